This design comes from an exercise in tuning for small area, a short achievable clock period and few clock cycles per item on the open sky130 flow, not from production work. The RTL was checked by simulation tests, not by an equivalence proof against the original design. The runs stand in the order in which they began. Some may have run side by side, so a run need not build on the results above it, and the first need not be the original design. The series may have gaps, and a smaller design here may also do less where the tests do not look. Power and IR drop assume default switching activity.

<file path="config.mk">
export PLATFORM = sky130hd
export DESIGN_NAME = xover_f32
export DESIGN_NICKNAME = xover_f32
export VERILOG_FILES = /design/flow/design.v
export SDC_FILE = /design/flow/constraint.sdc
export NUM_CORES = 4
export LEC_CHECK = 0
export CAP_MARGIN = 20
export CORE_MARGIN = 2
export CORE_UTILIZATION = 40
export SLEW_MARGIN = 20
</file>
<file path="constraint.sdc">
create_clock -name core_clock -period 25.0 [get_ports {clk}]
set_input_delay 5.0000 -clock core_clock [delete_from_list [all_inputs] [get_ports {clk}]]
set_output_delay 5.0000 -clock core_clock [all_outputs]
set_load 0.01 [all_outputs]
</file>
<file path="design.v">
module fp32_mul (
    input  wire [31:0] a,
    input  wire [31:0] b,
    output reg  [31:0] y
);
    wire        sa = a[31];
    wire        sb = b[31];
    wire [7:0]  ea = a[30:23];
    wire [7:0]  eb = b[30:23];
    wire [22:0] fa = a[22:0];
    wire [22:0] fb = b[22:0];
    wire a_nan  = (ea == 8'hFF) && (fa != 0);
    wire b_nan  = (eb == 8'hFF) && (fb != 0);
    wire a_inf  = (ea == 8'hFF) && (fa == 0);
    wire b_inf  = (eb == 8'hFF) && (fb == 0);
    wire a_zero = (ea == 8'h00) && (fa == 0);
    wire b_zero = (eb == 8'h00) && (fb == 0);
    wire sy     = sa ^ sb;
    wire [23:0] ma = {(ea != 0), fa};
    wire [23:0] mb = {(eb != 0), fb};
    wire [9:0]  xa = (ea == 0) ? 10'd1 : {2'b00, ea};
    wire [9:0]  xb = (eb == 0) ? 10'd1 : {2'b00, eb};
    wire [47:0] prod = ma * mb;
    function [5:0] lzc48(input [47:0] v);
        integer i;
        reg     found;
        begin
            lzc48 = 6'd48;
            found = 1'b0;
            for (i = 47; i >= 0; i = i - 1)
                if (!found && v[i]) begin
                    lzc48 = 6'd47 - i[5:0];
                    found = 1'b1;
                end
        end
    endfunction
    reg [5:0]          lz;
    reg [47:0]         pn;       
    reg signed [11:0]  be;       
    reg [11:0]         sh;       
    reg [47:0]         ps;
    reg                st;       
    reg [7:0]          efield;
    reg [23:0]         keep;
    reg                g, s, inc;
    integer            k;
    always @* begin
        lz = lzc48(prod);
        pn = prod << lz;
        be = $signed({2'b00, xa}) + $signed({2'b00, xb}) - 12'sd126 - $signed({6'd0, lz});
        ps = pn;
        st = 1'b0;
        sh = 12'd0;
        efield = 8'd0;
        if (be >= 1) begin
            efield = be[7:0];
        end else begin
            sh = 12'd1 - be;
            if (sh > 12'd48) sh = 12'd48;
            for (k = 0; k < 48; k = k + 1)
                if (k < sh) st = st | pn[k];
            ps = pn >> sh;
        end
        keep = ps[47:24];
        g    = ps[23];
        s    = (|ps[22:0]) | st;
        inc  = g & (s | keep[0]);
        if (a_nan || b_nan || (a_inf && b_zero) || (b_inf && a_zero))
            y = 32'h7FC00000;
        else if (a_inf || b_inf)
            y = {sy, 8'hFF, 23'd0};
        else if (a_zero || b_zero)
            y = {sy, 31'd0};
        else if (be >= 255)
            y = {sy, 8'hFF, 23'd0};
        else
            y = {sy, {efield, keep[22:0]} + {30'd0, inc}};
    end
endmodule
module fp32_add (
    input  wire [31:0] a,
    input  wire [31:0] b,
    input  wire        sub,
    output reg  [31:0] y
);
    wire [31:0] bb = {b[31] ^ sub, b[30:0]};
    wire a_nan = (a[30:23] == 8'hFF) && (a[22:0] != 0);
    wire b_nan = (bb[30:23] == 8'hFF) && (bb[22:0] != 0);
    wire a_inf = (a[30:23] == 8'hFF) && (a[22:0] == 0);
    wire b_inf = (bb[30:23] == 8'hFF) && (bb[22:0] == 0);
    wire        swap  = (bb[30:0] > a[30:0]);
    wire [31:0] opl   = swap ? bb : a;
    wire [31:0] ops = swap ? a : bb;
    wire        sbig = opl[31];
    wire        eff_sub = opl[31] ^ ops[31];
    wire [7:0]  ebig = (opl[30:23] == 0) ? 8'd1 : opl[30:23];
    wire [7:0]  esml = (ops[30:23] == 0) ? 8'd1 : ops[30:23];
    wire [23:0] mbig = {(opl[30:23] != 0), opl[22:0]};
    wire [23:0] msml = {(ops[30:23] != 0), ops[22:0]};
    wire [7:0]  d    = ebig - esml;
    wire [26:0] msml_x = {msml, 3'b000};
    function [4:0] lzc27(input [26:0] v);
        integer i;
        reg     found;
        begin
            lzc27 = 5'd27;
            found = 1'b0;
            for (i = 26; i >= 0; i = i - 1)
                if (!found && v[i]) begin
                    lzc27 = 5'd26 - i[4:0];
                    found = 1'b1;
                end
        end
    endfunction
    reg [26:0] abig, asml;    
    reg        st;
    reg [27:0] sum;
    reg [26:0] norm;
    reg [9:0]  e;
    reg [4:0]  lz;
    reg [4:0]  shl;
    reg [7:0]  efield;
    reg [23:0] keep;
    reg        g, s, inc;
    integer    k;
    always @* begin
        abig = {mbig, 3'b000};
        st   = 1'b0;
        for (k = 0; k < 27; k = k + 1)
            if (k < d) st = st | msml_x[k];
        asml = msml_x >> ((d > 8'd27) ? 8'd27 : d);
        asml[0] = asml[0] | st;
        sum = eff_sub ? ({1'b0, abig} - {1'b0, asml}) : ({1'b0, abig} + {1'b0, asml});
        e   = {2'b00, ebig};
        lz  = 5'd0;
        shl = 5'd0;
        if (sum[27]) begin
            norm = sum[27:1] | {26'd0, sum[0]};
            e    = e + 10'd1;
        end else begin
            lz  = lzc27(sum[26:0]);
            shl = ({3'b000, lz} > ebig - 8'd1) ? (ebig[4:0] - 5'd1) : lz;
            norm = sum[26:0] << shl;
            e    = e - {5'd0, shl};
        end
        efield = norm[26] ? e[7:0] : 8'd0;
        keep = norm[26:3];
        g    = norm[2];
        s    = |norm[1:0];
        inc  = g & (s | keep[0]);
        if (a_nan || b_nan || (a_inf && b_inf && (a[31] != bb[31])))
            y = 32'h7FC00000;
        else if (a_inf)
            y = a;
        else if (b_inf)
            y = bb;
        else if (sum == 28'd0)
            y = eff_sub ? 32'h00000000 : {sbig, 31'd0};
        else if (e >= 10'd255)
            y = {sbig, 8'hFF, 23'd0};
        else
            y = {sbig, {efield, keep[22:0]} + {30'd0, inc}};
    end
endmodule
module xover_f32 (
    input  wire        clk,
    input  wire        rst,         
    input  wire        cfg_we,
    input  wire [3:0]  cfg_addr,
    input  wire [31:0] cfg_data,
    input  wire        clear,       
    input  wire        in_valid,
    output wire        in_ready,
    input  wire [31:0] in_x,
    output reg         out_valid,
    output reg  [31:0] out_low,
    output reg  [31:0] out_mid,
    output reg  [31:0] out_high
);
    localparam S_B0X  = 4'd0;    
    localparam S_Y    = 4'd1;    
    localparam S_B1X  = 4'd2;    
    localparam S_A1Y  = 4'd3;    
    localparam S_T1   = 4'd4;    
    localparam S_S1   = 4'd5;    
    localparam S_B2X  = 4'd6;    
    localparam S_A2Y  = 4'd7;    
    localparam S_S2   = 4'd8;    
    localparam S_MID1 = 4'd9;    
    localparam S_MID2 = 4'd10;   
    reg [31:0] coef [0:9];
    reg [31:0] s1 [0:3];
    reg [31:0] s2 [0:3];
    reg        busy;
    reg [1:0]  sec;              
    reg [3:0]  step;
    reg [31:0] x_r;              
    reg [31:0] u;                
    reg [31:0] y_r;              
    reg [31:0] p, q;
    reg [31:0] low_r, high_r;
    assign in_ready = !busy;
    wire [3:0] cbase = sec[1] ? 4'd5 : 4'd0;
    reg  [31:0] mul_a, mul_b;
    reg  [31:0] add_a, add_b;
    reg         add_sub;
    wire [31:0] mul_y, add_y;
    always @* begin
        mul_a   = u;
        mul_b   = coef[cbase];
        add_a   = p;
        add_b   = s1[sec];
        add_sub = 1'b0;
        case (step)
            S_B0X:  begin mul_a = u;   mul_b = coef[cbase];        end
            S_B1X:  begin mul_a = u;   mul_b = coef[cbase + 4'd1]; end
            S_B2X:  begin mul_a = u;   mul_b = coef[cbase + 4'd2]; end
            S_A1Y:  begin mul_a = y_r; mul_b = coef[cbase + 4'd3]; end
            S_A2Y:  begin mul_a = y_r; mul_b = coef[cbase + 4'd4]; end
            default: ;
        endcase
        case (step)
            S_Y:    begin add_a = p;   add_b = s1[sec]; add_sub = 1'b0; end
            S_T1:   begin add_a = p;   add_b = q;       add_sub = 1'b1; end
            S_S1:   begin add_a = p;   add_b = s2[sec]; add_sub = 1'b0; end
            S_S2:   begin add_a = p;   add_b = q;       add_sub = 1'b1; end
            S_MID1: begin add_a = x_r; add_b = low_r;   add_sub = 1'b1; end
            S_MID2: begin add_a = p;   add_b = high_r;  add_sub = 1'b1; end
            default: ;
        endcase
    end
    fp32_mul u_mul (.a(mul_a), .b(mul_b), .y(mul_y));
    fp32_add u_add (.a(add_a), .b(add_b), .sub(add_sub), .y(add_y));
    integer i;
    always @(posedge clk) begin
        if (rst) begin
            busy      <= 1'b0;
            sec       <= 2'd0;
            step      <= 4'd0;
            out_valid <= 1'b0;
            for (i = 0; i < 10; i = i + 1)
                coef[i] <= 32'd0;
            for (i = 0; i < 4; i = i + 1) begin
                s1[i] <= 32'd0;
                s2[i] <= 32'd0;
            end
        end else begin
            out_valid <= 1'b0;
            if (cfg_we && !busy && cfg_addr < 4'd10)
                coef[cfg_addr] <= cfg_data;
            if (clear && !busy) begin
                for (i = 0; i < 4; i = i + 1) begin
                    s1[i] <= 32'd0;
                    s2[i] <= 32'd0;
                end
            end
            if (!busy) begin
                if (in_valid) begin
                    busy <= 1'b1;
                    x_r  <= in_x;
                    u    <= in_x;
                    sec  <= 2'd0;
                    step <= S_B0X;
                end
            end else begin
                step <= step + 4'd1;
                case (step)
                    S_B0X, S_B1X, S_B2X: p <= mul_y;
                    S_A1Y, S_A2Y:        q <= mul_y;
                    S_Y:                 y_r <= add_y;
                    S_T1:                p <= add_y;
                    S_S1:                s1[sec] <= add_y;
                    S_S2: begin
                        s2[sec] <= add_y;
                        sec     <= sec + 2'd1;
                        step    <= S_B0X;
                        case (sec)
                            2'd0: u <= y_r;
                            2'd1: begin low_r <= y_r; u <= x_r; end
                            2'd2: u <= y_r;
                            2'd3: begin high_r <= y_r; step <= S_MID1; end
                        endcase
                    end
                    S_MID1:              p <= add_y;
                    S_MID2: begin
                        busy      <= 1'b0;
                        out_valid <= 1'b1;
                        out_low   <= low_r;
                        out_mid   <= add_y;
                        out_high  <= high_r;
                    end
                    default: ;
                endcase
            end
        end
    end
endmodule
</file>
<file path="run.sh">
#!/bin/bash
# synth_recipe.tcl (not shown) runs the flow's synth.tcl, then flattens the netlist and writes it again
# the make line also repeats each setting of config.mk as NAME=value (left out here)
make -C /OpenROAD-flow-scripts/flow DESIGN_CONFIG=/design/flow/config.mk WORK_HOME=/design/flow/orfs CLKGATE_MAP_FILE= SYNTH_SCRIPT=/design/flow/synth_recipe.tcl finish
</file>
==> flow_metrics.py, run 1 <==
metrics = {
    "outcome": {
        "status": "finished clean",
    },
    "floorplanning": {
        "rows": 162,
        "floorplan.initialDensity": 0.403,
        "boundaryPins": 171,
        "dieWidth_um": 448,
        "area_of_the_core_sq_mm": 0.195,
        "die_height_um": 448,
        "dieArea_sq_mm": 0.200,
    },
    "logic_synthesis": {
        "syn_nets": 9323,
        "syn-cell-area_sq_mm": 0.0787,
        "dominant_combinational_cell_family_by_area_after_synthesis": "simple AND/OR/NAND/NOR gates",
        "post_synth_and_or_nand_nor_area_fraction": 0.178,
        "synth_warnings": 3,
        "synth-seq-cells": 906,
        "synth_xor_xnor_area_share": 0.0155,
        "share_of_the_synthesized_area_in_compound_gates_ao_oa_aoi_oai": 0.154,
        "synth-adder-area-share": 0.173,
        "synth.area.mux_share": 0.0726,
        "synth_area_per_cell_sq_um": 9.31,
        "sequential_to_total_area_share_from_yosys_stat": 0.344,
        "synth_cell_types": 121,
        "synth_cells": 8456,
        "postSynth.topFlopCell": "edfxtp_1",
        "synth_enable_flop_cells": 896,
        "ys_async_sr_fraction": 0,
    },
    "sta": {
        "setup_tns_ps": 0,
        "rsz0062_at_grt": "no",
        "clock.fmax_ghz": 0.0445,
        "report.final.slew_viol_count": 0,
        "hold_viol": 0,
        "post-route-period-util": 0.899,
        "worst_clock_skew_ps": 49.5,
        "slew-limit-headroom": 0.191,
        "hold_slack_ps": 438,
        "setup_viol": 0,
        "final_period_minus_worst_setup_slack_ps": 22470,
        "worst-slew-pin-transition_ps": 1210,
    },
    "setup_path": {
        "crit_required_ps": 25430,
        "worstPathBufferInverterCount": 6,
        "critPathMostFrequentCell": "a21oi_1",
        "crit_path_top_delay_cell": "nor2b_1",
        "critPathMaxFanout": 29,
        "worst_path_largest_cell_delay_ps": 930,
        "critPathArrivalTime_ps": 22900,
        "timing.critical_path.max_delay_family": "compound AO/OA/AOI/OAI gates",
        "worst-setup-path-type": "reg2reg",
        "worst_setup_path_end_kind": "flop",
        "startpoint_type": "flop",
    },
    "route": {
        "drt.antenna.violating_nets": 0,
        "route.detailed.drc": 0,
        "vias_after_detailed_routing": 70200,
        "firstDrtPassIters": 8,
        "routedWlPerCell_um": 29.9,
        "drt-vias-per-instance": 6.31,
        "drt-initial-drc-count": 8846,
        "detail_route.wirelength_um": 332000,
    },
    "clock_tree": {
        "tritoncts": "done",
        "hold_buffers": 0,
        "h-tree-depth": 3,
        "clock_latency_ps": 750,
        "cts.sinks": 906,
        "cts_post_setup_buffers_inserted": 0,
        "cts-root-buf": "clkbuf_16",
        "cts_max_path_buffers": 3,
        "post_cts_resize_count": 0,
        "cts.reportedPaths.clkPinSlew_ps": 60,
        "tritoncts.num_buffers": 96,
    },
    "global_route": {
        "first_global_vias": 68800,
        "maximum_number_of_pins_on_one_net_before_global_route_repair": 89,
        "grt_use_total": 0.327,
        "initial_antenna_violation_count": 14,
        "first_pass_grt_wire_length_um": 481000,
        "grt_remaining_overflow": 0,
    },
    "final_layout": {
        "areaGrowthSynthToFinish_pct": 10.1,
        "largest_reg_flops": 320,
        "biggestRegsByFlops": "coef: 320 flops, s1: 128 flops, s2: 128 flops",
        "top_register": "coef",
        "most-common-layout-cells": "1130 x nor2_1, 933 x nand2_1, 896 x edfxtp_1, 752 x inv_1, 487 x fa_1",
        "final.fill_count": 18900,
        "fraction_of_layout_instances_using_a_drive_strength_above_1": 0.0752,
        "layout.cells.most_common": "nor2_1",
        "final_net_count": 9280,
    },
    "flow_run": {
        "max_cap_viol_count": 0,
    },
    "worst_hold_path": {
        "worst_hold_path_type": "reg2reg",
    },
    "place": {
        "place.gp.congestion": 1.03,
        "port_buffers": 170,
        "detailed_place_hpwl_um": 247000,
    },
}
## layer usage
| layer | global-route usage | part of all wire |
|---|---|---|
| met2 | 0.509 | 0.45 |
| met3 | 0.0587 | 0.096 |
| met4 | 0.210 | 0.077 |
| met5 | 0 | 0.00027 |
| met1 | 0.418 | 0.38 |
## through the flow
stage / instance area (sq um) / cells / setup WS (ps) / utilization
after CTS: 86600 / 11100 / 2990 / 0.444
after global placement: 83400 / 10900 / 3270 / 0.427
after detailed placement: 83500 / 10900 / 3130 / 0.428
after floorplan: 78700 / 8456 / 4830 / -
after global routing: 86600 / 11100 / 891 / 0.444
final: 86600 / 11100 / 2530 / 0.444
## path summary, 6_finish.rpt
check / startpoint / endpoint / slack, ps / depth (start not counted)
setup / recovery: step[1] / p[22] / 2530 / 78
setup reg to reg: step[1] / p[22] / 2530 / 78
hold reg to reg: low_r[20] / out_low[20] / 440 / 0
hold / removal: low_r[20] / out_low[20] / 440 / 0
## final cells by class
class                           instances  area, sq um  share of cell area
Antenna cell                            4         10.0            0.000116
Tap cell                             2624         3280              0.0379
Inverter                              763         2860              0.0331
Timing Repair Buffer                  379         3280              0.0379
Multi-Input combinational cell       6267        46900               0.542
Clock inverter                         59          638             0.00737
Clock buffer                          115         2470              0.0286
Sequential cell                       906        27100               0.313
## Yosys cell counts (102+ instances only)
| cell type | n | area, sq um |
|---|---|---|
| and2_1 | 106 | 663 |
| nand3_1 | 197 | 986 |
| nor2_1 | 1139 | 4280 |
| clkbuf_1 | 415 | 1560 |
| o211ai_1 | 102 | 766 |
| nand2_1 | 935 | 3510 |
| ha_1 | 307 | 3840 |
| inv_1 | 754 | 2830 |
| nor3_1 | 208 | 1040 |
| a21oi_1 | 410 | 2050 |
| mux2i_1 | 350 | 3500 |
| fa_1 | 487 | 9750 |
| edfxtp_1 | 896 | 26900 |
| o21ai_0 | 283 | 1420 |
## kinds of logic after synthesis
kind of cell,Yosys count
simple gates,3088
compound gates,1769
buf+inv,1283
flops,906
fa+ha+maj,794
mux,480
xor+xnor,136
Testbench counts, summed over its fixed seeds: cycles 312,008, items 8,000.
Power of run 1 is left out: the tool's default activity adds up to more than one toggle a clock period on the data nets, which glitch-free logic cannot reach.
==> inputs of run 2 (changes only) <==
==> design.v (replaced) <==
module fp32_mul_s1 (
    input  wire [31:0] a,
    input  wire [31:0] b,
    output wire [47:0] prod,       
    output wire        sy,         
    output wire [1:0]  spc,        
    output wire [7:0]  e0,         
    output wire        e0_hi,      
    output wire        e0_ff,      
    output wire        adj_ok,     
    output wire [6:0]  amt,        
    output wire        st_a,       
    output wire        st_b        
);
    wire [7:0]  ea = a[30:23];
    wire [7:0]  eb = b[30:23];
    wire [22:0] fa = a[22:0];
    wire [22:0] fb = b[22:0];
    wire a_e0 = (ea == 8'h00);
    wire b_e0 = (eb == 8'h00);
    wire a_e1 = (ea == 8'hFF);
    wire b_e1 = (eb == 8'hFF);
    wire a_f0 = (fa == 23'd0);
    wire b_f0 = (fb == 23'd0);
    wire a_nan  = a_e1 & ~a_f0;
    wire b_nan  = b_e1 & ~b_f0;
    wire a_inf  = a_e1 & a_f0;
    wire b_inf  = b_e1 & b_f0;
    wire a_zero = a_e0 & a_f0;
    wire b_zero = b_e0 & b_f0;
    wire a_sub  = a_e0 & ~a_f0;
    wire b_sub  = b_e0 & ~b_f0;
    assign sy = a[31] ^ b[31];
    wire is_nan  = a_nan | b_nan | (a_inf & b_zero) | (b_inf & a_zero);
    wire is_inf  = a_inf | b_inf;
    wire is_zero = a_zero | b_zero | (a_sub & b_sub);
    assign spc = is_nan ? 2'd3 : is_inf ? 2'd2 : is_zero ? 2'd1 : 2'd0;
    wire [23:0] ma = {~a_e0, fa};
    wire [23:0] mb = {~b_e0, fb};
    assign prod = ma * mb;
    wire [22:0] fs = a_sub ? fa : (b_sub ? fb : 23'h400000);
    reg  [4:0]  lzs;
    integer i;
    always @* begin
        lzs = 5'd23;
        for (i = 0; i < 23; i = i + 1)
            if (fs[i]) lzs = 5'd23 - i[4:0];
    end
    wire [4:0] lzs_eff = (a_sub | b_sub) ? lzs : 5'd0;
    reg [4:0] tza, tzb;
    always @* begin
        tza = 5'd23;
        for (i = 22; i >= 0; i = i - 1)
            if (ma[i]) tza = i[4:0];
        tzb = 5'd23;
        for (i = 22; i >= 0; i = i - 1)
            if (mb[i]) tzb = i[4:0];
    end
    wire [5:0] tz = {1'b0, tza} + {1'b0, tzb};
    wire [8:0] xa = {1'b0, ea[7:1], ea[0] | a_e0};
    wire [8:0] xb = {1'b0, eb[7:1], eb[0] | b_e0};
    wire [9:0] xs = {1'b0, xa} + {1'b0, xb};
    wire signed [10:0] k  = $signed({1'b0, xs}) - 11'sd127;
    wire signed [10:0] lz = $signed({6'd0, lzs_eff});
    wire               k_gt = (k > lz);
    wire signed [10:0] s1 = k_gt ? lz : k;                   
    wire signed [10:0] e0w = $signed({1'b0, xs}) - 11'sd126 - lz;
    assign adj_ok = k_gt;
    assign e0     = e0w[7:0];
    assign e0_hi  = (e0w >= 11'sd256);
    assign e0_ff  = (e0w == 11'sd255);
    wire signed [10:0] s1c  = (s1 < -11'sd75) ? -11'sd75 : s1;
    wire signed [10:0] amtw = 11'sd46 - s1c;
    assign amt = amtw[6:0];
    wire signed [10:0] tzs = $signed({5'd0, tz});
    assign st_a = (tzs < (11'sd22 - s1));
    assign st_b = (tzs < (11'sd23 - s1));
endmodule
module fp32_mul_s2 (
    input  wire [47:0] prod,
    input  wire        sy,
    input  wire [1:0]  spc,
    input  wire [7:0]  e0,
    input  wire        e0_hi,
    input  wire        e0_ff,
    input  wire        adj_ok,
    input  wire [6:0]  amt,
    input  wire        st_a,
    input  wire        st_b,
    output reg  [31:0] y
);
    wire [97:0] pe  = {26'd0, prod, 24'd0};
    wire [97:0] psh = pe >> amt;
    wire [25:0] w   = psh[25:0];
    wire        top = w[25];
    wire        adj = ~top & adj_ok;                  
    wire [23:0] keep = adj ? w[24:1] : w[25:2];
    wire        g    = adj ? w[0]    : w[1];
    wire        s    = adj ? st_a    : st_b;
    wire        inc  = g & (s | keep[0]);
    wire [7:0]  ef   = top ? e0 : (adj_ok ? e0 - 8'd1 : 8'd0);
    wire        ovf  = e0_hi | (e0_ff & top);
    wire [30:0] mag  = {ef, keep[22:0]} + {30'd0, inc};
    always @* begin
        case (spc)
            2'd3:    y = 32'h7FC00000;
            2'd2:    y = {sy, 8'hFF, 23'd0};
            2'd1:    y = {sy, 31'd0};
            default: y = ovf ? {sy, 8'hFF, 23'd0} : {sy, mag};
        endcase
    end
endmodule
module fp32_add_s1 (
    input  wire [31:0] a,
    input  wire [31:0] b,
    input  wire        sub,
    output wire [27:0] sum,        
    output wire [7:0]  ebig,       
    output wire        sgn,        
    output wire        esub,       
    output wire [1:0]  spc         
);
    wire        sb = b[31] ^ sub;
    wire [30:0] ma = a[30:0];
    wire [30:0] mb = b[30:0];
    wire a_e1 = (a[30:23] == 8'hFF);
    wire b_e1 = (b[30:23] == 8'hFF);
    wire a_f0 = (a[22:0] == 23'd0);
    wire b_f0 = (b[22:0] == 23'd0);
    wire a_nan = a_e1 & ~a_f0;
    wire b_nan = b_e1 & ~b_f0;
    wire a_inf = a_e1 & a_f0;
    wire a_zero = (a[30:0] == 31'd0);
    wire b_zero = (b[30:0] == 31'd0);
    wire b_inf = b_e1 & b_f0;
    assign spc = (a_nan | b_nan | (a_inf & b_inf & (a[31] != sb))) ? 2'd3 :
                 (a_inf | b_inf) ? 2'd2 : 2'd0;
    wire        swap = (mb > ma);
    assign sgn  = swap ? sb : a[31];
    assign esub = a[31] ^ sb;
    wire        a_e0 = (a[30:23] == 8'd0);
    wire        b_e0 = (b[30:23] == 8'd0);
    wire [7:0]  xa = {a[30:24], a[23] | a_e0};
    wire [7:0]  xb = {b[30:24], b[23] | b_e0};
    wire [7:0]  dab = xa - xb;
    wire [7:0]  dba = xb - xa;
    assign ebig = swap ? xb : xa;
    wire [7:0]  d = swap ? dba : dab;
    wire [23:0] mxa = {~a_e0, a[22:0]};
    wire [23:0] mxb = {~b_e0, b[22:0]};
    wire [23:0] mbig = swap ? mxb : mxa;
    wire [23:0] msml = swap ? mxa : mxb;
    reg  [4:0]  tza, tzb;
    integer i;
    always @* begin
        tza = 5'd31;
        for (i = 23; i >= 0; i = i - 1)
            if (mxa[i]) tza = i[4:0];
        tzb = 5'd31;
        for (i = 23; i >= 0; i = i - 1)
            if (mxb[i]) tzb = i[4:0];
    end
    wire [4:0]  tzs = swap ? tza : tzb;
    wire        s_nz = swap ? ~a_zero : ~b_zero;
    wire [4:0]  dc = (d > 8'd26) ? 5'd27 : d[4:0];
    wire [26:0] msx = {msml, 3'b000};
    wire [26:0] ash = msx >> dc;
    wire [8:0]  tz3 = {4'd0, tzs} + 9'd3;
    wire        st  = s_nz & ({1'b0, d} > tz3);
    wire [26:0] asml = {ash[26:1], ash[0] | st};
    wire [27:0] bx = {1'b0, mbig, 3'b000};
    assign sum = esub ? (bx - {1'b0, asml}) : (bx + {1'b0, asml});
endmodule
module fp32_add_s2 (
    input  wire [27:0] sum,
    input  wire [7:0]  ebig,
    input  wire        sgn,
    input  wire        esub,
    input  wire [1:0]  spc,
    output reg  [31:0] y
);
    function [4:0] lzc27(input [26:0] v);
        integer i;
        begin
            lzc27 = 5'd27;
            for (i = 0; i < 27; i = i + 1)
                if (v[i]) lzc27 = 5'd26 - i[4:0];
        end
    endfunction
    reg [26:0] norm;
    reg [9:0]  e;
    reg [4:0]  lz, shl;
    reg [7:0]  efield;
    reg [23:0] keep;
    reg        g, s, inc;
    reg [30:0] mag;
    always @* begin
        e   = {2'b00, ebig};
        lz  = lzc27(sum[26:0]);
        shl = ({3'b000, lz} > ebig - 8'd1) ? (ebig[4:0] - 5'd1) : lz;
        if (sum[27]) begin
            norm = {sum[27:2], sum[1] | sum[0]};
            e    = e + 10'd1;
        end else begin
            norm = sum[26:0] << shl;
            e    = e - {5'd0, shl};
        end
        efield = norm[26] ? e[7:0] : 8'd0;
        keep = norm[26:3];
        g    = norm[2];
        s    = |norm[1:0];
        inc  = g & (s | keep[0]);
        mag  = {efield, keep[22:0]} + {30'd0, inc};
        if (spc == 2'd3)
            y = 32'h7FC00000;
        else if (spc == 2'd2)
            y = {sgn, 8'hFF, 23'd0};
        else if (sum == 28'd0)
            y = esub ? 32'h00000000 : {sgn, 31'd0};
        else if (e >= 10'd255)
            y = {sgn, 8'hFF, 23'd0};
        else
            y = {sgn, mag};
    end
endmodule
module xover_f32 (
    input  wire        clk,
    input  wire        rst,         
    input  wire        cfg_we,
    input  wire [3:0]  cfg_addr,
    input  wire [31:0] cfg_data,
    input  wire        clear,       
    input  wire        in_valid,
    output wire        in_ready,
    input  wire [31:0] in_x,
    output reg         out_valid,
    output wire [31:0] out_low,
    output wire [31:0] out_mid,
    output wire [31:0] out_high
);
    reg  [9:0]  ph;
    reg         v0, v1;             
    reg  [31:0] x, x2;
    reg         we_r, clr_r;
    reg  [3:0]  addr_r;
    reg  [31:0] data_r;
    assign in_ready = ph[9];
    wire acc = in_valid & ph[9];
    always @(posedge clk) begin
        if (rst) ph <= 10'd1;
        else     ph <= {ph[8:0], ph[9]};
        we_r   <= cfg_we;
        addr_r <= cfg_addr;
        data_r <= cfg_data;
        clr_r  <= clear;
        if (ph[9]) x <= in_x;
        x2 <= x;
        if (rst) begin
            v0 <= 1'b0;
            v1 <= 1'b0;
        end else begin
            if (ph[9]) begin
                v0 <= acc;
                v1 <= v0;
            end
            if (clr_r) v1 <= 1'b0;    
        end
        out_valid <= ~rst & ph[3] & v1;
    end
    wire [31:0] radd_l, yb_l, yb_h, radd_h;
    xover_engine #(.OFS(0), .BASE(0)) u_lp (
        .clk(clk), .rst(rst), .ph(ph), .v0(v0), .v1(v1), .clr(clr_r),
        .we(we_r), .addr(addr_r), .data(data_r),
        .x(x), .ext(x2), .radd(radd_l), .yb(yb_l));
    xover_engine #(.OFS(2), .BASE(5)) u_hp (
        .clk(clk), .rst(rst), .ph(ph), .v0(v0), .v1(v1), .clr(clr_r),
        .we(we_r), .addr(addr_r), .data(data_r),
        .x(x), .ext(radd_l), .radd(radd_h), .yb(yb_h));
    assign out_low  = yb_l;
    assign out_high = yb_h;
    assign out_mid  = radd_h;
endmodule
module xover_engine #(
    parameter OFS  = 0,
    parameter BASE = 0
) (
    input  wire        clk,
    input  wire        rst,
    input  wire [9:0]  ph,
    input  wire        v0,
    input  wire        v1,
    input  wire        clr,
    input  wire        we,
    input  wire [3:0]  addr,
    input  wire [31:0] data,
    input  wire [31:0] x,
    input  wire [31:0] ext,
    output reg  [31:0] radd,
    output reg  [31:0] yb
);
    wire [9:0] lp;
    genvar gi;
    generate
        for (gi = 0; gi < 10; gi = gi + 1) begin : g_lp
            assign lp[gi] = ph[(gi + OFS) % 10];
        end
    endgenerate
    wire [4:0] q5 = lp[4:0] | lp[9:5];
    reg  [31:0] c [0:4];
    reg  [4:0]  cz;                 
    wire        hit = we && (addr >= BASE) && (addr < BASE + 5);
    wire [3:0]  la  = addr - BASE;
    reg  [2:0]  j;
    always @* begin
        case (la)
            4'd0:    j = 3'd0;
            4'd1:    j = 3'd3;
            4'd2:    j = 3'd2;
            4'd3:    j = 3'd4;
            default: j = 3'd1;
        endcase
    end
    reg  [4:0]  wsel;
    integer ii, pp;
    always @* begin
        wsel = 5'd0;
        for (ii = 0; ii < 5; ii = ii + 1)
            for (pp = 0; pp < 5; pp = pp + 1)
                if (q5[pp] && (((pp + 1 + ii) % 5) == j)) wsel[ii] = hit;
    end
    always @(posedge clk) begin
        for (ii = 0; ii < 5; ii = ii + 1) begin
            c[ii] <= wsel[ii] ? data : c[(ii + 1) % 5];
        end
        if (rst)
            cz <= 5'b11111;
        else
            cz <= {cz[0], cz[4:1]} & ~wsel;
    end
    wire [31:0] coef = cz[0] ? 32'd0 : c[0];
    reg  [31:0] ya;
    reg  [31:0] rmul, h;
    wire sel_x  = lp[0] | lp[3] | lp[7];
    wire sel_yb = lp[1] | lp[9];
    wire [31:0] mul_a = sel_x ? x : (sel_yb ? yb : ya);
    wire [47:0] m_prod;
    wire        m_sy, m_e0_hi, m_e0_ff, m_adj_ok, m_st_a, m_st_b;
    wire [1:0]  m_spc;
    wire [7:0]  m_e0;
    wire [6:0]  m_amt;
    fp32_mul_s1 u_m1 (.a(mul_a), .b(coef), .prod(m_prod), .sy(m_sy), .spc(m_spc),
        .e0(m_e0), .e0_hi(m_e0_hi), .e0_ff(m_e0_ff), .adj_ok(m_adj_ok), .amt(m_amt),
        .st_a(m_st_a), .st_b(m_st_b));
    reg [47:0] mr_prod;
    reg        mr_sy, mr_e0_hi, mr_e0_ff, mr_adj_ok, mr_st_a, mr_st_b;
    reg [1:0]  mr_spc;
    reg [7:0]  mr_e0;
    reg [6:0]  mr_amt;
    always @(posedge clk) begin
        mr_prod <= m_prod; mr_sy <= m_sy; mr_spc <= m_spc; mr_e0 <= m_e0;
        mr_e0_hi <= m_e0_hi; mr_e0_ff <= m_e0_ff; mr_adj_ok <= m_adj_ok;
        mr_amt <= m_amt; mr_st_a <= m_st_a; mr_st_b <= m_st_b;
    end
    wire [31:0] mul_y;
    fp32_mul_s2 u_m2 (.prod(mr_prod), .sy(mr_sy), .spc(mr_spc), .e0(mr_e0),
        .e0_hi(mr_e0_hi), .e0_ff(mr_e0_ff), .adj_ok(mr_adj_ok), .amt(mr_amt),
        .st_a(mr_st_a), .st_b(mr_st_b), .y(mul_y));
    always @(posedge clk) begin
        rmul <= mul_y;
        h    <= rmul;
    end
    reg  [31:0] s1a, s2a, s1b, s2b;
    reg  [3:0]  sz;                 
    reg  [31:0] add_a, add_b;
    always @* begin
        add_a = rmul;
        if (lp[3] | lp[8]) add_a = radd;
        if (lp[1] | lp[6]) add_a = h;
        if (lp[0])         add_a = ext;
        add_b = 32'd0;
        if (lp[2] & ~sz[0]) add_b = s1a;
        if (lp[7] & ~sz[2]) add_b = s1b;
        if (lp[8] & ~sz[1]) add_b = s2a;
        if (lp[3] & ~sz[3]) add_b = s2b;
        if (lp[1] | lp[6])  add_b = rmul;
        if (lp[4] | lp[9])  add_b = h;
        if (lp[0])          add_b = yb;
    end
    wire add_sub = lp[0] | lp[1] | lp[4] | lp[6] | lp[9];
    wire [27:0] a_sum;
    wire [7:0]  a_ebig;
    wire        a_sgn, a_esub;
    wire [1:0]  a_spc;
    fp32_add_s1 u_a1 (.a(add_a), .b(add_b), .sub(add_sub), .sum(a_sum), .ebig(a_ebig),
        .sgn(a_sgn), .esub(a_esub), .spc(a_spc));
    reg [27:0] ar_sum;
    reg [7:0]  ar_ebig;
    reg        ar_sgn, ar_esub;
    reg [1:0]  ar_spc;
    always @(posedge clk) begin
        ar_sum <= a_sum; ar_ebig <= a_ebig; ar_sgn <= a_sgn; ar_esub <= a_esub;
        ar_spc <= a_spc;
    end
    wire [31:0] add_y;
    fp32_add_s2 u_a2 (.sum(ar_sum), .ebig(ar_ebig), .sgn(ar_sgn), .esub(ar_esub),
        .spc(ar_spc), .y(add_y));
    wire w_s1a = lp[9] & ((9 + OFS <= 9) ? v0 : v1);
    wire w_s2a = lp[0] & v1;
    wire w_s1b = lp[4] & v1;
    wire w_s2b = lp[5] & v1;
    wire kill  = rst | clr;
    always @(posedge clk) begin
        radd <= add_y;
        if (lp[3]) ya <= add_y;
        if (lp[8]) yb <= add_y;
        if (w_s1a & ~kill) s1a <= add_y;
        if (w_s2a & ~kill) s2a <= add_y;
        if (w_s1b & ~kill) s1b <= add_y;
        if (w_s2b & ~kill) s2b <= add_y;
        if (kill)
            sz <= 4'b1111;
        else
            sz <= sz & ~{w_s2b, w_s1b, w_s2a, w_s1a};
    end
endmodule
==> run 2 against run 1 <==
Register-to-register slack gained 10000 ps; synthesized cell count grew 51%; final area grew 43%; hold slack lost 40 ps; cell count grew 48%; critical endpoint is now u_hp.ar_sum[27]; largest cell class unchanged; highest routed layer unchanged.
==> flow_metrics.py, run 2 <==
metrics = {
    "logic_synthesis": {
        "synth_cells": 12800,
        "synth-seq-cells": 1251,
        "post_synth_most_frequent_cells": "1526 x nand2_1, 1298 x inv_1, 1284 x nor2_1",
        "synth_warnings": 9,
        "synth_cell_types": 117,
        "syn-cell-area_sq_mm": 0.113,
        "ys_async_sr_fraction": 0,
        "synth_enable_flop_cells": 416,
        "sequential_to_total_area_share_from_yosys_stat": 0.259,
        "synth_top_area_share": 0.174,
        "synth_area_per_cell_sq_um": 8.85,
        "postSynth.topFlopCell": "dfxtp_1",
        "synth.most_common_cell": "nand2_1",
        "synth_area_leaders": "fa_1 17%, dfxtp_1 15%, edfxtp_1 11%",
        "most_area_hungry_cell_type_in_the_yosys_netlist": "fa_1",
        "syn_nets": 14500,
    },
    "sta": {
        "worst-slew-pin-transition_ps": 1260,
        "rsz0062_at_grt": "no",
        "post-route-period-util": 0.497,
        "clock.fmax_ghz": 0.0805,
        "worst_clock_skew_ps": 91.2,
        "setup_tns_ps": 0,
        "report.final.slew_viol_count": 0,
        "hold_viol": 0,
        "final_period_minus_worst_setup_slack_ps": 12420,
        "hold_slack_ps": 399,
        "setup_viol": 0,
        "slew-limit-headroom": 0.157,
    },
    "route": {
        "routedWlPerCell_um": 25.8,
        "vias_after_detailed_routing": 96000,
        "drt-initial-drc-count": 10500,
        "detail_route.wirelength_um": 424000,
        "firstDrtPassIters": 7,
        "drt-vias-per-instance": 5.85,
        "route.detailed.drc": 0,
        "drt.antenna.violating_nets": 0,
    },
    "setup_path": {
        "critPathMostFrequentCell": "a21oi_1",
        "worstPathBufferInverterCount": 3,
        "worst-setup-path-type": "reg2reg",
        "worst_path_largest_cell_delay_ps": 920,
        "critPathArrivalTime_ps": 13110,
        "startpoint_type": "flop",
        "crit_path_top_delay_cell": "a211oi_2",
        "worstReg2RegStart": "ph[3]",
        "critPathMaxFanout": 85,
        "crit_path_start": "ph[3]",
        "crit_required_ps": 25690,
        "worst_setup_path_end_kind": "flop",
        "timing.critical_path.max_delay_family": "compound AO/OA/AOI/OAI gates",
    },
    "global_route": {
        "grt_use_total": 0.290,
        "grt_remaining_overflow": 0,
        "first_global_vias": 91200,
        "maximum_number_of_pins_on_one_net_before_global_route_repair": 136,
        "first_pass_grt_wire_length_um": 622000,
        "initial_antenna_violation_count": 45,
    },
    "clock_tree": {
        "h-tree-depth": 4,
        "cts_post_setup_buffers_inserted": 0,
        "hold_buffers": 0,
        "cts-root-buf": "clkbuf_16",
        "tritoncts": "done",
        "clock_latency_ps": 840,
        "cts.reportedPaths.clkPinSlew_ps": 70,
        "cts.sinks": 1251,
        "post_cts_resize_count": 0,
        "cts_max_path_buffers": 3,
        "tritoncts.num_buffers": 139,
    },
    "worst_hold_path": {
        "worst_hold_path_type": "reg2reg",
        "hp-start": "u_hp.rmul[17]",
    },
    "final_layout": {
        "final.fill_count": 27200,
        "finalInstanceArea_sq_mm": 0.124,
        "area.sequential_sq_mm": 0.0292,
        "biggestRegsByFlops": "u_hp.c: 160 flops, u_lp.c: 160 flops",
        "layout.cells.most_common": "nand2_1",
        "multi_input_logic_area_sq_mm": 0.0761,
        "final_net_count": 14300,
        "fraction_of_layout_instances_using_a_drive_strength_above_1": 0.0972,
        "finish.cell_count_without_fillers": 16400,
        "final_core_util": 0.442,
        "areaGrowthSynthToFinish_pct": 9.60,
        "most-common-layout-cells": "1525 x nand2_1, 1298 x inv_1, 1268 x nor2_1, 978 x fa_1, 822 x dfxtp_1",
    },
    "place": {
        "place.gp.congestion": 1.01,
        "dp_cells": 16200,
        "detailed_place_hpwl_um": 328000,
        "port_buffers": 170,
        "postPlaceCellArea_sq_mm": 0.119,
    },
    "floorplanning": {
        "area_of_the_core_sq_mm": 0.280,
        "floorplan.initialDensity": 0.403,
        "rows": 194,
        "die_height_um": 535,
        "dieWidth_um": 535,
        "boundaryPins": 171,
        "dieArea_sq_mm": 0.286,
    },
    "power": {
        "cellPowerDensity_mw_per_mm2": 102,
        "total_leakage_power_uw": 0.0525,
        "ir_worst_vdd_mv": 0.0952,
    },
    "flow_run": {
        "max_cap_viol_count": 0,
    },
    "outcome": {
        "status": "finished clean",
    },
}
[run 2: cell count changes in the layout (fill, tap and decap cells not counted), sizes merged, moves of 341 or more]
cell	delta
edfxtp	-480
a21oi	+343
ha	+341
nand2	+590
fa	+491
dfxtp	+825
inv	+557
[run 2: final cells by class]
| type | count | share of cell area |
|---|---|---|
| flip-flops and latches | 1251 | 0.236 |
| diodes | 15 | 0.000304 |
| inverters | 1324 | 0.0402 |
| multi-input cells | 9407 | 0.615 |
| well taps | 3724 | 0.0377 |
| clock buffers | 182 | 0.0312 |
| repair buffers | 445 | 0.0306 |
| clock inverters | 75 | 0.00856 |
[run 2: path summary, 6_finish.rpt]
path / endpoint / slack [ps] / depth (start not counted)
worst max-delay path: u_hp.ar_sum[27] / 12580 / 42
worst min-delay path: u_hp.h[17] / 400 / 0
worst max register to register: u_hp.ar_sum[27] / 12580 / 42
worst min register to register: u_hp.h[17] / 400 / 0
[run 2: per-layer routing]
| layer | track usage | up-vias | part of all wire |
|---|---|---|---|
| li1 | - | 43200 | - |
| met1 | 0.399 | 47500 | 0.42 |
| met2 | 0.442 | 4602 | 0.43 |
| met3 | 0.0552 | 760 | 0.093 |
| met4 | 0.131 | 8 | 0.051 |
| met5 | 0 | - | 0.00011 |
[run 2: per-stage QoR]
step | total power (uW) | worst slack (ps)
finish | 12700 | 12580
global route | 13300 | 11610
CTS | 12500 | 12730
detailed placement | 10300 | 12770
global placement | 10300 | 12810
floorplan | 7560 | 14440
[run 2: kinds of logic after synthesis]
group / share of synthesized area
xor+xnor: 0.0251
buf+inv: 0.0711
fa+ha+maj: 0.245
compound gates: 0.153
simple gates: 0.158
flops: 0.259
mux: 0.0884
[run 2: where the power goes]
group	leakage [uW]	total (uW)	switching [uW]	internal, uW
Sequential	0.0108	3420	581	2840
Combinational	0.0393	7050	4610	2430
Clock	0.00239	2210	939	1270
Total	0.0525	12700	6130	6540
Testbench counts for the RTL of run 2, summed over its fixed seeds: cycles 80,120, items 8,000.
==> inputs of run 3 (changes only) <==
--- a/design.v
+++ b/design.v
@@ -3,3 +3,4 @@
     input  wire [31:0] b,
-    output wire [47:0] prod,       
+    output wire [35:0] p_lo,       
+    output wire [35:0] p_hi,       
     output wire        sy,         
@@ -10,3 +11,3 @@
     output wire        adj_ok,     
-    output wire [6:0]  amt,        
+    output wire [5:0]  amt,        
     output wire        st_a,       
@@ -39,3 +40,4 @@
     wire [23:0] mb = {~b_e0, fb};
-    assign prod = ma * mb;
+    assign p_lo = ma * mb[11:0];
+    assign p_hi = ma * mb[23:12];
     wire [22:0] fs = a_sub ? fa : (b_sub ? fb : 23'h400000);
@@ -71,5 +73,5 @@
     assign e0_ff  = (e0w == 11'sd255);
-    wire signed [10:0] s1c  = (s1 < -11'sd75) ? -11'sd75 : s1;
-    wire signed [10:0] amtw = 11'sd46 - s1c;
-    assign amt = amtw[6:0];
+    wire signed [10:0] s1c  = (s1 < -11'sd26) ? -11'sd26 : s1;
+    wire signed [10:0] amtw = 11'sd23 - s1c;
+    assign amt = amtw[5:0];
     wire signed [10:0] tzs = $signed({5'd0, tz});
@@ -79,3 +81,4 @@
 module fp32_mul_s2 (
-    input  wire [47:0] prod,
+    input  wire [35:0] p_lo,
+    input  wire [35:0] p_hi,
     input  wire        sy,
@@ -86,3 +89,3 @@
     input  wire        adj_ok,
-    input  wire [6:0]  amt,
+    input  wire [5:0]  amt,
     input  wire        st_a,
@@ -91,4 +94,5 @@
 );
-    wire [97:0] pe  = {26'd0, prod, 24'd0};
-    wire [97:0] psh = pe >> amt;
+    wire [47:0] prod = {p_hi + {12'd0, p_lo[35:12]}, p_lo[11:0]};
+    wire [48:0] pe  = {prod, 1'b0};
+    wire [48:0] psh = pe >> amt;
     wire [25:0] w   = psh[25:0];
@@ -123,4 +127,4 @@
     wire        sb = b[31] ^ sub;
-    wire [30:0] ma = a[30:0];
-    wire [30:0] mb = b[30:0];
+    wire a_e0 = (a[30:23] == 8'h00);
+    wire b_e0 = (b[30:23] == 8'h00);
     wire a_e1 = (a[30:23] == 8'hFF);
@@ -132,22 +136,20 @@
     wire a_inf = a_e1 & a_f0;
-    wire a_zero = (a[30:0] == 31'd0);
-    wire b_zero = (b[30:0] == 31'd0);
     wire b_inf = b_e1 & b_f0;
+    wire a_zero = a_e0 & a_f0;
+    wire b_zero = b_e0 & b_f0;
     assign spc = (a_nan | b_nan | (a_inf & b_inf & (a[31] != sb))) ? 2'd3 :
                  (a_inf | b_inf) ? 2'd2 : 2'd0;
-    wire        swap = (mb > ma);
-    assign sgn  = swap ? sb : a[31];
     assign esub = a[31] ^ sb;
-    wire        a_e0 = (a[30:23] == 8'd0);
-    wire        b_e0 = (b[30:23] == 8'd0);
-    wire [7:0]  xa = {a[30:24], a[23] | a_e0};
-    wire [7:0]  xb = {b[30:24], b[23] | b_e0};
-    wire [7:0]  dab = xa - xb;
-    wire [7:0]  dba = xb - xa;
-    assign ebig = swap ? xb : xa;
-    wire [7:0]  d = swap ? dba : dab;
+    wire [7:0]  xa  = {a[30:24], a[23] | a_e0};
+    wire [7:0]  xb  = {b[30:24], b[23] | b_e0};
     wire [23:0] mxa = {~a_e0, a[22:0]};
     wire [23:0] mxb = {~b_e0, b[22:0]};
-    wire [23:0] mbig = swap ? mxb : mxa;
-    wire [23:0] msml = swap ? mxa : mxb;
+    wire [8:0]  dab = {1'b0, xa} - {1'b0, xb};
+    wire [7:0]  dba = xb - xa;
+    wire        ge  = ~dab[8];                   
+    wire        eq  = (xa == xb);
+    wire [7:0]  d   = ge ? dab[7:0] : dba;
+    assign ebig = ge ? xa : xb;
+    wire [23:0] mbig = ge ? mxa : mxb;
+    wire [23:0] msml = ge ? mxb : mxa;
     reg  [4:0]  tza, tzb;
@@ -162,5 +164,5 @@
     end
-    wire [4:0]  tzs = swap ? tza : tzb;
-    wire        s_nz = swap ? ~a_zero : ~b_zero;
-    wire [4:0]  dc = (d > 8'd26) ? 5'd27 : d[4:0];
+    wire [4:0]  tzs  = ge ? tzb : tza;
+    wire        s_nz = ge ? ~b_zero : ~a_zero;
+    wire [4:0]  dc  = (d > 8'd26) ? 5'd27 : d[4:0];
     wire [26:0] msx = {msml, 3'b000};
@@ -170,4 +172,11 @@
     wire [26:0] asml = {ash[26:1], ash[0] | st};
-    wire [27:0] bx = {1'b0, mbig, 3'b000};
-    assign sum = esub ? (bx - {1'b0, asml}) : (bx + {1'b0, asml});
+    wire [27:0] bx   = {1'b0, mbig, 3'b000};
+    wire [27:0] sumf;
+    fp_pfx_add #(.N(28)) u_sum (.a(bx), .b({1'b0, asml} ^ {28{esub}}), .cin(esub), .s(sumf));
+    wire [24:0] dn_ab = {1'b0, mxa} - {1'b0, mxb};
+    wire [23:0] dn_ba = mxb - mxa;
+    wire        b_gt  = dn_ab[24];               
+    wire [23:0] dn    = b_gt ? dn_ba : dn_ab[23:0];
+    assign sum = (eq & esub) ? {1'b0, dn, 3'b000} : sumf;
+    assign sgn = eq ? (b_gt ? sb : a[31]) : (ge ? a[31] : sb);
 endmodule
@@ -225,2 +234,32 @@
 endmodule
+module fp_pfx_add #(
+    parameter N = 28,
+    parameter L = 5              
+) (
+    input  wire [N-1:0] a,
+    input  wire [N-1:0] b,
+    input  wire         cin,
+    output wire [N-1:0] s
+);
+    wire [N:0] g [0:L];
+    wire [N:0] p [0:L];
+    assign g[0] = {a & b, cin};
+    assign p[0] = {a ^ b, 1'b0};
+    genvar l, i;
+    generate
+        for (l = 0; l < L; l = l + 1) begin : g_lv
+            for (i = 0; i <= N; i = i + 1) begin : g_bt
+                if ((i >> l) & 1) begin : g_op
+                    localparam integer J = ((i >> l) << l) - 1;
+                    assign g[l+1][i] = g[l][i] | (p[l][i] & g[l][J]);
+                    assign p[l+1][i] = p[l][i] & p[l][J];
+                end else begin : g_pass
+                    assign g[l+1][i] = g[l][i];
+                    assign p[l+1][i] = p[l][i];
+                end
+            end
+        end
+    endgenerate
+    assign s = p[0][N:1] ^ g[L][N-1:0];
+endmodule
 module xover_f32 (
@@ -246,3 +285,4 @@
     reg  [31:0] data_r;
-    assign in_ready = ph[9];
+    reg         rdy;                
+    assign in_ready = rdy;
     wire acc = in_valid & ph[9];
@@ -251,2 +291,3 @@
         else     ph <= {ph[8:0], ph[9]};
+        rdy <= ~rst & ph[8];
         we_r   <= cfg_we;
@@ -340,8 +381,26 @@
     wire [31:0] coef = cz[0] ? 32'd0 : c[0];
+    wire [9:0]  lpn = {lp[8:0], lp[9]};
+    reg         sm_x, sm_yb;
+    reg         sa_s1a, sa_s1b, sa_radd, sa_h, sa_rmul, sa_ext;
+    reg         sb_rmul, sb_s2a, sb_s2b, sb_h, sb_yb, sub_r;
+    always @(posedge clk) begin
+        sm_x    <= lpn[0] | lpn[3] | lpn[7];
+        sm_yb   <= lpn[1] | lpn[9];
+        sa_s1a  <= lpn[2];
+        sa_s1b  <= lpn[7];
+        sa_radd <= lpn[3] | lpn[8];
+        sa_h    <= lpn[1] | lpn[6];
+        sa_rmul <= lpn[4] | lpn[9];
+        sa_ext  <= lpn[0];
+        sb_rmul <= lpn[1] | lpn[2] | lpn[6] | lpn[7];
+        sb_s2a  <= lpn[8];
+        sb_s2b  <= lpn[3];
+        sb_h    <= lpn[4] | lpn[9];
+        sb_yb   <= lpn[0];
+        sub_r   <= lpn[0] | lpn[1] | lpn[4] | lpn[6] | lpn[9];
+    end
     reg  [31:0] ya;
     reg  [31:0] rmul, h;
-    wire sel_x  = lp[0] | lp[3] | lp[7];
-    wire sel_yb = lp[1] | lp[9];
-    wire [31:0] mul_a = sel_x ? x : (sel_yb ? yb : ya);
-    wire [47:0] m_prod;
+    wire [31:0] mul_a = sm_x ? x : (sm_yb ? yb : ya);
+    wire [35:0] m_p_lo, m_p_hi;
     wire        m_sy, m_e0_hi, m_e0_ff, m_adj_ok, m_st_a, m_st_b;
@@ -349,7 +408,7 @@
     wire [7:0]  m_e0;
-    wire [6:0]  m_amt;
-    fp32_mul_s1 u_m1 (.a(mul_a), .b(coef), .prod(m_prod), .sy(m_sy), .spc(m_spc),
+    wire [5:0]  m_amt;
+    fp32_mul_s1 u_m1 (.a(mul_a), .b(coef), .p_lo(m_p_lo), .p_hi(m_p_hi), .sy(m_sy), .spc(m_spc),
         .e0(m_e0), .e0_hi(m_e0_hi), .e0_ff(m_e0_ff), .adj_ok(m_adj_ok), .amt(m_amt),
         .st_a(m_st_a), .st_b(m_st_b));
-    reg [47:0] mr_prod;
+    reg [35:0] mr_p_lo, mr_p_hi;
     reg        mr_sy, mr_e0_hi, mr_e0_ff, mr_adj_ok, mr_st_a, mr_st_b;
@@ -357,5 +416,5 @@
     reg [7:0]  mr_e0;
-    reg [6:0]  mr_amt;
+    reg [5:0]  mr_amt;
     always @(posedge clk) begin
-        mr_prod <= m_prod; mr_sy <= m_sy; mr_spc <= m_spc; mr_e0 <= m_e0;
+        mr_p_lo <= m_p_lo; mr_p_hi <= m_p_hi; mr_sy <= m_sy; mr_spc <= m_spc; mr_e0 <= m_e0;
         mr_e0_hi <= m_e0_hi; mr_e0_ff <= m_e0_ff; mr_adj_ok <= m_adj_ok;
@@ -364,3 +423,3 @@
     wire [31:0] mul_y;
-    fp32_mul_s2 u_m2 (.prod(mr_prod), .sy(mr_sy), .spc(mr_spc), .e0(mr_e0),
+    fp32_mul_s2 u_m2 (.p_lo(mr_p_lo), .p_hi(mr_p_hi), .sy(mr_sy), .spc(mr_spc), .e0(mr_e0),
         .e0_hi(mr_e0_hi), .e0_ff(mr_e0_ff), .adj_ok(mr_adj_ok), .amt(mr_amt),
@@ -373,18 +432,9 @@
     reg  [3:0]  sz;                 
-    reg  [31:0] add_a, add_b;
-    always @* begin
-        add_a = rmul;
-        if (lp[3] | lp[8]) add_a = radd;
-        if (lp[1] | lp[6]) add_a = h;
-        if (lp[0])         add_a = ext;
-        add_b = 32'd0;
-        if (lp[2] & ~sz[0]) add_b = s1a;
-        if (lp[7] & ~sz[2]) add_b = s1b;
-        if (lp[8] & ~sz[1]) add_b = s2a;
-        if (lp[3] & ~sz[3]) add_b = s2b;
-        if (lp[1] | lp[6])  add_b = rmul;
-        if (lp[4] | lp[9])  add_b = h;
-        if (lp[0])          add_b = yb;
-    end
-    wire add_sub = lp[0] | lp[1] | lp[4] | lp[6] | lp[9];
+    wire [31:0] add_a = ({32{sa_s1a & ~sz[0]}} & s1a) | ({32{sa_s1b & ~sz[2]}} & s1b) |
+                        ({32{sa_radd}} & radd) | ({32{sa_h}} & h) |
+                        ({32{sa_rmul}} & rmul) | ({32{sa_ext}} & ext);
+    wire [31:0] add_b = ({32{sb_rmul}} & rmul) | ({32{sb_s2a & ~sz[1]}} & s2a) |
+                        ({32{sb_s2b & ~sz[3]}} & s2b) | ({32{sb_h}} & h) |
+                        ({32{sb_yb}} & yb);
+    wire add_sub = sub_r;
     wire [27:0] a_sum;
--- a/config.mk
+++ b/config.mk
@@ -7,2 +7,3 @@
 export LEC_CHECK = 0
+export ABC_AREA = 1
 export CAP_MARGIN = 20
==> run 3 against run 2 <==
Largest power group unchanged; count of clock-buffer cells in the layout increased by 42; maximum frequency increased by 23%; first-iteration DRC count decreased by 0.34%; still clean on timing, DRC and antenna; utilization decreased by 0.13 points; cell count increased by 18%; register-to-register slack improved by 2400 ps; clock power increased by 6%; sequential share of layout area increased by 0.75 points.
==> flow_metrics.py, run 3 <==
metrics = {
    "outcome": {
        "status": "finished clean",
    },
    "logic_synthesis": {
        "synth_warnings": 10,
        "synth_enable_flop_cells": 416,
        "synth_xor_xnor_area_share": 0.0301,
        "synth_area_leaders": "fa_1 16%, dfxtp_1 16%, nand2_1 14%",
        "ys_async_sr_fraction": 0,
        "post_synth_most_frequent_cells": "4194 x nand2_1, 2185 x inv_1, 1206 x nand3_1",
        "synth_area_per_cell_sq_um": 7.36,
        "synth_cells": 15500,
        "synth.most_common_cell": "nand2_1",
        "synth_top_area_share": 0.159,
        "syn-cell-area_sq_mm": 0.114,
        "syn_nets": 17100,
        "share_of_the_synthesized_area_in_compound_gates_ao_oa_aoi_oai": 0.116,
        "most_area_hungry_cell_type_in_the_yosys_netlist": "fa_1",
        "synth-seq-cells": 1318,
        "synth.area.mux_share": 0.00413,
        "sequential_to_total_area_share_from_yosys_stat": 0.268,
        "synth-adder-area-share": 0.230,
        "post_synth_and_or_nand_nor_area_fraction": 0.255,
        "postSynth.topFlopCell": "dfxtp_1",
        "dominant_combinational_cell_family_by_area_after_synthesis": "simple AND/OR/NAND/NOR gates",
        "synth_cell_types": 84,
    },
    "place": {
        "place.gp.congestion": 0.993,
        "preCtsSetupSlack_ps": 15210,
        "detailed_place_hpwl_um": 331000,
        "port_buffers": 170,
    },
    "route": {
        "vias_after_detailed_routing": 105000,
        "drt-vias-per-instance": 5.40,
        "drt-initial-drc-count": 10500,
        "detail_route.wirelength_um": 425000,
        "routedWlPerCell_um": 22.0,
        "route.detailed.drc": 0,
        "firstDrtPassIters": 8,
        "drt.antenna.violating_nets": 0,
    },
    "clock_tree": {
        "cts_max_path_buffers": 4,
        "cts_post_setup_buffers_inserted": 0,
        "hold_buffers": 0,
        "tritoncts.num_buffers": 155,
        "post_cts_resize_count": 0,
        "cts.reportedPaths.clkPinSlew_ps": 60,
        "clock_latency_ps": 890,
        "cts-root-buf": "clkbuf_16",
        "tritoncts": "done",
        "h-tree-depth": 4,
        "cts.sinks": 1318,
    },
    "final_layout": {
        "biggestRegsByFlops": "u_hp.c: 160 flops, u_lp.c: 160 flops",
        "multi_input_logic_area_sq_mm": 0.0727,
        "final.fill_count": 29400,
        "final_net_count": 17100,
        "areaGrowthSynthToFinish_pct": 9.90,
        "fraction_of_layout_instances_using_a_drive_strength_above_1": 0.0511,
        "most-common-layout-cells": "4187 x nand2_1, 2185 x inv_1, 1206 x nand3_1, 1141 x nor2_1, 1058 x o21ai_0",
        "layout.cells.most_common": "nand2_1",
        "area.sequential_sq_mm": 0.0306,
    },
    "worst_hold_path": {
        "worst_hold_path.num_cells": 0,
        "worst_hold_path_type": "reg2reg",
    },
    "global_route": {
        "grt_remaining_overflow": 0,
        "first_pass_grt_wire_length_um": 635000,
        "grt_use_met1": 0.386,
        "first_global_vias": 99900,
        "met2_usage": 0.449,
        "grt_use_total": 0.290,
        "initial_antenna_violation_count": 19,
        "use_met3": 0.0510,
        "maximum_number_of_pins_on_one_net_before_global_route_repair": 79,
        "grt-busiest-layer": "met2",
    },
    "sta": {
        "setup_tns_ps": 0,
        "finalWorstSetupSlack_ps": 14930,
        "clock.fmax_ghz": 0.0994,
        "report.final.slew_viol_count": 0,
        "rsz0062_at_grt": "no",
        "hold_viol": 0,
        "worst_clock_skew_ps": 85.0,
        "post-route-period-util": 0.403,
        "slew-limit-headroom": 0.141,
        "final_period_minus_worst_setup_slack_ps": 10070,
        "worst-slew-pin-transition_ps": 1280,
        "setup_viol": 0,
    },
    "setup_path": {
        "crit_required_ps": 25770,
        "worst_path_largest_cell_delay_ps": 800,
        "critPathArrivalTime_ps": 10830,
        "worst-setup-path-type": "reg2reg",
        "critPathMostFrequentCell": "nand2_1",
        "startpoint_type": "flop",
        "worst_setup_path_end_kind": "flop",
        "critPathMaxFanout": 73,
        "ff2ff_setup_slack_ps": 14930,
        "crit_path_top_delay_cell": "nor4_1",
        "ff2ff_path_depth": 49,
    },
    "power": {
        "cellPowerDensity_mw_per_mm2": 127,
        "ir_worst_vdd_mv": 0.123,
        "total_leakage_power_uw": 0.0591,
    },
    "floorplanning": {
        "rows": 196,
        "dieWidth_um": 538,
        "area_of_the_core_sq_mm": 0.284,
        "boundaryPins": 171,
        "die_height_um": 538,
        "dieArea_sq_mm": 0.289,
        "floorplan.initialDensity": 0.401,
    },
    "flow_run": {
        "max_cap_viol_count": 0,
    },
}
## run 3: cell types whose count changed after synthesis, moves of 120 or more
cell      previous run  this run
a211oi_1           153        26
a21o_1             155        16
a21oi_1            751       558
inv_1             1298      2185
mux2_2             400         0
mux2i_1            305        47
nand2_1           1526      4194
nand2b_1           155         0
nand3_1            206      1206
nor2_1            1284      1164
nor2b_1            146         2
o21ai_0            503      1073
xnor2_1            221        99
xor2_1             103       289
## run 3: cells by family (layout without fill, tap and decap cells)
kind of cell,after synthesis,in the layout
compound gates,2288,2288
other cells,0,9
buf+inv,2888,2970
simple gates,7018,7018
mux,47,47
fa+ha+maj,1552,1552
xor+xnor,390,390
flops,1318,1318
## run 3: stage by stage
step / hold WS [ps] / cells / utilization / power [uW] / instance area, sq um
after floorplan: 348 / 15500 / - / 9950 / 114000
after global placement: 363 / 19100 / 0.422 / 13400 / 120000
after global routing: 371 / 19400 / 0.440 / 17100 / 125000
final: 368 / 19400 / 0.441 / 15900 / 125000
after CTS: 365 / 19300 / 0.440 / 15700 / 125000
after detailed placement: 359 / 19100 / 0.422 / 13300 / 120000
## run 3: where the power goes
part	internal (uW)	leakage, uW	total [uW]	switching, uW
clock	1350	0.00251	2350	1000
sequential	3020	0.0113	3530	509
combinational	2950	0.0453	10100	7100
## run 3: final timing paths
path,from,end
setup / recovery,u_hp.sa_rmul,u_hp.ar_sum[27]
hold / removal,u_hp.rmul[24],u_hp.h[24]
setup reg to reg,u_hp.sa_rmul,u_hp.ar_sum[27]
hold reg to reg,u_hp.rmul[24],u_hp.h[24]
## run 3: critical path: cells and delay by family (launching register included)
family                     cells  cell delay (ps)
buffers and inverters         10             2300
xor gates and xnor gates       2              540
AOI/OAI and AO/OA              7             1350
and+or+nand+nor               26             4120
DFF                            1              550
muxes                          1              270
adders and majority gates      3              760
## run 3: final cells by class
type                       count  share of cell area
antenna                        9            0.000180
clock buffer                 224              0.0355
multi-input combinational  11300               0.580
timing repair buffer         432              0.0295
tap                         3762              0.0376
clock inverter                59             0.00578
inverter                    2255              0.0675
sequential                  1318               0.244
## run 3: metal layers
metal,part of all wire,up-vias
met3,0.087,893
li1,-,49500
met5,0.00023,-
met4,0.063,8
met2,0.43,4381
met1,0.42,49800
Testbench counts for the RTL of run 3, summed over its fixed seeds: cycles 80,120, items 8,000.
==> inputs of run 4 (changes only) <==
--- a/design.v
+++ b/design.v
@@ -3,4 +3,3 @@
     input  wire [31:0] b,
-    output wire [35:0] p_lo,       
-    output wire [35:0] p_hi,       
+    output wire [47:0] prod,       
     output wire        sy,         
@@ -40,4 +39,3 @@
     wire [23:0] mb = {~b_e0, fb};
-    assign p_lo = ma * mb[11:0];
-    assign p_hi = ma * mb[23:12];
+    fp_sigmul u_sig (.a(ma), .b(mb), .p(prod));
     wire [22:0] fs = a_sub ? fa : (b_sub ? fb : 23'h400000);
@@ -81,4 +79,3 @@
 module fp32_mul_s2 (
-    input  wire [35:0] p_lo,
-    input  wire [35:0] p_hi,
+    input  wire [47:0] prod,
     input  wire        sy,
@@ -94,3 +91,2 @@
 );
-    wire [47:0] prod = {p_hi + {12'd0, p_lo[35:12]}, p_lo[11:0]};
     wire [48:0] pe  = {prod, 1'b0};
@@ -106,3 +102,4 @@
     wire        ovf  = e0_hi | (e0_ff & top);
-    wire [30:0] mag  = {ef, keep[22:0]} + {30'd0, inc};
+    wire [30:0] mag;
+    fp_pfx_add #(.N(31), .L(5)) u_rnd (.a({ef, keep[22:0]}), .b(31'd0), .cin(inc), .s(mag));
     always @* begin
@@ -116,2 +113,673 @@
 endmodule
+module fp_sigmul (
+    input  wire [23:0] a,
+    input  wire [23:0] b,
+    output wire [47:0] p
+);
+    wire [26:0] bx = {2'b00, b, 1'b0};
+    wire d0_neg = bx[2];
+    wire d0_one = bx[1] ^ bx[0];
+    wire d0_two = (bx[2] & ~bx[1] & ~bx[0]) | (~bx[2] & bx[1] & bx[0]);
+    wire [24:0] m0 = ({25{d0_one}} & {1'b0, a}) | ({25{d0_two}} & {a, 1'b0});
+    wire [24:0] r0 = m0 ^ {25{d0_neg}};
+    wire d1_neg = bx[4];
+    wire d1_one = bx[3] ^ bx[2];
+    wire d1_two = (bx[4] & ~bx[3] & ~bx[2]) | (~bx[4] & bx[3] & bx[2]);
+    wire [24:0] m1 = ({25{d1_one}} & {1'b0, a}) | ({25{d1_two}} & {a, 1'b0});
+    wire [24:0] r1 = m1 ^ {25{d1_neg}};
+    wire d2_neg = bx[6];
+    wire d2_one = bx[5] ^ bx[4];
+    wire d2_two = (bx[6] & ~bx[5] & ~bx[4]) | (~bx[6] & bx[5] & bx[4]);
+    wire [24:0] m2 = ({25{d2_one}} & {1'b0, a}) | ({25{d2_two}} & {a, 1'b0});
+    wire [24:0] r2 = m2 ^ {25{d2_neg}};
+    wire d3_neg = bx[8];
+    wire d3_one = bx[7] ^ bx[6];
+    wire d3_two = (bx[8] & ~bx[7] & ~bx[6]) | (~bx[8] & bx[7] & bx[6]);
+    wire [24:0] m3 = ({25{d3_one}} & {1'b0, a}) | ({25{d3_two}} & {a, 1'b0});
+    wire [24:0] r3 = m3 ^ {25{d3_neg}};
+    wire d4_neg = bx[10];
+    wire d4_one = bx[9] ^ bx[8];
+    wire d4_two = (bx[10] & ~bx[9] & ~bx[8]) | (~bx[10] & bx[9] & bx[8]);
+    wire [24:0] m4 = ({25{d4_one}} & {1'b0, a}) | ({25{d4_two}} & {a, 1'b0});
+    wire [24:0] r4 = m4 ^ {25{d4_neg}};
+    wire d5_neg = bx[12];
+    wire d5_one = bx[11] ^ bx[10];
+    wire d5_two = (bx[12] & ~bx[11] & ~bx[10]) | (~bx[12] & bx[11] & bx[10]);
+    wire [24:0] m5 = ({25{d5_one}} & {1'b0, a}) | ({25{d5_two}} & {a, 1'b0});
+    wire [24:0] r5 = m5 ^ {25{d5_neg}};
+    wire d6_neg = bx[14];
+    wire d6_one = bx[13] ^ bx[12];
+    wire d6_two = (bx[14] & ~bx[13] & ~bx[12]) | (~bx[14] & bx[13] & bx[12]);
+    wire [24:0] m6 = ({25{d6_one}} & {1'b0, a}) | ({25{d6_two}} & {a, 1'b0});
+    wire [24:0] r6 = m6 ^ {25{d6_neg}};
+    wire d7_neg = bx[16];
+    wire d7_one = bx[15] ^ bx[14];
+    wire d7_two = (bx[16] & ~bx[15] & ~bx[14]) | (~bx[16] & bx[15] & bx[14]);
+    wire [24:0] m7 = ({25{d7_one}} & {1'b0, a}) | ({25{d7_two}} & {a, 1'b0});
+    wire [24:0] r7 = m7 ^ {25{d7_neg}};
+    wire d8_neg = bx[18];
+    wire d8_one = bx[17] ^ bx[16];
+    wire d8_two = (bx[18] & ~bx[17] & ~bx[16]) | (~bx[18] & bx[17] & bx[16]);
+    wire [24:0] m8 = ({25{d8_one}} & {1'b0, a}) | ({25{d8_two}} & {a, 1'b0});
+    wire [24:0] r8 = m8 ^ {25{d8_neg}};
+    wire d9_neg = bx[20];
+    wire d9_one = bx[19] ^ bx[18];
+    wire d9_two = (bx[20] & ~bx[19] & ~bx[18]) | (~bx[20] & bx[19] & bx[18]);
+    wire [24:0] m9 = ({25{d9_one}} & {1'b0, a}) | ({25{d9_two}} & {a, 1'b0});
+    wire [24:0] r9 = m9 ^ {25{d9_neg}};
+    wire d10_neg = bx[22];
+    wire d10_one = bx[21] ^ bx[20];
+    wire d10_two = (bx[22] & ~bx[21] & ~bx[20]) | (~bx[22] & bx[21] & bx[20]);
+    wire [24:0] m10 = ({25{d10_one}} & {1'b0, a}) | ({25{d10_two}} & {a, 1'b0});
+    wire [24:0] r10 = m10 ^ {25{d10_neg}};
+    wire d11_neg = bx[24];
+    wire d11_one = bx[23] ^ bx[22];
+    wire d11_two = (bx[24] & ~bx[23] & ~bx[22]) | (~bx[24] & bx[23] & bx[22]);
+    wire [24:0] m11 = ({25{d11_one}} & {1'b0, a}) | ({25{d11_two}} & {a, 1'b0});
+    wire [24:0] r11 = m11 ^ {25{d11_neg}};
+    wire d12_neg = bx[26];
+    wire d12_one = bx[25] ^ bx[24];
+    wire d12_two = (bx[26] & ~bx[25] & ~bx[24]) | (~bx[26] & bx[25] & bx[24]);
+    wire [24:0] m12 = ({25{d12_one}} & {1'b0, a}) | ({25{d12_two}} & {a, 1'b0});
+    wire [24:0] r12 = m12 ^ {25{d12_neg}};
+    wire fs0 = ~d0_neg ^ r1[23];
+    wire fc0 = ~d0_neg & r1[23];
+    wire fs1 = r1[24] ^ r2[22];
+    wire fc1 = r1[24] & r2[22];
+    wire fs2 = r0[16] ^ r1[14];
+    wire fc2 = r0[16] & r1[14];
+    wire fs3 = r0[17] ^ r1[15];
+    wire fc3 = r0[17] & r1[15];
+    wire fs4 = r0[18] ^ r1[16] ^ r2[14];
+    wire fc4 = (r0[18] & r1[16]) | (r0[18] & r2[14]) | (r1[16] & r2[14]);
+    wire fs5 = r3[12] ^ r4[10];
+    wire fc5 = r3[12] & r4[10];
+    wire fs6 = r0[19] ^ r1[17] ^ r2[15];
+    wire fc6 = (r0[19] & r1[17]) | (r0[19] & r2[15]) | (r1[17] & r2[15]);
+    wire fs7 = r3[13] ^ r4[11];
+    wire fc7 = r3[13] & r4[11];
+    wire fs8 = r0[20] ^ r1[18] ^ r2[16];
+    wire fc8 = (r0[20] & r1[18]) | (r0[20] & r2[16]) | (r1[18] & r2[16]);
+    wire fs9 = r3[14] ^ r4[12] ^ r5[10];
+    wire fc9 = (r3[14] & r4[12]) | (r3[14] & r5[10]) | (r4[12] & r5[10]);
+    wire fs10 = r6[8] ^ r7[6];
+    wire fc10 = r6[8] & r7[6];
+    wire fs11 = r0[21] ^ r1[19] ^ r2[17];
+    wire fc11 = (r0[21] & r1[19]) | (r0[21] & r2[17]) | (r1[19] & r2[17]);
+    wire fs12 = r3[15] ^ r4[13] ^ r5[11];
+    wire fc12 = (r3[15] & r4[13]) | (r3[15] & r5[11]) | (r4[13] & r5[11]);
+    wire fs13 = r6[9] ^ r7[7];
+    wire fc13 = r6[9] & r7[7];
+    wire fs14 = r0[22] ^ r1[20] ^ r2[18];
+    wire fc14 = (r0[22] & r1[20]) | (r0[22] & r2[18]) | (r1[20] & r2[18]);
+    wire fs15 = r3[16] ^ r4[14] ^ r5[12];
+    wire fc15 = (r3[16] & r4[14]) | (r3[16] & r5[12]) | (r4[14] & r5[12]);
+    wire fs16 = r6[10] ^ r7[8] ^ r8[6];
+    wire fc16 = (r6[10] & r7[8]) | (r6[10] & r8[6]) | (r7[8] & r8[6]);
+    wire fs17 = r9[4] ^ r10[2];
+    wire fc17 = r9[4] & r10[2];
+    wire fs18 = r0[23] ^ r1[21] ^ r2[19];
+    wire fc18 = (r0[23] & r1[21]) | (r0[23] & r2[19]) | (r1[21] & r2[19]);
+    wire fs19 = r3[17] ^ r4[15] ^ r5[13];
+    wire fc19 = (r3[17] & r4[15]) | (r3[17] & r5[13]) | (r4[15] & r5[13]);
+    wire fs20 = r6[11] ^ r7[9] ^ r8[7];
+    wire fc20 = (r6[11] & r7[9]) | (r6[11] & r8[7]) | (r7[9] & r8[7]);
+    wire fs21 = r9[5] ^ r10[3];
+    wire fc21 = r9[5] & r10[3];
+    wire fs22 = r0[24] ^ r1[22] ^ r2[20];
+    wire fc22 = (r0[24] & r1[22]) | (r0[24] & r2[20]) | (r1[22] & r2[20]);
+    wire fs23 = r3[18] ^ r4[16] ^ r5[14];
+    wire fc23 = (r3[18] & r4[16]) | (r3[18] & r5[14]) | (r4[16] & r5[14]);
+    wire fs24 = r6[12] ^ r7[10] ^ r8[8];
+    wire fc24 = (r6[12] & r7[10]) | (r6[12] & r8[8]) | (r7[10] & r8[8]);
+    wire fs25 = r9[6] ^ r10[4] ^ r11[2];
+    wire fc25 = (r9[6] & r10[4]) | (r9[6] & r11[2]) | (r10[4] & r11[2]);
+    wire fs26 = fs0 ^ r2[21] ^ r3[19];
+    wire fc26 = (fs0 & r2[21]) | (fs0 & r3[19]) | (r2[21] & r3[19]);
+    wire fs27 = r4[17] ^ r5[15] ^ r6[13];
+    wire fc27 = (r4[17] & r5[15]) | (r4[17] & r6[13]) | (r5[15] & r6[13]);
+    wire fs28 = r7[11] ^ r8[9] ^ r9[7];
+    wire fc28 = (r7[11] & r8[9]) | (r7[11] & r9[7]) | (r8[9] & r9[7]);
+    wire fs29 = r10[5] ^ r11[3] ^ r12[1];
+    wire fc29 = (r10[5] & r11[3]) | (r10[5] & r12[1]) | (r11[3] & r12[1]);
+    wire fs30 = fc0 ^ fs1 ^ r3[20];
+    wire fc30 = (fc0 & fs1) | (fc0 & r3[20]) | (fs1 & r3[20]);
+    wire fs31 = r4[18] ^ r5[16] ^ r6[14];
+    wire fc31 = (r4[18] & r5[16]) | (r4[18] & r6[14]) | (r5[16] & r6[14]);
+    wire fs32 = r7[12] ^ r8[10] ^ r9[8];
+    wire fc32 = (r7[12] & r8[10]) | (r7[12] & r9[8]) | (r8[10] & r9[8]);
+    wire fs33 = r10[6] ^ r11[4] ^ r12[2];
+    wire fc33 = (r10[6] & r11[4]) | (r10[6] & r12[2]) | (r11[4] & r12[2]);
+    wire fs34 = fc1 ^ ~d1_neg ^ r2[23];
+    wire fc34 = (fc1 & ~d1_neg) | (fc1 & r2[23]) | (~d1_neg & r2[23]);
+    wire fs35 = r3[21] ^ r4[19] ^ r5[17];
+    wire fc35 = (r3[21] & r4[19]) | (r3[21] & r5[17]) | (r4[19] & r5[17]);
+    wire fs36 = r6[15] ^ r7[13] ^ r8[11];
+    wire fc36 = (r6[15] & r7[13]) | (r6[15] & r8[11]) | (r7[13] & r8[11]);
+    wire fs37 = r9[9] ^ r10[7] ^ r11[5];
+    wire fc37 = (r9[9] & r10[7]) | (r9[9] & r11[5]) | (r10[7] & r11[5]);
+    wire fs38 = r2[24] ^ r3[22] ^ r4[20];
+    wire fc38 = (r2[24] & r3[22]) | (r2[24] & r4[20]) | (r3[22] & r4[20]);
+    wire fs39 = r5[18] ^ r6[16] ^ r7[14];
+    wire fc39 = (r5[18] & r6[16]) | (r5[18] & r7[14]) | (r6[16] & r7[14]);
+    wire fs40 = r8[12] ^ r9[10] ^ r10[8];
+    wire fc40 = (r8[12] & r9[10]) | (r8[12] & r10[8]) | (r9[10] & r10[8]);
+    wire fs41 = r11[6] ^ r12[4];
+    wire fc41 = r11[6] & r12[4];
+    wire fs42 = ~d2_neg ^ r3[23] ^ r4[21];
+    wire fc42 = (~d2_neg & r3[23]) | (~d2_neg & r4[21]) | (r3[23] & r4[21]);
+    wire fs43 = r5[19] ^ r6[17] ^ r7[15];
+    wire fc43 = (r5[19] & r6[17]) | (r5[19] & r7[15]) | (r6[17] & r7[15]);
+    wire fs44 = r8[13] ^ r9[11] ^ r10[9];
+    wire fc44 = (r8[13] & r9[11]) | (r8[13] & r10[9]) | (r9[11] & r10[9]);
+    wire fs45 = r3[24] ^ r4[22] ^ r5[20];
+    wire fc45 = (r3[24] & r4[22]) | (r3[24] & r5[20]) | (r4[22] & r5[20]);
+    wire fs46 = r6[18] ^ r7[16] ^ r8[14];
+    wire fc46 = (r6[18] & r7[16]) | (r6[18] & r8[14]) | (r7[16] & r8[14]);
+    wire fs47 = r9[12] ^ r10[10];
+    wire fc47 = r9[12] & r10[10];
+    wire fs48 = ~d3_neg ^ r4[23] ^ r5[21];
+    wire fc48 = (~d3_neg & r4[23]) | (~d3_neg & r5[21]) | (r4[23] & r5[21]);
+    wire fs49 = r6[19] ^ r7[17] ^ r8[15];
+    wire fc49 = (r6[19] & r7[17]) | (r6[19] & r8[15]) | (r7[17] & r8[15]);
+    wire fs50 = r4[24] ^ r5[22] ^ r6[20];
+    wire fc50 = (r4[24] & r5[22]) | (r4[24] & r6[20]) | (r5[22] & r6[20]);
+    wire fs51 = r7[18] ^ r8[16];
+    wire fc51 = r7[18] & r8[16];
+    wire fs52 = ~d4_neg ^ r5[23] ^ r6[21];
+    wire fc52 = (~d4_neg & r5[23]) | (~d4_neg & r6[21]) | (r5[23] & r6[21]);
+    wire fs53 = r5[24] ^ r6[22];
+    wire fc53 = r5[24] & r6[22];
+    wire fs54 = r0[10] ^ r1[8];
+    wire fc54 = r0[10] & r1[8];
+    wire fs55 = r0[11] ^ r1[9];
+    wire fc55 = r0[11] & r1[9];
+    wire fs56 = r0[12] ^ r1[10] ^ r2[8];
+    wire fc56 = (r0[12] & r1[10]) | (r0[12] & r2[8]) | (r1[10] & r2[8]);
+    wire fs57 = r3[6] ^ r4[4];
+    wire fc57 = r3[6] & r4[4];
+    wire fs58 = r0[13] ^ r1[11] ^ r2[9];
+    wire fc58 = (r0[13] & r1[11]) | (r0[13] & r2[9]) | (r1[11] & r2[9]);
+    wire fs59 = r3[7] ^ r4[5];
+    wire fc59 = r3[7] & r4[5];
+    wire fs60 = r0[14] ^ r1[12] ^ r2[10];
+    wire fc60 = (r0[14] & r1[12]) | (r0[14] & r2[10]) | (r1[12] & r2[10]);
+    wire fs61 = r3[8] ^ r4[6] ^ r5[4];
+    wire fc61 = (r3[8] & r4[6]) | (r3[8] & r5[4]) | (r4[6] & r5[4]);
+    wire fs62 = r6[2] ^ r7[0];
+    wire fc62 = r6[2] & r7[0];
+    wire fs63 = r0[15] ^ r1[13] ^ r2[11];
+    wire fc63 = (r0[15] & r1[13]) | (r0[15] & r2[11]) | (r1[13] & r2[11]);
+    wire fs64 = r3[9] ^ r4[7] ^ r5[5];
+    wire fc64 = (r3[9] & r4[7]) | (r3[9] & r5[5]) | (r4[7] & r5[5]);
+    wire fs65 = r6[3] ^ r7[1];
+    wire fc65 = r6[3] & r7[1];
+    wire fs66 = fs2 ^ r2[12] ^ r3[10];
+    wire fc66 = (fs2 & r2[12]) | (fs2 & r3[10]) | (r2[12] & r3[10]);
+    wire fs67 = r4[8] ^ r5[6] ^ r6[4];
+    wire fc67 = (r4[8] & r5[6]) | (r4[8] & r6[4]) | (r5[6] & r6[4]);
+    wire fs68 = r7[2] ^ r8[0] ^ d8_neg;
+    wire fc68 = (r7[2] & r8[0]) | (r7[2] & d8_neg) | (r8[0] & d8_neg);
+    wire fs69 = fc2 ^ fs3 ^ r2[13];
+    wire fc69 = (fc2 & fs3) | (fc2 & r2[13]) | (fs3 & r2[13]);
+    wire fs70 = r3[11] ^ r4[9] ^ r5[7];
+    wire fc70 = (r3[11] & r4[9]) | (r3[11] & r5[7]) | (r4[9] & r5[7]);
+    wire fs71 = r6[5] ^ r7[3] ^ r8[1];
+    wire fc71 = (r6[5] & r7[3]) | (r6[5] & r8[1]) | (r7[3] & r8[1]);
+    wire fs72 = fc3 ^ fs4 ^ fs5;
+    wire fc72 = (fc3 & fs4) | (fc3 & fs5) | (fs4 & fs5);
+    wire fs73 = r5[8] ^ r6[6] ^ r7[4];
+    wire fc73 = (r5[8] & r6[6]) | (r5[8] & r7[4]) | (r6[6] & r7[4]);
+    wire fs74 = r8[2] ^ r9[0] ^ d9_neg;
+    wire fc74 = (r8[2] & r9[0]) | (r8[2] & d9_neg) | (r9[0] & d9_neg);
+    wire fs75 = fc4 ^ fc5 ^ fs6;
+    wire fc75 = (fc4 & fc5) | (fc4 & fs6) | (fc5 & fs6);
+    wire fs76 = fs7 ^ r5[9] ^ r6[7];
+    wire fc76 = (fs7 & r5[9]) | (fs7 & r6[7]) | (r5[9] & r6[7]);
+    wire fs77 = r7[5] ^ r8[3] ^ r9[1];
+    wire fc77 = (r7[5] & r8[3]) | (r7[5] & r9[1]) | (r8[3] & r9[1]);
+    wire fs78 = fc6 ^ fc7 ^ fs8;
+    wire fc78 = (fc6 & fc7) | (fc6 & fs8) | (fc7 & fs8);
+    wire fs79 = fs9 ^ fs10 ^ r8[4];
+    wire fc79 = (fs9 & fs10) | (fs9 & r8[4]) | (fs10 & r8[4]);
+    wire fs80 = r9[2] ^ r10[0] ^ d10_neg;
+    wire fc80 = (r9[2] & r10[0]) | (r9[2] & d10_neg) | (r10[0] & d10_neg);
+    wire fs81 = fc8 ^ fc9 ^ fc10;
+    wire fc81 = (fc8 & fc9) | (fc8 & fc10) | (fc9 & fc10);
+    wire fs82 = fs11 ^ fs12 ^ fs13;
+    wire fc82 = (fs11 & fs12) | (fs11 & fs13) | (fs12 & fs13);
+    wire fs83 = r8[5] ^ r9[3] ^ r10[1];
+    wire fc83 = (r8[5] & r9[3]) | (r8[5] & r10[1]) | (r9[3] & r10[1]);
+    wire fs84 = fc11 ^ fc12 ^ fc13;
+    wire fc84 = (fc11 & fc12) | (fc11 & fc13) | (fc12 & fc13);
+    wire fs85 = fs14 ^ fs15 ^ fs16;
+    wire fc85 = (fs14 & fs15) | (fs14 & fs16) | (fs15 & fs16);
+    wire fs86 = fs17 ^ r11[0] ^ d11_neg;
+    wire fc86 = (fs17 & r11[0]) | (fs17 & d11_neg) | (r11[0] & d11_neg);
+    wire fs87 = fc14 ^ fc15 ^ fc16;
+    wire fc87 = (fc14 & fc15) | (fc14 & fc16) | (fc15 & fc16);
+    wire fs88 = fc17 ^ fs18 ^ fs19;
+    wire fc88 = (fc17 & fs18) | (fc17 & fs19) | (fs18 & fs19);
+    wire fs89 = fs20 ^ fs21 ^ r11[1];
+    wire fc89 = (fs20 & fs21) | (fs20 & r11[1]) | (fs21 & r11[1]);
+    wire fs90 = fc18 ^ fc19 ^ fc20;
+    wire fc90 = (fc18 & fc19) | (fc18 & fc20) | (fc19 & fc20);
+    wire fs91 = fc21 ^ fs22 ^ fs23;
+    wire fc91 = (fc21 & fs22) | (fc21 & fs23) | (fs22 & fs23);
+    wire fs92 = fs24 ^ fs25 ^ r12[0];
+    wire fc92 = (fs24 & fs25) | (fs24 & r12[0]) | (fs25 & r12[0]);
+    wire fs93 = fc22 ^ fc23 ^ fc24;
+    wire fc93 = (fc22 & fc23) | (fc22 & fc24) | (fc23 & fc24);
+    wire fs94 = fc25 ^ fs26 ^ fs27;
+    wire fc94 = (fc25 & fs26) | (fc25 & fs27) | (fs26 & fs27);
+    wire fs95 = fs28 ^ fs29 ^ 1'b1;
+    wire fc95 = (fs28 & fs29) | (fs28 & 1'b1) | (fs29 & 1'b1);
+    wire fs96 = fc26 ^ fc27 ^ fc28;
+    wire fc96 = (fc26 & fc27) | (fc26 & fc28) | (fc27 & fc28);
+    wire fs97 = fc29 ^ fs30 ^ fs31;
+    wire fc97 = (fc29 & fs30) | (fc29 & fs31) | (fs30 & fs31);
+    wire fs98 = fs32 ^ fs33 ^ 1'b1;
+    wire fc98 = (fs32 & fs33) | (fs32 & 1'b1) | (fs33 & 1'b1);
+    wire fs99 = fc30 ^ fc31 ^ fc32;
+    wire fc99 = (fc30 & fc31) | (fc30 & fc32) | (fc31 & fc32);
+    wire fs100 = fc33 ^ fs34 ^ fs35;
+    wire fc100 = (fc33 & fs34) | (fc33 & fs35) | (fs34 & fs35);
+    wire fs101 = fs36 ^ fs37 ^ r12[3];
+    wire fc101 = (fs36 & fs37) | (fs36 & r12[3]) | (fs37 & r12[3]);
+    wire fs102 = fc34 ^ fc35 ^ fc36;
+    wire fc102 = (fc34 & fc35) | (fc34 & fc36) | (fc35 & fc36);
+    wire fs103 = fc37 ^ fs38 ^ fs39;
+    wire fc103 = (fc37 & fs38) | (fc37 & fs39) | (fs38 & fs39);
+    wire fs104 = fs40 ^ fs41 ^ 1'b1;
+    wire fc104 = (fs40 & fs41) | (fs40 & 1'b1) | (fs41 & 1'b1);
+    wire fs105 = fc38 ^ fc39 ^ fc40;
+    wire fc105 = (fc38 & fc39) | (fc38 & fc40) | (fc39 & fc40);
+    wire fs106 = fc41 ^ fs42 ^ fs43;
+    wire fc106 = (fc41 & fs42) | (fc41 & fs43) | (fs42 & fs43);
+    wire fs107 = fs44 ^ r11[7] ^ r12[5];
+    wire fc107 = (fs44 & r11[7]) | (fs44 & r12[5]) | (r11[7] & r12[5]);
+    wire fs108 = fc42 ^ fc43 ^ fc44;
+    wire fc108 = (fc42 & fc43) | (fc42 & fc44) | (fc43 & fc44);
+    wire fs109 = fs45 ^ fs46 ^ fs47;
+    wire fc109 = (fs45 & fs46) | (fs45 & fs47) | (fs46 & fs47);
+    wire fs110 = r11[8] ^ r12[6] ^ 1'b1;
+    wire fc110 = (r11[8] & r12[6]) | (r11[8] & 1'b1) | (r12[6] & 1'b1);
+    wire fs111 = fc45 ^ fc46 ^ fc47;
+    wire fc111 = (fc45 & fc46) | (fc45 & fc47) | (fc46 & fc47);
+    wire fs112 = fs48 ^ fs49 ^ r9[13];
+    wire fc112 = (fs48 & fs49) | (fs48 & r9[13]) | (fs49 & r9[13]);
+    wire fs113 = r10[11] ^ r11[9] ^ r12[7];
+    wire fc113 = (r10[11] & r11[9]) | (r10[11] & r12[7]) | (r11[9] & r12[7]);
+    wire fs114 = fc48 ^ fc49 ^ fs50;
+    wire fc114 = (fc48 & fc49) | (fc48 & fs50) | (fc49 & fs50);
+    wire fs115 = fs51 ^ r9[14] ^ r10[12];
+    wire fc115 = (fs51 & r9[14]) | (fs51 & r10[12]) | (r9[14] & r10[12]);
+    wire fs116 = r11[10] ^ r12[8] ^ 1'b1;
+    wire fc116 = (r11[10] & r12[8]) | (r11[10] & 1'b1) | (r12[8] & 1'b1);
+    wire fs117 = fc50 ^ fc51 ^ fs52;
+    wire fc117 = (fc50 & fc51) | (fc50 & fs52) | (fc51 & fs52);
+    wire fs118 = r7[19] ^ r8[17] ^ r9[15];
+    wire fc118 = (r7[19] & r8[17]) | (r7[19] & r9[15]) | (r8[17] & r9[15]);
+    wire fs119 = r10[13] ^ r11[11] ^ r12[9];
+    wire fc119 = (r10[13] & r11[11]) | (r10[13] & r12[9]) | (r11[11] & r12[9]);
+    wire fs120 = fc52 ^ fs53 ^ r7[20];
+    wire fc120 = (fc52 & fs53) | (fc52 & r7[20]) | (fs53 & r7[20]);
+    wire fs121 = r8[18] ^ r9[16] ^ r10[14];
+    wire fc121 = (r8[18] & r9[16]) | (r8[18] & r10[14]) | (r9[16] & r10[14]);
+    wire fs122 = r11[12] ^ r12[10] ^ 1'b1;
+    wire fc122 = (r11[12] & r12[10]) | (r11[12] & 1'b1) | (r12[10] & 1'b1);
+    wire fs123 = fc53 ^ ~d5_neg ^ r6[23];
+    wire fc123 = (fc53 & ~d5_neg) | (fc53 & r6[23]) | (~d5_neg & r6[23]);
+    wire fs124 = r7[21] ^ r8[19] ^ r9[17];
+    wire fc124 = (r7[21] & r8[19]) | (r7[21] & r9[17]) | (r8[19] & r9[17]);
+    wire fs125 = r10[15] ^ r11[13] ^ r12[11];
+    wire fc125 = (r10[15] & r11[13]) | (r10[15] & r12[11]) | (r11[13] & r12[11]);
+    wire fs126 = r6[24] ^ r7[22] ^ r8[20];
+    wire fc126 = (r6[24] & r7[22]) | (r6[24] & r8[20]) | (r7[22] & r8[20]);
+    wire fs127 = r9[18] ^ r10[16] ^ r11[14];
+    wire fc127 = (r9[18] & r10[16]) | (r9[18] & r11[14]) | (r10[16] & r11[14]);
+    wire fs128 = r12[12] ^ 1'b1;
+    wire fc128 = r12[12] & 1'b1;
+    wire fs129 = ~d6_neg ^ r7[23] ^ r8[21];
+    wire fc129 = (~d6_neg & r7[23]) | (~d6_neg & r8[21]) | (r7[23] & r8[21]);
+    wire fs130 = r9[19] ^ r10[17] ^ r11[15];
+    wire fc130 = (r9[19] & r10[17]) | (r9[19] & r11[15]) | (r10[17] & r11[15]);
+    wire fs131 = r7[24] ^ r8[22] ^ r9[20];
+    wire fc131 = (r7[24] & r8[22]) | (r7[24] & r9[20]) | (r8[22] & r9[20]);
+    wire fs132 = r10[18] ^ r11[16];
+    wire fc132 = r10[18] & r11[16];
+    wire fs133 = ~d7_neg ^ r8[23] ^ r9[21];
+    wire fc133 = (~d7_neg & r8[23]) | (~d7_neg & r9[21]) | (r8[23] & r9[21]);
+    wire fs134 = r8[24] ^ r9[22];
+    wire fc134 = r8[24] & r9[22];
+    wire fs135 = r0[6] ^ r1[4];
+    wire fc135 = r0[6] & r1[4];
+    wire fs136 = r0[7] ^ r1[5];
+    wire fc136 = r0[7] & r1[5];
+    wire fs137 = r0[8] ^ r1[6] ^ r2[4];
+    wire fc137 = (r0[8] & r1[6]) | (r0[8] & r2[4]) | (r1[6] & r2[4]);
+    wire fs138 = r3[2] ^ r4[0];
+    wire fc138 = r3[2] & r4[0];
+    wire fs139 = r0[9] ^ r1[7] ^ r2[5];
+    wire fc139 = (r0[9] & r1[7]) | (r0[9] & r2[5]) | (r1[7] & r2[5]);
+    wire fs140 = r3[3] ^ r4[1];
+    wire fc140 = r3[3] & r4[1];
+    wire fs141 = fs54 ^ r2[6] ^ r3[4];
+    wire fc141 = (fs54 & r2[6]) | (fs54 & r3[4]) | (r2[6] & r3[4]);
+    wire fs142 = r4[2] ^ r5[0] ^ d5_neg;
+    wire fc142 = (r4[2] & r5[0]) | (r4[2] & d5_neg) | (r5[0] & d5_neg);
+    wire fs143 = fc54 ^ fs55 ^ r2[7];
+    wire fc143 = (fc54 & fs55) | (fc54 & r2[7]) | (fs55 & r2[7]);
+    wire fs144 = r3[5] ^ r4[3] ^ r5[1];
+    wire fc144 = (r3[5] & r4[3]) | (r3[5] & r5[1]) | (r4[3] & r5[1]);
+    wire fs145 = fc55 ^ fs56 ^ fs57;
+    wire fc145 = (fc55 & fs56) | (fc55 & fs57) | (fs56 & fs57);
+    wire fs146 = r5[2] ^ r6[0] ^ d6_neg;
+    wire fc146 = (r5[2] & r6[0]) | (r5[2] & d6_neg) | (r6[0] & d6_neg);
+    wire fs147 = fc56 ^ fc57 ^ fs58;
+    wire fc147 = (fc56 & fc57) | (fc56 & fs58) | (fc57 & fs58);
+    wire fs148 = fs59 ^ r5[3] ^ r6[1];
+    wire fc148 = (fs59 & r5[3]) | (fs59 & r6[1]) | (r5[3] & r6[1]);
+    wire fs149 = fc58 ^ fc59 ^ fs60;
+    wire fc149 = (fc58 & fc59) | (fc58 & fs60) | (fc59 & fs60);
+    wire fs150 = fs61 ^ fs62 ^ d7_neg;
+    wire fc150 = (fs61 & fs62) | (fs61 & d7_neg) | (fs62 & d7_neg);
+    wire fs151 = fc60 ^ fc61 ^ fc62;
+    wire fc151 = (fc60 & fc61) | (fc60 & fc62) | (fc61 & fc62);
+    wire fs152 = fs63 ^ fs64 ^ fs65;
+    wire fc152 = (fs63 & fs64) | (fs63 & fs65) | (fs64 & fs65);
+    wire fs153 = fc63 ^ fc64 ^ fc65;
+    wire fc153 = (fc63 & fc64) | (fc63 & fc65) | (fc64 & fc65);
+    wire fs154 = fs66 ^ fs67 ^ fs68;
+    wire fc154 = (fs66 & fs67) | (fs66 & fs68) | (fs67 & fs68);
+    wire fs155 = fc66 ^ fc67 ^ fc68;
+    wire fc155 = (fc66 & fc67) | (fc66 & fc68) | (fc67 & fc68);
+    wire fs156 = fs69 ^ fs70 ^ fs71;
+    wire fc156 = (fs69 & fs70) | (fs69 & fs71) | (fs70 & fs71);
+    wire fs157 = fc69 ^ fc70 ^ fc71;
+    wire fc157 = (fc69 & fc70) | (fc69 & fc71) | (fc70 & fc71);
+    wire fs158 = fs72 ^ fs73 ^ fs74;
+    wire fc158 = (fs72 & fs73) | (fs72 & fs74) | (fs73 & fs74);
+    wire fs159 = fc72 ^ fc73 ^ fc74;
+    wire fc159 = (fc72 & fc73) | (fc72 & fc74) | (fc73 & fc74);
+    wire fs160 = fs75 ^ fs76 ^ fs77;
+    wire fc160 = (fs75 & fs76) | (fs75 & fs77) | (fs76 & fs77);
+    wire fs161 = fc75 ^ fc76 ^ fc77;
+    wire fc161 = (fc75 & fc76) | (fc75 & fc77) | (fc76 & fc77);
+    wire fs162 = fs78 ^ fs79 ^ fs80;
+    wire fc162 = (fs78 & fs79) | (fs78 & fs80) | (fs79 & fs80);
+    wire fs163 = fc78 ^ fc79 ^ fc80;
+    wire fc163 = (fc78 & fc79) | (fc78 & fc80) | (fc79 & fc80);
+    wire fs164 = fs81 ^ fs82 ^ fs83;
+    wire fc164 = (fs81 & fs82) | (fs81 & fs83) | (fs82 & fs83);
+    wire fs165 = fc81 ^ fc82 ^ fc83;
+    wire fc165 = (fc81 & fc82) | (fc81 & fc83) | (fc82 & fc83);
+    wire fs166 = fs84 ^ fs85 ^ fs86;
+    wire fc166 = (fs84 & fs85) | (fs84 & fs86) | (fs85 & fs86);
+    wire fs167 = fc84 ^ fc85 ^ fc86;
+    wire fc167 = (fc84 & fc85) | (fc84 & fc86) | (fc85 & fc86);
+    wire fs168 = fs87 ^ fs88 ^ fs89;
+    wire fc168 = (fs87 & fs88) | (fs87 & fs89) | (fs88 & fs89);
+    wire fs169 = fc87 ^ fc88 ^ fc89;
+    wire fc169 = (fc87 & fc88) | (fc87 & fc89) | (fc88 & fc89);
+    wire fs170 = fs90 ^ fs91 ^ fs92;
+    wire fc170 = (fs90 & fs91) | (fs90 & fs92) | (fs91 & fs92);
+    wire fs171 = fc90 ^ fc91 ^ fc92;
+    wire fc171 = (fc90 & fc91) | (fc90 & fc92) | (fc91 & fc92);
+    wire fs172 = fs93 ^ fs94 ^ fs95;
+    wire fc172 = (fs93 & fs94) | (fs93 & fs95) | (fs94 & fs95);
+    wire fs173 = fc93 ^ fc94 ^ fc95;
+    wire fc173 = (fc93 & fc94) | (fc93 & fc95) | (fc94 & fc95);
+    wire fs174 = fs96 ^ fs97 ^ fs98;
+    wire fc174 = (fs96 & fs97) | (fs96 & fs98) | (fs97 & fs98);
+    wire fs175 = fc96 ^ fc97 ^ fc98;
+    wire fc175 = (fc96 & fc97) | (fc96 & fc98) | (fc97 & fc98);
+    wire fs176 = fs99 ^ fs100 ^ fs101;
+    wire fc176 = (fs99 & fs100) | (fs99 & fs101) | (fs100 & fs101);
+    wire fs177 = fc99 ^ fc100 ^ fc101;
+    wire fc177 = (fc99 & fc100) | (fc99 & fc101) | (fc100 & fc101);
+    wire fs178 = fs102 ^ fs103 ^ fs104;
+    wire fc178 = (fs102 & fs103) | (fs102 & fs104) | (fs103 & fs104);
+    wire fs179 = fc102 ^ fc103 ^ fc104;
+    wire fc179 = (fc102 & fc103) | (fc102 & fc104) | (fc103 & fc104);
+    wire fs180 = fs105 ^ fs106 ^ fs107;
+    wire fc180 = (fs105 & fs106) | (fs105 & fs107) | (fs106 & fs107);
+    wire fs181 = fc105 ^ fc106 ^ fc107;
+    wire fc181 = (fc105 & fc106) | (fc105 & fc107) | (fc106 & fc107);
+    wire fs182 = fs108 ^ fs109 ^ fs110;
+    wire fc182 = (fs108 & fs109) | (fs108 & fs110) | (fs109 & fs110);
+    wire fs183 = fc108 ^ fc109 ^ fc110;
+    wire fc183 = (fc108 & fc109) | (fc108 & fc110) | (fc109 & fc110);
+    wire fs184 = fs111 ^ fs112 ^ fs113;
+    wire fc184 = (fs111 & fs112) | (fs111 & fs113) | (fs112 & fs113);
+    wire fs185 = fc111 ^ fc112 ^ fc113;
+    wire fc185 = (fc111 & fc112) | (fc111 & fc113) | (fc112 & fc113);
+    wire fs186 = fs114 ^ fs115 ^ fs116;
+    wire fc186 = (fs114 & fs115) | (fs114 & fs116) | (fs115 & fs116);
+    wire fs187 = fc114 ^ fc115 ^ fc116;
+    wire fc187 = (fc114 & fc115) | (fc114 & fc116) | (fc115 & fc116);
+    wire fs188 = fs117 ^ fs118 ^ fs119;
+    wire fc188 = (fs117 & fs118) | (fs117 & fs119) | (fs118 & fs119);
+    wire fs189 = fc117 ^ fc118 ^ fc119;
+    wire fc189 = (fc117 & fc118) | (fc117 & fc119) | (fc118 & fc119);
+    wire fs190 = fs120 ^ fs121 ^ fs122;
+    wire fc190 = (fs120 & fs121) | (fs120 & fs122) | (fs121 & fs122);
+    wire fs191 = fc120 ^ fc121 ^ fc122;
+    wire fc191 = (fc120 & fc121) | (fc120 & fc122) | (fc121 & fc122);
+    wire fs192 = fs123 ^ fs124 ^ fs125;
+    wire fc192 = (fs123 & fs124) | (fs123 & fs125) | (fs124 & fs125);
+    wire fs193 = fc123 ^ fc124 ^ fc125;
+    wire fc193 = (fc123 & fc124) | (fc123 & fc125) | (fc124 & fc125);
+    wire fs194 = fs126 ^ fs127 ^ fs128;
+    wire fc194 = (fs126 & fs127) | (fs126 & fs128) | (fs127 & fs128);
+    wire fs195 = fc126 ^ fc127 ^ fc128;
+    wire fc195 = (fc126 & fc127) | (fc126 & fc128) | (fc127 & fc128);
+    wire fs196 = fs129 ^ fs130 ^ r12[13];
+    wire fc196 = (fs129 & fs130) | (fs129 & r12[13]) | (fs130 & r12[13]);
+    wire fs197 = fc129 ^ fc130 ^ fs131;
+    wire fc197 = (fc129 & fc130) | (fc129 & fs131) | (fc130 & fs131);
+    wire fs198 = fs132 ^ r12[14] ^ 1'b1;
+    wire fc198 = (fs132 & r12[14]) | (fs132 & 1'b1) | (r12[14] & 1'b1);
+    wire fs199 = fc131 ^ fc132 ^ fs133;
+    wire fc199 = (fc131 & fc132) | (fc131 & fs133) | (fc132 & fs133);
+    wire fs200 = r10[19] ^ r11[17] ^ r12[15];
+    wire fc200 = (r10[19] & r11[17]) | (r10[19] & r12[15]) | (r11[17] & r12[15]);
+    wire fs201 = fc133 ^ fs134 ^ r10[20];
+    wire fc201 = (fc133 & fs134) | (fc133 & r10[20]) | (fs134 & r10[20]);
+    wire fs202 = r11[18] ^ r12[16] ^ 1'b1;
+    wire fc202 = (r11[18] & r12[16]) | (r11[18] & 1'b1) | (r12[16] & 1'b1);
+    wire fs203 = fc134 ^ ~d8_neg ^ r9[23];
+    wire fc203 = (fc134 & ~d8_neg) | (fc134 & r9[23]) | (~d8_neg & r9[23]);
+    wire fs204 = r10[21] ^ r11[19] ^ r12[17];
+    wire fc204 = (r10[21] & r11[19]) | (r10[21] & r12[17]) | (r11[19] & r12[17]);
+    wire fs205 = r9[24] ^ r10[22] ^ r11[20];
+    wire fc205 = (r9[24] & r10[22]) | (r9[24] & r11[20]) | (r10[22] & r11[20]);
+    wire fs206 = r12[18] ^ 1'b1;
+    wire fc206 = r12[18] & 1'b1;
+    wire fs207 = ~d9_neg ^ r10[23] ^ r11[21];
+    wire fc207 = (~d9_neg & r10[23]) | (~d9_neg & r11[21]) | (r10[23] & r11[21]);
+    wire fs208 = r10[24] ^ r11[22];
+    wire fc208 = r10[24] & r11[22];
+    wire fs209 = r0[4] ^ r1[2];
+    wire fc209 = r0[4] & r1[2];
+    wire fs210 = r0[5] ^ r1[3];
+    wire fc210 = r0[5] & r1[3];
+    wire fs211 = fs135 ^ r2[2] ^ r3[0];
+    wire fc211 = (fs135 & r2[2]) | (fs135 & r3[0]) | (r2[2] & r3[0]);
+    wire fs212 = fc135 ^ fs136 ^ r2[3];
+    wire fc212 = (fc135 & fs136) | (fc135 & r2[3]) | (fs136 & r2[3]);
+    wire fs213 = fc136 ^ fs137 ^ fs138;
+    wire fc213 = (fc136 & fs137) | (fc136 & fs138) | (fs137 & fs138);
+    wire fs214 = fc137 ^ fc138 ^ fs139;
+    wire fc214 = (fc137 & fc138) | (fc137 & fs139) | (fc138 & fs139);
+    wire fs215 = fc139 ^ fc140 ^ fs141;
+    wire fc215 = (fc139 & fc140) | (fc139 & fs141) | (fc140 & fs141);
+    wire fs216 = fc141 ^ fc142 ^ fs143;
+    wire fc216 = (fc141 & fc142) | (fc141 & fs143) | (fc142 & fs143);
+    wire fs217 = fc143 ^ fc144 ^ fs145;
+    wire fc217 = (fc143 & fc144) | (fc143 & fs145) | (fc144 & fs145);
+    wire fs218 = fc145 ^ fc146 ^ fs147;
+    wire fc218 = (fc145 & fc146) | (fc145 & fs147) | (fc146 & fs147);
+    wire fs219 = fc147 ^ fc148 ^ fs149;
+    wire fc219 = (fc147 & fc148) | (fc147 & fs149) | (fc148 & fs149);
+    wire fs220 = fc149 ^ fc150 ^ fs151;
+    wire fc220 = (fc149 & fc150) | (fc149 & fs151) | (fc150 & fs151);
+    wire fs221 = fc151 ^ fc152 ^ fs153;
+    wire fc221 = (fc151 & fc152) | (fc151 & fs153) | (fc152 & fs153);
+    wire fs222 = fc153 ^ fc154 ^ fs155;
+    wire fc222 = (fc153 & fc154) | (fc153 & fs155) | (fc154 & fs155);
+    wire fs223 = fc155 ^ fc156 ^ fs157;
+    wire fc223 = (fc155 & fc156) | (fc155 & fs157) | (fc156 & fs157);
+    wire fs224 = fc157 ^ fc158 ^ fs159;
+    wire fc224 = (fc157 & fc158) | (fc157 & fs159) | (fc158 & fs159);
+    wire fs225 = fc159 ^ fc160 ^ fs161;
+    wire fc225 = (fc159 & fc160) | (fc159 & fs161) | (fc160 & fs161);
+    wire fs226 = fc161 ^ fc162 ^ fs163;
+    wire fc226 = (fc161 & fc162) | (fc161 & fs163) | (fc162 & fs163);
+    wire fs227 = fc163 ^ fc164 ^ fs165;
+    wire fc227 = (fc163 & fc164) | (fc163 & fs165) | (fc164 & fs165);
+    wire fs228 = fc165 ^ fc166 ^ fs167;
+    wire fc228 = (fc165 & fc166) | (fc165 & fs167) | (fc166 & fs167);
+    wire fs229 = fc167 ^ fc168 ^ fs169;
+    wire fc229 = (fc167 & fc168) | (fc167 & fs169) | (fc168 & fs169);
+    wire fs230 = fc169 ^ fc170 ^ fs171;
+    wire fc230 = (fc169 & fc170) | (fc169 & fs171) | (fc170 & fs171);
+    wire fs231 = fc171 ^ fc172 ^ fs173;
+    wire fc231 = (fc171 & fc172) | (fc171 & fs173) | (fc172 & fs173);
+    wire fs232 = fc173 ^ fc174 ^ fs175;
+    wire fc232 = (fc173 & fc174) | (fc173 & fs175) | (fc174 & fs175);
+    wire fs233 = fc175 ^ fc176 ^ fs177;
+    wire fc233 = (fc175 & fc176) | (fc175 & fs177) | (fc176 & fs177);
+    wire fs234 = fc177 ^ fc178 ^ fs179;
+    wire fc234 = (fc177 & fc178) | (fc177 & fs179) | (fc178 & fs179);
+    wire fs235 = fc179 ^ fc180 ^ fs181;
+    wire fc235 = (fc179 & fc180) | (fc179 & fs181) | (fc180 & fs181);
+    wire fs236 = fc181 ^ fc182 ^ fs183;
+    wire fc236 = (fc181 & fc182) | (fc181 & fs183) | (fc182 & fs183);
+    wire fs237 = fc183 ^ fc184 ^ fs185;
+    wire fc237 = (fc183 & fc184) | (fc183 & fs185) | (fc184 & fs185);
+    wire fs238 = fc185 ^ fc186 ^ fs187;
+    wire fc238 = (fc185 & fc186) | (fc185 & fs187) | (fc186 & fs187);
+    wire fs239 = fc187 ^ fc188 ^ fs189;
+    wire fc239 = (fc187 & fc188) | (fc187 & fs189) | (fc188 & fs189);
+    wire fs240 = fc189 ^ fc190 ^ fs191;
+    wire fc240 = (fc189 & fc190) | (fc189 & fs191) | (fc190 & fs191);
+    wire fs241 = fc191 ^ fc192 ^ fs193;
+    wire fc241 = (fc191 & fc192) | (fc191 & fs193) | (fc192 & fs193);
+    wire fs242 = fc193 ^ fc194 ^ fs195;
+    wire fc242 = (fc193 & fc194) | (fc193 & fs195) | (fc194 & fs195);
+    wire fs243 = fc195 ^ fc196 ^ fs197;
+    wire fc243 = (fc195 & fc196) | (fc195 & fs197) | (fc196 & fs197);
+    wire fs244 = fc197 ^ fc198 ^ fs199;
+    wire fc244 = (fc197 & fc198) | (fc197 & fs199) | (fc198 & fs199);
+    wire fs245 = fc199 ^ fc200 ^ fs201;
+    wire fc245 = (fc199 & fc200) | (fc199 & fs201) | (fc200 & fs201);
+    wire fs246 = fc201 ^ fc202 ^ fs203;
+    wire fc246 = (fc201 & fc202) | (fc201 & fs203) | (fc202 & fs203);
+    wire fs247 = fc203 ^ fc204 ^ fs205;
+    wire fc247 = (fc203 & fc204) | (fc203 & fs205) | (fc204 & fs205);
+    wire fs248 = fc205 ^ fc206 ^ fs207;
+    wire fc248 = (fc205 & fc206) | (fc205 & fs207) | (fc206 & fs207);
+    wire fs249 = fc207 ^ fs208 ^ r12[20];
+    wire fc249 = (fc207 & fs208) | (fc207 & r12[20]) | (fs208 & r12[20]);
+    wire fs250 = fc208 ^ ~d10_neg ^ r11[23];
+    wire fc250 = (fc208 & ~d10_neg) | (fc208 & r11[23]) | (~d10_neg & r11[23]);
+    wire fs251 = r11[24] ^ r12[22];
+    wire fc251 = r11[24] & r12[22];
+    wire fs252 = r0[2] ^ r1[0];
+    wire fc252 = r0[2] & r1[0];
+    wire fs253 = r0[3] ^ r1[1];
+    wire fc253 = r0[3] & r1[1];
+    wire fs254 = fs209 ^ r2[0] ^ d2_neg;
+    wire fc254 = (fs209 & r2[0]) | (fs209 & d2_neg) | (r2[0] & d2_neg);
+    wire fs255 = fc209 ^ fs210 ^ r2[1];
+    wire fc255 = (fc209 & fs210) | (fc209 & r2[1]) | (fs210 & r2[1]);
+    wire fs256 = fc210 ^ fs211 ^ d3_neg;
+    wire fc256 = (fc210 & fs211) | (fc210 & d3_neg) | (fs211 & d3_neg);
+    wire fs257 = fc211 ^ fs212 ^ r3[1];
+    wire fc257 = (fc211 & fs212) | (fc211 & r3[1]) | (fs212 & r3[1]);
+    wire fs258 = fc212 ^ fs213 ^ d4_neg;
+    wire fc258 = (fc212 & fs213) | (fc212 & d4_neg) | (fs213 & d4_neg);
+    wire fs259 = fc213 ^ fs214 ^ fs140;
+    wire fc259 = (fc213 & fs214) | (fc213 & fs140) | (fs214 & fs140);
+    wire fs260 = fc214 ^ fs215 ^ fs142;
+    wire fc260 = (fc214 & fs215) | (fc214 & fs142) | (fs215 & fs142);
+    wire fs261 = fc215 ^ fs216 ^ fs144;
+    wire fc261 = (fc215 & fs216) | (fc215 & fs144) | (fs216 & fs144);
+    wire fs262 = fc216 ^ fs217 ^ fs146;
+    wire fc262 = (fc216 & fs217) | (fc216 & fs146) | (fs217 & fs146);
+    wire fs263 = fc217 ^ fs218 ^ fs148;
+    wire fc263 = (fc217 & fs218) | (fc217 & fs148) | (fs218 & fs148);
+    wire fs264 = fc218 ^ fs219 ^ fs150;
+    wire fc264 = (fc218 & fs219) | (fc218 & fs150) | (fs219 & fs150);
+    wire fs265 = fc219 ^ fs220 ^ fs152;
+    wire fc265 = (fc219 & fs220) | (fc219 & fs152) | (fs220 & fs152);
+    wire fs266 = fc220 ^ fs221 ^ fs154;
+    wire fc266 = (fc220 & fs221) | (fc220 & fs154) | (fs221 & fs154);
+    wire fs267 = fc221 ^ fs222 ^ fs156;
+    wire fc267 = (fc221 & fs222) | (fc221 & fs156) | (fs222 & fs156);
+    wire fs268 = fc222 ^ fs223 ^ fs158;
+    wire fc268 = (fc222 & fs223) | (fc222 & fs158) | (fs223 & fs158);
+    wire fs269 = fc223 ^ fs224 ^ fs160;
+    wire fc269 = (fc223 & fs224) | (fc223 & fs160) | (fs224 & fs160);
+    wire fs270 = fc224 ^ fs225 ^ fs162;
+    wire fc270 = (fc224 & fs225) | (fc224 & fs162) | (fs225 & fs162);
+    wire fs271 = fc225 ^ fs226 ^ fs164;
+    wire fc271 = (fc225 & fs226) | (fc225 & fs164) | (fs226 & fs164);
+    wire fs272 = fc226 ^ fs227 ^ fs166;
+    wire fc272 = (fc226 & fs227) | (fc226 & fs166) | (fs227 & fs166);
+    wire fs273 = fc227 ^ fs228 ^ fs168;
+    wire fc273 = (fc227 & fs228) | (fc227 & fs168) | (fs228 & fs168);
+    wire fs274 = fc228 ^ fs229 ^ fs170;
+    wire fc274 = (fc228 & fs229) | (fc228 & fs170) | (fs229 & fs170);
+    wire fs275 = fc229 ^ fs230 ^ fs172;
+    wire fc275 = (fc229 & fs230) | (fc229 & fs172) | (fs230 & fs172);
+    wire fs276 = fc230 ^ fs231 ^ fs174;
+    wire fc276 = (fc230 & fs231) | (fc230 & fs174) | (fs231 & fs174);
+    wire fs277 = fc231 ^ fs232 ^ fs176;
+    wire fc277 = (fc231 & fs232) | (fc231 & fs176) | (fs232 & fs176);
+    wire fs278 = fc232 ^ fs233 ^ fs178;
+    wire fc278 = (fc232 & fs233) | (fc232 & fs178) | (fs233 & fs178);
+    wire fs279 = fc233 ^ fs234 ^ fs180;
+    wire fc279 = (fc233 & fs234) | (fc233 & fs180) | (fs234 & fs180);
+    wire fs280 = fc234 ^ fs235 ^ fs182;
+    wire fc280 = (fc234 & fs235) | (fc234 & fs182) | (fs235 & fs182);
+    wire fs281 = fc235 ^ fs236 ^ fs184;
+    wire fc281 = (fc235 & fs236) | (fc235 & fs184) | (fs236 & fs184);
+    wire fs282 = fc236 ^ fs237 ^ fs186;
+    wire fc282 = (fc236 & fs237) | (fc236 & fs186) | (fs237 & fs186);
+    wire fs283 = fc237 ^ fs238 ^ fs188;
+    wire fc283 = (fc237 & fs238) | (fc237 & fs188) | (fs238 & fs188);
+    wire fs284 = fc238 ^ fs239 ^ fs190;
+    wire fc284 = (fc238 & fs239) | (fc238 & fs190) | (fs239 & fs190);
+    wire fs285 = fc239 ^ fs240 ^ fs192;
+    wire fc285 = (fc239 & fs240) | (fc239 & fs192) | (fs240 & fs192);
+    wire fs286 = fc240 ^ fs241 ^ fs194;
+    wire fc286 = (fc240 & fs241) | (fc240 & fs194) | (fs241 & fs194);
+    wire fs287 = fc241 ^ fs242 ^ fs196;
+    wire fc287 = (fc241 & fs242) | (fc241 & fs196) | (fs242 & fs196);
+    wire fs288 = fc242 ^ fs243 ^ fs198;
+    wire fc288 = (fc242 & fs243) | (fc242 & fs198) | (fs243 & fs198);
+    wire fs289 = fc243 ^ fs244 ^ fs200;
+    wire fc289 = (fc243 & fs244) | (fc243 & fs200) | (fs244 & fs200);
+    wire fs290 = fc244 ^ fs245 ^ fs202;
+    wire fc290 = (fc244 & fs245) | (fc244 & fs202) | (fs245 & fs202);
+    wire fs291 = fc245 ^ fs246 ^ fs204;
+    wire fc291 = (fc245 & fs246) | (fc245 & fs204) | (fs246 & fs204);
+    wire fs292 = fc246 ^ fs247 ^ fs206;
+    wire fc292 = (fc246 & fs247) | (fc246 & fs206) | (fs247 & fs206);
+    wire fs293 = fc247 ^ fs248 ^ r12[19];
+    wire fc293 = (fc247 & fs248) | (fc247 & r12[19]) | (fs248 & r12[19]);
+    wire fs294 = fc248 ^ fs249 ^ 1'b1;
+    wire fc294 = (fc248 & fs249) | (fc248 & 1'b1) | (fs249 & 1'b1);
+    wire fs295 = fc249 ^ fs250 ^ r12[21];
+    wire fc295 = (fc249 & fs250) | (fc249 & r12[21]) | (fs250 & r12[21]);
+    wire fs296 = fc250 ^ fs251 ^ 1'b1;
+    wire fc296 = (fc250 & fs251) | (fc250 & 1'b1) | (fs251 & 1'b1);
+    wire fs297 = fc251 ^ ~d11_neg ^ r12[23];
+    wire fc297 = (fc251 & ~d11_neg) | (fc251 & r12[23]) | (~d11_neg & r12[23]);
+    wire [47:0] sa = {fc296, fc295, fc294, fc293, fc292, fc291, fc290, fc289, fc288, fc287, fc286, fc285, fc284, fc283, fc282, fc281, fc280, fc279, fc278, fc277, fc276, fc275, fc274, fc273, fc272, fc271, fc270, fc269, fc268, fc267, fc266, fc265, fc264, fc263, fc262, fc261, fc260, fc259, fc258, fc257, fc256, fc255, fc254, fc253, fc252, fs252, r0[1], r0[0]};
+    wire [47:0] sb = {fs297, fs296, fs295, fs294, fs293, fs292, fs291, fs290, fs289, fs288, fs287, fs286, fs285, fs284, fs283, fs282, fs281, fs280, fs279, fs278, fs277, fs276, fs275, fs274, fs273, fs272, fs271, fs270, fs269, fs268, fs267, fs266, fs265, fs264, fs263, fs262, fs261, fs260, fs259, fs258, fs257, fs256, fs255, fs254, fs253, d1_neg, 1'b0, d0_neg};
+    fp_pfx_add #(.N(48), .L(6)) u_cpa (.a(sa), .b(sb), .cin(1'b0), .s(p));
+endmodule
 module fp32_add_s1 (
@@ -175,4 +843,6 @@
     fp_pfx_add #(.N(28)) u_sum (.a(bx), .b({1'b0, asml} ^ {28{esub}}), .cin(esub), .s(sumf));
-    wire [24:0] dn_ab = {1'b0, mxa} - {1'b0, mxb};
-    wire [23:0] dn_ba = mxb - mxa;
+    wire [24:0] dn_ab;
+    wire [23:0] dn_ba;
+    fp_pfx_add #(.N(25), .L(5)) u_dab (.a({1'b0, mxa}), .b(~{1'b0, mxb}), .cin(1'b1), .s(dn_ab));
+    fp_pfx_add #(.N(24), .L(5)) u_dba (.a(mxb), .b(~mxa), .cin(1'b1), .s(dn_ba));
     wire        b_gt  = dn_ab[24];               
@@ -204,3 +874,4 @@
     reg        g, s, inc;
-    reg [30:0] mag;
+    wire [30:0] mag;
+    fp_pfx_add #(.N(31), .L(5)) u_rnd (.a({efield, keep[22:0]}), .b(31'd0), .cin(inc), .s(mag));
     always @* begin
@@ -221,3 +892,2 @@
         inc  = g & (s | keep[0]);
-        mag  = {efield, keep[22:0]} + {30'd0, inc};
         if (spc == 2'd3)
@@ -282,5 +952,2 @@
     reg  [31:0] x, x2;
-    reg         we_r, clr_r;
-    reg  [3:0]  addr_r;
-    reg  [31:0] data_r;
     reg         rdy;                
@@ -292,6 +959,2 @@
         rdy <= ~rst & ph[8];
-        we_r   <= cfg_we;
-        addr_r <= cfg_addr;
-        data_r <= cfg_data;
-        clr_r  <= clear;
         if (ph[9]) x <= in_x;
@@ -306,3 +969,3 @@
             end
-            if (clr_r) v1 <= 1'b0;    
+            if (clear) v1 <= 1'b0;    
         end
@@ -312,8 +975,8 @@
     xover_engine #(.OFS(0), .BASE(0)) u_lp (
-        .clk(clk), .rst(rst), .ph(ph), .v0(v0), .v1(v1), .clr(clr_r),
-        .we(we_r), .addr(addr_r), .data(data_r),
+        .clk(clk), .rst(rst), .v0(v0), .v1(v1), .clr(clear),
+        .we(cfg_we), .addr(cfg_addr), .data(cfg_data),
         .x(x), .ext(x2), .radd(radd_l), .yb(yb_l));
     xover_engine #(.OFS(2), .BASE(5)) u_hp (
-        .clk(clk), .rst(rst), .ph(ph), .v0(v0), .v1(v1), .clr(clr_r),
-        .we(we_r), .addr(addr_r), .data(data_r),
+        .clk(clk), .rst(rst), .v0(v0), .v1(v1), .clr(clear),
+        .we(cfg_we), .addr(cfg_addr), .data(cfg_data),
         .x(x), .ext(radd_l), .radd(radd_h), .yb(yb_h));
@@ -329,3 +992,2 @@
     input  wire        rst,
-    input  wire [9:0]  ph,
     input  wire        v0,
@@ -341,9 +1003,7 @@
 );
-    wire [9:0] lp;
-    genvar gi;
-    generate
-        for (gi = 0; gi < 10; gi = gi + 1) begin : g_lp
-            assign lp[gi] = ph[(gi + OFS) % 10];
-        end
-    endgenerate
+    reg  [9:0] lp;
+    always @(posedge clk) begin
+        if (rst) lp <= 10'd1 << ((10 - OFS) % 10);
+        else     lp <= {lp[8:0], lp[9]};
+    end
     wire [4:0] q5 = lp[4:0] | lp[9:5];
@@ -404,3 +1064,3 @@
     wire [31:0] mul_a = sm_x ? x : (sm_yb ? yb : ya);
-    wire [35:0] m_p_lo, m_p_hi;
+    wire [47:0] m_prod;
     wire        m_sy, m_e0_hi, m_e0_ff, m_adj_ok, m_st_a, m_st_b;
@@ -409,6 +1069,6 @@
     wire [5:0]  m_amt;
-    fp32_mul_s1 u_m1 (.a(mul_a), .b(coef), .p_lo(m_p_lo), .p_hi(m_p_hi), .sy(m_sy), .spc(m_spc),
+    fp32_mul_s1 u_m1 (.a(mul_a), .b(coef), .prod(m_prod), .sy(m_sy), .spc(m_spc),
         .e0(m_e0), .e0_hi(m_e0_hi), .e0_ff(m_e0_ff), .adj_ok(m_adj_ok), .amt(m_amt),
         .st_a(m_st_a), .st_b(m_st_b));
-    reg [35:0] mr_p_lo, mr_p_hi;
+    reg [47:0] mr_prod;
     reg        mr_sy, mr_e0_hi, mr_e0_ff, mr_adj_ok, mr_st_a, mr_st_b;
@@ -418,3 +1078,3 @@
     always @(posedge clk) begin
-        mr_p_lo <= m_p_lo; mr_p_hi <= m_p_hi; mr_sy <= m_sy; mr_spc <= m_spc; mr_e0 <= m_e0;
+        mr_prod <= m_prod; mr_sy <= m_sy; mr_spc <= m_spc; mr_e0 <= m_e0;
         mr_e0_hi <= m_e0_hi; mr_e0_ff <= m_e0_ff; mr_adj_ok <= m_adj_ok;
@@ -423,3 +1083,3 @@
     wire [31:0] mul_y;
-    fp32_mul_s2 u_m2 (.p_lo(mr_p_lo), .p_hi(mr_p_hi), .sy(mr_sy), .spc(mr_spc), .e0(mr_e0),
+    fp32_mul_s2 u_m2 (.prod(mr_prod), .sy(mr_sy), .spc(mr_spc), .e0(mr_e0),
         .e0_hi(mr_e0_hi), .e0_ff(mr_e0_ff), .adj_ok(mr_adj_ok), .amt(mr_amt),
--- a/config.mk
+++ b/config.mk
@@ -10,3 +10,4 @@
 export CORE_MARGIN = 2
-export CORE_UTILIZATION = 40
+export CORE_UTILIZATION = 55
+export PLACE_DENSITY = 0.65
 export SLEW_MARGIN = 20
==> run 4 against run 3 <==
Cell count down 16%; clock skew down 42 ps; hold slack worse by 15 ps; synthesized cell count down 11%; critical path depth down 1; setup slack better by 240 ps; utilization up 16 points; sequential share of layout area up 2.0 points.
==> flow_metrics.py, run 4 <==
metrics = {
    "place": {
        "place.gp.congestion": 1.01,
        "port_buffers": 170,
        "detailed_place_hpwl_um": 283000,
        "postPlaceCellArea_sq_mm": 0.106,
    },
    "logic_synthesis": {
        "synth_xor_xnor_area_share": 0.0756,
        "synth.area.mux_share": 0.00855,
        "sequential_to_total_area_share_from_yosys_stat": 0.288,
        "synth-seq-cells": 1256,
        "syn_nets": 14800,
        "synth_cells": 13700,
        "synth_warnings": 14,
        "syn-cell-area_sq_mm": 0.102,
        "synth_cell_types": 80,
        "postSynth.topFlopCell": "dfxtp_1",
        "synth.most_common_cell": "nand2_1",
        "synth_area_leaders": "dfxtp_1 17%, edfxtp_1 12%, nand2_1 11%",
        "most_area_hungry_cell_type_in_the_yosys_netlist": "dfxtp_1",
        "share_of_the_synthesized_area_in_compound_gates_ao_oa_aoi_oai": 0.151,
        "synth_enable_flop_cells": 416,
        "dominant_combinational_cell_family_by_area_after_synthesis": "simple AND/OR/NAND/NOR gates",
        "synth_area_per_cell_sq_um": 7.42,
        "synth-adder-area-share": 0.164,
        "post_synth_most_frequent_cells": "2998 x nand2_1, 1905 x inv_1, 1098 x o21ai_0",
        "ys_async_sr_fraction": 0,
        "synth_top_area_share": 0.165,
        "post_synth_and_or_nand_nor_area_fraction": 0.212,
    },
    "floorplanning": {
        "die_height_um": 434,
        "rows": 157,
        "floorplan.initialDensity": 0.555,
        "dieArea_sq_mm": 0.189,
        "boundaryPins": 171,
        "area_of_the_core_sq_mm": 0.184,
        "dieWidth_um": 434,
    },
    "clock_tree": {
        "cts_max_path_buffers": 3,
        "clock_latency_ps": 830,
        "cts.sinks": 1256,
        "h-tree-depth": 4,
        "cts.reportedPaths.clkPinSlew_ps": 60,
        "cts-root-buf": "clkbuf_16",
        "tritoncts.num_buffers": 138,
        "post_cts_resize_count": 0,
        "tritoncts": "done",
        "hold_buffers": 0,
        "cts_post_setup_buffers_inserted": 0,
    },
    "worst_hold_path": {
        "hp-start": "u_hp.lp[7]",
        "worst_hold_path_type": "reg2reg",
        "worst_hold_path.num_cells": 0,
    },
    "global_route": {
        "first_pass_grt_wire_length_um": 570000,
        "use_met3": 0.0671,
        "grt_remaining_overflow": 0,
        "grt_use_total": 0.397,
        "initial_antenna_violation_count": 10,
        "first_global_vias": 93000,
        "grt-busiest-layer": "met2",
        "grt_use_met1": 0.511,
        "maximum_number_of_pins_on_one_net_before_global_route_repair": 85,
        "met2_usage": 0.613,
    },
    "final_layout": {
        "most-common-layout-cells": "2994 x nand2_1, 1903 x inv_1, 1087 x o21ai_0, 890 x nand3_1, 834 x dfxtp_1",
        "finalInstanceArea_sq_mm": 0.111,
        "final_net_count": 14700,
        "areaGrowthSynthToFinish_pct": 9.14,
        "layout.cells.most_common": "nand2_1",
        "biggestRegsByFlops": "u_hp.c: 160 flops, u_lp.c: 160 flops",
        "fraction_of_layout_instances_using_a_drive_strength_above_1": 0.0542,
    },
    "sta": {
        "setup_viol": 0,
        "worst_clock_skew_ps": 43.3,
        "slew-limit-headroom": 0.183,
        "final_period_minus_worst_setup_slack_ps": 9830,
        "setup_tns_ps": 0,
        "hold_viol": 0,
        "clock.fmax_ghz": 0.102,
        "report.final.slew_viol_count": 0,
        "post-route-period-util": 0.393,
        "rsz0062_at_grt": "no",
        "worst-slew-pin-transition_ps": 1220,
    },
    "route": {
        "detail_route.wirelength_um": 382000,
        "drt.antenna.violating_nets": 0,
        "drt-vias-per-instance": 6.02,
        "drt-initial-drc-count": 11500,
        "route.detailed.drc": 0,
        "vias_after_detailed_routing": 97500,
        "firstDrtPassIters": 6,
        "routedWlPerCell_um": 23.6,
    },
    "setup_path": {
        "worst-setup-path-type": "reg2reg",
        "worst_path_largest_cell_delay_ps": 800,
        "critPathMaxFanout": 84,
        "worstReg2RegStart": "u_hp.sz[1]",
        "crit_path_top_delay_cell": "nor4_1",
        "crit_path_start": "u_hp.sz[1]",
        "critPathMostFrequentCell": "nand2_1",
        "worst_setup_path_end_kind": "flop",
        "startpoint_type": "flop",
        "critPathArrivalTime_ps": 10510,
        "crit_required_ps": 25680,
        "ff2ff_path_depth": 48,
    },
    "flow_run": {
        "max_cap_viol_count": 0,
    },
    "outcome": {
        "status": "finished clean",
    },
}
[run 4: cell types whose count changed in the layout (fill, tap and decap cells not counted), moves of 40 or more]
cell,delta
a21oi_1,-140
dfxtp_1,-56
fa_1,-378
ha_1,-154
inv_1,-282
mux2i_1,+40
nand2_1,-1193
nand3_1,-316
nor2_1,-327
o22ai_1,+573
xor2_1,+519
[run 4: critical path: cells and delay by family, from the launching register on]
family,cells,cell delay [ps]
adder cells (fa/ha/maj),3,820
XOR/XNOR,1,200
buffers and inverters,10,2030
AO/OA/AOI/OAI,9,2190
AND/OR/NAND/NOR,25,4050
flip-flops,1,320
[run 4: stage by stage]
stage,utilization,std cells,hold slack (ps),setup WS [ps]
4_1_cts,0.605,16200,348,15330
2_1_floorplan,-,13700,331,16580
6_report,0.605,16200,353,15180
3_3_place_gp,0.579,15900,360,15420
3_5_place_dp,0.579,15900,362,15340
5_1_grt,0.605,16200,369,14170
[run 4: final timing paths]
check / to / slack (ps)
worst max-delay path: u_hp.ar_sum[27] / 15180
worst min-delay path: u_hp.sb_s2a / 350
worst max register to register: u_hp.ar_sum[27] / 15180
worst min register to register: u_hp.sb_s2a / 350
[run 4: final cells by class]
class	instances	area, sq um
flip-flops and latches	1256	29300
clock inverters	74	1020
well taps	2464	3080
multi-input cells	9808	62800
clock buffers	181	3850
inverters	1949	7320
fillers	16800	72500
diodes	5	12.5
repair buffers	454	3840
[run 4: metal layers]
metal	vias up	share of wire
met4	2	0.080
met3	1344	0.090
met2	5328	0.44
met5	-	0.000034
met1	46100	0.39
li1	44800	-
[run 4: logic make-up after synthesis]
family          Yosys count
simple gates           5161
buf+inv                2660
compound gates         2656
flops                  1256
fa+ha+maj              1024
xor+xnor                880
mux                      87
Testbench counts for the RTL of run 4, summed over its fixed seeds: cycles 80,120, items 8,000.
Power of run 4 is not shown: the default activity estimate is doubtful for this run.
==> inputs of run 5 (changes only) <==
--- a/design.v
+++ b/design.v
@@ -3,3 +3,4 @@
     input  wire [31:0] b,
-    output wire [47:0] prod,       
+    output wire [47:0] pa,         
+    output wire [47:0] pb,
     output wire        sy,         
@@ -11,4 +12,3 @@
     output wire [5:0]  amt,        
-    output wire        st_a,       
-    output wire        st_b        
+    output wire [5:0]  tz          
 );
@@ -39,3 +39,3 @@
     wire [23:0] mb = {~b_e0, fb};
-    fp_sigmul u_sig (.a(ma), .b(mb), .p(prod));
+    fp_sigmul u_sig (.a(ma), .b(mb), .sa(pa), .sb(pb));
     wire [22:0] fs = a_sub ? fa : (b_sub ? fb : 23'h400000);
@@ -58,3 +58,3 @@
     end
-    wire [5:0] tz = {1'b0, tza} + {1'b0, tzb};
+    assign tz = {1'b0, tza} + {1'b0, tzb};
     wire [8:0] xa = {1'b0, ea[7:1], ea[0] | a_e0};
@@ -74,8 +74,22 @@
     assign amt = amtw[5:0];
-    wire signed [10:0] tzs = $signed({5'd0, tz});
-    assign st_a = (tzs < (11'sd22 - s1));
-    assign st_b = (tzs < (11'sd23 - s1));
 endmodule
 module fp32_mul_s2 (
-    input  wire [47:0] prod,
+    input  wire [47:0] pa,
+    input  wire [47:0] pb,
+    input  wire [5:0]  amt,
+    input  wire [5:0]  tz,
+    output wire [25:0] w,          
+    output wire        st_a,       
+    output wire        st_b        
+);
+    assign st_a = ({1'b0, tz} + 7'd1 < {1'b0, amt});
+    assign st_b = (tz < amt);
+    wire [47:0] prod;
+    fp_pfx_add #(.N(48), .L(6)) u_cpa (.a(pa), .b(pb), .cin(1'b0), .s(prod));
+    wire [48:0] pe  = {prod, 1'b0};
+    wire [48:0] psh = pe >> amt;
+    assign w = psh[25:0];
+endmodule
+module fp32_mul_s3 (
+    input  wire [25:0] w,
     input  wire        sy,
@@ -86,3 +100,2 @@
     input  wire        adj_ok,
-    input  wire [5:0]  amt,
     input  wire        st_a,
@@ -91,5 +104,2 @@
 );
-    wire [48:0] pe  = {prod, 1'b0};
-    wire [48:0] psh = pe >> amt;
-    wire [25:0] w   = psh[25:0];
     wire        top = w[25];
@@ -116,3 +126,4 @@
     input  wire [23:0] b,
-    output wire [47:0] p
+    output wire [47:0] sa,
+    output wire [47:0] sb
 );
@@ -780,5 +791,4 @@
     wire fc297 = (fc251 & ~d11_neg) | (fc251 & r12[23]) | (~d11_neg & r12[23]);
-    wire [47:0] sa = {fc296, fc295, fc294, fc293, fc292, fc291, fc290, fc289, fc288, fc287, fc286, fc285, fc284, fc283, fc282, fc281, fc280, fc279, fc278, fc277, fc276, fc275, fc274, fc273, fc272, fc271, fc270, fc269, fc268, fc267, fc266, fc265, fc264, fc263, fc262, fc261, fc260, fc259, fc258, fc257, fc256, fc255, fc254, fc253, fc252, fs252, r0[1], r0[0]};
-    wire [47:0] sb = {fs297, fs296, fs295, fs294, fs293, fs292, fs291, fs290, fs289, fs288, fs287, fs286, fs285, fs284, fs283, fs282, fs281, fs280, fs279, fs278, fs277, fs276, fs275, fs274, fs273, fs272, fs271, fs270, fs269, fs268, fs267, fs266, fs265, fs264, fs263, fs262, fs261, fs260, fs259, fs258, fs257, fs256, fs255, fs254, fs253, d1_neg, 1'b0, d0_neg};
-    fp_pfx_add #(.N(48), .L(6)) u_cpa (.a(sa), .b(sb), .cin(1'b0), .s(p));
+    assign sa = {fc296, fc295, fc294, fc293, fc292, fc291, fc290, fc289, fc288, fc287, fc286, fc285, fc284, fc283, fc282, fc281, fc280, fc279, fc278, fc277, fc276, fc275, fc274, fc273, fc272, fc271, fc270, fc269, fc268, fc267, fc266, fc265, fc264, fc263, fc262, fc261, fc260, fc259, fc258, fc257, fc256, fc255, fc254, fc253, fc252, fs252, r0[1], r0[0]};
+    assign sb = {fs297, fs296, fs295, fs294, fs293, fs292, fs291, fs290, fs289, fs288, fs287, fs286, fs285, fs284, fs283, fs282, fs281, fs280, fs279, fs278, fs277, fs276, fs275, fs274, fs273, fs272, fs271, fs270, fs269, fs268, fs267, fs266, fs265, fs264, fs263, fs262, fs261, fs260, fs259, fs258, fs257, fs256, fs255, fs254, fs253, d1_neg, 1'b0, d0_neg};
 endmodule
@@ -788,3 +798,4 @@
     input  wire        sub,
-    output wire [27:0] sum,        
+    output wire [23:0] mbig,       
+    output wire [26:0] asml,       
     output wire [7:0]  ebig,       
@@ -810,2 +821,7 @@
     assign esub = a[31] ^ sb;
+    wire [31:0] cmp;
+    fp_pfx_add #(.N(32), .L(6)) u_cmp (.a({1'b0, a[30:0]}), .b({1'b1, ~b[30:0]}),
+        .cin(1'b1), .s(cmp));
+    wire        swap = cmp[31];
+    assign sgn = swap ? sb : a[31];
     wire [7:0]  xa  = {a[30:24], a[23] | a_e0};
@@ -814,10 +830,8 @@
     wire [23:0] mxb = {~b_e0, b[22:0]};
-    wire [8:0]  dab = {1'b0, xa} - {1'b0, xb};
+    wire [7:0]  dab = xa - xb;
     wire [7:0]  dba = xb - xa;
-    wire        ge  = ~dab[8];                   
-    wire        eq  = (xa == xb);
-    wire [7:0]  d   = ge ? dab[7:0] : dba;
-    assign ebig = ge ? xa : xb;
-    wire [23:0] mbig = ge ? mxa : mxb;
-    wire [23:0] msml = ge ? mxb : mxa;
+    wire [7:0]  d   = swap ? dba : dab;
+    assign ebig = swap ? xb : xa;
+    assign mbig = swap ? mxb : mxa;
+    wire [23:0] msml = swap ? mxa : mxb;
     reg  [4:0]  tza, tzb;
@@ -832,4 +846,4 @@
     end
-    wire [4:0]  tzs  = ge ? tzb : tza;
-    wire        s_nz = ge ? ~b_zero : ~a_zero;
+    wire [4:0]  tzs  = swap ? tza : tzb;
+    wire        s_nz = swap ? ~a_zero : ~b_zero;
     wire [4:0]  dc  = (d > 8'd26) ? 5'd27 : d[4:0];
@@ -839,17 +853,23 @@
     wire        st  = s_nz & ({1'b0, d} > tz3);
-    wire [26:0] asml = {ash[26:1], ash[0] | st};
-    wire [27:0] bx   = {1'b0, mbig, 3'b000};
-    wire [27:0] sumf;
-    fp_pfx_add #(.N(28)) u_sum (.a(bx), .b({1'b0, asml} ^ {28{esub}}), .cin(esub), .s(sumf));
-    wire [24:0] dn_ab;
-    wire [23:0] dn_ba;
-    fp_pfx_add #(.N(25), .L(5)) u_dab (.a({1'b0, mxa}), .b(~{1'b0, mxb}), .cin(1'b1), .s(dn_ab));
-    fp_pfx_add #(.N(24), .L(5)) u_dba (.a(mxb), .b(~mxa), .cin(1'b1), .s(dn_ba));
-    wire        b_gt  = dn_ab[24];               
-    wire [23:0] dn    = b_gt ? dn_ba : dn_ab[23:0];
-    assign sum = (eq & esub) ? {1'b0, dn, 3'b000} : sumf;
-    assign sgn = eq ? (b_gt ? sb : a[31]) : (ge ? a[31] : sb);
+    assign asml = {ash[26:1], ash[0] | st};
 endmodule
 module fp32_add_s2 (
+    input  wire [23:0] mbig,
+    input  wire [26:0] asml,
+    input  wire        esub,
+    output wire [27:0] sum,        
+    output reg  [4:0]  lz          
+);
+    fp_pfx_add #(.N(28), .L(5)) u_sum (.a({1'b0, mbig, 3'b000}),
+        .b({1'b0, asml} ^ {28{esub}}), .cin(esub), .s(sum));
+    integer i;
+    always @* begin
+        lz = 5'd27;
+        for (i = 0; i < 27; i = i + 1)
+            if (sum[i]) lz = 5'd26 - i[4:0];
+    end
+endmodule
+module fp32_add_s3 (
     input  wire [27:0] sum,
+    input  wire [4:0]  lz,
     input  wire [7:0]  ebig,
@@ -860,13 +880,5 @@
 );
-    function [4:0] lzc27(input [26:0] v);
-        integer i;
-        begin
-            lzc27 = 5'd27;
-            for (i = 0; i < 27; i = i + 1)
-                if (v[i]) lzc27 = 5'd26 - i[4:0];
-        end
-    endfunction
     reg [26:0] norm;
     reg [9:0]  e;
-    reg [4:0]  lz, shl;
+    reg [4:0]  shl;
     reg [7:0]  efield;
@@ -878,3 +890,2 @@
         e   = {2'b00, ebig};
-        lz  = lzc27(sum[26:0]);
         shl = ({3'b000, lz} > ebig - 8'd1) ? (ebig[4:0] - 5'd1) : lz;
@@ -949,3 +960,3 @@
 );
-    reg  [9:0]  ph;
+    reg  [11:0] ph;
     reg         v0, v1;             
@@ -954,9 +965,11 @@
     assign in_ready = rdy;
-    wire acc = in_valid & ph[9];
+    wire acc = in_valid & ph[11];
     always @(posedge clk) begin
-        if (rst) ph <= 10'd1;
-        else     ph <= {ph[8:0], ph[9]};
-        rdy <= ~rst & ph[8];
-        if (ph[9]) x <= in_x;
-        x2 <= x;
+        if (rst) ph <= 12'd1;
+        else     ph <= {ph[10:0], ph[11]};
+        rdy <= ~rst & ph[10];
+        if (ph[11]) begin
+            x  <= in_x;
+            x2 <= x;
+        end
         if (rst) begin
@@ -965,3 +978,3 @@
         end else begin
-            if (ph[9]) begin
+            if (ph[11]) begin
                 v0 <= acc;
@@ -971,16 +984,16 @@
         end
-        out_valid <= ~rst & ph[3] & v1;
+        out_valid <= ~rst & ph[7] & v1;
     end
     wire [31:0] radd_l, yb_l, yb_h, radd_h;
-    xover_engine #(.OFS(0), .BASE(0)) u_lp (
-        .clk(clk), .rst(rst), .v0(v0), .v1(v1), .clr(clear),
+    xover_engine #(.OFS(0), .BASE(0), .MID(1)) u_lp (
+        .clk(clk), .rst(rst), .v1(v1), .clr(clear),
         .we(cfg_we), .addr(cfg_addr), .data(cfg_data),
-        .x(x), .ext(x2), .radd(radd_l), .yb(yb_l));
-    xover_engine #(.OFS(2), .BASE(5)) u_hp (
-        .clk(clk), .rst(rst), .v0(v0), .v1(v1), .clr(clear),
+        .x(x), .x2(x2), .yo(yb_h), .radd(radd_l), .yb(yb_l));
+    xover_engine #(.OFS(1), .BASE(5), .MID(0)) u_hp (
+        .clk(clk), .rst(rst), .v1(v1), .clr(clear),
         .we(cfg_we), .addr(cfg_addr), .data(cfg_data),
-        .x(x), .ext(radd_l), .radd(radd_h), .yb(yb_h));
+        .x(x), .x2(x2), .yo(yb_l), .radd(radd_h), .yb(yb_h));
     assign out_low  = yb_l;
     assign out_high = yb_h;
-    assign out_mid  = radd_h;
+    assign out_mid  = radd_l;
 endmodule
@@ -988,3 +1001,4 @@
     parameter OFS  = 0,
-    parameter BASE = 0
+    parameter BASE = 0,
+    parameter MID  = 0
 ) (
@@ -992,3 +1006,2 @@
     input  wire        rst,
-    input  wire        v0,
     input  wire        v1,
@@ -999,3 +1012,4 @@
     input  wire [31:0] x,
-    input  wire [31:0] ext,
+    input  wire [31:0] x2,
+    input  wire [31:0] yo,
     output reg  [31:0] radd,
@@ -1003,34 +1017,15 @@
 );
-    reg  [9:0] lp;
+    reg  [11:0] lp;
     always @(posedge clk) begin
-        if (rst) lp <= 10'd1 << ((10 - OFS) % 10);
-        else     lp <= {lp[8:0], lp[9]};
+        if (rst) lp <= 12'd1 << ((12 - OFS) % 12);
+        else     lp <= {lp[10:0], lp[11]};
     end
-    wire [4:0] q5 = lp[4:0] | lp[9:5];
-    reg  [31:0] c [0:4];
+    wire [11:0] lpn  = {lp[10:0], lp[11]};    
+    wire [11:0] lpn2 = {lp[9:0], lp[11:10]};   
+    reg  [31:0] c [0:4];            
     reg  [4:0]  cz;                 
-    wire        hit = we && (addr >= BASE) && (addr < BASE + 5);
-    wire [3:0]  la  = addr - BASE;
-    reg  [2:0]  j;
-    always @* begin
-        case (la)
-            4'd0:    j = 3'd0;
-            4'd1:    j = 3'd3;
-            4'd2:    j = 3'd2;
-            4'd3:    j = 3'd4;
-            default: j = 3'd1;
-        endcase
-    end
-    reg  [4:0]  wsel;
-    integer ii, pp;
-    always @* begin
-        wsel = 5'd0;
-        for (ii = 0; ii < 5; ii = ii + 1)
-            for (pp = 0; pp < 5; pp = pp + 1)
-                if (q5[pp] && (((pp + 1 + ii) % 5) == j)) wsel[ii] = hit;
-    end
+    integer k;
     always @(posedge clk) begin
-        for (ii = 0; ii < 5; ii = ii + 1) begin
-            c[ii] <= wsel[ii] ? data : c[(ii + 1) % 5];
-        end
+        for (k = 0; k < 5; k = k + 1)
+            if (we && addr == BASE + k) c[k] <= data;
         if (rst)
@@ -1038,30 +1033,40 @@
         else
-            cz <= {cz[0], cz[4:1]} & ~wsel;
+            for (k = 0; k < 5; k = k + 1)
+                if (we && addr == BASE + k) cz[k] <= 1'b0;
     end
-    wire [31:0] coef = cz[0] ? 32'd0 : c[0];
-    wire [9:0]  lpn = {lp[8:0], lp[9]};
-    reg         sm_x, sm_yb;
-    reg         sa_s1a, sa_s1b, sa_radd, sa_h, sa_rmul, sa_ext;
-    reg         sb_rmul, sb_s2a, sb_s2b, sb_h, sb_yb, sub_r;
+    reg  [4:0]  sc;                                  
+    reg         sm_x, sm_yb;                         
+    reg         sa_s1a, sa_s1b, sa_radd, sa_h, sa_x2;
+    reg         sb_rmul, sb_s2a, sb_s2b, sb_yb, sb_yo, sub_r;
     always @(posedge clk) begin
-        sm_x    <= lpn[0] | lpn[3] | lpn[7];
-        sm_yb   <= lpn[1] | lpn[9];
-        sa_s1a  <= lpn[2];
-        sa_s1b  <= lpn[7];
-        sa_radd <= lpn[3] | lpn[8];
-        sa_h    <= lpn[1] | lpn[6];
-        sa_rmul <= lpn[4] | lpn[9];
-        sa_ext  <= lpn[0];
-        sb_rmul <= lpn[1] | lpn[2] | lpn[6] | lpn[7];
-        sb_s2a  <= lpn[8];
-        sb_s2b  <= lpn[3];
-        sb_h    <= lpn[4] | lpn[9];
-        sb_yb   <= lpn[0];
-        sub_r   <= lpn[0] | lpn[1] | lpn[4] | lpn[6] | lpn[9];
+        sc[0]   <= lpn2[0] | lpn2[7];
+        sc[1]   <= lpn2[4] | lpn2[11];
+        sc[2]   <= lpn2[3] | lpn2[8];
+        sc[3]   <= lpn2[1] | lpn2[6];
+        sc[4]   <= lpn2[5] | lpn2[10];
+        sm_x    <= lpn[0] | lpn[4] | lpn[8];
+        sm_yb   <= lpn[1] | lpn[5];
+        sa_s1a  <= lpn[3];
+        sa_s1b  <= lpn[10];
+        sa_radd <= lpn[0] | lpn[7] | (MID != 0 && lpn[5]);
+        sa_h    <= lpn[1] | lpn[4] | lpn[8] | lpn[9];
+        sa_x2   <= (MID != 0) && lpn[2];
+        sb_rmul <= lpn[1] | lpn[3] | lpn[4] | lpn[8] | lpn[9] | lpn[10];
+        sb_s2a  <= lpn[0];
+        sb_s2b  <= lpn[7];
+        sb_yb   <= (MID != 0) && lpn[2];
+        sb_yo   <= (MID != 0) && lpn[5];
+        sub_r   <= lpn[1] | lpn[4] | lpn[8] | lpn[9] | ((MID != 0) && (lpn[2] | lpn[5]));
     end
+    reg  [31:0] coef;
+    always @(posedge clk)
+        coef <= ({32{sc[0] & ~cz[0]}} & c[0]) | ({32{sc[1] & ~cz[1]}} & c[1]) |
+                ({32{sc[2] & ~cz[2]}} & c[2]) | ({32{sc[3] & ~cz[3]}} & c[3]) |
+                ({32{sc[4] & ~cz[4]}} & c[4]);
     reg  [31:0] ya;
-    reg  [31:0] rmul, h;
+    reg  [31:0] rmul, h1, h2;
     wire [31:0] mul_a = sm_x ? x : (sm_yb ? yb : ya);
-    wire [47:0] m_prod;
+    wire [47:0] m_pa, m_pb;
     wire        m_sy, m_e0_hi, m_e0_ff, m_adj_ok, m_st_a, m_st_b;
+    wire [5:0]  m_tz;
     wire [1:0]  m_spc;
@@ -1069,22 +1074,36 @@
     wire [5:0]  m_amt;
-    fp32_mul_s1 u_m1 (.a(mul_a), .b(coef), .prod(m_prod), .sy(m_sy), .spc(m_spc),
+    fp32_mul_s1 u_m1 (.a(mul_a), .b(coef), .pa(m_pa), .pb(m_pb), .sy(m_sy), .spc(m_spc),
         .e0(m_e0), .e0_hi(m_e0_hi), .e0_ff(m_e0_ff), .adj_ok(m_adj_ok), .amt(m_amt),
+        .tz(m_tz));
+    reg [47:0] m1_pa, m1_pb;
+    reg [5:0]  m1_tz;
+    reg        m1_sy, m1_e0_hi, m1_e0_ff, m1_adj_ok;
+    reg [1:0]  m1_spc;
+    reg [7:0]  m1_e0;
+    reg [5:0]  m1_amt;
+    always @(posedge clk) begin
+        m1_pa <= m_pa; m1_pb <= m_pb; m1_sy <= m_sy; m1_spc <= m_spc; m1_e0 <= m_e0;
+        m1_e0_hi <= m_e0_hi; m1_e0_ff <= m_e0_ff; m1_adj_ok <= m_adj_ok;
+        m1_amt <= m_amt; m1_tz <= m_tz;
+    end
+    wire [25:0] m_w;
+    fp32_mul_s2 u_m2 (.pa(m1_pa), .pb(m1_pb), .amt(m1_amt), .tz(m1_tz), .w(m_w),
         .st_a(m_st_a), .st_b(m_st_b));
-    reg [47:0] mr_prod;
-    reg        mr_sy, mr_e0_hi, mr_e0_ff, mr_adj_ok, mr_st_a, mr_st_b;
-    reg [1:0]  mr_spc;
-    reg [7:0]  mr_e0;
-    reg [5:0]  mr_amt;
+    reg [25:0] m2_w;
+    reg        m2_sy, m2_e0_hi, m2_e0_ff, m2_adj_ok, m2_st_a, m2_st_b;
+    reg [1:0]  m2_spc;
+    reg [7:0]  m2_e0;
     always @(posedge clk) begin
-        mr_prod <= m_prod; mr_sy <= m_sy; mr_spc <= m_spc; mr_e0 <= m_e0;
-        mr_e0_hi <= m_e0_hi; mr_e0_ff <= m_e0_ff; mr_adj_ok <= m_adj_ok;
-        mr_amt <= m_amt; mr_st_a <= m_st_a; mr_st_b <= m_st_b;
+        m2_w <= m_w; m2_sy <= m1_sy; m2_spc <= m1_spc; m2_e0 <= m1_e0;
+        m2_e0_hi <= m1_e0_hi; m2_e0_ff <= m1_e0_ff; m2_adj_ok <= m1_adj_ok;
+        m2_st_a <= m_st_a; m2_st_b <= m_st_b;
     end
     wire [31:0] mul_y;
-    fp32_mul_s2 u_m2 (.prod(mr_prod), .sy(mr_sy), .spc(mr_spc), .e0(mr_e0),
-        .e0_hi(mr_e0_hi), .e0_ff(mr_e0_ff), .adj_ok(mr_adj_ok), .amt(mr_amt),
-        .st_a(mr_st_a), .st_b(mr_st_b), .y(mul_y));
+    fp32_mul_s3 u_m3 (.w(m2_w), .sy(m2_sy), .spc(m2_spc), .e0(m2_e0),
+        .e0_hi(m2_e0_hi), .e0_ff(m2_e0_ff), .adj_ok(m2_adj_ok),
+        .st_a(m2_st_a), .st_b(m2_st_b), .y(mul_y));
     always @(posedge clk) begin
         rmul <= mul_y;
-        h    <= rmul;
+        h1   <= rmul;
+        h2   <= h1;
     end
@@ -1093,9 +1112,8 @@
     wire [31:0] add_a = ({32{sa_s1a & ~sz[0]}} & s1a) | ({32{sa_s1b & ~sz[2]}} & s1b) |
-                        ({32{sa_radd}} & radd) | ({32{sa_h}} & h) |
-                        ({32{sa_rmul}} & rmul) | ({32{sa_ext}} & ext);
+                        ({32{sa_radd}} & radd) | ({32{sa_h}} & h2) | ({32{sa_x2}} & x2);
     wire [31:0] add_b = ({32{sb_rmul}} & rmul) | ({32{sb_s2a & ~sz[1]}} & s2a) |
-                        ({32{sb_s2b & ~sz[3]}} & s2b) | ({32{sb_h}} & h) |
-                        ({32{sb_yb}} & yb);
-    wire add_sub = sub_r;
-    wire [27:0] a_sum;
+                        ({32{sb_s2b & ~sz[3]}} & s2b) | ({32{sb_yb}} & yb) |
+                        ({32{sb_yo}} & yo);
+    wire [23:0] a_mbig;
+    wire [26:0] a_asml;
     wire [7:0]  a_ebig;
@@ -1103,19 +1121,32 @@
     wire [1:0]  a_spc;
-    fp32_add_s1 u_a1 (.a(add_a), .b(add_b), .sub(add_sub), .sum(a_sum), .ebig(a_ebig),
-        .sgn(a_sgn), .esub(a_esub), .spc(a_spc));
-    reg [27:0] ar_sum;
-    reg [7:0]  ar_ebig;
-    reg        ar_sgn, ar_esub;
-    reg [1:0]  ar_spc;
+    fp32_add_s1 u_a1 (.a(add_a), .b(add_b), .sub(sub_r), .mbig(a_mbig), .asml(a_asml),
+        .ebig(a_ebig), .sgn(a_sgn), .esub(a_esub), .spc(a_spc));
+    reg [23:0] a1_mbig;
+    reg [26:0] a1_asml;
+    reg [7:0]  a1_ebig;
+    reg        a1_sgn, a1_esub;
+    reg [1:0]  a1_spc;
+    always @(posedge clk) begin
+        a1_mbig <= a_mbig; a1_asml <= a_asml; a1_ebig <= a_ebig; a1_sgn <= a_sgn;
+        a1_esub <= a_esub; a1_spc <= a_spc;
+    end
+    wire [27:0] a_sum;
+    wire [4:0]  a_lz;
+    fp32_add_s2 u_a2 (.mbig(a1_mbig), .asml(a1_asml), .esub(a1_esub), .sum(a_sum), .lz(a_lz));
+    reg [27:0] a2_sum;
+    reg [4:0]  a2_lz;
+    reg [7:0]  a2_ebig;
+    reg        a2_sgn, a2_esub;
+    reg [1:0]  a2_spc;
     always @(posedge clk) begin
-        ar_sum <= a_sum; ar_ebig <= a_ebig; ar_sgn <= a_sgn; ar_esub <= a_esub;
-        ar_spc <= a_spc;
+        a2_sum <= a_sum; a2_lz <= a_lz; a2_ebig <= a1_ebig; a2_sgn <= a1_sgn;
+        a2_esub <= a1_esub; a2_spc <= a1_spc;
     end
     wire [31:0] add_y;
-    fp32_add_s2 u_a2 (.sum(ar_sum), .ebig(ar_ebig), .sgn(ar_sgn), .esub(ar_esub),
-        .spc(ar_spc), .y(add_y));
-    wire w_s1a = lp[9] & ((9 + OFS <= 9) ? v0 : v1);
-    wire w_s2a = lp[0] & v1;
-    wire w_s1b = lp[4] & v1;
-    wire w_s2b = lp[5] & v1;
+    fp32_add_s3 u_a3 (.sum(a2_sum), .lz(a2_lz), .ebig(a2_ebig), .sgn(a2_sgn),
+        .esub(a2_esub), .spc(a2_spc), .y(add_y));
+    wire w_s1a = lp[2] & v1;
+    wire w_s2a = lp[3] & v1;
+    wire w_s1b = lp[9] & v1;
+    wire w_s2b = lp[10] & v1;
     wire kill  = rst | clr;
@@ -1123,4 +1154,4 @@
         radd <= add_y;
-        if (lp[3]) ya <= add_y;
-        if (lp[8]) yb <= add_y;
+        if (lp[5]) ya <= add_y;
+        if (lp[0]) yb <= add_y;
         if (w_s1a & ~kill) s1a <= add_y;
==> run 5 against run 4 <==
First-iteration DRC count is 0.18% lower; flip-flop and latch count is 463 higher; still clean; synthesized cell count is 2.4% lower; wire length is 1.2% lower; via count is 2.1% lower; critical endpoint is now u_lp.m1_amt[5]; utilization is 0.095 points lower; sequential share of layout area is 8.6 points higher; clock skew is 56 ps higher; critical path type unchanged; global-route usage is 3.3 points lower; final area is 8.3% higher; register-to-register slack better by 2200 ps.
==> flow_metrics.py, run 5 <==
metrics = {
    "outcome": {
        "status": "finished clean",
    },
    "sta": {
        "final_period_minus_worst_setup_slack_ps": 7650,
        "slew-limit-headroom": 0.193,
        "clock.fmax_ghz": 0.131,
        "setup_tns_ps": 0,
        "worst-slew-pin-transition_ps": 1200,
        "setup_viol": 0,
        "rsz0062_at_grt": "no",
        "worst_clock_skew_ps": 99.1,
        "finalWorstSetupSlack_ps": 17350,
        "hold_slack_ps": 251,
        "post-route-period-util": 0.306,
        "hold_viol": 0,
        "report.final.slew_viol_count": 0,
    },
    "logic_synthesis": {
        "synth_area_per_cell_sq_um": 8.21,
        "synth.most_common_cell": "nand2_1",
        "synth_cells": 13400,
        "synth-seq-cells": 1719,
        "synth_area_leaders": "edfxtp_1 21%, dfxtp_1 17%, nand2_1 10%",
        "syn-cell-area_sq_mm": 0.110,
        "most_area_hungry_cell_type_in_the_yosys_netlist": "edfxtp_1",
        "postSynth.topFlopCell": "dfxtp_1",
        "syn_nets": 14400,
        "sequential_to_total_area_share_from_yosys_stat": 0.383,
        "synth_top_area_share": 0.210,
        "synth_cell_types": 85,
        "synth_enable_flop_cells": 768,
        "ys_async_sr_fraction": 0,
        "post_synth_most_frequent_cells": "3032 x nand2_1, 1667 x inv_1, 1329 x nand3_1",
        "synth_warnings": 14,
    },
    "global_route": {
        "grt_remaining_overflow": 0,
        "grt_use_total": 0.364,
        "initial_antenna_violation_count": 9,
        "first_global_vias": 91200,
        "first_pass_grt_wire_length_um": 566000,
        "maximum_number_of_pins_on_one_net_before_global_route_repair": 116,
    },
    "floorplanning": {
        "area_of_the_core_sq_mm": 0.199,
        "floorplan.initialDensity": 0.552,
        "dieArea_sq_mm": 0.204,
        "boundaryPins": 171,
        "rows": 164,
        "dieWidth_um": 451,
        "die_height_um": 451,
    },
    "clock_tree": {
        "cts_max_path_buffers": 3,
        "clock_latency_ps": 880,
        "hold_buffers": 0,
        "cts-root-buf": "clkbuf_16",
        "cts_post_setup_buffers_inserted": 0,
        "cts.sinks": 1719,
        "post_cts_resize_count": 0,
        "h-tree-depth": 4,
        "tritoncts.num_buffers": 180,
        "tritoncts": "done",
        "cts.reportedPaths.clkPinSlew_ps": 70,
    },
    "place": {
        "port_buffers": 170,
        "place.gp.congestion": 1.00,
        "preCtsSetupSlack_ps": 16970,
        "detailed_place_hpwl_um": 279000,
        "postPlaceCellArea_sq_mm": 0.114,
    },
    "route": {
        "routed.top_layer": "met5",
        "drt-vias-per-instance": 5.93,
        "route.detailed.drc": 0,
        "vias_after_detailed_routing": 95500,
        "met3_length_um": 35800,
        "drt.antenna.violating_nets": 0,
        "met1_length_um": 153000,
        "met2RoutedLength_um": 166000,
        "routedWlPerCell_um": 23.4,
        "firstDrtPassIters": 10,
        "drt-initial-drc-count": 11500,
        "detail_route.wirelength_um": 378000,
    },
    "worst_hold_path": {
        "worst_hold_path_type": "reg2reg",
        "hp-start": "u_lp.m1_e0[6]",
        "worst_hold_path.num_cells": 0,
        "holdPathEnd": "u_lp.m2_e0[6]",
    },
    "setup_path": {
        "ff2ff_path_depth": 51,
        "critPathMostFrequentCell": "nand2_1",
        "reg2reg_to": "u_lp.m1_amt[5]",
        "worstReg2RegStart": "u_lp.sm_x",
        "critPathMaxFanout": 48,
        "critPathArrivalTime_ps": 8330,
        "ff2ff_setup_slack_ps": 17350,
        "crit_path_top_delay_cell": "inv_2",
        "startpoint_type": "flop",
        "worst_setup_path_end_kind": "flop",
        "worst_path_largest_cell_delay_ps": 700,
        "crit_required_ps": 25680,
        "worst-setup-path-type": "reg2reg",
    },
    "final_layout": {
        "final_net_count": 14300,
        "areaGrowthSynthToFinish_pct": 9.51,
        "finalInstanceArea_sq_mm": 0.120,
        "fraction_of_layout_instances_using_a_drive_strength_above_1": 0.0567,
        "biggestRegsByFlops": "u_hp.c: 160 flops, u_lp.c: 160 flops",
        "layout.cells.most_common": "nand2_1",
        "most-common-layout-cells": "3030 x nand2_1, 1667 x inv_1, 1328 x nand3_1, 942 x dfxtp_1, 784 x xor2_1",
    },
    "power": {
        "total_leakage_power_uw": 0.0557,
        "cellPowerDensity_mw_per_mm2": 123,
        "ir_worst_vdd_mv": 0.103,
        "power_uw": 14800,
    },
    "flow_run": {
        "max_cap_viol_count": 0,
    },
}
-- run 5: critical path, delay by kind of cell, from the launching register on --
kind / cells / cell delay [ps]
compound gates: 9 / 1300
xor+xnor: 1 / 120
fa+ha+maj: 2 / 420
buf+inv: 5 / 1250
flops: 1 / 470
simple gates: 34 / 3850
-- run 5: per-layer routing --
layer  track usage  vias up
met5             0        -
met4         0.189        2
met3        0.0684     1058
met2         0.558     5058
met1         0.492    45400
li1              -    43900
-- run 5: layout make-up --
| class | count | area [sq um] |
|---|---|---|
| fill | 17600 | 78800 |
| multi-input combinational | 9300 | 59000 |
| clock inverter | 104 | 1230 |
| timing repair buffer | 378 | 3410 |
| clock buffer | 236 | 4940 |
| antenna | 6 | 15.0 |
| tap | 2656 | 3320 |
| sequential | 1719 | 42100 |
| inverter | 1711 | 6430 |
-- run 5: worst max-delay path by stage --
stage          startpoint             end  slack (ps)  cells after the start
6_report        u_lp.sm_x  u_lp.m1_amt[5]       17350                     51
5_1_grt         u_lp.sm_x  u_lp.m1_amt[5]       16410                     51
4_1_cts         u_lp.sm_x  u_lp.m1_amt[5]       17470                     51
3_5_place_dp          rst    u_lp.s2b[10]       16970                      6
3_3_place_gp          rst    u_lp.s2b[10]       17040                      6
2_1_floorplan         rst     u_hp.s1a[0]       17390                      4
-- run 5: metrics by stage --
| step | utilization | cells |
|---|---|---|
| finish | 0.605 | 16100 |
| global route | 0.604 | 16100 |
| CTS | 0.603 | 16100 |
| detailed placement | 0.572 | 15800 |
| global placement | 0.572 | 15800 |
| floorplan | - | 13400 |
-- run 5: cells by family (layout without fill, tap and decap cells) --
| group | after synthesis | count (layout) | synth area share |
|---|---|---|---|
| and+or+nand+nor | 5569 | 5569 | 0.217 |
| AOI/OAI and AO/OA | 1901 | 1901 | 0.103 |
| adders and majority gates | 948 | 948 | 0.143 |
| buffers and inverters | 2372 | 2429 | 0.0836 |
| xor gates and xnor gates | 858 | 858 | 0.0683 |
| other | 0 | 6 | 0 |
| muxes | 24 | 24 | 0.00218 |
| DFF | 1719 | 1719 | 0.383 |
-- run 5: power by group --
part,switching (uW),internal (uW)
Combinational,5560,2330
Sequential,397,3780
Clock,1200,1560
Testbench counts for the RTL of run 5, summed over its fixed seeds: cycles 96,088, items 8,000.
==> inputs of run 6 (changes only) <==
--- a/design.v
+++ b/design.v
@@ -7,8 +7,6 @@
     output wire [1:0]  spc,        
-    output wire [7:0]  e0,         
-    output wire        e0_hi,      
-    output wire        e0_ff,      
-    output wire        adj_ok,     
-    output wire [5:0]  amt,        
-    output wire [5:0]  tz          
+    output wire [9:0]  xs,         
+    output wire [4:0]  lzs,        
+    output wire [4:0]  tza,        
+    output wire [4:0]  tzb
 );
@@ -41,25 +39,28 @@
     wire [22:0] fs = a_sub ? fa : (b_sub ? fb : 23'h400000);
-    reg  [4:0]  lzs;
-    integer i;
-    always @* begin
-        lzs = 5'd23;
-        for (i = 0; i < 23; i = i + 1)
-            if (fs[i]) lzs = 5'd23 - i[4:0];
-    end
-    wire [4:0] lzs_eff = (a_sub | b_sub) ? lzs : 5'd0;
-    reg [4:0] tza, tzb;
-    always @* begin
-        tza = 5'd23;
-        for (i = 22; i >= 0; i = i - 1)
-            if (ma[i]) tza = i[4:0];
-        tzb = 5'd23;
-        for (i = 22; i >= 0; i = i - 1)
-            if (mb[i]) tzb = i[4:0];
-    end
-    assign tz = {1'b0, tza} + {1'b0, tzb};
+    wire [4:0]  lzc;
+    fp_lzc32 u_lzs (.v({1'b0, fs, 8'hFF}), .n(lzc));
+    assign lzs = (a_sub | b_sub) ? lzc : 5'd0;
+    fp_tzc32 u_tza (.v({8'hFF, ma}), .n(tza));
+    fp_tzc32 u_tzb (.v({8'hFF, mb}), .n(tzb));
     wire [8:0] xa = {1'b0, ea[7:1], ea[0] | a_e0};
     wire [8:0] xb = {1'b0, eb[7:1], eb[0] | b_e0};
-    wire [9:0] xs = {1'b0, xa} + {1'b0, xb};
+    assign xs = {1'b0, xa} + {1'b0, xb};
+endmodule
+module fp32_mul_s2 (
+    input  wire [47:0] pa,
+    input  wire [47:0] pb,
+    input  wire [9:0]  xs,
+    input  wire [4:0]  lzs,
+    input  wire [4:0]  tza,
+    input  wire [4:0]  tzb,
+    output wire [25:0] w,          
+    output wire [7:0]  e0,         
+    output wire        e0_hi,      
+    output wire        e0_ff,      
+    output wire        adj_ok,     
+    output wire        st_a,       
+    output wire        st_b        
+);
     wire signed [10:0] k  = $signed({1'b0, xs}) - 11'sd127;
-    wire signed [10:0] lz = $signed({6'd0, lzs_eff});
+    wire signed [10:0] lz = $signed({6'd0, lzs});
     wire               k_gt = (k > lz);
@@ -73,13 +74,4 @@
     wire signed [10:0] amtw = 11'sd23 - s1c;
-    assign amt = amtw[5:0];
-endmodule
-module fp32_mul_s2 (
-    input  wire [47:0] pa,
-    input  wire [47:0] pb,
-    input  wire [5:0]  amt,
-    input  wire [5:0]  tz,
-    output wire [25:0] w,          
-    output wire        st_a,       
-    output wire        st_b        
-);
+    wire [5:0] amt = amtw[5:0];    
+    wire [5:0] tz = {1'b0, tza} + {1'b0, tzb};
     assign st_a = ({1'b0, tz} + 7'd1 < {1'b0, amt});
@@ -836,12 +828,5 @@
     wire [23:0] msml = swap ? mxa : mxb;
-    reg  [4:0]  tza, tzb;
-    integer i;
-    always @* begin
-        tza = 5'd31;
-        for (i = 23; i >= 0; i = i - 1)
-            if (mxa[i]) tza = i[4:0];
-        tzb = 5'd31;
-        for (i = 23; i >= 0; i = i - 1)
-            if (mxb[i]) tzb = i[4:0];
-    end
+    wire [4:0]  tza, tzb;
+    fp_tzc32 u_tza (.v({8'h00, mxa}), .n(tza));
+    fp_tzc32 u_tzb (.v({8'h00, mxb}), .n(tzb));
     wire [4:0]  tzs  = swap ? tza : tzb;
@@ -860,3 +845,3 @@
     output wire [27:0] sum,        
-    output reg  [4:0]  lz          
+    output wire [4:0]  lz          
 );
@@ -864,8 +849,3 @@
         .b({1'b0, asml} ^ {28{esub}}), .cin(esub), .s(sum));
-    integer i;
-    always @* begin
-        lz = 5'd27;
-        for (i = 0; i < 27; i = i + 1)
-            if (sum[i]) lz = 5'd26 - i[4:0];
-    end
+    fp_lzc32 u_lz (.v({sum[26:0], 5'b11111}), .n(lz));
 endmodule
@@ -945,2 +925,30 @@
 endmodule
+module fp_lzc32 (
+    input  wire [31:0] v,
+    output wire [4:0]  n
+);
+    wire        z4 = ~|v[31:16];
+    wire [15:0] v1 = z4 ? v[15:0] : v[31:16];
+    wire        z3 = ~|v1[15:8];
+    wire [7:0]  v2 = z3 ? v1[7:0] : v1[15:8];
+    wire        z2 = ~|v2[7:4];
+    wire [3:0]  v3 = z2 ? v2[3:0] : v2[7:4];
+    wire        z1 = ~|v3[3:2];
+    wire [1:0]  v4 = z1 ? v3[1:0] : v3[3:2];
+    assign n = {z4, z3, z2, z1, ~v4[1]};
+endmodule
+module fp_tzc32 (
+    input  wire [31:0] v,
+    output wire [4:0]  n
+);
+    wire        z4 = ~|v[15:0];
+    wire [15:0] v1 = z4 ? v[31:16] : v[15:0];
+    wire        z3 = ~|v1[7:0];
+    wire [7:0]  v2 = z3 ? v1[15:8] : v1[7:0];
+    wire        z2 = ~|v2[3:0];
+    wire [3:0]  v3 = z2 ? v2[7:4] : v2[3:0];
+    wire        z1 = ~|v3[1:0];
+    wire [1:0]  v4 = z1 ? v3[3:2] : v3[1:0];
+    assign n = {z4, z3, z2, z1, ~v4[0]};
+endmodule
 module xover_f32 (
@@ -1037,3 +1045,3 @@
     reg  [4:0]  sc;                                  
-    reg         sm_x, sm_yb;                         
+    reg         sm_x, sm_yb, sm_ya;                  
     reg         sa_s1a, sa_s1b, sa_radd, sa_h, sa_x2;
@@ -1048,2 +1056,3 @@
         sm_yb   <= lpn[1] | lpn[5];
+        sm_ya   <= lpn[3] | lpn[6] | lpn[7] | lpn[10] | lpn[11];
         sa_s1a  <= lpn[3];
@@ -1067,26 +1076,25 @@
     reg  [31:0] rmul, h1, h2;
-    wire [31:0] mul_a = sm_x ? x : (sm_yb ? yb : ya);
+    wire [31:0] mul_a = ({32{sm_x}} & x) | ({32{sm_yb}} & yb) | ({32{sm_ya}} & ya);
     wire [47:0] m_pa, m_pb;
-    wire        m_sy, m_e0_hi, m_e0_ff, m_adj_ok, m_st_a, m_st_b;
-    wire [5:0]  m_tz;
+    wire        m_sy;
     wire [1:0]  m_spc;
-    wire [7:0]  m_e0;
-    wire [5:0]  m_amt;
+    wire [9:0]  m_xs;
+    wire [4:0]  m_lzs, m_tza, m_tzb;
     fp32_mul_s1 u_m1 (.a(mul_a), .b(coef), .pa(m_pa), .pb(m_pb), .sy(m_sy), .spc(m_spc),
-        .e0(m_e0), .e0_hi(m_e0_hi), .e0_ff(m_e0_ff), .adj_ok(m_adj_ok), .amt(m_amt),
-        .tz(m_tz));
+        .xs(m_xs), .lzs(m_lzs), .tza(m_tza), .tzb(m_tzb));
     reg [47:0] m1_pa, m1_pb;
-    reg [5:0]  m1_tz;
-    reg        m1_sy, m1_e0_hi, m1_e0_ff, m1_adj_ok;
+    reg        m1_sy;
     reg [1:0]  m1_spc;
-    reg [7:0]  m1_e0;
-    reg [5:0]  m1_amt;
+    reg [9:0]  m1_xs;
+    reg [4:0]  m1_lzs, m1_tza, m1_tzb;
     always @(posedge clk) begin
-        m1_pa <= m_pa; m1_pb <= m_pb; m1_sy <= m_sy; m1_spc <= m_spc; m1_e0 <= m_e0;
-        m1_e0_hi <= m_e0_hi; m1_e0_ff <= m_e0_ff; m1_adj_ok <= m_adj_ok;
-        m1_amt <= m_amt; m1_tz <= m_tz;
+        m1_pa <= m_pa; m1_pb <= m_pb; m1_sy <= m_sy; m1_spc <= m_spc; m1_xs <= m_xs;
+        m1_lzs <= m_lzs; m1_tza <= m_tza; m1_tzb <= m_tzb;
     end
     wire [25:0] m_w;
-    fp32_mul_s2 u_m2 (.pa(m1_pa), .pb(m1_pb), .amt(m1_amt), .tz(m1_tz), .w(m_w),
-        .st_a(m_st_a), .st_b(m_st_b));
+    wire [7:0]  m_e0;
+    wire        m_e0_hi, m_e0_ff, m_adj_ok, m_st_a, m_st_b;
+    fp32_mul_s2 u_m2 (.pa(m1_pa), .pb(m1_pb), .xs(m1_xs), .lzs(m1_lzs), .tza(m1_tza),
+        .tzb(m1_tzb), .w(m_w), .e0(m_e0), .e0_hi(m_e0_hi), .e0_ff(m_e0_ff),
+        .adj_ok(m_adj_ok), .st_a(m_st_a), .st_b(m_st_b));
     reg [25:0] m2_w;
@@ -1096,4 +1104,4 @@
     always @(posedge clk) begin
-        m2_w <= m_w; m2_sy <= m1_sy; m2_spc <= m1_spc; m2_e0 <= m1_e0;
-        m2_e0_hi <= m1_e0_hi; m2_e0_ff <= m1_e0_ff; m2_adj_ok <= m1_adj_ok;
+        m2_w <= m_w; m2_sy <= m1_sy; m2_spc <= m1_spc; m2_e0 <= m_e0;
+        m2_e0_hi <= m_e0_hi; m2_e0_ff <= m_e0_ff; m2_adj_ok <= m_adj_ok;
         m2_st_a <= m_st_a; m2_st_b <= m_st_b;
--- a/config.mk
+++ b/config.mk
@@ -10,4 +10,3 @@
 export CORE_MARGIN = 2
-export CORE_UTILIZATION = 55
-export PLACE_DENSITY = 0.65
+export CORE_UTILIZATION = 45
 export SLEW_MARGIN = 20
==> run 6 against run 5 <==
Synthesized cell count rose by 4.6%; still clean on timing, DRC and antenna; wire length rose by 3.8%; sequential share of layout area fell by 1.0 points; critical path type unchanged; hold slack improved by 53 ps; setup slack got worse by 35 ps; sequential power barely moved; combinational power rose by 7.1%; critical endpoint is now u_hp.a1_asml[2]; first-iteration DRC count fell by 7.3%; clock power rose by 3%; global-route usage fell by 6.6 points.
==> flow_metrics.py, run 6 <==
metrics = {
    "global_route": {
        "grt_remaining_overflow": 0,
        "grt_use_total": 0.299,
        "maximum_number_of_pins_on_one_net_before_global_route_repair": 94,
        "first_global_vias": 91700,
        "first_pass_grt_wire_length_um": 581000,
        "initial_antenna_violation_count": 22,
    },
    "floorplanning": {
        "dieArea_sq_mm": 0.256,
        "area_of_the_core_sq_mm": 0.251,
        "rows": 184,
        "floorplan.initialDensity": 0.452,
        "boundaryPins": 171,
        "die_height_um": 506,
        "dieWidth_um": 506,
    },
    "logic_synthesis": {
        "postSynth.topFlopCell": "dfxtp_1",
        "synth_area_leaders": "edfxtp_1 20%, dfxtp_1 17%, nand2_1 10%",
        "most_area_hungry_cell_type_in_the_yosys_netlist": "edfxtp_1",
        "synth_cells": 14000,
        "synth_top_area_share": 0.204,
        "synth_enable_flop_cells": 768,
        "syn-cell-area_sq_mm": 0.113,
        "synth_cell_types": 86,
        "synth_warnings": 11,
        "synth-seq-cells": 1723,
        "synth_area_per_cell_sq_um": 8.09,
        "sequential_to_total_area_share_from_yosys_stat": 0.372,
        "syn_nets": 15000,
        "ys_async_sr_fraction": 0,
        "synth.most_common_cell": "nand2_1",
        "post_synth_most_frequent_cells": "3141 x nand2_1, 1718 x inv_1, 1647 x nand3_1",
    },
    "final_layout": {
        "area.sequential_sq_mm": 0.0422,
        "final_net_count": 14900,
        "areaGrowthSynthToFinish_pct": 9.75,
        "multi_input_logic_area_sq_mm": 0.0614,
        "biggestRegsByFlops": "u_hp.c: 160 flops, u_lp.c: 160 flops",
        "layout.cells.most_common": "nand2_1",
        "final_core_util": 0.496,
        "final.fill_count": 24400,
        "fraction_of_layout_instances_using_a_drive_strength_above_1": 0.0637,
        "most-common-layout-cells": "3139 x nand2_1, 1718 x inv_1, 1646 x nand3_1, 947 x dfxtp_1, 792 x nor2_1",
        "finish.cell_count_without_fillers": 17400,
    },
    "clock_tree": {
        "hold_buffers": 0,
        "h-tree-depth": 4,
        "clock_latency_ps": 890,
        "cts_max_path_buffers": 3,
        "cts-root-buf": "clkbuf_16",
        "tritoncts.num_buffers": 183,
        "cts_post_setup_buffers_inserted": 0,
        "post_cts_resize_count": 0,
        "cts.sinks": 1723,
        "tritoncts": "done",
        "cts.reportedPaths.clkPinSlew_ps": 60,
    },
    "sta": {
        "clock.fmax_ghz": 0.130,
        "setup_viol": 0,
        "worst-slew-pin-transition_ps": 1200,
        "setup_tns_ps": 0,
        "hold_viol": 0,
        "post-route-period-util": 0.308,
        "final_period_minus_worst_setup_slack_ps": 7690,
        "rsz0062_at_grt": "no",
        "finalWorstSetupSlack_ps": 17310,
        "worst_clock_skew_ps": 74.8,
        "report.final.slew_viol_count": 0,
        "slew-limit-headroom": 0.202,
    },
    "setup_path": {
        "critPathArrivalTime_ps": 8440,
        "critPathMaxFanout": 93,
        "crit_required_ps": 25750,
        "worst_setup_path_end_kind": "flop",
        "worst-setup-path-type": "reg2reg",
        "startpoint_type": "flop",
    },
    "worst_hold_path": {
        "worst_hold_path_type": "reg2reg",
    },
    "outcome": {
        "status": "finished clean",
    },
    "power": {
        "cellPowerDensity_mw_per_mm2": 125,
        "ir_worst_vdd_mv": 0.115,
        "power_uw": 15500,
        "total_leakage_power_uw": 0.0573,
    },
    "route": {
        "routedWlPerCell_um": 22.5,
        "firstDrtPassIters": 9,
        "route.detailed.drc": 0,
        "drt-vias-per-instance": 5.59,
        "drt.antenna.violating_nets": 0,
        "vias_after_detailed_routing": 97400,
        "drt-initial-drc-count": 10600,
        "detail_route.wirelength_um": 392000,
    },
    "place": {
        "detailed_place_hpwl_um": 287000,
        "place.gp.congestion": 0.981,
        "preCtsSetupSlack_ps": 17270,
        "port_buffers": 170,
        "dp_cells": 17100,
    },
    "flow_run": {
        "max_cap_viol_count": 0,
    },
}
## run 6: per-layer routing
metal | global-route usage | wire length, um
met1 | 0.399 | 162000
met2 | 0.463 | 174000
met3 | 0.0510 | 32400
met4 | 0.159 | 23600
met5 | 0 | 100
## run 6: worst paths after layout
check	slack, ps	startpoint	cells past startpoint	endpoint
worst max register to register	17310	u_hp.sz[0]	26	u_hp.a1_asml[2]
worst max-delay path	17310	u_hp.sz[0]	26	u_hp.a1_asml[2]
worst min register to register	300	u_lp.h1[14]	0	u_lp.h2[14]
worst min-delay path	300	u_lp.h1[14]	0	u_lp.h2[14]
## run 6: logic make-up (layout without fill, tap and decap cells)
group | count (synthesis) | count (layout) | share of synthesized area
and+or+nand+nor | 6241 | 6241 | 0.243
buffers and inverters | 2493 | 2545 | 0.0877
AOI/OAI and AO/OA | 1767 | 1767 | 0.0936
DFF | 1723 | 1723 | 0.372
adders and majority gates | 946 | 946 | 0.138
xor gates and xnor gates | 821 | 821 | 0.0635
muxes | 14 | 14 | 0.00133
other | 0 | 12 | 0
## run 6: worst max-delay path, stage by stage, from the launching register on
cell and delay [ps]:
dfxtp_1 310, inv_1 50, nand2_1 450, clkinv_1 740
nand2_1 190, o21ai_0 100, a21oi_1 130, and2_1 240
ha_1 300, nand2_1 80, nor3_1 220, nand4_1 240
nor4_1 230, nand2_1 130, nand2_2 90, buf_4 630
o21ai_0 150, inv_1 90, nand2_1 100, nor2_1 670
nand3b_1 840, inv_1 910, nand3_1 190, nand3_1 170
nand3_1 90, nand3_1 120, o21ai_0 90
## run 6: layout make-up
class	count	share of cell area
clock inverter	97	0.00893
inverter	1817	0.0550
multi-input combinational	9789	0.494
tap	3348	0.0337
clock buffer	250	0.0421
sequential	1723	0.339
antenna	12	0.000241
timing repair buffer	381	0.0271
## run 6: power by group
part           internal (uW)  switching (uW)  total (uW)
sequential              3780             433        4210
combinational           2470            5980        8450
clock                   1600            1230        2830
total                   7860            7640       15500
## run 6: per-stage QoR
stage / area (sq um) / hold slack (ps)
final: 124000 / 304
after global routing: 124000 / 315
after CTS: 124000 / 309
after detailed placement: 118000 / 312
after global placement: 118000 / 310
after floorplan: 113000 / 310
Testbench counts for the RTL of run 6, summed over its fixed seeds: cycles 96,088, items 8,000.
==> inputs of run 7 (changes only) <==
--- a/design.v
+++ b/design.v
@@ -3,10 +3,14 @@
     input  wire [31:0] b,
-    output wire [47:0] pa,         
-    output wire [47:0] pb,
+    input  wire        a_ez,       
+    input  wire        b_ez,       
+    output wire [47:0] prod,       
     output wire        sy,         
     output wire [1:0]  spc,        
-    output wire [9:0]  xs,         
-    output wire [4:0]  lzs,        
-    output wire [4:0]  tza,        
-    output wire [4:0]  tzb
+    output wire [7:0]  e0,         
+    output wire        e0_hi,      
+    output wire        e0_ff,      
+    output wire        adj_ok,     
+    output wire [5:0]  amt,        
+    output wire        st_a,       
+    output wire        st_b        
 );
@@ -16,4 +20,4 @@
     wire [22:0] fb = b[22:0];
-    wire a_e0 = (ea == 8'h00);
-    wire b_e0 = (eb == 8'h00);
+    wire a_e0 = a_ez;
+    wire b_e0 = b_ez;
     wire a_e1 = (ea == 8'hFF);
@@ -37,30 +41,16 @@
     wire [23:0] mb = {~b_e0, fb};
-    fp_sigmul u_sig (.a(ma), .b(mb), .sa(pa), .sb(pb));
+    fp_sigmul u_sig (.a(ma), .b(mb), .p(prod));
     wire [22:0] fs = a_sub ? fa : (b_sub ? fb : 23'h400000);
-    wire [4:0]  lzc;
-    fp_lzc32 u_lzs (.v({1'b0, fs, 8'hFF}), .n(lzc));
-    assign lzs = (a_sub | b_sub) ? lzc : 5'd0;
+    wire [4:0]  lzs;
+    fp_lzc32 u_lzs (.v({1'b0, fs, 8'hFF}), .n(lzs));
+    wire [4:0] lzs_eff = (a_sub | b_sub) ? lzs : 5'd0;
+    wire [4:0] tza, tzb;
     fp_tzc32 u_tza (.v({8'hFF, ma}), .n(tza));
     fp_tzc32 u_tzb (.v({8'hFF, mb}), .n(tzb));
+    wire [5:0] tz = {1'b0, tza} + {1'b0, tzb};
     wire [8:0] xa = {1'b0, ea[7:1], ea[0] | a_e0};
     wire [8:0] xb = {1'b0, eb[7:1], eb[0] | b_e0};
-    assign xs = {1'b0, xa} + {1'b0, xb};
-endmodule
-module fp32_mul_s2 (
-    input  wire [47:0] pa,
-    input  wire [47:0] pb,
-    input  wire [9:0]  xs,
-    input  wire [4:0]  lzs,
-    input  wire [4:0]  tza,
-    input  wire [4:0]  tzb,
-    output wire [25:0] w,          
-    output wire [7:0]  e0,         
-    output wire        e0_hi,      
-    output wire        e0_ff,      
-    output wire        adj_ok,     
-    output wire        st_a,       
-    output wire        st_b        
-);
+    wire [9:0] xs = {1'b0, xa} + {1'b0, xb};
     wire signed [10:0] k  = $signed({1'b0, xs}) - 11'sd127;
-    wire signed [10:0] lz = $signed({6'd0, lzs});
+    wire signed [10:0] lz = $signed({6'd0, lzs_eff});
     wire               k_gt = (k > lz);
@@ -74,14 +64,9 @@
     wire signed [10:0] amtw = 11'sd23 - s1c;
-    wire [5:0] amt = amtw[5:0];    
-    wire [5:0] tz = {1'b0, tza} + {1'b0, tzb};
-    assign st_a = ({1'b0, tz} + 7'd1 < {1'b0, amt});
-    assign st_b = (tz < amt);
-    wire [47:0] prod;
-    fp_pfx_add #(.N(48), .L(6)) u_cpa (.a(pa), .b(pb), .cin(1'b0), .s(prod));
-    wire [48:0] pe  = {prod, 1'b0};
-    wire [48:0] psh = pe >> amt;
-    assign w = psh[25:0];
+    assign amt = amtw[5:0];
+    wire signed [10:0] tzs = $signed({5'd0, tz});
+    assign st_a = (tzs < (11'sd22 - s1));
+    assign st_b = (tzs < (11'sd23 - s1));
 endmodule
-module fp32_mul_s3 (
-    input  wire [25:0] w,
+module fp32_mul_s2 (
+    input  wire [47:0] prod,
     input  wire        sy,
@@ -92,2 +77,3 @@
     input  wire        adj_ok,
+    input  wire [5:0]  amt,
     input  wire        st_a,
@@ -96,2 +82,5 @@
 );
+    wire [48:0] pe  = {prod, 1'b0};
+    wire [48:0] psh = pe >> amt;
+    wire [25:0] w   = psh[25:0];
     wire        top = w[25];
@@ -118,4 +107,3 @@
     input  wire [23:0] b,
-    output wire [47:0] sa,
-    output wire [47:0] sb
+    output wire [47:0] p
 );
@@ -783,4 +771,5 @@
     wire fc297 = (fc251 & ~d11_neg) | (fc251 & r12[23]) | (~d11_neg & r12[23]);
-    assign sa = {fc296, fc295, fc294, fc293, fc292, fc291, fc290, fc289, fc288, fc287, fc286, fc285, fc284, fc283, fc282, fc281, fc280, fc279, fc278, fc277, fc276, fc275, fc274, fc273, fc272, fc271, fc270, fc269, fc268, fc267, fc266, fc265, fc264, fc263, fc262, fc261, fc260, fc259, fc258, fc257, fc256, fc255, fc254, fc253, fc252, fs252, r0[1], r0[0]};
-    assign sb = {fs297, fs296, fs295, fs294, fs293, fs292, fs291, fs290, fs289, fs288, fs287, fs286, fs285, fs284, fs283, fs282, fs281, fs280, fs279, fs278, fs277, fs276, fs275, fs274, fs273, fs272, fs271, fs270, fs269, fs268, fs267, fs266, fs265, fs264, fs263, fs262, fs261, fs260, fs259, fs258, fs257, fs256, fs255, fs254, fs253, d1_neg, 1'b0, d0_neg};
+    wire [47:0] sa = {fc296, fc295, fc294, fc293, fc292, fc291, fc290, fc289, fc288, fc287, fc286, fc285, fc284, fc283, fc282, fc281, fc280, fc279, fc278, fc277, fc276, fc275, fc274, fc273, fc272, fc271, fc270, fc269, fc268, fc267, fc266, fc265, fc264, fc263, fc262, fc261, fc260, fc259, fc258, fc257, fc256, fc255, fc254, fc253, fc252, fs252, r0[1], r0[0]};
+    wire [47:0] sb = {fs297, fs296, fs295, fs294, fs293, fs292, fs291, fs290, fs289, fs288, fs287, fs286, fs285, fs284, fs283, fs282, fs281, fs280, fs279, fs278, fs277, fs276, fs275, fs274, fs273, fs272, fs271, fs270, fs269, fs268, fs267, fs266, fs265, fs264, fs263, fs262, fs261, fs260, fs259, fs258, fs257, fs256, fs255, fs254, fs253, d1_neg, 1'b0, d0_neg};
+    fp_pfx_add #(.N(48), .L(6)) u_cpa (.a(sa), .b(sb), .cin(1'b0), .s(p));
 endmodule
@@ -790,4 +779,5 @@
     input  wire        sub,
-    output wire [23:0] mbig,       
-    output wire [26:0] asml,       
+    input  wire        a_ez,       
+    input  wire        b_ez,       
+    output wire [27:0] sum,        
     output wire [7:0]  ebig,       
@@ -798,4 +788,4 @@
     wire        sb = b[31] ^ sub;
-    wire a_e0 = (a[30:23] == 8'h00);
-    wire b_e0 = (b[30:23] == 8'h00);
+    wire a_e0 = a_ez;
+    wire b_e0 = b_ez;
     wire a_e1 = (a[30:23] == 8'hFF);
@@ -813,7 +803,2 @@
     assign esub = a[31] ^ sb;
-    wire [31:0] cmp;
-    fp_pfx_add #(.N(32), .L(6)) u_cmp (.a({1'b0, a[30:0]}), .b({1'b1, ~b[30:0]}),
-        .cin(1'b1), .s(cmp));
-    wire        swap = cmp[31];
-    assign sgn = swap ? sb : a[31];
     wire [7:0]  xa  = {a[30:24], a[23] | a_e0};
@@ -822,8 +807,10 @@
     wire [23:0] mxb = {~b_e0, b[22:0]};
-    wire [7:0]  dab = xa - xb;
+    wire [8:0]  dab = {1'b0, xa} - {1'b0, xb};
     wire [7:0]  dba = xb - xa;
-    wire [7:0]  d   = swap ? dba : dab;
-    assign ebig = swap ? xb : xa;
-    assign mbig = swap ? mxb : mxa;
-    wire [23:0] msml = swap ? mxa : mxb;
+    wire        ge  = ~dab[8];                   
+    wire        eq  = (xa == xb);
+    wire [7:0]  d   = ge ? dab[7:0] : dba;
+    assign ebig = ge ? xa : xb;
+    wire [23:0] mbig = ge ? mxa : mxb;
+    wire [23:0] msml = ge ? mxb : mxa;
     wire [4:0]  tza, tzb;
@@ -831,4 +818,4 @@
     fp_tzc32 u_tzb (.v({8'h00, mxb}), .n(tzb));
-    wire [4:0]  tzs  = swap ? tza : tzb;
-    wire        s_nz = swap ? ~a_zero : ~b_zero;
+    wire [4:0]  tzs  = ge ? tzb : tza;
+    wire        s_nz = ge ? ~b_zero : ~a_zero;
     wire [4:0]  dc  = (d > 8'd26) ? 5'd27 : d[4:0];
@@ -838,18 +825,17 @@
     wire        st  = s_nz & ({1'b0, d} > tz3);
-    assign asml = {ash[26:1], ash[0] | st};
+    wire [26:0] asml = {ash[26:1], ash[0] | st};
+    wire [27:0] bx   = {1'b0, mbig, 3'b000};
+    wire [27:0] sumf;
+    fp_pfx_add #(.N(28)) u_sum (.a(bx), .b({1'b0, asml} ^ {28{esub}}), .cin(esub), .s(sumf));
+    wire [24:0] dn_ab;
+    wire [23:0] dn_ba;
+    fp_pfx_add #(.N(25), .L(5)) u_dab (.a({1'b0, mxa}), .b(~{1'b0, mxb}), .cin(1'b1), .s(dn_ab));
+    fp_pfx_add #(.N(24), .L(5)) u_dba (.a(mxb), .b(~mxa), .cin(1'b1), .s(dn_ba));
+    wire        b_gt  = dn_ab[24];               
+    wire [23:0] dn    = b_gt ? dn_ba : dn_ab[23:0];
+    assign sum = (eq & esub) ? {1'b0, dn, 3'b000} : sumf;
+    assign sgn = eq ? (b_gt ? sb : a[31]) : (ge ? a[31] : sb);
 endmodule
 module fp32_add_s2 (
-    input  wire [23:0] mbig,
-    input  wire [26:0] asml,
-    input  wire        esub,
-    output wire [27:0] sum,        
-    output wire [4:0]  lz          
-);
-    fp_pfx_add #(.N(28), .L(5)) u_sum (.a({1'b0, mbig, 3'b000}),
-        .b({1'b0, asml} ^ {28{esub}}), .cin(esub), .s(sum));
-    fp_lzc32 u_lz (.v({sum[26:0], 5'b11111}), .n(lz));
-endmodule
-module fp32_add_s3 (
     input  wire [27:0] sum,
-    input  wire [4:0]  lz,
     input  wire [7:0]  ebig,
@@ -862,3 +848,5 @@
     reg [9:0]  e;
-    reg [4:0]  shl;
+    wire [4:0] lz;
+    reg  [4:0] shl;
+    fp_lzc32 u_lz (.v({sum[26:0], 5'b11111}), .n(lz));
     reg [7:0]  efield;
@@ -968,16 +956,19 @@
 );
-    reg  [11:0] ph;
+    reg  [9:0]  ph;
     reg         v0, v1;             
     reg  [31:0] x, x2;
+    reg         x_z, x2_z;          
     reg         rdy;                
     assign in_ready = rdy;
-    wire acc = in_valid & ph[11];
+    wire acc = in_valid & ph[9];
     always @(posedge clk) begin
-        if (rst) ph <= 12'd1;
-        else     ph <= {ph[10:0], ph[11]};
-        rdy <= ~rst & ph[10];
-        if (ph[11]) begin
-            x  <= in_x;
-            x2 <= x;
+        if (rst) ph <= 10'd1;
+        else     ph <= {ph[8:0], ph[9]};
+        rdy <= ~rst & ph[8];
+        if (ph[9]) begin
+            x   <= in_x;
+            x_z <= (in_x[30:23] == 8'd0);
         end
+        x2   <= x;
+        x2_z <= x_z;
         if (rst) begin
@@ -986,3 +977,3 @@
         end else begin
-            if (ph[11]) begin
+            if (ph[9]) begin
                 v0 <= acc;
@@ -992,16 +983,19 @@
         end
-        out_valid <= ~rst & ph[7] & v1;
+        out_valid <= ~rst & ph[3] & v1;
     end
     wire [31:0] radd_l, yb_l, yb_h, radd_h;
-    xover_engine #(.OFS(0), .BASE(0), .MID(1)) u_lp (
-        .clk(clk), .rst(rst), .v1(v1), .clr(clear),
+    wire        radd_l_z, radd_h_z;
+    xover_engine #(.OFS(0), .BASE(0)) u_lp (
+        .clk(clk), .rst(rst), .v0(v0), .v1(v1), .clr(clear),
         .we(cfg_we), .addr(cfg_addr), .data(cfg_data),
-        .x(x), .x2(x2), .yo(yb_h), .radd(radd_l), .yb(yb_l));
-    xover_engine #(.OFS(1), .BASE(5), .MID(0)) u_hp (
-        .clk(clk), .rst(rst), .v1(v1), .clr(clear),
+        .x(x), .x_z(x_z), .ext(x2), .ext_z(x2_z), .radd(radd_l), .radd_z(radd_l_z),
+        .yb(yb_l));
+    xover_engine #(.OFS(2), .BASE(5)) u_hp (
+        .clk(clk), .rst(rst), .v0(v0), .v1(v1), .clr(clear),
         .we(cfg_we), .addr(cfg_addr), .data(cfg_data),
-        .x(x), .x2(x2), .yo(yb_l), .radd(radd_h), .yb(yb_h));
+        .x(x), .x_z(x_z), .ext(radd_l), .ext_z(radd_l_z), .radd(radd_h),
+        .radd_z(radd_h_z), .yb(yb_h));
     assign out_low  = yb_l;
     assign out_high = yb_h;
-    assign out_mid  = radd_l;
+    assign out_mid  = radd_h;
 endmodule
@@ -1009,4 +1003,3 @@
     parameter OFS  = 0,
-    parameter BASE = 0,
-    parameter MID  = 0
+    parameter BASE = 0
 ) (
@@ -1014,2 +1007,3 @@
     input  wire        rst,
+    input  wire        v0,
     input  wire        v1,
@@ -1020,20 +1014,43 @@
     input  wire [31:0] x,
-    input  wire [31:0] x2,
-    input  wire [31:0] yo,
+    input  wire        x_z,
+    input  wire [31:0] ext,
+    input  wire        ext_z,
     output reg  [31:0] radd,
+    output reg         radd_z,
     output reg  [31:0] yb
 );
-    reg  [11:0] lp;
+    reg  [9:0] lp;
     always @(posedge clk) begin
-        if (rst) lp <= 12'd1 << ((12 - OFS) % 12);
-        else     lp <= {lp[10:0], lp[11]};
+        if (rst) lp <= 10'd1 << ((10 - OFS) % 10);
+        else     lp <= {lp[8:0], lp[9]};
     end
-    wire [11:0] lpn  = {lp[10:0], lp[11]};    
-    wire [11:0] lpn2 = {lp[9:0], lp[11:10]};   
-    reg  [31:0] c [0:4];            
+    wire [4:0] q5 = lp[4:0] | lp[9:5];
+    reg  [31:0] c [0:4];
+    reg  [4:0]  cez;                
     reg  [4:0]  cz;                 
-    integer k;
+    wire        hit = we && (addr >= BASE) && (addr < BASE + 5);
+    wire [3:0]  la  = addr - BASE;
+    reg  [2:0]  j;
+    always @* begin
+        case (la)
+            4'd0:    j = 3'd0;
+            4'd1:    j = 3'd3;
+            4'd2:    j = 3'd2;
+            4'd3:    j = 3'd4;
+            default: j = 3'd1;
+        endcase
+    end
+    reg  [4:0]  wsel;
+    integer ii, pp;
+    always @* begin
+        wsel = 5'd0;
+        for (ii = 0; ii < 5; ii = ii + 1)
+            for (pp = 0; pp < 5; pp = pp + 1)
+                if (q5[pp] && (((pp + 1 + ii) % 5) == j)) wsel[ii] = hit;
+    end
     always @(posedge clk) begin
-        for (k = 0; k < 5; k = k + 1)
-            if (we && addr == BASE + k) c[k] <= data;
+        for (ii = 0; ii < 5; ii = ii + 1) begin
+            c[ii] <= wsel[ii] ? data : c[(ii + 1) % 5];
+            cez[ii] <= wsel[ii] ? (data[30:23] == 8'd0) : cez[(ii + 1) % 5];
+        end
         if (rst)
@@ -1041,77 +1058,59 @@
         else
-            for (k = 0; k < 5; k = k + 1)
-                if (we && addr == BASE + k) cz[k] <= 1'b0;
+            cz <= {cz[0], cz[4:1]} & ~wsel;
     end
-    reg  [4:0]  sc;                                  
-    reg         sm_x, sm_yb, sm_ya;                  
-    reg         sa_s1a, sa_s1b, sa_radd, sa_h, sa_x2;
-    reg         sb_rmul, sb_s2a, sb_s2b, sb_yb, sb_yo, sub_r;
+    wire [31:0] coef = cz[0] ? 32'd0 : c[0];
+    wire        coef_z = cz[0] | cez[0];
+    wire [9:0]  lpn = {lp[8:0], lp[9]};
+    reg         sm_x, sm_yb;
+    reg         sa_s1a, sa_s1b, sa_radd, sa_h, sa_rmul, sa_ext;
+    reg         sb_rmul, sb_s2a, sb_s2b, sb_h, sb_yb, sub_r;
     always @(posedge clk) begin
-        sc[0]   <= lpn2[0] | lpn2[7];
-        sc[1]   <= lpn2[4] | lpn2[11];
-        sc[2]   <= lpn2[3] | lpn2[8];
-        sc[3]   <= lpn2[1] | lpn2[6];
-        sc[4]   <= lpn2[5] | lpn2[10];
-        sm_x    <= lpn[0] | lpn[4] | lpn[8];
-        sm_yb   <= lpn[1] | lpn[5];
-        sm_ya   <= lpn[3] | lpn[6] | lpn[7] | lpn[10] | lpn[11];
-        sa_s1a  <= lpn[3];
-        sa_s1b  <= lpn[10];
-        sa_radd <= lpn[0] | lpn[7] | (MID != 0 && lpn[5]);
-        sa_h    <= lpn[1] | lpn[4] | lpn[8] | lpn[9];
-        sa_x2   <= (MID != 0) && lpn[2];
-        sb_rmul <= lpn[1] | lpn[3] | lpn[4] | lpn[8] | lpn[9] | lpn[10];
-        sb_s2a  <= lpn[0];
-        sb_s2b  <= lpn[7];
-        sb_yb   <= (MID != 0) && lpn[2];
-        sb_yo   <= (MID != 0) && lpn[5];
-        sub_r   <= lpn[1] | lpn[4] | lpn[8] | lpn[9] | ((MID != 0) && (lpn[2] | lpn[5]));
+        sm_x    <= lpn[0] | lpn[3] | lpn[7];
+        sm_yb   <= lpn[1] | lpn[9];
+        sa_s1a  <= lpn[2];
+        sa_s1b  <= lpn[7];
+        sa_radd <= lpn[3] | lpn[8];
+        sa_h    <= lpn[1] | lpn[6];
+        sa_rmul <= lpn[4] | lpn[9];
+        sa_ext  <= lpn[0];
+        sb_rmul <= lpn[1] | lpn[2] | lpn[6] | lpn[7];
+        sb_s2a  <= lpn[8];
+        sb_s2b  <= lpn[3];
+        sb_h    <= lpn[4] | lpn[9];
+        sb_yb   <= lpn[0];
+        sub_r   <= lpn[0] | lpn[1] | lpn[4] | lpn[6] | lpn[9];
     end
-    reg  [31:0] coef;
-    always @(posedge clk)
-        coef <= ({32{sc[0] & ~cz[0]}} & c[0]) | ({32{sc[1] & ~cz[1]}} & c[1]) |
-                ({32{sc[2] & ~cz[2]}} & c[2]) | ({32{sc[3] & ~cz[3]}} & c[3]) |
-                ({32{sc[4] & ~cz[4]}} & c[4]);
     reg  [31:0] ya;
-    reg  [31:0] rmul, h1, h2;
-    wire [31:0] mul_a = ({32{sm_x}} & x) | ({32{sm_yb}} & yb) | ({32{sm_ya}} & ya);
-    wire [47:0] m_pa, m_pb;
-    wire        m_sy;
+    reg         ya_z, yb_z;
+    reg  [31:0] rmul, h;
+    reg         rmul_z, h_z;
+    wire [31:0] mul_a   = sm_x ? x : (sm_yb ? yb : ya);
+    wire        mul_a_z = sm_x ? x_z : (sm_yb ? yb_z : ya_z);
+    wire [47:0] m_prod;
+    wire        m_sy, m_e0_hi, m_e0_ff, m_adj_ok, m_st_a, m_st_b;
     wire [1:0]  m_spc;
-    wire [9:0]  m_xs;
-    wire [4:0]  m_lzs, m_tza, m_tzb;
-    fp32_mul_s1 u_m1 (.a(mul_a), .b(coef), .pa(m_pa), .pb(m_pb), .sy(m_sy), .spc(m_spc),
-        .xs(m_xs), .lzs(m_lzs), .tza(m_tza), .tzb(m_tzb));
-    reg [47:0] m1_pa, m1_pb;
-    reg        m1_sy;
-    reg [1:0]  m1_spc;
-    reg [9:0]  m1_xs;
-    reg [4:0]  m1_lzs, m1_tza, m1_tzb;
-    always @(posedge clk) begin
-        m1_pa <= m_pa; m1_pb <= m_pb; m1_sy <= m_sy; m1_spc <= m_spc; m1_xs <= m_xs;
-        m1_lzs <= m_lzs; m1_tza <= m_tza; m1_tzb <= m_tzb;
-    end
-    wire [25:0] m_w;
     wire [7:0]  m_e0;
-    wire        m_e0_hi, m_e0_ff, m_adj_ok, m_st_a, m_st_b;
-    fp32_mul_s2 u_m2 (.pa(m1_pa), .pb(m1_pb), .xs(m1_xs), .lzs(m1_lzs), .tza(m1_tza),
-        .tzb(m1_tzb), .w(m_w), .e0(m_e0), .e0_hi(m_e0_hi), .e0_ff(m_e0_ff),
-        .adj_ok(m_adj_ok), .st_a(m_st_a), .st_b(m_st_b));
-    reg [25:0] m2_w;
-    reg        m2_sy, m2_e0_hi, m2_e0_ff, m2_adj_ok, m2_st_a, m2_st_b;
-    reg [1:0]  m2_spc;
-    reg [7:0]  m2_e0;
+    wire [5:0]  m_amt;
+    fp32_mul_s1 u_m1 (.a(mul_a), .b(coef), .a_ez(mul_a_z), .b_ez(coef_z), .prod(m_prod), .sy(m_sy), .spc(m_spc),
+        .e0(m_e0), .e0_hi(m_e0_hi), .e0_ff(m_e0_ff), .adj_ok(m_adj_ok), .amt(m_amt),
+        .st_a(m_st_a), .st_b(m_st_b));
+    reg [47:0] mr_prod;
+    reg        mr_sy, mr_e0_hi, mr_e0_ff, mr_adj_ok, mr_st_a, mr_st_b;
+    reg [1:0]  mr_spc;
+    reg [7:0]  mr_e0;
+    reg [5:0]  mr_amt;
     always @(posedge clk) begin
-        m2_w <= m_w; m2_sy <= m1_sy; m2_spc <= m1_spc; m2_e0 <= m_e0;
-        m2_e0_hi <= m_e0_hi; m2_e0_ff <= m_e0_ff; m2_adj_ok <= m_adj_ok;
-        m2_st_a <= m_st_a; m2_st_b <= m_st_b;
+        mr_prod <= m_prod; mr_sy <= m_sy; mr_spc <= m_spc; mr_e0 <= m_e0;
+        mr_e0_hi <= m_e0_hi; mr_e0_ff <= m_e0_ff; mr_adj_ok <= m_adj_ok;
+        mr_amt <= m_amt; mr_st_a <= m_st_a; mr_st_b <= m_st_b;
     end
     wire [31:0] mul_y;
-    fp32_mul_s3 u_m3 (.w(m2_w), .sy(m2_sy), .spc(m2_spc), .e0(m2_e0),
-        .e0_hi(m2_e0_hi), .e0_ff(m2_e0_ff), .adj_ok(m2_adj_ok),
-        .st_a(m2_st_a), .st_b(m2_st_b), .y(mul_y));
+    fp32_mul_s2 u_m2 (.prod(mr_prod), .sy(mr_sy), .spc(mr_spc), .e0(mr_e0),
+        .e0_hi(mr_e0_hi), .e0_ff(mr_e0_ff), .adj_ok(mr_adj_ok), .amt(mr_amt),
+        .st_a(mr_st_a), .st_b(mr_st_b), .y(mul_y));
     always @(posedge clk) begin
-        rmul <= mul_y;
-        h1   <= rmul;
-        h2   <= h1;
+        rmul   <= mul_y;
+        rmul_z <= (mul_y[30:23] == 8'd0);
+        h      <= rmul;
+        h_z    <= rmul_z;
     end
@@ -1119,9 +1118,15 @@
     reg  [3:0]  sz;                 
+    reg         s1a_z, s2a_z, s1b_z, s2b_z;
     wire [31:0] add_a = ({32{sa_s1a & ~sz[0]}} & s1a) | ({32{sa_s1b & ~sz[2]}} & s1b) |
-                        ({32{sa_radd}} & radd) | ({32{sa_h}} & h2) | ({32{sa_x2}} & x2);
+                        ({32{sa_radd}} & radd) | ({32{sa_h}} & h) |
+                        ({32{sa_rmul}} & rmul) | ({32{sa_ext}} & ext);
     wire [31:0] add_b = ({32{sb_rmul}} & rmul) | ({32{sb_s2a & ~sz[1]}} & s2a) |
-                        ({32{sb_s2b & ~sz[3]}} & s2b) | ({32{sb_yb}} & yb) |
-                        ({32{sb_yo}} & yo);
-    wire [23:0] a_mbig;
-    wire [26:0] a_asml;
+                        ({32{sb_s2b & ~sz[3]}} & s2b) | ({32{sb_h}} & h) |
+                        ({32{sb_yb}} & yb);
+    wire add_a_z = (sa_s1a & (sz[0] | s1a_z)) | (sa_s1b & (sz[2] | s1b_z)) |
+                   (sa_radd & radd_z) | (sa_h & h_z) | (sa_rmul & rmul_z) | (sa_ext & ext_z);
+    wire add_b_z = (sb_rmul & rmul_z) | (sb_s2a & (sz[1] | s2a_z)) |
+                   (sb_s2b & (sz[3] | s2b_z)) | (sb_h & h_z) | (sb_yb & yb_z);
+    wire add_sub = sub_r;
+    wire [27:0] a_sum;
     wire [7:0]  a_ebig;
@@ -1129,41 +1134,31 @@
     wire [1:0]  a_spc;
-    fp32_add_s1 u_a1 (.a(add_a), .b(add_b), .sub(sub_r), .mbig(a_mbig), .asml(a_asml),
-        .ebig(a_ebig), .sgn(a_sgn), .esub(a_esub), .spc(a_spc));
-    reg [23:0] a1_mbig;
-    reg [26:0] a1_asml;
-    reg [7:0]  a1_ebig;
-    reg        a1_sgn, a1_esub;
-    reg [1:0]  a1_spc;
-    always @(posedge clk) begin
-        a1_mbig <= a_mbig; a1_asml <= a_asml; a1_ebig <= a_ebig; a1_sgn <= a_sgn;
-        a1_esub <= a_esub; a1_spc <= a_spc;
-    end
-    wire [27:0] a_sum;
-    wire [4:0]  a_lz;
-    fp32_add_s2 u_a2 (.mbig(a1_mbig), .asml(a1_asml), .esub(a1_esub), .sum(a_sum), .lz(a_lz));
-    reg [27:0] a2_sum;
-    reg [4:0]  a2_lz;
-    reg [7:0]  a2_ebig;
-    reg        a2_sgn, a2_esub;
-    reg [1:0]  a2_spc;
+    fp32_add_s1 u_a1 (.a(add_a), .b(add_b), .sub(add_sub), .a_ez(add_a_z), .b_ez(add_b_z),
+        .sum(a_sum), .ebig(a_ebig),
+        .sgn(a_sgn), .esub(a_esub), .spc(a_spc));
+    reg [27:0] ar_sum;
+    reg [7:0]  ar_ebig;
+    reg        ar_sgn, ar_esub;
+    reg [1:0]  ar_spc;
     always @(posedge clk) begin
-        a2_sum <= a_sum; a2_lz <= a_lz; a2_ebig <= a1_ebig; a2_sgn <= a1_sgn;
-        a2_esub <= a1_esub; a2_spc <= a1_spc;
+        ar_sum <= a_sum; ar_ebig <= a_ebig; ar_sgn <= a_sgn; ar_esub <= a_esub;
+        ar_spc <= a_spc;
     end
     wire [31:0] add_y;
-    fp32_add_s3 u_a3 (.sum(a2_sum), .lz(a2_lz), .ebig(a2_ebig), .sgn(a2_sgn),
-        .esub(a2_esub), .spc(a2_spc), .y(add_y));
-    wire w_s1a = lp[2] & v1;
-    wire w_s2a = lp[3] & v1;
-    wire w_s1b = lp[9] & v1;
-    wire w_s2b = lp[10] & v1;
+    fp32_add_s2 u_a2 (.sum(ar_sum), .ebig(ar_ebig), .sgn(ar_sgn), .esub(ar_esub),
+        .spc(ar_spc), .y(add_y));
+    wire w_s1a = lp[9] & ((9 + OFS <= 9) ? v0 : v1);
+    wire w_s2a = lp[0] & v1;
+    wire w_s1b = lp[4] & v1;
+    wire w_s2b = lp[5] & v1;
     wire kill  = rst | clr;
+    wire add_y_z = (add_y[30:23] == 8'd0);
     always @(posedge clk) begin
-        radd <= add_y;
-        if (lp[5]) ya <= add_y;
-        if (lp[0]) yb <= add_y;
-        if (w_s1a & ~kill) s1a <= add_y;
-        if (w_s2a & ~kill) s2a <= add_y;
-        if (w_s1b & ~kill) s1b <= add_y;
-        if (w_s2b & ~kill) s2b <= add_y;
+        radd   <= add_y;
+        radd_z <= add_y_z;
+        if (lp[3]) begin ya <= add_y; ya_z <= add_y_z; end
+        if (lp[8]) begin yb <= add_y; yb_z <= add_y_z; end
+        if (w_s1a & ~kill) begin s1a <= add_y; s1a_z <= add_y_z; end
+        if (w_s2a & ~kill) begin s2a <= add_y; s2a_z <= add_y_z; end
+        if (w_s1b & ~kill) begin s1b <= add_y; s1b_z <= add_y_z; end
+        if (w_s2b & ~kill) begin s2b <= add_y; s2b_z <= add_y_z; end
         if (kill)
--- a/config.mk
+++ b/config.mk
@@ -11,2 +11,2 @@
 export CORE_UTILIZATION = 45
-export SLEW_MARGIN = 20
+export SLEW_MARGIN = 60
==> run 7 against run 6 <==
Critical path type unchanged; final area down 7.1%; wire length down 2.7%; global-route usage up 1.6 points; synthesized cell count down 0.29%; die area down 7.6%; setup slack worse by 760 ps; critical path depth up 16; cell count down 2.1%; count of clock-buffer cells in the layout down 62; maximum frequency down 9.0%; still clean on timing, DRC and antenna; flip-flop and latch count down 437.
==> flow_metrics.py, run 7 <==
metrics = {
    "outcome": {
        "status": "finished clean",
    },
    "final_layout": {
        "biggestRegsByFlops": "u_hp.c: 160 flops, u_lp.c: 160 flops",
        "final_net_count": 15000,
        "most-common-layout-cells": "2960 x nand2_1, 1839 x inv_1, 1048 x o21ai_0, 975 x nand3_1, 845 x dfxtp_1",
        "fraction_of_layout_instances_using_a_drive_strength_above_1": 0.0830,
        "areaGrowthSynthToFinish_pct": 10.4,
        "layout.cells.most_common": "nand2_1",
        "finish.cell_count_without_fillers": 17000,
    },
    "clock_tree": {
        "hold_buffers": 0,
        "clock_latency_ps": 840,
        "cts.reportedPaths.clkPinSlew_ps": 60,
        "cts.sinks": 1286,
        "tritoncts.num_buffers": 142,
        "h-tree-depth": 4,
        "cts_max_path_buffers": 3,
        "post_cts_resize_count": 0,
        "cts_post_setup_buffers_inserted": 0,
        "cts-root-buf": "clkbuf_16",
        "tritoncts": "done",
    },
    "logic_synthesis": {
        "post_synth_most_frequent_cells": "2975 x nand2_1, 1862 x inv_1, 1086 x o21ai_0",
        "synth.most_common_cell": "nand2_1",
        "synth_area_per_cell_sq_um": 7.49,
        "synth_area_leaders": "dfxtp_1 16%, edfxtp_1 12%, nand2_1 11%",
        "synth_cell_types": 90,
        "syn-cell-area_sq_mm": 0.105,
        "synth-seq-cells": 1286,
        "postSynth.topFlopCell": "dfxtp_1",
        "sequential_to_total_area_share_from_yosys_stat": 0.287,
        "synth_top_area_share": 0.164,
        "synth_enable_flop_cells": 429,
        "ys_async_sr_fraction": 0,
        "most_area_hungry_cell_type_in_the_yosys_netlist": "dfxtp_1",
        "synth_warnings": 12,
        "syn_nets": 15000,
        "synth_cells": 14000,
    },
    "place": {
        "place.gp.congestion": 1.01,
        "dp_cells": 16800,
        "detailed_place_hpwl_um": 283000,
        "port_buffers": 170,
    },
    "sta": {
        "final_period_minus_worst_setup_slack_ps": 8450,
        "hold_slack_ps": 319,
        "hold_viol": 0,
        "slew-limit-headroom": 0.571,
        "setup_tns_ps": 0,
        "worst_clock_skew_ps": 57.7,
        "post-route-period-util": 0.338,
        "clock.fmax_ghz": 0.118,
        "worst-slew-pin-transition_ps": 637,
        "setup_viol": 0,
        "report.final.slew_viol_count": 0,
        "rsz0062_at_grt": "no",
    },
    "route": {
        "drt-vias-per-instance": 5.61,
        "drt.antenna.violating_nets": 0,
        "drt-initial-drc-count": 10100,
        "routedWlPerCell_um": 22.4,
        "detail_route.wirelength_um": 381000,
        "vias_after_detailed_routing": 95500,
        "route.detailed.drc": 0,
        "firstDrtPassIters": 6,
    },
    "setup_path": {
        "crit_path_start": "u_lp.ar_sum[14]",
        "ff2ff_setup_slack_ps": 16550,
        "crit_required_ps": 25550,
        "ff2ff_path_depth": 42,
        "timing.critical_path.max_delay_family": "simple AND/OR/NAND/NOR gates",
        "critPathArrivalTime_ps": 9000,
        "worstReg2RegStart": "u_lp.ar_sum[14]",
        "startpoint_type": "flop",
        "critPathMaxFanout": 29,
        "critPathMostFrequentCell": "nand2_1",
        "worst_path_largest_cell_delay_ps": 590,
        "path_depth": 42,
        "worst-setup-path-type": "reg2reg",
        "worst_setup_path_end_kind": "flop",
        "worstPathBufferInverterCount": 5,
        "cp-endpoint": "u_lp.ya_z",
        "crit_path_top_delay_cell": "fa_1",
        "reg2reg_to": "u_lp.ya_z",
    },
    "floorplanning": {
        "rows": 177,
        "boundaryPins": 171,
        "dieArea_sq_mm": 0.236,
        "floorplan.initialDensity": 0.451,
        "dieWidth_um": 486,
        "area_of_the_core_sq_mm": 0.232,
        "die_height_um": 486,
    },
    "flow_run": {
        "max_cap_viol_count": 0,
    },
    "worst_hold_path": {
        "worst_hold_path_type": "reg2reg",
    },
    "global_route": {
        "maximum_number_of_pins_on_one_net_before_global_route_repair": 77,
        "first_pass_grt_wire_length_um": 568000,
        "grt_use_total": 0.315,
        "grt_remaining_overflow": 0,
        "initial_antenna_violation_count": 17,
        "first_global_vias": 88800,
    },
}
[run 7: changes by cell type in the layout (fill, tap and decap cells not counted), moves of 44 or more]
cell      before   now
ha_1         434   480
a22o_1        17   118
nand3_1     1646   975
o21ai_0      419  1048
dfxtp_1      947   845
nand4_1      148    82
nand2_1     3139  2960
inv_1       1718  1839
edfxtp_1     768   429
buf_6          0    44
a221oi_1      86    16
mux2i_1        6    64
[run 7: worst register-to-register path, delay by kind of cell, from the launching register on]
family / cells / cell delay (ps)
AND/OR/NAND/NOR: 28 / 4230
buffers and inverters: 5 / 1450
AO/OA/AOI/OAI: 6 / 940
flip-flops: 1 / 440
XOR/XNOR: 1 / 230
adder cells (fa/ha/maj): 2 / 880
[run 7: final cells by class]
class,instances,area [sq um]
antenna,9,22.5
clock buffer,188,4030
clock inverter,72,837
fill,23000,116000
inverter,1939,7320
multi-input combinational,10000,65200
sequential,1286,30100
tap,3043,3810
timing repair buffer,486,4260
[run 7: cell families after synthesis]
logic type / Yosys count / share of synthesized area
xor+xnor: 867 / 0.0726
buf+inv: 2657 / 0.101
simple gates: 5436 / 0.227
fa+ha+maj: 1013 / 0.159
compound gates: 2636 / 0.148
flops: 1286 / 0.287
mux: 69 / 0.00660
[run 7: worst min path at each step]
stage,start,endpoint,slack [ps],cells past startpoint
2_1_floorplan,u_hp.lp[7],u_hp.sb_s2a,330,0
6_report,u_hp.lp[9],u_hp.sb_yb,320,0
3_3_place_gp,u_hp.rmul_z,u_hp.h_z,360,0
4_1_cts,u_hp.lp[9],u_hp.sb_yb,320,0
5_1_grt,u_hp.lp[9],u_hp.sb_yb,330,0
3_5_place_dp,u_hp.lp[9],u_hp.sb_yb,350,0
[run 7: layer usage]
metal,global-route usage,vias to the layer above,routed length (um)
li1,-,45600,-
met1,0.434,44900,163000
met2,0.474,4190,164000
met3,0.0494,846,31900
met4,0.164,4,22500
met5,0,-,31
[run 7: through the flow]
step           setup WS [ps]  instance area, sq um   util
3_3_place_gp           15740                109000  0.471
2_1_floorplan          16640                105000      -
6_report               16550                115000  0.498
3_5_place_dp           16420                110000  0.475
5_1_grt                15610                115000  0.498
4_1_cts                16400                115000  0.497
Testbench counts for the RTL of run 7, summed over its fixed seeds: cycles 80,120, items 8,000.
Power of run 7 is not shown: the default activity estimate is doubtful for this run.
==> inputs of run 8 (changes only) <==
--- a/design.v
+++ b/design.v
@@ -5,12 +5,10 @@
     input  wire        b_ez,       
-    output wire [47:0] prod,       
+    output wire [47:0] pa,         
+    output wire [47:0] pb,
     output wire        sy,         
     output wire [1:0]  spc,        
-    output wire [7:0]  e0,         
-    output wire        e0_hi,      
-    output wire        e0_ff,      
-    output wire        adj_ok,     
-    output wire [5:0]  amt,        
-    output wire        st_a,       
-    output wire        st_b        
+    output wire [9:0]  xs,         
+    output wire [4:0]  lzs,        
+    output wire [4:0]  tza,        
+    output wire [4:0]  tzb
 );
@@ -41,16 +39,30 @@
     wire [23:0] mb = {~b_e0, fb};
-    fp_sigmul u_sig (.a(ma), .b(mb), .p(prod));
+    fp_sigmul u_sig (.a(ma), .b(mb), .sa(pa), .sb(pb));
     wire [22:0] fs = a_sub ? fa : (b_sub ? fb : 23'h400000);
-    wire [4:0]  lzs;
-    fp_lzc32 u_lzs (.v({1'b0, fs, 8'hFF}), .n(lzs));
-    wire [4:0] lzs_eff = (a_sub | b_sub) ? lzs : 5'd0;
-    wire [4:0] tza, tzb;
+    wire [4:0]  lzc;
+    fp_lzc32 u_lzs (.v({1'b0, fs, 8'hFF}), .n(lzc));
+    assign lzs = (a_sub | b_sub) ? lzc : 5'd0;
     fp_tzc32 u_tza (.v({8'hFF, ma}), .n(tza));
     fp_tzc32 u_tzb (.v({8'hFF, mb}), .n(tzb));
-    wire [5:0] tz = {1'b0, tza} + {1'b0, tzb};
     wire [8:0] xa = {1'b0, ea[7:1], ea[0] | a_e0};
     wire [8:0] xb = {1'b0, eb[7:1], eb[0] | b_e0};
-    wire [9:0] xs = {1'b0, xa} + {1'b0, xb};
+    assign xs = {1'b0, xa} + {1'b0, xb};
+endmodule
+module fp32_mul_s2 (
+    input  wire [47:0] pa,
+    input  wire [47:0] pb,
+    input  wire [9:0]  xs,
+    input  wire [4:0]  lzs,
+    input  wire [4:0]  tza,
+    input  wire [4:0]  tzb,
+    output wire [25:0] w,          
+    output wire [7:0]  e0,         
+    output wire        e0_hi,      
+    output wire        e0_ff,      
+    output wire        adj_ok,     
+    output wire        st_a,       
+    output wire        st_b        
+);
     wire signed [10:0] k  = $signed({1'b0, xs}) - 11'sd127;
-    wire signed [10:0] lz = $signed({6'd0, lzs_eff});
+    wire signed [10:0] lz = $signed({6'd0, lzs});
     wire               k_gt = (k > lz);
@@ -64,9 +76,14 @@
     wire signed [10:0] amtw = 11'sd23 - s1c;
-    assign amt = amtw[5:0];
-    wire signed [10:0] tzs = $signed({5'd0, tz});
-    assign st_a = (tzs < (11'sd22 - s1));
-    assign st_b = (tzs < (11'sd23 - s1));
+    wire [5:0] amt = amtw[5:0];    
+    wire [5:0] tz = {1'b0, tza} + {1'b0, tzb};
+    assign st_a = ({1'b0, tz} + 7'd1 < {1'b0, amt});
+    assign st_b = (tz < amt);
+    wire [47:0] prod;
+    fp_pfx_add #(.N(48), .L(6)) u_cpa (.a(pa), .b(pb), .cin(1'b0), .s(prod));
+    wire [48:0] pe  = {prod, 1'b0};
+    wire [48:0] psh = pe >> amt;
+    assign w = psh[25:0];
 endmodule
-module fp32_mul_s2 (
-    input  wire [47:0] prod,
+module fp32_mul_s3 (
+    input  wire [25:0] w,
     input  wire        sy,
@@ -77,3 +94,2 @@
     input  wire        adj_ok,
-    input  wire [5:0]  amt,
     input  wire        st_a,
@@ -82,5 +98,2 @@
 );
-    wire [48:0] pe  = {prod, 1'b0};
-    wire [48:0] psh = pe >> amt;
-    wire [25:0] w   = psh[25:0];
     wire        top = w[25];
@@ -107,3 +120,4 @@
     input  wire [23:0] b,
-    output wire [47:0] p
+    output wire [47:0] sa,
+    output wire [47:0] sb
 );
@@ -771,5 +785,4 @@
     wire fc297 = (fc251 & ~d11_neg) | (fc251 & r12[23]) | (~d11_neg & r12[23]);
-    wire [47:0] sa = {fc296, fc295, fc294, fc293, fc292, fc291, fc290, fc289, fc288, fc287, fc286, fc285, fc284, fc283, fc282, fc281, fc280, fc279, fc278, fc277, fc276, fc275, fc274, fc273, fc272, fc271, fc270, fc269, fc268, fc267, fc266, fc265, fc264, fc263, fc262, fc261, fc260, fc259, fc258, fc257, fc256, fc255, fc254, fc253, fc252, fs252, r0[1], r0[0]};
-    wire [47:0] sb = {fs297, fs296, fs295, fs294, fs293, fs292, fs291, fs290, fs289, fs288, fs287, fs286, fs285, fs284, fs283, fs282, fs281, fs280, fs279, fs278, fs277, fs276, fs275, fs274, fs273, fs272, fs271, fs270, fs269, fs268, fs267, fs266, fs265, fs264, fs263, fs262, fs261, fs260, fs259, fs258, fs257, fs256, fs255, fs254, fs253, d1_neg, 1'b0, d0_neg};
-    fp_pfx_add #(.N(48), .L(6)) u_cpa (.a(sa), .b(sb), .cin(1'b0), .s(p));
+    assign sa = {fc296, fc295, fc294, fc293, fc292, fc291, fc290, fc289, fc288, fc287, fc286, fc285, fc284, fc283, fc282, fc281, fc280, fc279, fc278, fc277, fc276, fc275, fc274, fc273, fc272, fc271, fc270, fc269, fc268, fc267, fc266, fc265, fc264, fc263, fc262, fc261, fc260, fc259, fc258, fc257, fc256, fc255, fc254, fc253, fc252, fs252, r0[1], r0[0]};
+    assign sb = {fs297, fs296, fs295, fs294, fs293, fs292, fs291, fs290, fs289, fs288, fs287, fs286, fs285, fs284, fs283, fs282, fs281, fs280, fs279, fs278, fs277, fs276, fs275, fs274, fs273, fs272, fs271, fs270, fs269, fs268, fs267, fs266, fs265, fs264, fs263, fs262, fs261, fs260, fs259, fs258, fs257, fs256, fs255, fs254, fs253, d1_neg, 1'b0, d0_neg};
 endmodule
@@ -781,3 +794,4 @@
     input  wire        b_ez,       
-    output wire [27:0] sum,        
+    output wire [23:0] mbig,       
+    output wire [26:0] asml,       
     output wire [7:0]  ebig,       
@@ -803,2 +817,7 @@
     assign esub = a[31] ^ sb;
+    wire [31:0] cmp;
+    fp_pfx_add #(.N(32), .L(6)) u_cmp (.a({1'b0, a[30:0]}), .b({1'b1, ~b[30:0]}),
+        .cin(1'b1), .s(cmp));
+    wire        swap = cmp[31];
+    assign sgn = swap ? sb : a[31];
     wire [7:0]  xa  = {a[30:24], a[23] | a_e0};
@@ -807,10 +826,8 @@
     wire [23:0] mxb = {~b_e0, b[22:0]};
-    wire [8:0]  dab = {1'b0, xa} - {1'b0, xb};
+    wire [7:0]  dab = xa - xb;
     wire [7:0]  dba = xb - xa;
-    wire        ge  = ~dab[8];                   
-    wire        eq  = (xa == xb);
-    wire [7:0]  d   = ge ? dab[7:0] : dba;
-    assign ebig = ge ? xa : xb;
-    wire [23:0] mbig = ge ? mxa : mxb;
-    wire [23:0] msml = ge ? mxb : mxa;
+    wire [7:0]  d   = swap ? dba : dab;
+    assign ebig = swap ? xb : xa;
+    assign mbig = swap ? mxb : mxa;
+    wire [23:0] msml = swap ? mxa : mxb;
     wire [4:0]  tza, tzb;
@@ -818,4 +835,4 @@
     fp_tzc32 u_tzb (.v({8'h00, mxb}), .n(tzb));
-    wire [4:0]  tzs  = ge ? tzb : tza;
-    wire        s_nz = ge ? ~b_zero : ~a_zero;
+    wire [4:0]  tzs  = swap ? tza : tzb;
+    wire        s_nz = swap ? ~a_zero : ~b_zero;
     wire [4:0]  dc  = (d > 8'd26) ? 5'd27 : d[4:0];
@@ -825,17 +842,18 @@
     wire        st  = s_nz & ({1'b0, d} > tz3);
-    wire [26:0] asml = {ash[26:1], ash[0] | st};
-    wire [27:0] bx   = {1'b0, mbig, 3'b000};
-    wire [27:0] sumf;
-    fp_pfx_add #(.N(28)) u_sum (.a(bx), .b({1'b0, asml} ^ {28{esub}}), .cin(esub), .s(sumf));
-    wire [24:0] dn_ab;
-    wire [23:0] dn_ba;
-    fp_pfx_add #(.N(25), .L(5)) u_dab (.a({1'b0, mxa}), .b(~{1'b0, mxb}), .cin(1'b1), .s(dn_ab));
-    fp_pfx_add #(.N(24), .L(5)) u_dba (.a(mxb), .b(~mxa), .cin(1'b1), .s(dn_ba));
-    wire        b_gt  = dn_ab[24];               
-    wire [23:0] dn    = b_gt ? dn_ba : dn_ab[23:0];
-    assign sum = (eq & esub) ? {1'b0, dn, 3'b000} : sumf;
-    assign sgn = eq ? (b_gt ? sb : a[31]) : (ge ? a[31] : sb);
+    assign asml = {ash[26:1], ash[0] | st};
 endmodule
 module fp32_add_s2 (
+    input  wire [23:0] mbig,
+    input  wire [26:0] asml,
+    input  wire        esub,
+    output wire [27:0] sum,        
+    output wire [4:0]  lz          
+);
+    fp_pfx_add #(.N(28), .L(5)) u_sum (.a({1'b0, mbig, 3'b000}),
+        .b({1'b0, asml} ^ {28{esub}}), .cin(esub), .s(sum));
+    fp_lzc32 u_lz (.v({sum[26:0], 5'b11111}), .n(lz));
+endmodule
+module fp32_add_s3 (
     input  wire [27:0] sum,
+    input  wire [4:0]  lz,
     input  wire [7:0]  ebig,
@@ -848,5 +866,3 @@
     reg [9:0]  e;
-    wire [4:0] lz;
-    reg  [4:0] shl;
-    fp_lzc32 u_lz (.v({sum[26:0], 5'b11111}), .n(lz));
+    reg [4:0]  shl;
     reg [7:0]  efield;
@@ -956,3 +972,3 @@
 );
-    reg  [9:0]  ph;
+    reg  [11:0] ph;
     reg         v0, v1;             
@@ -962,13 +978,13 @@
     assign in_ready = rdy;
-    wire acc = in_valid & ph[9];
+    wire acc = in_valid & ph[11];
     always @(posedge clk) begin
-        if (rst) ph <= 10'd1;
-        else     ph <= {ph[8:0], ph[9]};
-        rdy <= ~rst & ph[8];
-        if (ph[9]) begin
-            x   <= in_x;
-            x_z <= (in_x[30:23] == 8'd0);
+        if (rst) ph <= 12'd1;
+        else     ph <= {ph[10:0], ph[11]};
+        rdy <= ~rst & ph[10];
+        if (ph[11]) begin
+            x    <= in_x;
+            x_z  <= (in_x[30:23] == 8'd0);
+            x2   <= x;
+            x2_z <= x_z;
         end
-        x2   <= x;
-        x2_z <= x_z;
         if (rst) begin
@@ -977,3 +993,3 @@
         end else begin
-            if (ph[9]) begin
+            if (ph[11]) begin
                 v0 <= acc;
@@ -983,19 +999,19 @@
         end
-        out_valid <= ~rst & ph[3] & v1;
+        out_valid <= ~rst & ph[7] & v1;
     end
     wire [31:0] radd_l, yb_l, yb_h, radd_h;
-    wire        radd_l_z, radd_h_z;
-    xover_engine #(.OFS(0), .BASE(0)) u_lp (
-        .clk(clk), .rst(rst), .v0(v0), .v1(v1), .clr(clear),
+    wire        yb_l_z, yb_h_z;
+    xover_engine #(.OFS(0), .BASE(0), .MID(1)) u_lp (
+        .clk(clk), .rst(rst), .v1(v1), .clr(clear),
         .we(cfg_we), .addr(cfg_addr), .data(cfg_data),
-        .x(x), .x_z(x_z), .ext(x2), .ext_z(x2_z), .radd(radd_l), .radd_z(radd_l_z),
-        .yb(yb_l));
-    xover_engine #(.OFS(2), .BASE(5)) u_hp (
-        .clk(clk), .rst(rst), .v0(v0), .v1(v1), .clr(clear),
+        .x(x), .x_z(x_z), .x2(x2), .x2_z(x2_z), .yo(yb_h), .yo_z(yb_h_z),
+        .radd(radd_l), .yb(yb_l), .yb_z(yb_l_z));
+    xover_engine #(.OFS(1), .BASE(5), .MID(0)) u_hp (
+        .clk(clk), .rst(rst), .v1(v1), .clr(clear),
         .we(cfg_we), .addr(cfg_addr), .data(cfg_data),
-        .x(x), .x_z(x_z), .ext(radd_l), .ext_z(radd_l_z), .radd(radd_h),
-        .radd_z(radd_h_z), .yb(yb_h));
+        .x(x), .x_z(x_z), .x2(x2), .x2_z(x2_z), .yo(yb_l), .yo_z(yb_l_z),
+        .radd(radd_h), .yb(yb_h), .yb_z(yb_h_z));
     assign out_low  = yb_l;
     assign out_high = yb_h;
-    assign out_mid  = radd_h;
+    assign out_mid  = radd_l;
 endmodule
@@ -1003,3 +1019,4 @@
     parameter OFS  = 0,
-    parameter BASE = 0
+    parameter BASE = 0,
+    parameter MID  = 0
 ) (
@@ -1007,3 +1024,2 @@
     input  wire        rst,
-    input  wire        v0,
     input  wire        v1,
@@ -1015,42 +1031,27 @@
     input  wire        x_z,
-    input  wire [31:0] ext,
-    input  wire        ext_z,
+    input  wire [31:0] x2,
+    input  wire        x2_z,
+    input  wire [31:0] yo,
+    input  wire        yo_z,
     output reg  [31:0] radd,
-    output reg         radd_z,
-    output reg  [31:0] yb
+    output reg  [31:0] yb,
+    output reg         yb_z
 );
-    reg  [9:0] lp;
+    reg  [11:0] lp;
     always @(posedge clk) begin
-        if (rst) lp <= 10'd1 << ((10 - OFS) % 10);
-        else     lp <= {lp[8:0], lp[9]};
+        if (rst) lp <= 12'd1 << ((12 - OFS) % 12);
+        else     lp <= {lp[10:0], lp[11]};
     end
-    wire [4:0] q5 = lp[4:0] | lp[9:5];
-    reg  [31:0] c [0:4];
-    reg  [4:0]  cez;                
+    wire [11:0] lpn  = {lp[10:0], lp[11]};    
+    wire [11:0] lpn2 = {lp[9:0], lp[11:10]};   
+    reg  [31:0] c [0:4];            
     reg  [4:0]  cz;                 
-    wire        hit = we && (addr >= BASE) && (addr < BASE + 5);
-    wire [3:0]  la  = addr - BASE;
-    reg  [2:0]  j;
-    always @* begin
-        case (la)
-            4'd0:    j = 3'd0;
-            4'd1:    j = 3'd3;
-            4'd2:    j = 3'd2;
-            4'd3:    j = 3'd4;
-            default: j = 3'd1;
-        endcase
-    end
-    reg  [4:0]  wsel;
-    integer ii, pp;
-    always @* begin
-        wsel = 5'd0;
-        for (ii = 0; ii < 5; ii = ii + 1)
-            for (pp = 0; pp < 5; pp = pp + 1)
-                if (q5[pp] && (((pp + 1 + ii) % 5) == j)) wsel[ii] = hit;
-    end
+    reg  [4:0]  cez;                
+    integer k;
     always @(posedge clk) begin
-        for (ii = 0; ii < 5; ii = ii + 1) begin
-            c[ii] <= wsel[ii] ? data : c[(ii + 1) % 5];
-            cez[ii] <= wsel[ii] ? (data[30:23] == 8'd0) : cez[(ii + 1) % 5];
-        end
+        for (k = 0; k < 5; k = k + 1)
+            if (we && addr == BASE + k) begin
+                c[k]   <= data;
+                cez[k] <= (data[30:23] == 8'd0);
+            end
         if (rst)
@@ -1058,54 +1059,81 @@
         else
-            cz <= {cz[0], cz[4:1]} & ~wsel;
+            for (k = 0; k < 5; k = k + 1)
+                if (we && addr == BASE + k) cz[k] <= 1'b0;
     end
-    wire [31:0] coef = cz[0] ? 32'd0 : c[0];
-    wire        coef_z = cz[0] | cez[0];
-    wire [9:0]  lpn = {lp[8:0], lp[9]};
-    reg         sm_x, sm_yb;
-    reg         sa_s1a, sa_s1b, sa_radd, sa_h, sa_rmul, sa_ext;
-    reg         sb_rmul, sb_s2a, sb_s2b, sb_h, sb_yb, sub_r;
+    reg  [4:0]  sc;                                  
+    reg         sm_x, sm_yb, sm_ya;                  
+    reg         sa_s1a, sa_s1b, sa_radd, sa_h, sa_x2;
+    reg         sb_rmul, sb_s2a, sb_s2b, sb_yb, sb_yo, sub_r;
     always @(posedge clk) begin
-        sm_x    <= lpn[0] | lpn[3] | lpn[7];
-        sm_yb   <= lpn[1] | lpn[9];
-        sa_s1a  <= lpn[2];
-        sa_s1b  <= lpn[7];
-        sa_radd <= lpn[3] | lpn[8];
-        sa_h    <= lpn[1] | lpn[6];
-        sa_rmul <= lpn[4] | lpn[9];
-        sa_ext  <= lpn[0];
-        sb_rmul <= lpn[1] | lpn[2] | lpn[6] | lpn[7];
-        sb_s2a  <= lpn[8];
-        sb_s2b  <= lpn[3];
-        sb_h    <= lpn[4] | lpn[9];
-        sb_yb   <= lpn[0];
-        sub_r   <= lpn[0] | lpn[1] | lpn[4] | lpn[6] | lpn[9];
+        sc[0]   <= lpn2[0] | lpn2[7];
+        sc[1]   <= lpn2[4] | lpn2[11];
+        sc[2]   <= lpn2[3] | lpn2[8];
+        sc[3]   <= lpn2[1] | lpn2[6];
+        sc[4]   <= lpn2[5] | lpn2[10];
+        sm_x    <= lpn[0] | lpn[4] | lpn[8];
+        sm_yb   <= lpn[1] | lpn[5];
+        sm_ya   <= lpn[3] | lpn[6] | lpn[7] | lpn[10] | lpn[11];
+        sa_s1a  <= lpn[3];
+        sa_s1b  <= lpn[10];
+        sa_radd <= lpn[0] | lpn[7] | (MID != 0 && lpn[5]);
+        sa_h    <= lpn[1] | lpn[4] | lpn[8] | lpn[9];
+        sa_x2   <= (MID != 0) && lpn[2];
+        sb_rmul <= lpn[1] | lpn[3] | lpn[4] | lpn[8] | lpn[9] | lpn[10];
+        sb_s2a  <= lpn[0];
+        sb_s2b  <= lpn[7];
+        sb_yb   <= (MID != 0) && lpn[2];
+        sb_yo   <= (MID != 0) && lpn[5];
+        sub_r   <= lpn[1] | lpn[4] | lpn[8] | lpn[9] | ((MID != 0) && (lpn[2] | lpn[5]));
     end
+    reg  [31:0] coef;
+    reg         coef_z;
+    always @(posedge clk)
+        coef_z <= (sc[0] & (cz[0] | cez[0])) | (sc[1] & (cz[1] | cez[1])) |
+                  (sc[2] & (cz[2] | cez[2])) | (sc[3] & (cz[3] | cez[3])) |
+                  (sc[4] & (cz[4] | cez[4]));
+    always @(posedge clk)
+        coef <= ({32{sc[0] & ~cz[0]}} & c[0]) | ({32{sc[1] & ~cz[1]}} & c[1]) |
+                ({32{sc[2] & ~cz[2]}} & c[2]) | ({32{sc[3] & ~cz[3]}} & c[3]) |
+                ({32{sc[4] & ~cz[4]}} & c[4]);
     reg  [31:0] ya;
-    reg         ya_z, yb_z;
-    reg  [31:0] rmul, h;
-    reg         rmul_z, h_z;
-    wire [31:0] mul_a   = sm_x ? x : (sm_yb ? yb : ya);
-    wire        mul_a_z = sm_x ? x_z : (sm_yb ? yb_z : ya_z);
-    wire [47:0] m_prod;
-    wire        m_sy, m_e0_hi, m_e0_ff, m_adj_ok, m_st_a, m_st_b;
+    reg         ya_z;
+    reg  [31:0] rmul, h1, h2;
+    reg         rmul_z, h1_z, h2_z;
+    wire [31:0] mul_a = ({32{sm_x}} & x) | ({32{sm_yb}} & yb) | ({32{sm_ya}} & ya);
+    wire        mul_a_z = (sm_x & x_z) | (sm_yb & yb_z) | (sm_ya & ya_z);
+    wire [47:0] m_pa, m_pb;
+    wire        m_sy;
     wire [1:0]  m_spc;
+    wire [9:0]  m_xs;
+    wire [4:0]  m_lzs, m_tza, m_tzb;
+    fp32_mul_s1 u_m1 (.a(mul_a), .b(coef), .a_ez(mul_a_z), .b_ez(coef_z), .pa(m_pa), .pb(m_pb), .sy(m_sy), .spc(m_spc),
+        .xs(m_xs), .lzs(m_lzs), .tza(m_tza), .tzb(m_tzb));
+    reg [47:0] m1_pa, m1_pb;
+    reg        m1_sy;
+    reg [1:0]  m1_spc;
+    reg [9:0]  m1_xs;
+    reg [4:0]  m1_lzs, m1_tza, m1_tzb;
+    always @(posedge clk) begin
+        m1_pa <= m_pa; m1_pb <= m_pb; m1_sy <= m_sy; m1_spc <= m_spc; m1_xs <= m_xs;
+        m1_lzs <= m_lzs; m1_tza <= m_tza; m1_tzb <= m_tzb;
+    end
+    wire [25:0] m_w;
     wire [7:0]  m_e0;
-    wire [5:0]  m_amt;
-    fp32_mul_s1 u_m1 (.a(mul_a), .b(coef), .a_ez(mul_a_z), .b_ez(coef_z), .prod(m_prod), .sy(m_sy), .spc(m_spc),
-        .e0(m_e0), .e0_hi(m_e0_hi), .e0_ff(m_e0_ff), .adj_ok(m_adj_ok), .amt(m_amt),
-        .st_a(m_st_a), .st_b(m_st_b));
-    reg [47:0] mr_prod;
-    reg        mr_sy, mr_e0_hi, mr_e0_ff, mr_adj_ok, mr_st_a, mr_st_b;
-    reg [1:0]  mr_spc;
-    reg [7:0]  mr_e0;
-    reg [5:0]  mr_amt;
+    wire        m_e0_hi, m_e0_ff, m_adj_ok, m_st_a, m_st_b;
+    fp32_mul_s2 u_m2 (.pa(m1_pa), .pb(m1_pb), .xs(m1_xs), .lzs(m1_lzs), .tza(m1_tza),
+        .tzb(m1_tzb), .w(m_w), .e0(m_e0), .e0_hi(m_e0_hi), .e0_ff(m_e0_ff),
+        .adj_ok(m_adj_ok), .st_a(m_st_a), .st_b(m_st_b));
+    reg [25:0] m2_w;
+    reg        m2_sy, m2_e0_hi, m2_e0_ff, m2_adj_ok, m2_st_a, m2_st_b;
+    reg [1:0]  m2_spc;
+    reg [7:0]  m2_e0;
     always @(posedge clk) begin
-        mr_prod <= m_prod; mr_sy <= m_sy; mr_spc <= m_spc; mr_e0 <= m_e0;
-        mr_e0_hi <= m_e0_hi; mr_e0_ff <= m_e0_ff; mr_adj_ok <= m_adj_ok;
-        mr_amt <= m_amt; mr_st_a <= m_st_a; mr_st_b <= m_st_b;
+        m2_w <= m_w; m2_sy <= m1_sy; m2_spc <= m1_spc; m2_e0 <= m_e0;
+        m2_e0_hi <= m_e0_hi; m2_e0_ff <= m_e0_ff; m2_adj_ok <= m_adj_ok;
+        m2_st_a <= m_st_a; m2_st_b <= m_st_b;
     end
     wire [31:0] mul_y;
-    fp32_mul_s2 u_m2 (.prod(mr_prod), .sy(mr_sy), .spc(mr_spc), .e0(mr_e0),
-        .e0_hi(mr_e0_hi), .e0_ff(mr_e0_ff), .adj_ok(mr_adj_ok), .amt(mr_amt),
-        .st_a(mr_st_a), .st_b(mr_st_b), .y(mul_y));
+    fp32_mul_s3 u_m3 (.w(m2_w), .sy(m2_sy), .spc(m2_spc), .e0(m2_e0),
+        .e0_hi(m2_e0_hi), .e0_ff(m2_e0_ff), .adj_ok(m2_adj_ok),
+        .st_a(m2_st_a), .st_b(m2_st_b), .y(mul_y));
     always @(posedge clk) begin
@@ -1113,4 +1141,6 @@
         rmul_z <= (mul_y[30:23] == 8'd0);
-        h      <= rmul;
-        h_z    <= rmul_z;
+        h1     <= rmul;
+        h1_z   <= rmul_z;
+        h2     <= h1;
+        h2_z   <= h1_z;
     end
@@ -1118,15 +1148,14 @@
     reg  [3:0]  sz;                 
-    reg         s1a_z, s2a_z, s1b_z, s2b_z;
+    reg         s1a_z, s2a_z, s1b_z, s2b_z, radd_z;
     wire [31:0] add_a = ({32{sa_s1a & ~sz[0]}} & s1a) | ({32{sa_s1b & ~sz[2]}} & s1b) |
-                        ({32{sa_radd}} & radd) | ({32{sa_h}} & h) |
-                        ({32{sa_rmul}} & rmul) | ({32{sa_ext}} & ext);
+                        ({32{sa_radd}} & radd) | ({32{sa_h}} & h2) | ({32{sa_x2}} & x2);
     wire [31:0] add_b = ({32{sb_rmul}} & rmul) | ({32{sb_s2a & ~sz[1]}} & s2a) |
-                        ({32{sb_s2b & ~sz[3]}} & s2b) | ({32{sb_h}} & h) |
-                        ({32{sb_yb}} & yb);
+                        ({32{sb_s2b & ~sz[3]}} & s2b) | ({32{sb_yb}} & yb) |
+                        ({32{sb_yo}} & yo);
     wire add_a_z = (sa_s1a & (sz[0] | s1a_z)) | (sa_s1b & (sz[2] | s1b_z)) |
-                   (sa_radd & radd_z) | (sa_h & h_z) | (sa_rmul & rmul_z) | (sa_ext & ext_z);
+                   (sa_radd & radd_z) | (sa_h & h2_z) | (sa_x2 & x2_z);
     wire add_b_z = (sb_rmul & rmul_z) | (sb_s2a & (sz[1] | s2a_z)) |
-                   (sb_s2b & (sz[3] | s2b_z)) | (sb_h & h_z) | (sb_yb & yb_z);
-    wire add_sub = sub_r;
-    wire [27:0] a_sum;
+                   (sb_s2b & (sz[3] | s2b_z)) | (sb_yb & yb_z) | (sb_yo & yo_z);
+    wire [23:0] a_mbig;
+    wire [26:0] a_asml;
     wire [7:0]  a_ebig;
@@ -1134,20 +1163,33 @@
     wire [1:0]  a_spc;
-    fp32_add_s1 u_a1 (.a(add_a), .b(add_b), .sub(add_sub), .a_ez(add_a_z), .b_ez(add_b_z),
-        .sum(a_sum), .ebig(a_ebig),
-        .sgn(a_sgn), .esub(a_esub), .spc(a_spc));
-    reg [27:0] ar_sum;
-    reg [7:0]  ar_ebig;
-    reg        ar_sgn, ar_esub;
-    reg [1:0]  ar_spc;
+    fp32_add_s1 u_a1 (.a(add_a), .b(add_b), .sub(sub_r), .a_ez(add_a_z), .b_ez(add_b_z),
+        .mbig(a_mbig), .asml(a_asml),
+        .ebig(a_ebig), .sgn(a_sgn), .esub(a_esub), .spc(a_spc));
+    reg [23:0] a1_mbig;
+    reg [26:0] a1_asml;
+    reg [7:0]  a1_ebig;
+    reg        a1_sgn, a1_esub;
+    reg [1:0]  a1_spc;
+    always @(posedge clk) begin
+        a1_mbig <= a_mbig; a1_asml <= a_asml; a1_ebig <= a_ebig; a1_sgn <= a_sgn;
+        a1_esub <= a_esub; a1_spc <= a_spc;
+    end
+    wire [27:0] a_sum;
+    wire [4:0]  a_lz;
+    fp32_add_s2 u_a2 (.mbig(a1_mbig), .asml(a1_asml), .esub(a1_esub), .sum(a_sum), .lz(a_lz));
+    reg [27:0] a2_sum;
+    reg [4:0]  a2_lz;
+    reg [7:0]  a2_ebig;
+    reg        a2_sgn, a2_esub;
+    reg [1:0]  a2_spc;
     always @(posedge clk) begin
-        ar_sum <= a_sum; ar_ebig <= a_ebig; ar_sgn <= a_sgn; ar_esub <= a_esub;
-        ar_spc <= a_spc;
+        a2_sum <= a_sum; a2_lz <= a_lz; a2_ebig <= a1_ebig; a2_sgn <= a1_sgn;
+        a2_esub <= a1_esub; a2_spc <= a1_spc;
     end
     wire [31:0] add_y;
-    fp32_add_s2 u_a2 (.sum(ar_sum), .ebig(ar_ebig), .sgn(ar_sgn), .esub(ar_esub),
-        .spc(ar_spc), .y(add_y));
-    wire w_s1a = lp[9] & ((9 + OFS <= 9) ? v0 : v1);
-    wire w_s2a = lp[0] & v1;
-    wire w_s1b = lp[4] & v1;
-    wire w_s2b = lp[5] & v1;
+    fp32_add_s3 u_a3 (.sum(a2_sum), .lz(a2_lz), .ebig(a2_ebig), .sgn(a2_sgn),
+        .esub(a2_esub), .spc(a2_spc), .y(add_y));
+    wire w_s1a = lp[2] & v1;
+    wire w_s2a = lp[3] & v1;
+    wire w_s1b = lp[9] & v1;
+    wire w_s2b = lp[10] & v1;
     wire kill  = rst | clr;
@@ -1157,4 +1199,4 @@
         radd_z <= add_y_z;
-        if (lp[3]) begin ya <= add_y; ya_z <= add_y_z; end
-        if (lp[8]) begin yb <= add_y; yb_z <= add_y_z; end
+        if (lp[5]) begin ya <= add_y; ya_z <= add_y_z; end
+        if (lp[0]) begin yb <= add_y; yb_z <= add_y_z; end
         if (w_s1a & ~kill) begin s1a <= add_y; s1a_z <= add_y_z; end
==> run 8 against run 7 <==
Non-clock buffer count decreased by 26; sequential share of layout area increased by 8.3 points; utilization grew 0.65 points; hold slack got worse by 1.6 ps; count of clock-buffer cells in the layout up 45; via count hardly changed; flip-flop and latch count increased by 471; critical path type is now reg2out; final area up 8.7%; still clean on timing, DRC and antenna; synthesized area up 7.7%; register-to-register slack improved by 1300 ps; synthesized cell count down 1.4%; first-iteration DRC count fell by 0.78%.
==> flow_metrics.py, run 8 <==
metrics = {
    "outcome": {
        "status": "finished clean",
    },
    "route": {
        "drt-vias-per-instance": 5.54,
        "firstDrtPassIters": 8,
        "drt-initial-drc-count": 9978,
        "routedWlPerCell_um": 22.0,
        "drt.antenna.violating_nets": 0,
        "detail_route.wirelength_um": 380000,
        "route.detailed.drc": 0,
        "vias_after_detailed_routing": 95600,
    },
    "place": {
        "place.gp.congestion": 0.959,
        "detailed_place_hpwl_um": 283000,
        "preCtsSetupSlack_ps": 17280,
        "port_buffers": 170,
    },
    "logic_synthesis": {
        "synth-seq-cells": 1757,
        "synth_cell_types": 85,
        "synth_area_per_cell_sq_um": 8.18,
        "synth_cells": 13800,
        "share_of_the_synthesized_area_in_compound_gates_ao_oa_aoi_oai": 0.0957,
        "synth_enable_flop_cells": 792,
        "synth_area_leaders": "edfxtp_1 21%, dfxtp_1 17%, nand2_1 10%",
        "post_synth_and_or_nand_nor_area_fraction": 0.230,
        "dominant_combinational_cell_family_by_area_after_synthesis": "simple AND/OR/NAND/NOR gates",
        "sequential_to_total_area_share_from_yosys_stat": 0.382,
        "postSynth.topFlopCell": "dfxtp_1",
        "synth.area.mux_share": 0.00213,
        "synth.most_common_cell": "nand2_1",
        "synth-adder-area-share": 0.139,
        "synth_warnings": 11,
        "post_synth_most_frequent_cells": "3075 x nand2_1, 1709 x inv_1, 1529 x nand3_1",
        "synth_xor_xnor_area_share": 0.0653,
        "syn_nets": 14800,
        "syn-cell-area_sq_mm": 0.113,
        "ys_async_sr_fraction": 0,
        "synth_top_area_share": 0.211,
        "most_area_hungry_cell_type_in_the_yosys_netlist": "edfxtp_1",
    },
    "clock_tree": {
        "cts-root-buf": "clkbuf_16",
        "tritoncts": "done",
        "h-tree-depth": 4,
        "tritoncts.num_buffers": 185,
        "hold_buffers": 0,
        "cts.reportedPaths.clkPinSlew_ps": 70,
        "cts_post_setup_buffers_inserted": 0,
        "cts.sinks": 1757,
        "clock_latency_ps": 900,
        "cts_max_path_buffers": 3,
        "post_cts_resize_count": 0,
    },
    "global_route": {
        "first_pass_grt_wire_length_um": 565000,
        "initial_antenna_violation_count": 23,
        "grt_use_total": 0.290,
        "met2_usage": 0.454,
        "use_met3": 0.0475,
        "grt_use_met1": 0.393,
        "grt_remaining_overflow": 0,
        "maximum_number_of_pins_on_one_net_before_global_route_repair": 114,
        "first_global_vias": 89700,
        "grt-busiest-layer": "met2",
    },
    "floorplanning": {
        "area_of_the_core_sq_mm": 0.249,
        "floorplan.initialDensity": 0.453,
        "dieArea_sq_mm": 0.255,
        "die_height_um": 505,
        "rows": 183,
        "dieWidth_um": 505,
        "boundaryPins": 171,
    },
    "setup_path": {
        "worst_setup_path_end_kind": "output pin",
        "timing.critical_path.max_delay_family": "flip-flops",
        "crit_path_top_delay_cell": "edfxtp_1",
        "worst_path_largest_cell_delay_ps": 660,
        "critPathMaxFanout": 3,
        "startpoint_type": "flop",
        "worst-setup-path-type": "reg2out",
        "critPathArrivalTime_ps": 2190,
        "crit_required_ps": 20000,
        "critical_path.cell_chain": "clkdlybuf4s50_1",
        "worstPathBufferInverterCount": 1,
    },
    "final_layout": {
        "most-common-layout-cells": "3067 x nand2_1, 1687 x inv_1, 1520 x nand3_1, 951 x dfxtp_1, 792 x edfxtp_1",
        "layout.cells.most_common": "nand2_1",
        "areaGrowthSynthToFinish_pct": 11.4,
        "biggestRegsByFlops": "u_hp.c: 160 flops, u_lp.c: 160 flops",
        "fraction_of_layout_instances_using_a_drive_strength_above_1": 0.0760,
        "final_core_util": 0.505,
        "final_net_count": 14800,
    },
    "sta": {
        "post-route-period-util": 0.288,
        "setup_viol": 0,
        "finalWorstSetupSlack_ps": 17810,
        "slew-limit-headroom": 0.582,
        "setup_tns_ps": 0,
        "report.final.slew_viol_count": 0,
        "rsz0062_at_grt": "no",
        "worst-slew-pin-transition_ps": 621,
        "worst_clock_skew_ps": 88.1,
        "final_period_minus_worst_setup_slack_ps": 7190,
        "clock.fmax_ghz": 0.139,
        "hold_viol": 0,
    },
    "flow_run": {
        "max_cap_viol_count": 0,
    },
    "power": {
        "total_leakage_power_uw": 0.0579,
        "cellPowerDensity_mw_per_mm2": 125,
        "ir_worst_vdd_mv": 0.135,
    },
    "worst_hold_path": {
        "worst_hold_path_type": "reg2reg",
    },
}
-- run 8: final timing paths --
check	start	end	slack, ps	depth (start not counted)
worst max-delay path	u_hp.yb[5]	out_high[5]	17810	1
worst min-delay path	u_lp.a1_spc[0]	u_lp.a2_spc[0]	320	0
worst max register to register	u_lp.a2_ebig[0]	u_lp.s2a[2]	17830	32
worst min register to register	u_lp.a1_spc[0]	u_lp.a2_spc[0]	320	0
-- run 8: final cells by class --
class	count	area, sq um
diodes	9	22.5
clock buffers	233	5120
clock inverters	117	1350
fillers	23900	123000
inverters	1787	6750
multi-input cells	9562	60800
flip-flops and latches	1757	43100
well taps	3330	4170
repair buffers	460	4250
-- run 8: metal layers --
| metal | part of all wire | vias up |
|---|---|---|
| li1 | - | 45400 |
| met1 | 0.42 | 45200 |
| met2 | 0.44 | 4142 |
| met3 | 0.084 | 810 |
| met4 | 0.053 | 24 |
| met5 | 0.00036 | - |
-- run 8: per-stage QoR --
step / power, uW / hold WS (ps) / cells / instance area [sq um]
3_3_place_gp: 12600 / 310 / 16800 / 118000
4_1_cts: 15600 / 317 / 17200 / 125000
6_report: 15800 / 318 / 17300 / 126000
5_1_grt: 16900 / 322 / 17300 / 126000
2_1_floorplan: 9910 / 310 / 13800 / 113000
3_5_place_dp: 12700 / 312 / 16900 / 119000
-- run 8: report_power, final --
group          switching, uW  total, uW  internal (uW)
Sequential               383       4240           3860
Combinational           6020       8650           2630
Clock                   1230       2870           1640
-- run 8: cells by family (layout without fill, tap and decap cells) --
family	Yosys count	after routing
flip-flops	1757	1757
other	0	9
buffers and inverters	2456	2597
multiplexers	23	23
XOR/XNOR	839	839
adder cells (fa/ha/maj)	948	948
AO/OA/AOI/OAI	1811	1811
AND/OR/NAND/NOR	5941	5941
Testbench counts for the RTL of run 8, summed over its fixed seeds: cycles 96,088, items 8,000.
==> inputs of run 9 (changes only) <==
==> design.v: back to that of run 7 <==
--- a/config.mk
+++ b/config.mk
@@ -11,2 +11,2 @@
 export CORE_UTILIZATION = 45
-export SLEW_MARGIN = 60
+export SLEW_MARGIN = 70
==> run 9 against run 8 <==
Still clean on timing, DRC and antenna; maximum frequency down 12%; synthesized area down 7.2%; non-clock buffer count up 113; wire length up 0.68%; setup slack worse by 950 ps; flip-flop and latch count down 471; utilization up 0.11 points; count of clock-buffer cells in the layout down 51; clock skew down 33 ps; global-route usage up 2.5 points; final area down 6.6%; critical path depth up 44; highest routed layer unchanged.
==> flow_metrics.py, run 9 <==
metrics = {
    "logic_synthesis": {
        "synth_enable_flop_cells": 429,
        "synth_cell_types": 90,
        "synth_area_leaders": "dfxtp_1 16%, edfxtp_1 12%, nand2_1 11%",
        "synth_area_per_cell_sq_um": 7.49,
        "post_synth_most_frequent_cells": "2975 x nand2_1, 1862 x inv_1, 1086 x o21ai_0",
        "synth.most_common_cell": "nand2_1",
        "syn_nets": 15000,
        "most_area_hungry_cell_type_in_the_yosys_netlist": "dfxtp_1",
        "synth_cells": 14000,
        "postSynth.topFlopCell": "dfxtp_1",
        "synth_warnings": 12,
        "sequential_to_total_area_share_from_yosys_stat": 0.287,
        "synth_top_area_share": 0.164,
        "synth-seq-cells": 1286,
        "syn-cell-area_sq_mm": 0.105,
        "ys_async_sr_fraction": 0,
    },
    "final_layout": {
        "layout.cells.most_common": "nand2_1",
        "fraction_of_layout_instances_using_a_drive_strength_above_1": 0.0937,
        "final_net_count": 15000,
        "biggestRegsByFlops": "u_hp.c: 160 flops, u_lp.c: 160 flops",
        "most-common-layout-cells": "2954 x nand2_1, 1830 x inv_1, 978 x o21ai_0, 974 x nand3_1, 833 x dfxtp_1",
        "areaGrowthSynthToFinish_pct": 12.1,
    },
    "worst_hold_path": {
        "hp-start": "u_hp.lp[9]",
        "worst_hold_path.num_cells": 0,
        "worst_hold_path_type": "reg2reg",
    },
    "clock_tree": {
        "cts_post_setup_buffers_inserted": 0,
        "cts.reportedPaths.clkPinSlew_ps": 60,
        "clock_latency_ps": 840,
        "tritoncts.num_buffers": 142,
        "hold_buffers": 0,
        "cts.sinks": 1286,
        "h-tree-depth": 4,
        "cts_max_path_buffers": 3,
        "post_cts_resize_count": 0,
        "tritoncts": "done",
        "cts-root-buf": "clkbuf_16",
    },
    "setup_path": {
        "startpoint_type": "flop",
        "crit_path_top_delay_cell": "a221oi_2",
        "crit_path_start": "u_hp.sa_rmul",
        "critPathArrivalTime_ps": 8890,
        "worst_path_largest_cell_delay_ps": 440,
        "critPathMostFrequentCell": "nand2_1",
        "ff2ff_path_depth": 45,
        "crit_required_ps": 25750,
        "worst-setup-path-type": "reg2reg",
        "critPathMaxFanout": 72,
        "worstReg2RegStart": "u_hp.sa_rmul",
        "worst_setup_path_end_kind": "flop",
    },
    "sta": {
        "slew-limit-headroom": 0.653,
        "rsz0062_at_grt": "no",
        "setup_tns_ps": 0,
        "setup_viol": 0,
        "clock.fmax_ghz": 0.123,
        "final_period_minus_worst_setup_slack_ps": 8150,
        "post-route-period-util": 0.326,
        "hold_viol": 0,
        "worst-slew-pin-transition_ps": 520,
        "worst_clock_skew_ps": 55.6,
        "report.final.slew_viol_count": 0,
    },
    "floorplanning": {
        "dieArea_sq_mm": 0.236,
        "die_height_um": 486,
        "floorplan.initialDensity": 0.451,
        "boundaryPins": 171,
        "dieWidth_um": 486,
        "rows": 177,
        "area_of_the_core_sq_mm": 0.232,
    },
    "global_route": {
        "initial_antenna_violation_count": 13,
        "first_global_vias": 89600,
        "maximum_number_of_pins_on_one_net_before_global_route_repair": 77,
        "grt_remaining_overflow": 0,
        "grt_use_total": 0.315,
        "first_pass_grt_wire_length_um": 569000,
    },
    "route": {
        "vias_after_detailed_routing": 96300,
        "firstDrtPassIters": 6,
        "route.detailed.drc": 0,
        "detail_route.wirelength_um": 382000,
        "drt-initial-drc-count": 10100,
        "routedWlPerCell_um": 22.3,
        "drt-vias-per-instance": 5.62,
        "drt.antenna.violating_nets": 0,
    },
    "flow_run": {
        "max_cap_viol_count": 0,
    },
    "place": {
        "detailed_place_hpwl_um": 284000,
        "port_buffers": 170,
        "place.gp.congestion": 1.01,
    },
    "outcome": {
        "status": "finished clean",
    },
}
[run 9: changes by cell type after synthesis, sizes merged, moves of 71 or more]
cell / change
inv: +150
edfxtp: -363
o21ai: +642
nand4: -71
clkbuf: +94
nand3: -543
a22o: +105
nor2: +115
dfxtp: -108
[run 9: path summary, 6_finish.rpt]
| kind | endpoint | slack, ps |
|---|---|---|
| worst max-delay path | u_hp.ar_sum[27] | 16850 |
| worst min-delay path | u_hp.sb_yb | 350 |
| worst max register to register | u_hp.ar_sum[27] | 16850 |
| worst min register to register | u_hp.sb_yb | 350 |
[run 9: kinds of logic after synthesis]
kind of cell	share of synthesized area
compound gates	0.148
xor+xnor	0.0726
fa+ha+maj	0.159
buf+inv	0.101
flops	0.287
mux	0.00660
simple gates	0.227
[run 9: per-stage QoR]
step | instances | util | instance area, sq um | setup slack (ps) | hold slack, ps
3_3_place_gp | 16700 | 0.471 | 109000 | 15740 | 360
4_1_cts | 17100 | 0.503 | 117000 | 16850 | 357
5_1_grt | 17100 | 0.506 | 117000 | 16090 | 362
3_5_place_dp | 16800 | 0.482 | 112000 | 16870 | 357
6_report | 17100 | 0.506 | 117000 | 16850 | 348
2_1_floorplan | 14000 | - | 105000 | 16640 | 331
[run 9: layer usage]
metal,part of all wire,global-route usage,vias up
li1,-,-,45800
met2,0.43,0.478,4253
met5,0.000050,0,-
met4,0.057,0.160,4
met1,0.43,0.435,45400
met3,0.080,0.0462,856
[run 9: layout make-up]
| class | count | area (sq um) |
|---|---|---|
| fill | 22900 | 115000 |
| multi-input combinational | 10000 | 65800 |
| sequential | 1286 | 30100 |
| inverter | 1939 | 7380 |
| timing repair buffer | 573 | 5350 |
| clock buffer | 182 | 3860 |
| tap | 3043 | 3810 |
| clock inverter | 82 | 978 |
| antenna | 8 | 20.0 |
[run 9: worst max-delay path: cells and delay by family, from the launching register on]
kind	cells	cell delay, ps
XOR/XNOR	2	460
AND/OR/NAND/NOR	21	2290
buffers and inverters	10	1930
adder cells (fa/ha/maj)	3	910
flip-flops	1	320
AO/OA/AOI/OAI	8	1800
multiplexers	1	270
Testbench counts for the RTL of run 9, summed over its fixed seeds: cycles 80,120, items 8,000.
Power of run 9 is not shown: the default activity estimate is doubtful for this run.
==> inputs of run 10 (changes only) <==
--- a/design.v
+++ b/design.v
@@ -811,6 +811,4 @@
     wire        eq  = (xa == xb);
-    wire [7:0]  d   = ge ? dab[7:0] : dba;
     assign ebig = ge ? xa : xb;
     wire [23:0] mbig = ge ? mxa : mxb;
-    wire [23:0] msml = ge ? mxb : mxa;
     wire [4:0]  tza, tzb;
@@ -818,10 +816,9 @@
     fp_tzc32 u_tzb (.v({8'h00, mxb}), .n(tzb));
-    wire [4:0]  tzs  = ge ? tzb : tza;
-    wire        s_nz = ge ? ~b_zero : ~a_zero;
-    wire [4:0]  dc  = (d > 8'd26) ? 5'd27 : d[4:0];
-    wire [26:0] msx = {msml, 3'b000};
-    wire [26:0] ash = msx >> dc;
-    wire [8:0]  tz3 = {4'd0, tzs} + 9'd3;
-    wire        st  = s_nz & ({1'b0, d} > tz3);
-    wire [26:0] asml = {ash[26:1], ash[0] | st};
+    wire [4:0]  dc_b  = (dab[7:0] > 8'd26) ? 5'd27 : dab[4:0];
+    wire [26:0] ash_b = {mxb, 3'b000} >> dc_b;
+    wire        st_b  = ~b_zero & ({1'b0, dab[7:0]} > {4'd0, tzb} + 9'd3);
+    wire [4:0]  dc_a  = (dba > 8'd26) ? 5'd27 : dba[4:0];
+    wire [26:0] ash_a = {mxa, 3'b000} >> dc_a;
+    wire        st_a  = ~a_zero & ({1'b0, dba} > {4'd0, tza} + 9'd3);
+    wire [26:0] asml  = ge ? {ash_b[26:1], ash_b[0] | st_b} : {ash_a[26:1], ash_a[0] | st_a};
     wire [27:0] bx   = {1'b0, mbig, 3'b000};
==> run 10 against run 9 <==
Wire length up 5.5%; critical path depth up 3; final area up 1.6%; utilization up 0.12 points; cell count up 2.9%; non-clock buffer count down 4; first-iteration DRC count up 7.3%; hold slack worse by 1.7 ps; synthesized cell count up 3.0%; critical endpoint is now u_hp.mr_st_b; largest cell class unchanged.
==> flow_metrics.py, run 10 <==
metrics = {
    "logic_synthesis": {
        "synth_warnings": 12,
        "synth_enable_flop_cells": 429,
        "syn_nets": 15500,
        "ys_async_sr_fraction": 0,
        "sequential_to_total_area_share_from_yosys_stat": 0.283,
        "synth_area_leaders": "dfxtp_1 16%, edfxtp_1 12%, nand2_1 11%",
        "most_area_hungry_cell_type_in_the_yosys_netlist": "dfxtp_1",
        "post_synth_most_frequent_cells": "3128 x nand2_1, 1912 x inv_1, 1247 x o21ai_0",
        "synth.most_common_cell": "nand2_1",
        "synth_area_per_cell_sq_um": 7.38,
        "postSynth.topFlopCell": "dfxtp_1",
        "synth_top_area_share": 0.162,
        "synth-seq-cells": 1286,
        "synth_cell_types": 83,
        "syn-cell-area_sq_mm": 0.106,
        "synth_cells": 14400,
    },
    "clock_tree": {
        "cts-root-buf": "clkbuf_16",
        "post_cts_resize_count": 0,
        "tritoncts": "done",
        "h-tree-depth": 4,
        "cts.reportedPaths.clkPinSlew_ps": 60,
        "tritoncts.num_buffers": 141,
        "hold_buffers": 0,
        "clock_latency_ps": 830,
        "cts_post_setup_buffers_inserted": 0,
        "cts.sinks": 1286,
        "cts_max_path_buffers": 3,
    },
    "route": {
        "firstDrtPassIters": 9,
        "drt-vias-per-instance": 5.64,
        "drt-initial-drc-count": 10900,
        "route.detailed.drc": 0,
        "vias_after_detailed_routing": 99500,
        "routedWlPerCell_um": 22.9,
        "drt.antenna.violating_nets": 0,
        "detail_route.wirelength_um": 403000,
    },
    "sta": {
        "worst_clock_skew_ps": 54.9,
        "post-route-period-util": 0.336,
        "setup_viol": 0,
        "rsz0062_at_grt": "no",
        "report.final.slew_viol_count": 0,
        "setup_tns_ps": 0,
        "final_period_minus_worst_setup_slack_ps": 8400,
        "slew-limit-headroom": 0.655,
        "clock.fmax_ghz": 0.119,
        "hold_viol": 0,
        "worst-slew-pin-transition_ps": 514,
    },
    "global_route": {
        "initial_antenna_violation_count": 17,
        "grt_remaining_overflow": 0,
        "first_pass_grt_wire_length_um": 597000,
        "first_global_vias": 93100,
        "grt_use_total": 0.329,
        "maximum_number_of_pins_on_one_net_before_global_route_repair": 76,
    },
    "floorplanning": {
        "floorplan.initialDensity": 0.452,
        "rows": 178,
        "dieArea_sq_mm": 0.240,
        "boundaryPins": 171,
        "die_height_um": 490,
        "dieWidth_um": 490,
        "area_of_the_core_sq_mm": 0.235,
    },
    "setup_path": {
        "critPathMostFrequentCell": "nand2_1",
        "worst_path_largest_cell_delay_ps": 430,
        "crit_path_top_delay_cell": "dfxtp_1",
        "startpoint_type": "flop",
        "worst_setup_path_end_kind": "flop",
        "ff2ff_path_depth": 48,
        "worst-setup-path-type": "reg2reg",
        "critPathMaxFanout": 36,
        "crit_required_ps": 25690,
        "critPathArrivalTime_ps": 9090,
    },
    "place": {
        "postPlaceCellArea_sq_mm": 0.114,
        "port_buffers": 170,
        "place.gp.congestion": 1.01,
        "detailed_place_hpwl_um": 301000,
    },
    "final_layout": {
        "finalInstanceArea_sq_mm": 0.119,
        "most-common-layout-cells": "3103 x nand2_1, 1878 x inv_1, 1123 x o21ai_0, 865 x nand3_1, 844 x nor2_1",
        "final_net_count": 15400,
        "areaGrowthSynthToFinish_pct": 12.2,
        "layout.cells.most_common": "nand2_1",
        "final.fill_count": 23100,
        "fraction_of_layout_instances_using_a_drive_strength_above_1": 0.0873,
        "biggestRegsByFlops": "u_hp.c: 160 flops, u_lp.c: 160 flops",
    },
    "flow_run": {
        "max_cap_viol_count": 0,
    },
    "worst_hold_path": {
        "worst_hold_path_type": "reg2reg",
        "worst_hold_path.num_cells": 0,
    },
    "outcome": {
        "status": "finished clean",
    },
}
run 10: cell type report:
class / count / area, sq um / area share
Sequential cell: 1286 / 30100 / 0.253
Clock inverter: 74 / 953 / 0.00801
Tap cell: 3150 / 3940 / 0.0331
Antenna cell: 9 / 22.5 / 0.000189
Clock buffer: 186 / 3970 / 0.0333
Multi-Input combinational cell: 10400 / 67400 / 0.566
Timing Repair Buffer: 569 / 5130 / 0.0431
Inverter: 1987 / 7550 / 0.0634
run 10: worst max-delay path, delay by kind of cell (launching register included):
family | cells | cell delay (ps)
AOI/OAI and AO/OA | 10 | 1420
adders and majority gates | 2 | 590
buffers and inverters | 9 | 1800
DFF | 1 | 430
and+or+nand+nor | 27 | 3910
run 10: routing by layer:
metal | part of all wire | GRT usage | up-vias
met5 | 0.000032 | 0 | -
met4 | 0.070 | 0.198 | 2
met3 | 0.089 | 0.0527 | 953
met2 | 0.43 | 0.500 | 4822
met1 | 0.41 | 0.440 | 46500
li1 | - | - | 47200
run 10: metrics by stage:
| stage | hold WS, ps | cells | setup WS (ps) | utilization |
|---|---|---|---|---|
| 3_3_place_gp | 347 | 17200 | 16110 | 0.473 |
| 3_5_place_dp | 347 | 17300 | 16790 | 0.483 |
| 6_report | 346 | 17600 | 16600 | 0.507 |
| 2_1_floorplan | 331 | 14400 | 16640 | - |
| 4_1_cts | 351 | 17600 | 16770 | 0.504 |
| 5_1_grt | 353 | 17600 | 15840 | 0.507 |
run 10: cell families after synthesis:
kind of cell / synth area share
compound gates: 0.159
xor+xnor: 0.0734
fa+ha+maj: 0.158
buf+inv: 0.100
flops: 0.283
mux: 0.00736
simple gates: 0.218
run 10: path summary, 6_finish.rpt:
path | startpoint | endpoint | slack [ps]
min reg2reg | u_hp.lp[2] | u_hp.sb_s2b | 350
max | u_hp.sm_x | u_hp.mr_st_b | 16600
min | u_hp.lp[2] | u_hp.sb_s2b | 350
max reg2reg | u_hp.sm_x | u_hp.mr_st_b | 16600
Testbench counts for the RTL of run 10, summed over its fixed seeds: cycles 80,120, items 8,000.
Power of run 10 is not shown: the default activity estimate is doubtful for this run.
==> inputs of run 11 (changes only) <==
--- a/config.mk
+++ b/config.mk
@@ -10,3 +10,4 @@
 export CORE_MARGIN = 2
-export CORE_UTILIZATION = 45
+export CORE_UTILIZATION = 55
+export PLACE_DENSITY = 0.65
 export SLEW_MARGIN = 70
==> run 11 against run 10 <==
Still clean on timing, DRC and antenna; hold slack gained 12 ps; utilization grew 11 points; synthesized area is the same; register-to-register slack gained 30 ps; count of clock-buffer cells in the layout grew 5; cell count shrank 3.6%; critical path type unchanged; critical endpoint is now u_lp.ar_sum[16].
==> flow_metrics.py, run 11 <==
metrics = {
    "floorplanning": {
        "dieArea_sq_mm": 0.197,
        "die_height_um": 443,
        "rows": 161,
        "area_of_the_core_sq_mm": 0.192,
        "boundaryPins": 171,
        "floorplan.initialDensity": 0.552,
        "dieWidth_um": 443,
    },
    "global_route": {
        "first_pass_grt_wire_length_um": 605000,
        "grt_remaining_overflow": 0,
        "initial_antenna_violation_count": 21,
        "first_global_vias": 99100,
        "maximum_number_of_pins_on_one_net_before_global_route_repair": 68,
        "grt_use_total": 0.401,
    },
    "logic_synthesis": {
        "most_area_hungry_cell_type_in_the_yosys_netlist": "dfxtp_1",
        "ys_async_sr_fraction": 0,
        "postSynth.topFlopCell": "dfxtp_1",
        "synth_enable_flop_cells": 429,
        "synth_top_area_share": 0.162,
        "synth_area_leaders": "dfxtp_1 16%, edfxtp_1 12%, nand2_1 11%",
        "synth.most_common_cell": "nand2_1",
        "sequential_to_total_area_share_from_yosys_stat": 0.283,
        "synth_cells": 14400,
        "synth_warnings": 12,
        "post_synth_most_frequent_cells": "3128 x nand2_1, 1912 x inv_1, 1247 x o21ai_0",
        "synth_area_per_cell_sq_um": 7.38,
        "synth-seq-cells": 1286,
        "syn-cell-area_sq_mm": 0.106,
        "synth_cell_types": 83,
        "syn_nets": 15500,
    },
    "sta": {
        "worst_clock_skew_ps": 70.6,
        "clock.fmax_ghz": 0.119,
        "hold_viol": 0,
        "setup_viol": 0,
        "setup_tns_ps": 0,
        "report.final.slew_viol_count": 0,
        "hold_slack_ps": 358,
        "rsz0062_at_grt": "no",
        "final_period_minus_worst_setup_slack_ps": 8370,
        "slew-limit-headroom": 0.646,
        "post-route-period-util": 0.335,
        "worst-slew-pin-transition_ps": 530,
    },
    "worst_hold_path": {
        "holdPathEnd": "u_hp.sb_s2b",
        "worst_hold_path_type": "reg2reg",
        "worst_hold_path.num_cells": 0,
        "hp-start": "u_hp.lp[2]",
    },
    "clock_tree": {
        "clock_latency_ps": 850,
        "cts_post_setup_buffers_inserted": 0,
        "cts.sinks": 1286,
        "tritoncts": "done",
        "hold_buffers": 0,
        "tritoncts.num_buffers": 140,
        "cts_max_path_buffers": 3,
        "cts.reportedPaths.clkPinSlew_ps": 60,
        "h-tree-depth": 4,
        "post_cts_resize_count": 0,
        "cts-root-buf": "clkbuf_16",
    },
    "final_layout": {
        "most-common-layout-cells": "3107 x nand2_1, 1872 x inv_1, 1101 x o21ai_0, 865 x nand3_1, 839 x nor2_1",
        "layout.cells.most_common": "nand2_1",
        "area.sequential_sq_mm": 0.0301,
        "finalInstanceArea_sq_mm": 0.118,
        "final_net_count": 15400,
        "final.fill_count": 17300,
        "fraction_of_layout_instances_using_a_drive_strength_above_1": 0.0876,
        "areaGrowthSynthToFinish_pct": 11.5,
        "multi_input_logic_area_sq_mm": 0.0674,
        "biggestRegsByFlops": "u_hp.c: 160 flops, u_lp.c: 160 flops",
    },
    "setup_path": {
        "worstReg2RegStart": "u_lp.sz[3]",
        "ff2ff_setup_slack_ps": 16630,
        "startpoint_type": "flop",
        "worst_path_largest_cell_delay_ps": 390,
        "reg2reg_to": "u_lp.ar_sum[16]",
        "worst-setup-path-type": "reg2reg",
        "critPathMaxFanout": 32,
        "crit_path_start": "u_lp.sz[3]",
        "ff2ff_path_depth": 43,
        "critPathArrivalTime_ps": 9070,
        "worst_setup_path_end_kind": "flop",
        "crit_path_top_delay_cell": "fa_1",
        "crit_required_ps": 25700,
    },
    "place": {
        "place.gp.congestion": 1.05,
        "postPlaceCellArea_sq_mm": 0.113,
        "port_buffers": 170,
        "detailed_place_hpwl_um": 304000,
    },
    "route": {
        "firstDrtPassIters": 12,
        "drt.antenna.violating_nets": 0,
        "drt-vias-per-instance": 6.10,
        "route.detailed.drc": 0,
        "drt-initial-drc-count": 13100,
        "detail_route.wirelength_um": 407000,
        "vias_after_detailed_routing": 104000,
        "routedWlPerCell_um": 24.0,
    },
    "outcome": {
        "status": "finished clean",
    },
    "flow_run": {
        "max_cap_viol_count": 0,
    },
}
## run 11: cell families (layout without fill, tap and decap cells)
kind of cell	count (synthesis)	after routing	synth area share
other cells	0	5	0
fa+ha+maj	1028	1028	0.158
compound gates	2907	2907	0.159
mux	78	78	0.00736
simple gates	5462	5462	0.218
buf+inv	2736	2806	0.100
flops	1286	1286	0.283
xor+xnor	890	890	0.0734
## run 11: worst max path at each step
stage                            endpoint  slack [ps]  cells after the start
after global placement         u_hp.ya[2]       15780                     36
after CTS                      u_lp.ya[0]       16860                     42
final                     u_lp.ar_sum[16]       16630                     43
after global routing      u_lp.ar_sum[16]       16070                     43
after floorplan               u_hp.s1a[0]       16640                      3
after detailed placement       u_lp.yb[0]       16890                     42
## run 11: worst max-delay path, delay by kind of cell (launching register included)
kind / cells / cell delay [ps]
flip-flops: 1 / 330
AND/OR/NAND/NOR: 17 / 2740
buffers and inverters: 9 / 1100
XOR/XNOR: 2 / 340
AO/OA/AOI/OAI: 11 / 2570
adder cells (fa/ha/maj): 4 / 1170
## run 11: layout make-up
class	count	area share
Multi-Input combinational cell	10400	0.570
Sequential cell	1286	0.254
Inverter	1987	0.0638
Timing Repair Buffer	560	0.0442
Clock buffer	191	0.0337
Tap cell	2526	0.0267
Clock inverter	68	0.00797
Antenna cell	5	0.000106
## run 11: metal layers
| layer | up-vias | part of all wire | global-route usage |
|---|---|---|---|
| li1 | 47100 | - | - |
| met1 | 48400 | 0.39 | 0.517 |
| met2 | 6400 | 0.42 | 0.607 |
| met3 | 1591 | 0.11 | 0.0815 |
| met4 | 20 | 0.081 | 0.268 |
| met5 | - | 0.00048 | 0 |
## run 11: through the flow
stage / setup WS (ps) / utilization / instances
after global routing: 16070 / 0.616 / 17000
final: 16630 / 0.616 / 17000
after floorplan: 16640 / - / 14400
after CTS: 16860 / 0.613 / 17000
after detailed placement: 16890 / 0.587 / 16700
after global placement: 15780 / 0.573 / 16600
Power of run 11 is not shown: the default activity estimate is doubtful for this run.
==> inputs of run 12 (changes only) <==
--- a/design.v
+++ b/design.v
@@ -811,4 +811,6 @@
     wire        eq  = (xa == xb);
+    wire [7:0]  d   = ge ? dab[7:0] : dba;
     assign ebig = ge ? xa : xb;
     wire [23:0] mbig = ge ? mxa : mxb;
+    wire [23:0] msml = ge ? mxb : mxa;
     wire [4:0]  tza, tzb;
@@ -816,9 +818,10 @@
     fp_tzc32 u_tzb (.v({8'h00, mxb}), .n(tzb));
-    wire [4:0]  dc_b  = (dab[7:0] > 8'd26) ? 5'd27 : dab[4:0];
-    wire [26:0] ash_b = {mxb, 3'b000} >> dc_b;
-    wire        st_b  = ~b_zero & ({1'b0, dab[7:0]} > {4'd0, tzb} + 9'd3);
-    wire [4:0]  dc_a  = (dba > 8'd26) ? 5'd27 : dba[4:0];
-    wire [26:0] ash_a = {mxa, 3'b000} >> dc_a;
-    wire        st_a  = ~a_zero & ({1'b0, dba} > {4'd0, tza} + 9'd3);
-    wire [26:0] asml  = ge ? {ash_b[26:1], ash_b[0] | st_b} : {ash_a[26:1], ash_a[0] | st_a};
+    wire [4:0]  tzs  = ge ? tzb : tza;
+    wire        s_nz = ge ? ~b_zero : ~a_zero;
+    wire [4:0]  dc  = (d > 8'd26) ? 5'd27 : d[4:0];
+    wire [26:0] msx = {msml, 3'b000};
+    wire [26:0] ash = msx >> dc;
+    wire [8:0]  tz3 = {4'd0, tzs} + 9'd3;
+    wire        st  = s_nz & ({1'b0, d} > tz3);
+    wire [26:0] asml = {ash[26:1], ash[0] | st};
     wire [27:0] bx   = {1'b0, mbig, 3'b000};
--- a/config.mk
+++ b/config.mk
@@ -8,6 +8,5 @@
 export ABC_AREA = 1
-export CAP_MARGIN = 20
+export CAP_MARGIN = 10
 export CORE_MARGIN = 2
-export CORE_UTILIZATION = 55
-export PLACE_DENSITY = 0.65
-export SLEW_MARGIN = 70
+export CORE_UTILIZATION = 45
+export SLEW_MARGIN = 75
==> run 12 against run 11 <==
Hold slack worse by 42 ps; critical path depth fell by 4; register-to-register slack improved by 120 ps; setup slack gained 120 ps; global-route usage shrank 8.5 points; final area grew 0.90%; cell count rose by 1.5%; sequential share of layout area is 0.20 points lower; critical endpoint is now u_hp.ar_sum[15].
==> flow_metrics.py, run 12 <==
metrics = {
    "clock_tree": {
        "clock_latency_ps": 830,
        "cts.reportedPaths.clkPinSlew_ps": 70,
        "h-tree-depth": 4,
        "tritoncts.num_buffers": 142,
        "post_cts_resize_count": 0,
        "hold_buffers": 0,
        "cts.sinks": 1286,
        "cts_post_setup_buffers_inserted": 0,
        "cts_max_path_buffers": 3,
        "tritoncts": "done",
        "cts-root-buf": "clkbuf_16",
    },
    "final_layout": {
        "areaGrowthSynthToFinish_pct": 14.1,
        "biggestRegsByFlops": "u_hp.c: 160 flops, u_lp.c: 160 flops",
        "area.sequential_sq_mm": 0.0301,
        "finish.cell_count_without_fillers": 17200,
        "fraction_of_layout_instances_using_a_drive_strength_above_1": 0.110,
        "multi_input_logic_area_sq_mm": 0.0666,
        "most-common-layout-cells": "2941 x nand2_1, 1807 x inv_1, 972 x nand3_1, 882 x o21ai_0, 822 x dfxtp_1",
        "layout.cells.most_common": "nand2_1",
        "final.fill_count": 22600,
        "final_net_count": 15200,
    },
    "setup_path": {
        "startpoint_type": "flop",
        "ff2ff_setup_slack_ps": 16750,
        "crit_path_top_delay_cell": "clkdlybuf4s50_1",
        "critPathMaxFanout": 27,
        "worst_setup_path_end_kind": "flop",
        "worst_path_largest_cell_delay_ps": 580,
        "worst-setup-path-type": "reg2reg",
        "critPathMostFrequentCell": "nand2_1",
        "ff2ff_path_depth": 39,
        "critPathArrivalTime_ps": 8970,
        "crit_required_ps": 25720,
    },
    "logic_synthesis": {
        "synth_cells": 14000,
        "synth_xor_xnor_area_share": 0.0726,
        "synth_enable_flop_cells": 429,
        "postSynth.topFlopCell": "dfxtp_1",
        "ys_async_sr_fraction": 0,
        "sequential_to_total_area_share_from_yosys_stat": 0.287,
        "synth.most_common_cell": "nand2_1",
        "synth-seq-cells": 1286,
        "syn_nets": 15000,
        "synth_warnings": 12,
        "share_of_the_synthesized_area_in_compound_gates_ao_oa_aoi_oai": 0.148,
        "synth_area_leaders": "dfxtp_1 16%, edfxtp_1 12%, nand2_1 11%",
        "post_synth_and_or_nand_nor_area_fraction": 0.227,
        "synth_top_area_share": 0.164,
        "synth_cell_types": 90,
        "syn-cell-area_sq_mm": 0.105,
        "dominant_combinational_cell_family_by_area_after_synthesis": "simple AND/OR/NAND/NOR gates",
        "synth_area_per_cell_sq_um": 7.49,
        "synth-adder-area-share": 0.159,
        "most_area_hungry_cell_type_in_the_yosys_netlist": "dfxtp_1",
        "synth.area.mux_share": 0.00660,
        "post_synth_most_frequent_cells": "2975 x nand2_1, 1862 x inv_1, 1086 x o21ai_0",
    },
    "sta": {
        "worst-slew-pin-transition_ps": 443,
        "hold_viol": 0,
        "slew-limit-headroom": 0.703,
        "setup_viol": 0,
        "worst_clock_skew_ps": 47.3,
        "clock.fmax_ghz": 0.121,
        "final_period_minus_worst_setup_slack_ps": 8250,
        "setup_tns_ps": 0,
        "post-route-period-util": 0.330,
        "rsz0062_at_grt": "no",
        "report.final.slew_viol_count": 0,
    },
    "floorplanning": {
        "dieWidth_um": 486,
        "rows": 177,
        "area_of_the_core_sq_mm": 0.232,
        "floorplan.initialDensity": 0.451,
        "die_height_um": 486,
        "boundaryPins": 171,
        "dieArea_sq_mm": 0.236,
    },
    "global_route": {
        "maximum_number_of_pins_on_one_net_before_global_route_repair": 59,
        "grt_use_total": 0.316,
        "initial_antenna_violation_count": 11,
        "grt_remaining_overflow": 0,
        "first_pass_grt_wire_length_um": 571000,
        "first_global_vias": 90400,
    },
    "route": {
        "drt.antenna.violating_nets": 0,
        "drt-initial-drc-count": 10000,
        "route.detailed.drc": 0,
        "drt-vias-per-instance": 5.62,
        "detail_route.wirelength_um": 383000,
        "routedWlPerCell_um": 22.2,
        "vias_after_detailed_routing": 96900,
        "firstDrtPassIters": 8,
    },
    "place": {
        "dp_cells": 16900,
        "place.gp.congestion": 1.01,
        "detailed_place_hpwl_um": 287000,
        "port_buffers": 170,
    },
    "worst_hold_path": {
        "worst_hold_path.num_cells": 0,
        "worst_hold_path_type": "reg2reg",
    },
    "outcome": {
        "status": "finished clean",
    },
    "flow_run": {
        "max_cap_viol_count": 0,
    },
}
-- run 12: critical path: cells and delay by family, from the launching register on --
kind | cells | cell delay, ps
xor+xnor | 1 | 220
simple gates | 21 | 2840
compound gates | 6 | 1600
buf+inv | 7 | 1900
fa+ha+maj | 4 | 1240
flops | 1 | 300
-- run 12: final cells by class --
cell class	count	area share
diodes	7	0.000147
clock buffers	185	0.0334
repair buffers	683	0.0536
well taps	3043	0.0319
inverters	1939	0.0623
clock inverters	80	0.00906
flip-flops and latches	1286	0.252
multi-input cells	10000	0.558
-- run 12: final timing paths --
path	from	endpoint
worst max-delay path	u_hp.sz[2]	u_hp.ar_sum[15]
worst min-delay path	u_hp.lp[9]	u_hp.sb_yb
worst max register to register	u_hp.sz[2]	u_hp.ar_sum[15]
worst min register to register	u_hp.lp[9]	u_hp.sb_yb
-- run 12: per-layer routing --
metal / part of all wire / track usage / up-vias
met5: 0 / 0 / -
met2: 0.43 / 0.480 / 4270
met1: 0.43 / 0.435 / 45700
li1: - / - / 46000
met4: 0.059 / 0.168 / 0
met3: 0.079 / 0.0443 / 873
-- run 12: kinds of logic (layout without fill, tap and decap cells) --
family	count (synthesis)	after routing
xor+xnor	867	867
simple gates	5436	5436
fa+ha+maj	1013	1013
other cells	0	7
buf+inv	2657	2887
flops	1286	1286
mux	69	69
compound gates	2636	2636
-- run 12: stage by stage --
step                worst slack, ps  area (sq um)  hold slack [ps]   util
floorplan                     16640        105000              331      -
global placement              15740        109000              360  0.471
detailed placement            16780        113000              352  0.489
CTS                           16750        118000              325  0.511
global route                  16230        119000              333  0.515
finish                        16750        119000              317  0.515
Testbench counts for the RTL of run 12, summed over its fixed seeds: cycles 80,120, items 8,000.
Power of run 12 is not shown: the default activity estimate is doubtful for this run.

-- afterwards: timing with drivers on the ports --
How much do the figures lean on ideal ports? The routed layouts below were timed once more, with nothing changed but the port constraints.
Step 1 sets driving cells, clkbuf_16 on the clock port and buf_2 on the other inputs (assumed; they add their load-dependent delay and slew).
Step 2 times the ports against the registers' clock, not the clock port: input delays grow and output delays shrink by t, the midpoint of the rising clock arrivals with the driver on.
a / b / c = ideal ports / drivers / drivers and shift; a / b = the first two.
run | t (ns) | setup slack, ns | worst hold slack (ns) | worst slew at a driven data input, ns | cell pins on the clock port's net
run 1 | 0.813 | 2.531 / 2.531 / 2.531 | 0.438 / 0.438 / 0.438 | 0.06 | 1
run 2 | 0.908 | 12.578 / 12.578 / 12.578 | 0.399 / 0.399 / 0.399 | 0.10 | 1
run 3 | 0.936 | 14.935 / 14.935 / 14.935 | 0.368 / 0.368 / 0.368 | 0.07 | 1
run 4 | 0.891 | 15.175 / 15.175 / 15.175 | 0.353 / 0.353 / 0.353 | 0.22 | 1
run 5 | 0.925 | 17.348 / 17.348 / 17.011 | 0.251 / 0.251 / 0.251 | 0.16 | 1
run 6 | 0.953 | 17.313 / 17.313 / 17.313 | 0.304 / 0.304 / 0.304 | 0.25 | 1
run 7 | 0.913 | 16.550 / 16.550 / 16.550 | 0.319 / 0.319 / 0.319 | 0.22 | 1
run 8 | 0.941 | 17.805 / 17.717 / 17.279 | 0.318 / 0.318 / 0.318 | 0.23 | 1
run 9 | 0.907 | 16.854 / 16.854 / 16.854 | 0.348 / 0.348 / 0.348 | 0.21 | 1
run 10 | 0.907 | 16.603 / 16.603 / 16.603 | 0.346 / 0.346 / 0.346 | 0.21 | 1
run 11 | 0.886 | 16.629 / 16.629 / 16.629 | 0.358 / 0.358 / 0.358 | 0.20 | 1
run 12 | 0.909 | 16.750 / 16.750 / 16.750 | 0.317 / 0.317 / 0.317 | 0.21 | 1
After both steps setup and hold are still met in every run listed. The setup slack of run 8, which loses most, moves by -0.088 ns with the drivers and by -0.526 ns with both steps.
